Source: an optimization exercise on an open RTL-to-GDS flow (aim: small area, a short achievable clock period and few clock cycles). Production flows keep margins and buffers that such runs may drop.
RTL that was checked went through simulation tests only; none was proved equivalent to the original.
Order is by start time. A run may have started before the one above it ended, and the first run may already hold edits.
Not every run is shown, and edits may drop behaviour that the tests do not exercise.
Function not checked in runs 3 to 16 and 20 to 22: the RTL went through the layout flow alone.
Power is estimated from default activity; no workload was simulated.

==> flow/design.v <==
module fb_blit (
    input  wire        clk,
    input  wire        rst,
    input  wire        cmd_valid,
    output wire        cmd_ready,
    input  wire [7:0]  cmd_op,
    input  wire [2:0]  cmd_mode,
    input  wire [1:0]  cmd_color,
    input  wire [15:0] cmd_arg0,
    input  wire [15:0] cmd_arg1,
    input  wire [15:0] cmd_arg2,
    input  wire [15:0] cmd_arg3,
    input  wire [15:0] cmd_arg4,
    input  wire [15:0] cmd_arg5,
    output reg         res_re,
    output reg  [15:0] res_addr,
    input  wire [7:0]  res_rdata,
    output reg         fb_re,
    output reg  [9:0]  fb_raddr,
    input  wire [7:0]  fb_rdata,
    output reg         fb_we,
    output reg  [9:0]  fb_waddr,
    output reg  [7:0]  fb_wdata
);
    localparam [7:0] OP_BITMAP = 8'h40;
    localparam [7:0] OP_SPRITE = 8'h50;
    localparam [1:0] C_OR   = 2'd0;    
    localparam [1:0] C_CLR  = 2'd1;    
    localparam [1:0] C_XOR  = 2'd2;    
    localparam [1:0] C_MASK = 2'd3;    
    localparam [1:0] M_NONE = 2'd0;    
    localparam [1:0] M_SEP  = 2'd1;    
    localparam [1:0] M_PLUS = 2'd2;    
    localparam [3:0] S_IDLE = 4'd0;
    localparam [3:0] S_DEC  = 4'd1;
    localparam [3:0] S_H1   = 4'd2;
    localparam [3:0] S_H2   = 4'd3;
    localparam [3:0] S_GEOM = 4'd4;
    localparam [3:0] S_PAGE = 4'd5;
    localparam [3:0] S_RS   = 4'd6;
    localparam [3:0] S_RM   = 4'd7;
    localparam [3:0] S_RM2  = 4'd8;
    localparam [3:0] S_FRL  = 4'd9;
    localparam [3:0] S_FWL  = 4'd10;
    localparam [3:0] S_FRH  = 4'd11;
    localparam [3:0] S_FWH  = 4'd12;
    localparam [3:0] S_NEXT = 4'd13;
    reg [3:0]  state;
    reg [7:0]  op;
    reg [2:0]  mode_in;
    reg [1:0]  color;
    reg [15:0] a0, a1, a2, a3, a4, a5;
    reg [1:0]  comb;
    reg [1:0]  mkind;
    reg [7:0]  w, h;
    reg [15:0] img, mk;
    reg [5:0]  rows;
    reg [7:0]  ilo, ihi;
    reg [2:0]  yo;
    reg signed [15:0] srow;
    reg [5:0]  pa;         
    reg [12:0] rowbase;    
    reg [7:0]  col;        
    reg        lo_ok, hi_ok;
    reg [7:0]  s_r, m_r;
    wire signed [15:0] x = a0;
    wire signed [15:0] y = a1;
    wire signed [17:0] x18   = {{2{a0[15]}}, a0};
    wire signed [17:0] y18   = {{2{a1[15]}}, a1};
    wire signed [17:0] w18   = {10'd0, w};
    wire signed [17:0] h18   = {10'd0, h};
    wire               g_none = (x18 + w18 <= 0) || (x18 >= 18'sd128) ||
                                (y18 + h18 <= 0) || (y18 >= 18'sd64);
    wire signed [17:0] g_ilo  = (x18 < 0) ? -x18 : 18'sd0;
    wire signed [17:0] g_rw   = 18'sd128 - x18;
    wire signed [17:0] g_ihi  = ((w18 < g_rw) ? w18 : g_rw) - 18'sd1;
    wire [8:0]         g_rows9 = ({1'b0, h} + 9'd7) >> 3;
    wire [5:0]         g_rows  = g_rows9[5:0];
    wire [13:0]        g_fsz  = w * g_rows;
    wire [14:0]        g_fsize = (mkind == M_PLUS) ? {g_fsz, 1'b0} : {1'b0, g_fsz};
    wire [15:0]        g_img  = a2 + 16'd2 + a3[7:0] * g_fsize;
    wire [15:0]        g_mk   = a4 + a5[7:0] * g_fsz;
    wire signed [15:0] page    = srow + {10'd0, pa};
    wire               p_lo_ok = (page >= 0) && (page < 16'sd8);
    wire               p_hi_ok = (yo != 3'd0) && (page >= -16'sd1) && (page < 16'sd7);
    wire [12:0]        n       = rowbase + {5'd0, col};
    wire [15:0]        s_addr  = (mkind == M_PLUS) ? img + {2'b00, n, 1'b0} : img + {3'b000, n};
    wire [15:0]        m_addr  = (mkind == M_PLUS) ? img + {2'b00, n, 1'b0} + 16'd1 : mk + {3'b000, n};
    wire [7:0]         dcol    = a0[7:0] + col;
    wire [9:0]         lo_addr = {page[2:0], dcol[6:0]};
    wire [9:0]         hi_addr = {page[2:0] + 3'd1, dcol[6:0]};
    wire [15:0]        s_sh    = {8'd0, s_r} << yo;
    wire [15:0]        m_sh    = {8'd0, m_r} << yo;
    function [7:0] combine;
        input [1:0] c;
        input [7:0] d;
        input [7:0] sb;
        input [7:0] mb;
        begin
            case (c)
                C_OR:    combine = d | sb;
                C_CLR:   combine = d & ~sb;
                C_XOR:   combine = d ^ sb;
                default: combine = (d & ~mb) | sb;
            endcase
        end
    endfunction
    assign cmd_ready = (state == S_IDLE);
    wire [2:0] mode_res = (mode_in == 3'd5) ? ((a4 != 16'd0) ? 3'd3 : 3'd0) : mode_in;
    always @(*) begin
        res_re   = 1'b0;
        res_addr = s_addr;
        fb_re    = 1'b0;
        fb_raddr = lo_addr;
        fb_we    = 1'b0;
        fb_waddr = lo_addr;
        fb_wdata = combine(comb, fb_rdata, s_sh[7:0], m_sh[7:0]);
        case (state)
            S_DEC: begin
                if (op == OP_SPRITE) begin
                    res_re   = 1'b1;
                    res_addr = a2;
                end
            end
            S_H1: begin
                res_re   = 1'b1;
                res_addr = a2 + 16'd1;
            end
            S_RS: begin
                res_re   = 1'b1;
                res_addr = s_addr;
            end
            S_RM: begin
                if (mkind != M_NONE) begin
                    res_re   = 1'b1;
                    res_addr = m_addr;
                end
            end
            S_FRL: begin
                fb_re    = lo_ok;
                fb_raddr = lo_addr;
            end
            S_FWL: begin
                fb_we    = 1'b1;
                fb_waddr = lo_addr;
                fb_wdata = combine(comb, fb_rdata, s_sh[7:0], m_sh[7:0]);
            end
            S_FRH: begin
                fb_re    = 1'b1;
                fb_raddr = hi_addr;
            end
            S_FWH: begin
                fb_we    = 1'b1;
                fb_waddr = hi_addr;
                fb_wdata = combine(comb, fb_rdata, s_sh[15:8], m_sh[15:8]);
            end
            default: ;
        endcase
    end
    always @(posedge clk) begin
        if (rst) begin
            state <= S_IDLE;
        end else begin
            case (state)
                S_IDLE: begin
                    if (cmd_valid) begin
                        op      <= cmd_op;
                        mode_in <= cmd_mode;
                        color   <= cmd_color;
                        a0      <= cmd_arg0;
                        a1      <= cmd_arg1;
                        a2      <= cmd_arg2;
                        a3      <= cmd_arg3;
                        a4      <= cmd_arg4;
                        a5      <= cmd_arg5;
                        state   <= S_DEC;
                    end
                end
                S_DEC: begin
                    if (op == OP_BITMAP) begin
                        w     <= a3[7:0];
                        h     <= a4[7:0];
                        mkind <= M_NONE;
                        case (color)
                            2'd0:    comb <= C_CLR;
                            2'd1:    comb <= C_OR;
                            default: comb <= C_XOR;
                        endcase
                        if (a2 == 16'd0 || a3[7:0] == 8'd0 || a4[7:0] == 8'd0 || color == 2'd3)
                            state <= S_IDLE;
                        else
                            state <= S_GEOM;
                    end else if (op == OP_SPRITE) begin
                        case (mode_res)
                            3'd0: begin comb <= C_MASK; mkind <= M_NONE; end
                            3'd1: begin comb <= C_OR;   mkind <= M_NONE; end
                            3'd2: begin comb <= C_CLR;  mkind <= M_NONE; end
                            3'd3: begin comb <= C_MASK; mkind <= M_SEP;  end
                            default: begin comb <= C_MASK; mkind <= M_PLUS; end
                        endcase
                        if (a2 == 16'd0 || mode_res > 3'd4 || (mode_res == 3'd3 && a4 == 16'd0))
                            state <= S_IDLE;
                        else
                            state <= S_H1;
                    end else begin
                        state <= S_IDLE;
                    end
                end
                S_H1: begin
                    w     <= res_rdata;
                    state <= S_H2;
                end
                S_H2: begin
                    h     <= res_rdata;
                    state <= (w == 8'd0 || res_rdata == 8'd0) ? S_IDLE : S_GEOM;
                end
                S_GEOM: begin
                    rows    <= g_rows;
                    ilo     <= g_ilo[7:0];
                    ihi     <= g_ihi[7:0];
                    yo      <= a1[2:0];
                    srow    <= y >>> 3;
                    img     <= (op == OP_BITMAP) ? a2 : g_img;
                    mk      <= g_mk;
                    pa      <= 6'd0;
                    rowbase <= 13'd0;
                    state   <= g_none ? S_IDLE : S_PAGE;
                end
                S_PAGE: begin
                    if (pa == rows) begin
                        state <= S_IDLE;
                    end else if (!p_lo_ok && !p_hi_ok) begin
                        pa      <= pa + 6'd1;
                        rowbase <= rowbase + {5'd0, w};
                    end else begin
                        lo_ok <= p_lo_ok;
                        hi_ok <= p_hi_ok;
                        col   <= ilo;
                        state <= S_RS;
                    end
                end
                S_RS: state <= S_RM;
                S_RM: begin
                    s_r <= res_rdata;
                    if (mkind == M_NONE) begin
                        m_r   <= 8'hFF;
                        state <= S_FRL;
                    end else begin
                        state <= S_RM2;
                    end
                end
                S_RM2: begin
                    m_r   <= res_rdata;
                    state <= S_FRL;
                end
                S_FRL: state <= lo_ok ? S_FWL : S_FRH;
                S_FWL: state <= hi_ok ? S_FRH : S_NEXT;
                S_FRH: state <= S_FWH;
                S_FWH: state <= S_NEXT;
                S_NEXT: begin
                    if (col == ihi) begin
                        pa      <= pa + 6'd1;
                        rowbase <= rowbase + {5'd0, w};
                        state   <= S_PAGE;
                    end else begin
                        col   <= col + 8'd1;
                        state <= S_RS;
                    end
                end
                default: state <= S_IDLE;
            endcase
        end
    end
endmodule
==> flow/run.sh <==
#!/bin/bash
# synth_recipe.tcl (not shown) runs the flow's synth.tcl, then flattens the netlist and writes it again
# the make line also repeats each setting of config.mk as NAME=value (left out here)
make -C /OpenROAD-flow-scripts/flow DESIGN_CONFIG=/design/flow/config.mk WORK_HOME=/design/flow/orfs CLKGATE_MAP_FILE= SYNTH_SCRIPT=/design/flow/synth_recipe.tcl finish
==> flow/config.mk <==
export PLATFORM = sky130hd
export DESIGN_NAME = fb_blit
export DESIGN_NICKNAME = fb_blit
export VERILOG_FILES = /design/flow/design.v
export SDC_FILE = /design/flow/constraint.sdc
export NUM_CORES = 4
export LEC_CHECK = 0
export CAP_MARGIN = 20
export CORE_MARGIN = 2
export CORE_UTILIZATION = 40
export SLEW_MARGIN = 20
==> flow/constraint.sdc <==
create_clock -name core_clock -period 12.0 [get_ports {clk}]
set_input_delay 2.4000 -clock core_clock [delete_from_list [all_inputs] [get_ports {clk}]]
set_output_delay 2.4000 -clock core_clock [all_outputs]
set_load 0.01 [all_outputs]
==> notes.md, run 1 <==
- Top cell type's share of synthesized area: 0.285
- Max Cap Violations: 0
- Htree depth: 1
- Hold EP: srow[11]
- Overall die height: 249 µm
- Post-layout minimum cycle time: 10.21 ns
- Clk root buf: clkbuf_16
- Most common cell in the netlist: inv_1
- GRT Total Usage: 0.223
- Via count: 19,300
- DIE AREA: 62,000 µm²
- Placed cell count: 3,456
- First-pass GRT wire length: 111,000 µm
- Total Nets Final: 3,215
- CP startpoint kind: register
- Synth async-reset ratio: 0
- Finish-stage setup viols: 0
- Reg2Reg Depth: 28
- Critical Path Fanout Max: 10
- Clock Pin Slew Worst Setup and Hold Paths: 0.06 ns
- Starting DRC count in detailed routing: 1,353
- Area after DPL: 26,300 µm²
- Initial antenna violation count: 1
- Hold_buf cts: 0
- Post-synthesis cell count: 2,600
- RSZ-0062 raised after global routing: false
- Worst path slowest cell: xor2_1
- Slew margin rel.: 0.194
- CTS tree: built
- Fmax: 98.0 MHz
- Routed Antenna Nets: 0
- Layout Cells excl Fill: 3,514
- Cell Area, Synth: 24,000 µm²
- Cell area after layout: 27,400 µm²
- Data required, critical path: 12.36 ns
- Fillers: 5,584
- Core Rows: 89
- Kind of critical path: reg -> reg
- Synth top area cells: edfxtp_1, fa_1, ha_1
- Worst hold-check path type: reg -> reg
- Worst skew pair latency: 0.61 ns
- CTS Buffer Depth: 3
- Post-CTS setup buffers: 0
- Final Hold Violating Endpoints: 0
- Synth top cells by count: inv_1, nand2_1, edfxtp_1
- Hold_sp: a1[14]
- Final period utilization: 0.851
- Pwr dens: 94.8 nW/µm²
- CP arrival: 10.56 ns
- Most frequent CP cell: fa_1
- Setup TNS: 0 ns
- Core outline area: 59,100 µm²
- Mapped Nets: 3,099
- Vias in the first global route: 19,800
- Area delta synth->final: 14.3%
- Hold path cells: 0
- Share of layout cells above drive strength 1: 0.0434
- IO Port Bufs: 159
- Mean Syn Cell Area: 9.23 µm²
- Starting Density: 0.406
- # DRC: 0
- Layout Skew: 0.0137 ns
- Leak: 11.3 nW
- Status: complete, no violations
- Synth Register Bits: 232
- Synth Warn #: 1
- Largest net degree at the start of global routing: 71
- Die width: 249 µm
- Ys flop type: edfxtp_1
- Sequential cell area fraction in the yosys report: 0.289
- Max VDD drop: 0.112 mV
- Vias per cell: 5.50
- Worst r2r src: h[1]
- Sink Count: 232
- Reg-to-Reg End: img[15]
- Overflow after GRT: 0
- Pins Over Slew Limit: 0
- Worst Tran Pin Value: 1.21 ns
- Number of enable flip-flop cells after synthesis: 228
- CTS Buf Count: 31
- Synth cell types: 94
- Wirelength per Cell: 19.5 µm
- First drt pass iteration count: 8
- # IOs: 176
- RD Place Congestion: 0.900
- Slowest cell delay on critical path: 0.77 ns
- Cell taking the most area after synthesis: edfxtp_1
- Crit. End Element: register
- Hpwl dp: 53,700 µm
- Post-CTS Resized: 0
- Reg2Reg Setup Slack: 1.79 ns
- WL final: 68,400 µm
-- per-stage QoR --
step | utilization | power [mW] | hold WS (ns) | worst slack, ns
after floorplan | - | 1.44 | 0.424 | 1.93
after global placement | 0.445 | 1.60 | 0.450 | 1.88
after detailed placement | 0.445 | 1.61 | 0.448 | 1.80
after CTS | 0.464 | 2.63 | 0.467 | 1.74
after global routing | 0.464 | 2.75 | 0.511 | 1.15
final | 0.464 | 2.60 | 0.474 | 1.79
-- flip-flops by register name, indices dropped and copies added (netlist names), 13 cells and up --
register  count
rowbase      13
a2           16
mk           16
a0           16
a1           16
a4           16
img          16
srow         13
-- worst max-delay path: cells and delay by family (launching register included) --
family                   cells  cell delay [ns]
AND/OR/NAND/NOR              7             1.09
AO/OA/AOI/OAI                5             2.06
buffers and inverters        2             0.09
XOR/XNOR                     4             1.81
adder cells (fa/ha/maj)      9             4.24
multiplexers                 1             0.27
flip-flops                   1             0.38
-- layer usage --
layer / part of all wire / wire length (µm) / global-route usage
met3: 0.049 / 3360 / 0.0229
met4: 0.033 / 2230 / 0.0667
met1: 0.45 / 30500 / 0.301
met2: 0.47 / 32200 / 0.379
met5: 0.00020 / 14 / 0
-- worst max-delay path by stage --
| stage | cells past startpoint | startpoint | to |
|---|---|---|---|
| floorplan | 2 | rst | a0[0] |
| global placement | 28 | h[1] | img[15] |
| detailed placement | 28 | h[1] | img[15] |
| CTS | 28 | h[1] | img[15] |
| global route | 28 | h[1] | img[15] |
| finish | 28 | h[1] | img[15] |
-- report_power, final --
part / switching, mW / internal [mW] / leakage (nW)
Combinational: 0.327 / 0.303 / 8.62
Clock: 0.385 / 0.623 / 0.534
Sequential: 0.0273 / 0.935 / 2.11
Total: 0.739 / 1.86 / 11.3
-- placed cells by master (no fill, tap or decap), types with 25 or more instances in the layout --
cell and instances:
clkbuf_16 31, inv_1 325, xor2_1 61, mux2i_1 25
nand2_1 319, a21o_1 29, o21ai_0 130, nand2b_1 31
clkdlybuf4s50_1 159, edfxtp_1 228, a21oi_1 138, and2_1 95
ha_1 189, nand3_1 56, nor3_1 52, nor2_1 160
xnor2_1 113, fa_1 182, and3_1 34
-- area by class of cell --
| class | instances | area (µm²) | share of cell area |
|---|---|---|---|
| multi-input cells | 1950 | 15500 | 0.565 |
| flip-flops and latches | 232 | 6930 | 0.252 |
| repair buffers | 175 | 1710 | 0.0624 |
| inverters | 326 | 1220 | 0.0446 |
| well taps | 773 | 967 | 0.0353 |
| clock buffers | 35 | 791 | 0.0288 |
| clock inverters | 22 | 308 | 0.0112 |
| diodes | 1 | 2.50 | 0.0000912 |
-- logic make-up after synthesis --
kind of cell	count (synthesis)	synth area share
and+or+nand+nor	869	0.174
xor gates and xnor gates	179	0.0679
buffers and inverters	418	0.0670
DFF	232	0.289
adders and majority gates	371	0.250
AOI/OAI and AO/OA	490	0.133
muxes	41	0.0193
Testbench counts, summed over its fixed seeds: cycles 128,035.
==> run 2: changes to the inputs <==
==> flow/design.v (replaced) <==
module fb_blit (
    input  wire        clk,
    input  wire        rst,
    input  wire        cmd_valid,
    output wire        cmd_ready,
    input  wire [7:0]  cmd_op,
    input  wire [2:0]  cmd_mode,
    input  wire [1:0]  cmd_color,
    input  wire [15:0] cmd_arg0,
    input  wire [15:0] cmd_arg1,
    input  wire [15:0] cmd_arg2,
    input  wire [15:0] cmd_arg3,
    input  wire [15:0] cmd_arg4,
    input  wire [15:0] cmd_arg5,
    output wire        res_re,
    output wire [15:0] res_addr,
    input  wire [7:0]  res_rdata,
    output wire        fb_re,
    output wire [9:0]  fb_raddr,
    input  wire [7:0]  fb_rdata,
    output reg         fb_we,
    output reg  [9:0]  fb_waddr,
    output reg  [7:0]  fb_wdata
);
    localparam [7:0] OP_BITMAP = 8'h40;
    localparam [7:0] OP_SPRITE = 8'h50;
    localparam [1:0] C_OR   = 2'd0;    
    localparam [1:0] C_CLR  = 2'd1;    
    localparam [1:0] C_XOR  = 2'd2;    
    localparam [1:0] C_MASK = 2'd3;    
    localparam [1:0] M_NONE = 2'd0;    
    localparam [1:0] M_SEP  = 2'd1;    
    localparam [1:0] M_PLUS = 2'd2;    
    localparam [3:0] S_IDLE  = 4'd0;
    localparam [3:0] S_HDR0  = 4'd1;    
    localparam [3:0] S_HDR1  = 4'd2;    
    localparam [3:0] S_HDR2  = 4'd3;    
    localparam [3:0] S_GEO   = 4'd4;    
    localparam [3:0] S_LOOP  = 4'd5;    
    localparam [3:0] S_SWAP0 = 4'd6;    
    localparam [3:0] S_SWAP1 = 4'd7;    
    localparam [3:0] S_PLUSM = 4'd8;    
    localparam [3:0] S_RUN   = 4'd9;    
    localparam [3:0] S_DR1   = 4'd10;
    localparam [3:0] S_DR2   = 4'd11;
    reg [3:0]  state;
    reg [15:0] ra, al;
    reg [1:0]  comb, mkind;
    reg [7:0]  w, h;
    reg [8:0]  x9, y9;            
    reg        far;               
    reg [7:0]  fc;                
    reg [7:0]  mf;                
    reg        spr;               
    reg [5:0]  rc;                
    reg        aph;               
    reg [3:0]  pd0, pd1, pu0, pu1;
    reg        td, tu;
    reg [6:0]  dc;
    reg [7:0]  cw;
    reg [3:0]  pg;
    reg        dir, ph, first;
    reg [7:0]  s_rot;
    reg        c_go, c_wv, c_rv, c_first, c_up;
    reg [9:0]  wa1;
    reg [7:0]  scar, mcar;
    wire       masked = (mkind != M_NONE);
    wire       plus   = (mkind == M_PLUS);
    wire [2:0]  yo    = y9[2:0];
    wire        yz    = (yo != 3'd0);
    wire [5:0]  srow  = y9[8:3];                  
    wire        sneg  = srow[5];
    wire [5:0]  rows  = ({1'b0, h[7:3]}) + {5'd0, (h[2:0] != 3'd0)};
    wire [7:0]  ilo   = x9[8] ? (~x9[7:0] + 8'd1) : 8'd0;
    wire [5:0]  as_   = sneg ? (~srow + {5'd0, ~yz}) : 6'd0;    
    wire [15:0] wk    = plus ? {7'd0, w, 1'b0} : {8'd0, w};
    wire [15:0] iloK  = plus ? {7'd0, ilo, 1'b0} : {8'd0, ilo};
    wire [9:0]  xw    = {x9[8], x9} + {2'b00, w};
    wire [9:0]  yh    = {y9[8], y9} + {2'b00, h};
    wire        g_off = far || (w == 8'd0) || (h == 8'd0) || xw[9] || (xw == 10'd0) ||
                        yh[9] || (yh == 10'd0);
    wire [6:0]  g_e   = {srow[5], srow} + {1'b0, rows} - 7'd1 + {6'd0, yz};   
    wire        g_big = !g_e[6] && (g_e[5:3] != 3'd0);                        
    wire [3:0]  g_phi = g_big ? 4'd7 : g_e[3:0];
    wire [3:0]  g_plo = sneg ? 4'd0 : {1'b0, srow[2:0]};
    wire [3:0]  g_pd0 = sneg ? (yz ? 4'hF : 4'd0) : {1'b0, srow[2:0]};
    wire [3:0]  g_pu0 = (g_big && yz) ? 4'd8 : g_phi;
    wire [7:0]  g_cw  = (x9[8] ? xw[7:0] : w) - 8'd1;
    wire [6:0]  g_dc  = x9[8] ? 7'd0 : x9[6:0];
    wire [3:0]  pend   = dir ? pu1 : pd1;
    wire        tdir   = dir ? tu : td;
    wire [3:0]  pnext  = dir ? pg - 4'd1 : pg + 4'd1;
    wire        lastp  = (pg == pend);
    wire        rv     = !(lastp && tdir);
    wire        rlast  = lastp || (tdir && (pnext == pend));
    wire        wv     = !pg[3];
    wire        lastc  = (cw == 8'd0) || (dc == 7'd127);
    wire        sph0   = masked && rv && !ph;         
    wire        lp_more = (rc != 6'd0) || (fc != 8'd0);
    wire        lp_last = (rc != 6'd0) ? ((rc == 6'd1) && (fc == 8'd0))
                                        : ((rows == 6'd1) && (fc == 8'd1));
    reg  [15:0] opnd;
    reg         cin;
    always @(*) begin
        opnd = 16'd0;
        cin  = 1'b0;
        case (state)
            S_HDR0, S_HDR1, S_PLUSM: opnd = 16'd1;
            S_HDR2:  opnd = iloK;
            S_GEO:   opnd = iloK;
            S_LOOP:  opnd = wk;
            S_SWAP1: opnd = {8'd0, ilo};
            S_RUN: begin
                if (rlast) begin
                    opnd = plus ? 16'd2 : 16'd1;
                end else if (dir) begin
                    opnd = ~wk;
                    cin  = 1'b1;
                end else begin
                    opnd = wk;
                end
            end
            default: ;
        endcase
    end
    wire [16:0] sum17 = {ra, 1'b1} + {opnd, cin};
    wire [15:0] sum   = sum17[16:1];
    wire        is_bmp  = (cmd_op == OP_BITMAP);
    wire        is_spr  = (cmd_op == OP_SPRITE);
    wire        mask_nz = (cmd_arg4 != 16'd0);
    wire [2:0]  mode_r  = (cmd_mode == 3'd5) ? (mask_nz ? 3'd3 : 3'd0) : cmd_mode;
    wire        b_zero  = (cmd_arg2 == 16'd0);
    wire        nop_bmp = b_zero || (cmd_arg3[7:0] == 8'd0) || (cmd_arg4[7:0] == 8'd0) ||
                          (cmd_color == 2'd3);
    wire        nop_spr = b_zero || (mode_r[2] && mode_r[1:0] != 2'd0) ||
                          (mode_r == 3'd3 && !mask_nz) || (mode_r == 3'd6) || (mode_r == 3'd7);
    wire        i_xfar  = cmd_arg0[15] ? (cmd_arg0[14:8] != 7'h7F) : (cmd_arg0[14:7] != 8'd0);
    wire        i_yfar  = cmd_arg1[15] ? (cmd_arg1[14:8] != 7'h7F) : (cmd_arg1[14:6] != 9'd0);
    assign cmd_ready = (state == S_IDLE);
    wire run = (state == S_RUN);
    assign res_addr = ra;
    assign res_re   = (state == S_HDR0) || (state == S_HDR1) || (run && rv);
    assign fb_raddr = {pg[2:0], dc};
    assign fb_re    = run && wv && !sph0;
    wire [15:0] rr2   = {res_rdata, res_rdata} << yo;
    wire [7:0]  rrot  = rr2[15:8];                        
    wire [7:0]  lom   = 8'hFF << yo;
    wire [7:0]  s_r   = c_rv ? (masked ? s_rot : rrot) : 8'd0;
    wire [7:0]  m_r   = c_rv ? (masked ? rrot : 8'hFF) : 8'd0;
    wire [7:0]  curm  = c_up ? ~lom : lom;
    wire [7:0]  S     = (s_r & curm) | (c_first ? 8'd0 : scar);
    wire [7:0]  M     = (m_r & curm) | (c_first ? 8'd0 : mcar);
    reg  [7:0]  wd;
    always @(*) begin
        case (comb)
            C_OR:    wd = fb_rdata | S;
            C_CLR:   wd = fb_rdata & ~S;
            C_XOR:   wd = fb_rdata ^ S;
            default: wd = (fb_rdata & ~M) | S;
        endcase
    end
    always @(posedge clk) begin
        s_rot    <= rrot;
        wa1      <= {pg[2:0], dc};
        fb_waddr <= wa1;
        fb_wdata <= wd;
        fb_we    <= !rst && c_go && c_wv;
        if (c_go) begin
            scar <= s_r & ~curm;
            mcar <= m_r & ~curm;
        end
        c_go    <= !rst && run && !sph0;
        c_wv    <= wv;
        c_rv    <= rv;
        c_first <= first;
        c_up    <= dir && yz;
    end
    always @(posedge clk) begin
        if (rst) begin
            state <= S_IDLE;
        end else begin
            case (state)
                S_IDLE: begin
                    if (cmd_valid) begin
                        ra    <= cmd_arg2;
                        al    <= cmd_arg4;
                        x9    <= cmd_arg0[8:0];
                        y9    <= cmd_arg1[8:0];
                        far   <= i_xfar || i_yfar;
                        w     <= cmd_arg3[7:0];
                        h     <= cmd_arg4[7:0];
                        fc    <= is_spr ? cmd_arg3[7:0] : 8'd0;
                        mf    <= cmd_arg5[7:0];
                        spr   <= is_spr;
                        aph   <= 1'b0;
                        if (is_bmp) begin
                            mkind <= M_NONE;
                            case (cmd_color)
                                2'd0:    comb <= C_CLR;
                                2'd1:    comb <= C_OR;
                                default: comb <= C_XOR;
                            endcase
                        end else begin
                            case (mode_r)
                                3'd0: begin comb <= C_MASK; mkind <= M_NONE; end
                                3'd1: begin comb <= C_OR;   mkind <= M_NONE; end
                                3'd2: begin comb <= C_CLR;  mkind <= M_NONE; end
                                3'd3: begin comb <= C_MASK; mkind <= M_SEP;  end
                                default: begin comb <= C_MASK; mkind <= M_PLUS; end
                            endcase
                        end
                        if (is_bmp && !nop_bmp)
                            state <= S_GEO;
                        else if (is_spr && !nop_spr)
                            state <= S_HDR0;
                    end
                end
                S_HDR0: begin
                    ra    <= sum;
                    state <= S_HDR1;
                end
                S_HDR1: begin
                    ra    <= sum;
                    w     <= res_rdata;
                    state <= S_HDR2;
                end
                S_HDR2: begin
                    ra    <= sum;           
                    h     <= res_rdata;
                    state <= S_GEO;
                end
                S_GEO: begin
                    pd0 <= g_pd0;
                    pd1 <= g_phi;
                    pu0 <= g_pu0;
                    pu1 <= g_plo;
                    td  <= yz && !g_big;
                    tu  <= yz && !sneg;
                    cw  <= g_cw;
                    dc  <= g_dc;
                    rc  <= as_;
                    pg    <= g_pd0;
                    dir   <= 1'b0;
                    ph    <= 1'b0;
                    first <= 1'b1;
                    if (!spr)
                        ra <= sum;          
                    if (g_off)
                        state <= S_IDLE;
                    else if (as_ != 6'd0 || fc != 8'd0)
                        state <= S_LOOP;
                    else if (mkind == M_SEP)
                        state <= S_SWAP0;
                    else if (mkind == M_PLUS)
                        state <= S_PLUSM;
                    else
                        state <= S_RUN;
                end
                S_LOOP: begin
                    if (lp_more) begin
                        ra <= sum;
                        if (rc != 6'd0) begin
                            rc <= rc - 6'd1;
                        end else begin
                            fc <= fc - 8'd1;
                            rc <= rows - 6'd1;
                        end
                    end
                    if (!lp_more || lp_last) begin
                        if (mkind == M_SEP)
                            state <= aph ? S_SWAP1 : S_SWAP0;
                        else if (mkind == M_PLUS)
                            state <= S_PLUSM;
                        else
                            state <= S_RUN;
                    end
                end
                S_SWAP0: begin
                    ra    <= al;
                    al    <= ra;
                    aph   <= 1'b1;
                    rc    <= as_;
                    fc    <= mf;
                    state <= (as_ != 6'd0 || mf != 8'd0) ? S_LOOP : S_SWAP1;
                end
                S_SWAP1: begin
                    ra    <= al;
                    al    <= sum;
                    state <= S_RUN;
                end
                S_PLUSM: begin
                    al    <= sum;
                    state <= S_RUN;
                end
                S_RUN: begin
                    if (rv) begin
                        if (masked) begin
                            ra <= al;
                            al <= sum;
                        end else begin
                            ra <= sum;
                        end
                    end
                    if (sph0) begin
                        ph <= 1'b1;
                    end else begin
                        ph <= 1'b0;
                        if (lastp) begin
                            if (lastc) begin
                                state <= S_DR1;
                            end else begin
                                dir   <= !dir;
                                pg    <= dir ? pd0 : pu0;
                                dc    <= dc + 7'd1;
                                cw    <= cw - 8'd1;
                                first <= 1'b1;
                            end
                        end else begin
                            pg    <= pnext;
                            first <= 1'b0;
                        end
                    end
                end
                S_DR1: state <= S_DR2;
                S_DR2: state <= S_IDLE;
                default: state <= S_IDLE;
            endcase
        end
    end
endmodule
==> notes.md, run 2 <==
- Post-CTS setup buffers: 0
- Mean Syn Cell Area: 10.1 µm²
- Die width: 182 µm
- Top cell type's share of synthesized area: 0.355
- Area delta synth->final: 20.5%
- Critical Path Fanout Max: 26
- Crit. End Element: output pin
- Slew margin rel.: 0.240
- Status: complete, no violations
- Starting DRC count in detailed routing: 875
- Hpwl dp: 27,700 µm
- Synth Register Bits: 196
- Total Nets Final: 1,602
- Max VDD drop: 0.0952 mV
- Worst hold-check path type: reg -> reg
- Fillers: 2,897
- Cell Area, Synth: 12,700 µm²
- Slowest cell delay on critical path: 0.56 ns
- # IOs: 176
- Crit-path cells: buf_4, mux2i_1, xnor2_1, a311oi_4, nand2_1, nand2_1, nand2_1, nor2_1, clkdlybuf4s50_1
- Synth async-reset ratio: 0
- Starting Density: 0.404
- Cell taking the most area after synthesis: edfxtp_1
- Most frequent cells in the layout: clkdlybuf4s50_1, edfxtp_1, nor2_1
- Finish-stage setup viols: 0
- CP startpoint kind: register
- Combinational Power Share: 0.139
- IO Port Bufs: 159
- Fmax: 175 MHz
- CP Buf/Inv Count: 2
- Placed cell count: 1,778
- Most common cell after layout, fill and taps aside: clkdlybuf4s50_1
- Final period utilization: 0.476
- CTS tree: built
- Clock Pin Slew Worst Setup and Hold Paths: 0.07 ns
- Post-synthesis cell count: 1,256
- Largest registers in the final layout: al x16, ra x16
- Layout Skew: 0.0135 ns
- Area of the multi-input gates: 6680 µm²
- Setup TNS: 0 ns
- Pins Over Slew Limit: 0
- Worst Tran Pin Value: 1.13 ns
- Leak: 5.69 nW
- Mapped Nets: 1,463
- RSZ-0062 raised after global routing: false
- WL final: 35,800 µm
- Hold Slack: 0.327 ns
- Kind of critical path: reg -> out
- Synth top area cells: edfxtp_1, ha_1, dfxtp_1
- Via count: 10,400
- Ys flop type: edfxtp_1
- DIE AREA: 33,100 µm²
- CTS Buf Count: 17
- Overall die height: 182 µm
- Synth top cells by count: edfxtp_1, nor2_1, o21ai_0
- GRT Total Usage: 0.216
- Core outline area: 31,400 µm²
- Vias per cell: 5.72
- Diodes inserted: 0
- Layout Cells excl Fill: 1,810
- Worst r2r src: dir
- Post-layout minimum cycle time: 5.71 ns
- Register share of total power: 0.467
- # DRC: 0
- Register area: 5430 µm²
- Clk pwr share: 0.394
- Net load switching power: 0.390 mW
- Sequential cell area fraction in the yosys report: 0.428
- CTS Buffer Depth: 2
- Final Hold Violating Endpoints: 0
- Htree depth: 4
- Largest net degree at the start of global routing: 29
- Most common cell in the netlist: edfxtp_1
- Core Rows: 65
- CP arrival: 3.31 ns
- Initial antenna violation count: 5
- Max Cap Violations: 0
- Share of layout cells above drive strength 1: 0.0824
- Clk root buf: clkbuf_16
- Routed Antenna Nets: 0
- Worst path slowest cell: clkdlybuf4s50_1
- Number of enable flip-flop cells after synthesis: 150
- Sw Ratio: 0.236
- Post-CTS Resized: 0
- Overall Power: 1.65 mW
- Sink Count: 196
- First drt pass iteration count: 7
- Most frequent CP cell: nand2_1
- Data required, critical path: 9.60 ns
- Hold_sp: wa1[0]
- Synth Warn #: 1
- First-pass GRT wire length: 55,600 µm
- Pint: 1.26 mW
- Hold_buf cts: 0
- Vias in the first global route: 10,100
- Pwr dens: 108 nW/µm²
- Crit path launch: dir
- Cell family with most CP delay: buffers and inverters
- Synth cell types: 93
- Worst skew pair latency: 0.44 ns
- Overflow after GRT: 0
- Wirelength per Cell: 19.8 µm
- RD Place Congestion: 0.935
-- run 2: kinds of logic after synthesis --
kind of cell	after synthesis	synth area share
and+or+nand+nor	360	0.140
AOI/OAI and AO/OA	335	0.178
DFF	196	0.428
buffers and inverters	133	0.0481
xor gates and xnor gates	91	0.0646
adders and majority gates	79	0.0809
muxes	62	0.0602
-- run 2: per-stage QoR --
| step | util | area, µm² | setup WS [ns] |
|---|---|---|---|
| CTS | 0.486 | 15300 | 6.22 |
| floorplan | - | 12700 | 6.34 |
| global placement | 0.465 | 14600 | 6.55 |
| detailed placement | 0.465 | 14600 | 6.55 |
| global route | 0.487 | 15300 | 6.10 |
| finish | 0.487 | 15300 | 6.29 |
-- run 2: final timing paths --
kind	end	slack, ns	cells past startpoint
max	fb_re	6.29	9
min	fb_waddr[0]	0.33	0
max reg2reg	al[11]	6.65	17
min reg2reg	fb_waddr[0]	0.33	0
-- run 2: final cells by class --
cell class                 count  share of cell area
clock buffer                  20              0.0286
inverter                      78              0.0192
timing repair buffer         175               0.112
multi-input combinational    927               0.437
clock inverter                12              0.0149
tap                          402              0.0329
sequential                   196               0.355
-- run 2: power by group through the flow --
stage	logic, mW	clock network (mW)	registers (mW)
2_1_floorplan	0.135	0	0.780
3_3_place_gp	0.222	0	0.786
3_5_place_dp	0.227	0	0.786
4_1_cts	0.229	0.660	0.771
5_1_grt	0.253	0.685	0.773
6_report	0.229	0.650	0.771
-- run 2: metal layers --
layer,vias up,global-route usage,part of all wire
met2,409,0.339,0.45
li1,4984,-,-
met3,78,0.0451,0.073
met5,-,0,0.0019
met4,10,0.0935,0.036
met1,4878,0.291,0.44
Testbench counts for the RTL of run 2, summed over its fixed seeds: cycles 35,875.
==> run 3: changes to the inputs <==
==> flow/design.v (replaced) <==
module fb_blit (
    input  wire        clk,
    input  wire        rst,
    input  wire        cmd_valid,
    output wire        cmd_ready,
    input  wire [7:0]  cmd_op,
    input  wire [2:0]  cmd_mode,
    input  wire [1:0]  cmd_color,
    input  wire [15:0] cmd_arg0,
    input  wire [15:0] cmd_arg1,
    input  wire [15:0] cmd_arg2,
    input  wire [15:0] cmd_arg3,
    input  wire [15:0] cmd_arg4,
    input  wire [15:0] cmd_arg5,
    output wire        res_re,
    output wire [15:0] res_addr,
    input  wire [7:0]  res_rdata,
    output wire        fb_re,
    output wire [9:0]  fb_raddr,
    input  wire [7:0]  fb_rdata,
    output reg         fb_we,
    output reg  [9:0]  fb_waddr,
    output reg  [7:0]  fb_wdata
);
    localparam [7:0] OP_BITMAP = 8'h40;
    localparam [7:0] OP_SPRITE = 8'h50;
    localparam [1:0] C_OR   = 2'd0;    
    localparam [1:0] C_CLR  = 2'd1;    
    localparam [1:0] C_XOR  = 2'd2;    
    localparam [1:0] C_MASK = 2'd3;    
    localparam [1:0] M_NONE = 2'd0;    
    localparam [1:0] M_SEP  = 2'd1;    
    localparam [1:0] M_PLUS = 2'd2;    
    localparam [3:0] S_IDLE  = 4'd0;
    localparam [3:0] S_HDR0  = 4'd1;    
    localparam [3:0] S_HDR1  = 4'd2;    
    localparam [3:0] S_HDR2  = 4'd3;    
    localparam [3:0] S_GEO   = 4'd4;    
    localparam [3:0] S_LOOP  = 4'd5;    
    localparam [3:0] S_SWAP0 = 4'd6;    
    localparam [3:0] S_SWAP1 = 4'd7;    
    localparam [3:0] S_PLUSM = 4'd8;    
    localparam [3:0] S_RUN   = 4'd9;    
    localparam [3:0] S_DR1   = 4'd10;
    localparam [3:0] S_DR2   = 4'd11;
    reg [3:0]  state;
    reg        busy;
    reg [15:0] ra, al;
    reg [1:0]  comb, mkind;
    reg        spr;
    reg [7:0]  w, h;
    reg [8:0]  x9, y9;            
    reg [7:0]  fc;                
    reg [7:0]  mf;                
    reg [5:0]  rc;                
    reg        aph;               
    reg [3:0]  pd1, pu1;          
    reg        td, tu;            
    reg [6:0]  dc;                
    reg [7:0]  cw;                
    reg [3:0]  pg;                
    reg        dir, ph, first;
    reg        lastp, rv, rlast, lastc;
    reg [7:0]  s_rot;
    reg        c_go, c_wv, c_rv, c_first, c_up;
    reg [9:0]  wa1;
    reg [7:0]  scar, mcar;
    wire       masked = (mkind != M_NONE);
    wire       plus   = (mkind == M_PLUS);
    wire [2:0]  yo    = y9[2:0];
    wire        yz    = (yo != 3'd0);
    wire [5:0]  srow  = y9[8:3];                  
    wire        sneg  = srow[5];
    wire [5:0]  rows  = ({1'b0, h[7:3]}) + {5'd0, (h[2:0] != 3'd0)};
    wire [7:0]  ilo   = x9[8] ? (~x9[7:0] + 8'd1) : 8'd0;
    wire [5:0]  as_   = sneg ? (~srow + {5'd0, ~yz}) : 6'd0;    
    wire [15:0] wk    = plus ? {7'd0, w, 1'b0} : {8'd0, w};
    wire [15:0] iloK  = plus ? {7'd0, ilo, 1'b0} : {8'd0, ilo};
    wire [9:0]  xw    = {x9[8], x9} + {2'b00, w};
    wire [9:0]  yh    = {y9[8], y9} + {2'b00, h};
    wire        g_off = (w == 8'd0) || (h == 8'd0) || xw[9] || (xw == 10'd0) ||
                        yh[9] || (yh == 10'd0);
    wire [6:0]  g_e   = {srow[5], srow} + {1'b0, rows} - 7'd1 + {6'd0, yz};   
    wire        g_big = !g_e[6] && (g_e[5:3] != 3'd0);                        
    wire [3:0]  g_phi = g_big ? 4'd7 : g_e[3:0];
    wire [3:0]  g_plo = sneg ? 4'd0 : {1'b0, srow[2:0]};
    wire [3:0]  g_pd0 = sneg ? (yz ? 4'hF : 4'd0) : {1'b0, srow[2:0]};
    wire        g_td  = yz && !g_big;
    wire [7:0]  g_cw  = (x9[8] ? xw[7:0] : w) - 8'd1;
    wire [6:0]  g_dc  = x9[8] ? 7'd0 : x9[6:0];
    wire        tdir   = dir ? tu : td;
    wire [3:0]  pnext  = dir ? pg - 4'd1 : pg + 4'd1;
    wire [3:0]  n_pg   = (!lastp || (yz && !tdir)) ? pnext : pg;
    wire        n_dir  = dir ^ lastp;
    wire [3:0]  pd1m   = pd1 - 4'd1;
    wire [3:0]  pu1p   = pu1 + 4'd1;
    wire        n_t    = n_dir ? tu : td;
    wire        n_last = (n_pg == (n_dir ? pu1 : pd1));
    wire        n_rl   = n_last || (n_t && (n_pg == (n_dir ? pu1p : pd1m)));
    wire        sph0   = masked && rv && !ph;         
    wire        f_last = (g_pd0 == g_phi);
    wire        f_rl   = f_last || (g_td && ((g_pd0 + 4'd1) == g_phi));
    wire        lp_more = (rc != 6'd0) || (fc != 8'd0);
    wire        lp_last = (rc != 6'd0) ? ((rc == 6'd1) && (fc == 8'd0))
                                        : ((rows == 6'd1) && (fc == 8'd1));
    wire [4:0]  rows1_in = res_rdata[7:3] - {4'd0, (res_rdata[2:0] == 3'd0)};
    wire        hd_more  = (rc != 6'd0) || (fc != 8'd0);
    reg  [15:0] opnd;
    reg         cin;
    always @(*) begin
        opnd = 16'd0;
        cin  = 1'b0;
        case (state)
            S_HDR0, S_PLUSM: opnd = 16'd1;
            S_HDR1:  begin opnd = iloK; cin = 1'b1; end
            S_HDR2, S_LOOP: opnd = wk;
            S_GEO:   opnd = spr ? wk : iloK;
            S_SWAP1: opnd = {8'd0, ilo};
            S_RUN: begin
                if (rlast) begin
                    opnd = plus ? 16'd2 : 16'd1;
                end else if (dir) begin
                    opnd = ~wk;
                    cin  = 1'b1;
                end else begin
                    opnd = wk;
                end
            end
            default: ;
        endcase
    end
    wire [16:0] sum17 = {ra, 1'b1} + {opnd, cin};
    wire [15:0] sum   = sum17[16:1];
    wire        is_bmp  = (cmd_op == OP_BITMAP);
    wire        is_spr  = (cmd_op == OP_SPRITE);
    wire        mask_nz = (cmd_arg4 != 16'd0);
    wire [2:0]  mode_r  = (cmd_mode == 3'd5) ? (mask_nz ? 3'd3 : 3'd0) : cmd_mode;
    wire        b_zero  = (cmd_arg2 == 16'd0);
    wire        nop_bmp = (cmd_arg3[7:0] == 8'd0) || (cmd_arg4[7:0] == 8'd0) ||
                          (cmd_color == 2'd3);
    wire        nop_spr = (mode_r[2] && mode_r[1:0] != 2'd0) || (mode_r == 3'd3 && !mask_nz);
    wire        i_xfar  = cmd_arg0[15] ? (cmd_arg0[14:8] != 7'h7F) : (cmd_arg0[14:7] != 8'd0);
    wire        i_yfar  = cmd_arg1[15] ? (cmd_arg1[14:8] != 7'h7F) : (cmd_arg1[14:6] != 9'd0);
    wire        go      = !b_zero && !i_xfar && !i_yfar &&
                          ((is_bmp && !nop_bmp) || (is_spr && !nop_spr));
    assign cmd_ready = !busy;
    wire run = (state == S_RUN);
    assign res_addr = ra;
    assign res_re   = busy;
    assign fb_raddr = {pg[2:0], dc};
    assign fb_re    = busy;
    wire [15:0] rr2   = {res_rdata, res_rdata} << yo;
    wire [7:0]  rrot  = rr2[15:8];                        
    wire [7:0]  lom   = 8'hFF << yo;
    wire [7:0]  s_r   = c_rv ? (masked ? s_rot : rrot) : 8'd0;
    wire [7:0]  m_r   = c_rv ? (masked ? rrot : 8'hFF) : 8'd0;
    wire [7:0]  curm  = c_up ? ~lom : lom;
    wire [7:0]  S     = (s_r & curm) | (c_first ? 8'd0 : scar);
    wire [7:0]  M     = (m_r & curm) | (c_first ? 8'd0 : mcar);
    reg  [7:0]  wd;
    always @(*) begin
        case (comb)
            C_OR:    wd = fb_rdata | S;
            C_CLR:   wd = fb_rdata & ~S;
            C_XOR:   wd = fb_rdata ^ S;
            default: wd = (fb_rdata & ~M) | S;
        endcase
    end
    always @(posedge clk) begin
        s_rot    <= rrot;
        wa1      <= {pg[2:0], dc};
        fb_waddr <= wa1;
        fb_wdata <= wd;
        fb_we    <= !rst && c_go && c_wv;
        if (c_go) begin
            scar <= s_r & ~curm;
            mcar <= m_r & ~curm;
        end
        c_go    <= !rst && run && !sph0;
        c_wv    <= !pg[3];
        c_rv    <= rv;
        c_first <= first;
        c_up    <= dir && yz;
    end
    task automatic loop_done;
        begin
            if (mkind == M_SEP)
                state <= aph ? S_SWAP1 : S_SWAP0;
            else if (mkind == M_PLUS)
                state <= S_PLUSM;
            else
                state <= S_RUN;
        end
    endtask
    always @(posedge clk) begin
        if (rst) begin
            state <= S_IDLE;
            busy  <= 1'b0;
        end else begin
            case (state)
                S_IDLE: begin
                    ra    <= cmd_arg2;
                    al    <= cmd_arg4;
                    x9    <= cmd_arg0[8:0];
                    y9    <= cmd_arg1[8:0];
                    w     <= cmd_arg3[7:0];
                    h     <= cmd_arg4[7:0];
                    fc    <= is_spr ? cmd_arg3[7:0] : 8'd0;
                    mf    <= cmd_arg5[7:0];
                    spr   <= is_spr;
                    aph   <= 1'b0;
                    if (is_bmp) begin
                        mkind <= M_NONE;
                        case (cmd_color)
                            2'd0:    comb <= C_CLR;
                            2'd1:    comb <= C_OR;
                            default: comb <= C_XOR;
                        endcase
                    end else begin
                        case (mode_r)
                            3'd0: begin comb <= C_MASK; mkind <= M_NONE; end
                            3'd1: begin comb <= C_OR;   mkind <= M_NONE; end
                            3'd2: begin comb <= C_CLR;  mkind <= M_NONE; end
                            3'd3: begin comb <= C_MASK; mkind <= M_SEP;  end
                            default: begin comb <= C_MASK; mkind <= M_PLUS; end
                        endcase
                    end
                    if (cmd_valid && go) begin
                        busy  <= 1'b1;
                        state <= is_spr ? S_HDR0 : S_GEO;
                    end
                end
                S_HDR0: begin
                    ra    <= sum;               
                    rc    <= as_;
                    state <= S_HDR1;
                end
                S_HDR1: begin
                    ra    <= sum;               
                    w     <= res_rdata;
                    state <= S_HDR2;
                end
                S_HDR2: begin
                    h     <= res_rdata;
                    if (hd_more) begin
                        ra <= sum;
                        if (rc != 6'd0) begin
                            rc <= rc - 6'd1;
                        end else begin
                            fc <= fc - 8'd1;
                            rc <= {1'b0, rows1_in};
                        end
                    end
                    state <= S_GEO;
                end
                S_GEO: begin
                    pd1   <= g_phi;
                    pu1   <= g_plo;
                    td    <= g_td;
                    tu    <= yz && !sneg;
                    cw    <= g_cw;
                    dc    <= g_dc;
                    pg    <= g_pd0;
                    dir   <= 1'b0;
                    ph    <= 1'b0;
                    first <= 1'b1;
                    lastp <= f_last;
                    rv    <= !(f_last && g_td);
                    rlast <= f_rl;
                    lastc <= (g_cw == 8'd0) || (g_dc == 7'd127);
                    if (!spr) begin
                        ra <= sum;              
                        rc <= as_;
                    end else if (lp_more) begin
                        ra <= sum;
                        if (rc != 6'd0) begin
                            rc <= rc - 6'd1;
                        end else begin
                            fc <= fc - 8'd1;
                            rc <= rows - 6'd1;
                        end
                    end
                    if (g_off) begin
                        state <= S_IDLE;
                        busy  <= 1'b0;
                    end else if (spr ? (lp_more && !lp_last) : (as_ != 6'd0)) begin
                        state <= S_LOOP;
                    end else begin
                        loop_done;
                    end
                end
                S_LOOP: begin
                    if (lp_more) begin
                        ra <= sum;
                        if (rc != 6'd0) begin
                            rc <= rc - 6'd1;
                        end else begin
                            fc <= fc - 8'd1;
                            rc <= rows - 6'd1;
                        end
                    end
                    if (!lp_more || lp_last)
                        loop_done;
                end
                S_SWAP0: begin
                    ra    <= al;
                    al    <= ra;
                    aph   <= 1'b1;
                    rc    <= as_;
                    fc    <= mf;
                    state <= (as_ != 6'd0 || mf != 8'd0) ? S_LOOP : S_SWAP1;
                end
                S_SWAP1: begin
                    ra    <= al;
                    al    <= sum;
                    state <= S_RUN;
                end
                S_PLUSM: begin
                    al    <= sum;
                    state <= S_RUN;
                end
                S_RUN: begin
                    if (rv) begin
                        if (masked) begin
                            ra <= al;
                            al <= sum;
                        end else begin
                            ra <= sum;
                        end
                    end
                    if (sph0) begin
                        ph <= 1'b1;
                    end else begin
                        ph <= 1'b0;
                        if (lastp && lastc) begin
                            state <= S_DR1;
                        end else begin
                            pg    <= n_pg;
                            dir   <= n_dir;
                            first <= lastp;
                            lastp <= n_last;
                            rv    <= !(n_last && n_t);
                            rlast <= n_rl;
                            if (lastp) begin
                                dc    <= dc + 7'd1;
                                cw    <= cw - 8'd1;
                                lastc <= (cw == 8'd1) || (dc == 7'd126);
                            end
                        end
                    end
                end
                S_DR1: state <= S_DR2;
                S_DR2: begin
                    state <= S_IDLE;
                    busy  <= 1'b0;
                end
                default: begin
                    state <= S_IDLE;
                    busy  <= 1'b0;
                end
            endcase
        end
    end
endmodule
==> notes.md, run 3 <==
- Largest net degree at the start of global routing: 39
- Hold_buf cts: 0
- Sink Count: 192
- DIE AREA: 34,900 µm²
- Reg2Reg Depth: 13
- Max VDD drop: 0.108 mV
- Post-CTS setup buffers: 0
- Register area: 5300 µm²
- Cell area after layout: 16,000 µm²
- Sequential cell area fraction in the yosys report: 0.396
- # DRC: 0
- Pwr dens: 105 nW/µm²
- Kind of critical path: reg -> reg
- Clock Pin Slew Worst Setup and Hold Paths: 0.07 ns
- Most common cell after layout, fill and taps aside: nand2_1
- Hold path cells: 0
- Max Cap Violations: 0
- Worst Tran Pin Value: 1.15 ns
- CP arrival: 5.19 ns
- Core outline area: 32,700 µm²
- Number of enable flip-flop cells after synthesis: 145
- Hold Slack: 0.324 ns
- CP startpoint kind: register
- Overall Power: 1.69 mW
- WL final: 38,500 µm
- Clk root buf: clkbuf_16
- Synth cell types: 88
- Fillers: 3,085
- Total Nets Final: 1,809
- Via count: 11,700
- Setup TNS: 0 ns
- Largest registers in the final layout: al x16, ra x16
- Reg-to-Reg End: ra[11]
- Overflow after GRT: 0
- Mean Syn Cell Area: 9.13 µm²
- GRT Total Usage: 0.217
- Starting Density: 0.409
- Slew margin rel.: 0.236
- Htree depth: 4
- Hold_sp: wa1[3]
- Data required, critical path: 12.21 ns
- Layout Skew: 0.0136 ns
- Wirelength per Cell: 18.8 µm
- Core Rows: 66
- Reg2Reg Setup Slack: 7.02 ns
- Layout Cells excl Fill: 2,053
- CTS Buffer Depth: 2
- Worst r2r src: state[2]
- Synth Register Bits: 192
- Fmax: 201 MHz
- Die width: 187 µm
- Finish-stage setup viols: 0
- Diodes inserted: 0
- Synth top area cells: edfxtp_1, ha_1, dfxtp_1
- CTS tree: built
- CTS Buf Count: 17
- Area after DPL: 15,400 µm²
- Vias per cell: 5.69
- Routed Antenna Nets: 0
- First-pass GRT wire length: 60,200 µm
- Cell taking the most area after synthesis: edfxtp_1
- Critical Path Fanout Max: 15
- Starting DRC count in detailed routing: 1,020
- Post-layout minimum cycle time: 4.98 ns
- Post-synthesis cell count: 1,464
- Area delta synth->final: 19.9%
- Final Hold Violating Endpoints: 0
- Ys flop type: edfxtp_1
- Status: complete, no violations
- Synth top cells by count: nand2_1, nor2_1, edfxtp_1
- Top cell type's share of synthesized area: 0.326
- Synth Warn #: 1
- Vias in the first global route: 11,200
- Most frequent cells in the layout: nand2_1, clkdlybuf4s50_1, nor2_1
- RD Place Congestion: 0.894
- Pins Over Slew Limit: 0
- Area of the multi-input gates: 7510 µm²
- Post-CTS Resized: 0
- Mapped Nets: 1,675
- IO Port Bufs: 159
- Initial antenna violation count: 0
- Overall die height: 187 µm
- Crit. End Element: register
- Final period utilization: 0.415
- Worst hold-check path type: reg -> reg
- Hold EP: fb_waddr[3]
- Placed cell count: 2,020
- # IOs: 176
- Hpwl dp: 28,900 µm
- Leak: 6.13 nW
- Synth async-reset ratio: 0
- RSZ-0062 raised after global routing: false
- Most common cell in the netlist: nand2_1
- Cell Area, Synth: 13,400 µm²
- Share of layout cells above drive strength 1: 0.0695
- Worst skew pair latency: 0.46 ns
- First drt pass iteration count: 5
## run 3: cell types whose count changed after synthesis, sizes merged, moves of 7 or more
cell / change
o21ai: +19
nor3: +16
mux2: -16
xor2: +8
nand4: +7
buf: +8
a221oi: +14
nor2: +33
nand2: +94
a21oi: +7
o21a: +8
o211ai: +7
## run 3: how the worst max path moves through the flow
stage / startpoint / to / slack [ns] / depth (start not counted)
after global placement: res_rdata[5] / fb_wdata[5] / 6.85 / 11
after CTS: state[2] / ra[11] / 7.11 / 13
after detailed placement: rst / dc[6] / 6.75 / 5
final: state[2] / ra[11] / 7.02 / 13
after global routing: state[0] / ra[11] / 6.72 / 12
after floorplan: rst / comb[0] / 7.46 / 3
## run 3: layout make-up
cell class | count | share of cell area
Multi-Input combinational cell | 1123 | 0.468
Sequential cell | 192 | 0.330
Timing Repair Buffer | 177 | 0.108
Tap cell | 442 | 0.0345
Clock buffer | 17 | 0.0265
Inverter | 87 | 0.0205
Clock inverter | 15 | 0.0122
## run 3: logic make-up (layout without fill, tap and decap cells)
group                      count (synthesis)  count (layout)  synth area share
buffers and inverters                    149             296            0.0440
adders and majority gates                 83              83            0.0805
AOI/OAI and AO/OA                        377             377             0.188
DFF                                      192             192             0.396
and+or+nand+nor                          523             523             0.186
xor gates and xnor gates                 100             100            0.0665
muxes                                     40              40            0.0391
## run 3: metrics by stage
| step | util | setup WS, ns |
|---|---|---|
| floorplan | - | 7.46 |
| global placement | 0.471 | 6.85 |
| detailed placement | 0.471 | 6.75 |
| CTS | 0.490 | 7.11 |
| global route | 0.490 | 6.72 |
| finish | 0.490 | 7.02 |
## run 3: report_power, final
group | switching [mW] | leakage (nW) | internal (mW)
Sequential | 0.0260 | 1.77 | 0.742
Clock | 0.282 | 0.291 | 0.335
Combinational | 0.161 | 4.06 | 0.142
## run 3: routing by layer
layer	wire length, µm	track usage	vias up
met5	0	0	-
met4	1130	0.0800	0
met3	2440	0.0388	67
met2	17500	0.349	452
met1	17500	0.293	5506
li1	-	-	5658
## run 3: critical path, cell delays in order (launching register included)
cell	delay [ns]
dfxtp_1	0.57
buf_4	0.28
nor2b_1	0.39
nand2_1	0.29
o21ai_0	0.69
a32oi_1	0.12
o221ai_1	0.31
ha_1	0.35
a2111oi_0	0.57
nand2_1	0.16
a32oi_1	0.35
a21oi_1	0.13
xor2_1	0.18
a221o_1	0.33
==> run 4: changes to the inputs <==
==> flow/flow/run.sh (new file) <==
#!/bin/bash
# Standard layout, with plain buffers (not delay cells) on the ports.
set -euo pipefail
export BUFFER_PORTS_ARGS="-buffer_cell sky130_fd_sc_hd__buf_2"
bash standard.sh > flow.log 2>&1
==> flow/standard.sh (new file) <==
#!/bin/bash
# synth_recipe.tcl (not shown) runs the flow's synth.tcl, then flattens the netlist and writes it again
# the make line also repeats each setting of config.mk as NAME=value (left out here)
make -C /OpenROAD-flow-scripts/flow DESIGN_CONFIG=/design/flow/config.mk WORK_HOME=/design/flow/orfs CLKGATE_MAP_FILE= SYNTH_SCRIPT=/design/flow/synth_recipe.tcl "${@:-finish}"
removed: flow/run.sh
==> notes.md, run 4 <==
- Via count: 11,600
- Initial antenna violation count: 2
- Starting Density: 0.409
- Crit-path cells: nor2b_1, nand2_1, o21ai_0, a32oi_1, o221ai_1, ha_1, a2111oi_0, nand2_1, a32oi_1, a21oi_1, xor2_1, a221o_1
- Hold Slack: 0.322 ns
- DIE AREA: 34,900 µm²
- CP arrival: 5.30 ns
- Slowest cell delay on critical path: 0.86 ns
- Synth Register Bits: 192
- Data required, critical path: 12.21 ns
- Sequential cell area fraction in the yosys report: 0.396
- Layout Cells excl Fill: 2,054
- Core outline area: 32,700 µm²
- Most frequent cells in the layout: nand2_1, buf_2, nor2_1
- Pins Over Slew Limit: 0
- CTS Buf Count: 17
- Most common cell after layout, fill and taps aside: nand2_1
- Cell family with most CP delay: compound AO/OA/AOI/OAI gates
- Register share of total power: 0.467
- Routed Antenna Nets: 0
- Worst hold-check path type: reg -> reg
- Final worst setup slack: 6.91 ns
- Clk pwr share: 0.365
- First drt pass iteration count: 5
- Pint: 1.17 mW
- Net load switching power: 0.475 mW
- Htree depth: 4
- Sink Count: 192
- Synth top cells by count: nand2_1, nor2_1, edfxtp_1
- Hpwl dp: 28,600 µm
- Total Nets Final: 1,808
- Worst path slowest cell: dfxtp_1
- Top cell type's share of synthesized area: 0.326
- Synth cell types: 88
- Area delta synth->final: 13.9%
- Share of layout cells above drive strength 1: 0.168
- Fmax: 196 MHz
- Setup TNS: 0 ns
- Status: complete, no violations
- Synth top area cells: edfxtp_1, ha_1, dfxtp_1
- RSZ-0062 raised after global routing: false
- Kind of critical path: reg -> reg
- CP Buf/Inv Count: 0
- Largest net degree at the start of global routing: 40
- CP startpoint kind: register
- Clock Pin Slew Worst Setup and Hold Paths: 0.08 ns
- Starting DRC count in detailed routing: 894
- Finish-stage setup viols: 0
- WL final: 38,100 µm
- # IOs: 176
- Vias in the first global route: 11,000
- Mapped Nets: 1,675
- Max Cap Violations: 0
- Fillers: 3,159
- Core Rows: 66
- Ys flop type: edfxtp_1
- Cell taking the most area after synthesis: edfxtp_1
- Worst skew pair latency: 0.46 ns
- Combinational Power Share: 0.168
- Placed cell count: 2,020
- # DRC: 0
- Pre-CTS setup slack: 7.11 ns
- Max VDD drop: 0.111 mV
- CTS Buffer Depth: 2
- Wirelength per Cell: 18.6 µm
- Pwr dens: 108 nW/µm²
- Sw Ratio: 0.289
- RD Place Congestion: 0.902
- Post-CTS setup buffers: 0
- Post-CTS Resized: 0
- Synth Warn #: 1
- Number of enable flip-flop cells after synthesis: 145
- Cell Area, Synth: 13,400 µm²
- Crit. End Element: register
- Leak: 6.14 nW
- Overall Power: 1.64 mW
- Die width: 187 µm
- Hold_buf cts: 0
- Mean Syn Cell Area: 9.13 µm²
- Largest registers in the final layout: al x16, ra x16
- GRT Total Usage: 0.215
- CTS tree: built
- Post-synthesis cell count: 1,464
- First-pass GRT wire length: 59,500 µm
- Critical Path Fanout Max: 25
- Overflow after GRT: 0
- Final period utilization: 0.424
- Post-layout minimum cycle time: 5.09 ns
- Overall die height: 187 µm
- Slew margin rel.: 0.238
- Final Hold Violating Endpoints: 0
- Layout Skew: 0.0161 ns
- Most common cell in the netlist: nand2_1
- Synth async-reset ratio: 0
- Clk root buf: clkbuf_16
- Worst Tran Pin Value: 1.14 ns
- IO Port Bufs: 159
- Vias per cell: 5.64
[run 4: cell counts after synthesis]
Identical to the previous run, type by type.
[run 4: worst paths after layout]
kind              slack (ns)     start           to  cells past startpoint
setup reg to reg        6.91  state[2]       ra[11]                     12
hold / removal          0.32    wa1[0]  fb_waddr[0]                      0
setup / recovery        6.91  state[2]       ra[11]                     12
hold reg to reg         0.32    wa1[0]  fb_waddr[0]                      0
[run 4: cell type report]
class	count	area (µm²)	share of cell area
clock buffer	18	450	0.0296
antenna	2	5.00	0.000329
inverter	87	329	0.0216
clock inverter	14	158	0.0104
tap	442	553	0.0363
timing repair buffer	176	923	0.0606
sequential	192	5300	0.348
multi-input combinational	1123	7510	0.493
[run 4: per-stage QoR]
stage / cell area (µm²) / util
4_1_cts: 15200 / 0.465
3_5_place_dp: 14600 / 0.447
6_report: 15200 / 0.466
5_1_grt: 15200 / 0.466
3_3_place_gp: 14600 / 0.447
2_1_floorplan: 13400 / -
[run 4: worst reg2reg max path, stage by stage, from the launching register on]
cell and delay [ns]:
dfxtp_1 0.86, nor2b_1 0.49, nand2_1 0.29, o21ai_0 0.60, a32oi_1 0.12, o221ai_1 0.31, ha_1 0.36, a2111oi_0 0.64
nand2_1 0.16, a32oi_1 0.37, a21oi_1 0.14, xor2_1 0.19, a221o_1 0.33
[run 4: kinds of logic after synthesis]
logic type | Yosys count | share of synthesized area
buffers and inverters | 149 | 0.0440
AOI/OAI and AO/OA | 377 | 0.188
and+or+nand+nor | 523 | 0.186
muxes | 40 | 0.0391
DFF | 192 | 0.396
adders and majority gates | 83 | 0.0805
xor gates and xnor gates | 100 | 0.0665
[run 4: layer usage]
metal	global-route usage	wire, µm	up-vias
met3	0.0381	2420	79
li1	-	-	5658
met2	0.349	17500	425
met5	0	0	-
met1	0.281	16900	5432
met4	0.0922	1320	0
[run 4: power by group through the flow]
stage	combinational [mW]	sequential, mW	clock [mW]
6_report	0.277	0.768	0.600
5_1_grt	0.309	0.771	0.635
4_1_cts	0.275	0.767	0.613
3_5_place_dp	0.273	0.782	0
3_3_place_gp	0.268	0.782	0
2_1_floorplan	0.192	0.773	0
==> run 5: changes to the inputs <==
--- a/flow/config.mk
+++ b/flow/config.mk
@@ -5,6 +5,7 @@
 export SDC_FILE = /design/flow/constraint.sdc
 export NUM_CORES = 4
 export LEC_CHECK = 0
+export ABC_CLOCK_PERIOD_IN_PS = 3000
 export CAP_MARGIN = 20
 export CORE_MARGIN = 2
 export CORE_UTILIZATION = 40
==> notes.md, run 5 <==
- # DRC: 0
- Most common cell in the netlist: nand2_1
- GRT busiest layer: met2
- Share of layout cells above drive strength 1: 0.168
- Mapped Nets: 1,675
- Synth async-reset ratio: 0
- CTS Buf Count: 17
- Starting Density: 0.409
- Hpwl dp: 28,600 µm
- Starting DRC count in detailed routing: 894
- # IOs: 176
- Met1 usage: 0.281
- Status: complete, no violations
- Crit path launch: state[2]
- First-pass GRT wire length: 59,500 µm
- Core Rows: 66
- Vias in the first global route: 11,000
- Max VDD drop: 0.111 mV
- Synth Register Bits: 192
- Post-CTS Resized: 0
- IO Port Bufs: 159
- Post-CTS setup buffers: 0
- Wirelength per Cell: 18.6 µm
- Critical Path Fanout Max: 25
- First drt pass iteration count: 5
- CP arrival: 5.30 ns
- Largest net degree at the start of global routing: 40
- Mean Syn Cell Area: 9.13 µm²
- Synth top cells by count: nand2_1, nor2_1, edfxtp_1
- Number of enable flip-flop cells after synthesis: 145
- Post-synthesis cell count: 1,464
- Fillers: 3,159
- CTS tree: built
- Setup TNS: 0 ns
- Overall Power: 1.64 mW
- Grt met3 use: 0.0381
- Sink Count: 192
- Clk root buf: clkbuf_16
- Htree depth: 4
- Top cell type's share of synthesized area: 0.326
- Clk pwr share: 0.365
- Overall die height: 187 µm
- CP startpoint kind: register
- Slowest cell delay on critical path: 0.86 ns
- RD Place Congestion: 0.902
- Fmax: 196 MHz
- CTS Buffer Depth: 2
- Kind of critical path: reg -> reg
- DIE AREA: 34,900 µm²
- Final Hold Violating Endpoints: 0
- Pwr dens: 108 nW/µm²
- M2 GR Usage: 0.349
- Sequential cell area fraction in the yosys report: 0.396
- Most common cell after layout, fill and taps aside: nand2_1
- Post-layout minimum cycle time: 5.09 ns
- Synth Warn #: 1
- Sw Ratio: 0.289
- GRT Total Usage: 0.215
- Pins Over Slew Limit: 0
- Net load switching power: 0.475 mW
- Die width: 187 µm
- Max Cap Violations: 0
- Layout Skew: 0.0161 ns
- Synth cell types: 88
- Worst hold-check path type: reg -> reg
- Area delta synth->final: 13.9%
- Finish-stage setup viols: 0
- Clock Pin Slew Worst Setup and Hold Paths: 0.08 ns
- Pint: 1.17 mW
- Fin util: 0.466
- Ys flop type: edfxtp_1
- Via count: 11,600
- Worst path slowest cell: dfxtp_1
- RSZ-0062 raised after global routing: false
- Routed Antenna Nets: 0
- Hold_buf cts: 0
- Initial antenna violation count: 2
- Core outline area: 32,700 µm²
- Worst skew pair latency: 0.46 ns
- Synth top area cells: edfxtp_1, ha_1, dfxtp_1
- Total Nets Final: 1,808
- Worst Tran Pin Value: 1.14 ns
- Combinational Power Share: 0.168
- Most frequent cells in the layout: nand2_1, buf_2, nor2_1
- Vias per cell: 5.64
- Hold_sp: wa1[0]
- Crit. End Element: register
- Register share of total power: 0.467
- Largest registers in the final layout: al x16, ra x16
- Leak: 6.14 nW
- Crit-path cells: nor2b_1, nand2_1, o21ai_0, a32oi_1, o221ai_1, ha_1, a2111oi_0, nand2_1, a32oi_1, a21oi_1, xor2_1, a221o_1
- Final period utilization: 0.424
- Overflow after GRT: 0
- Slew margin rel.: 0.238
- Worst r2r src: state[2]
- Cell Area, Synth: 13,400 µm²
- WL final: 38,100 µm
- Data required, critical path: 12.21 ns
- Cell taking the most area after synthesis: edfxtp_1
-- run 5: cell counts in the layout (fill, tap and decap cells not counted) --
Identical to the previous run, type by type.
-- run 5: layout make-up --
class                           instances  area, µm²  area share
Tap cell                              442        553      0.0363
Clock buffer                           18        450      0.0296
Inverter                               87        329      0.0216
Multi-Input combinational cell       1123       7510       0.493
Timing Repair Buffer                  176        923      0.0606
Clock inverter                         14        158      0.0104
Sequential cell                       192       5300       0.348
Antenna cell                            2       5.00    0.000329
-- run 5: critical path: cells and delay by family (launching register included) --
family                     cells  cell delay, ns
and+or+nand+nor                3            0.94
DFF                            1            0.86
AOI/OAI and AO/OA              7            2.49
xor gates and xnor gates       1            0.19
adders and majority gates      1            0.36
-- run 5: stage by stage --
step / setup WS, ns / hold WS (ns) / cell area, µm² / instances
2_1_floorplan: 7.46 / 0.310 / 13400 / 1464
3_3_place_gp: 7.11 / 0.310 / 14600 / 2020
3_5_place_dp: 7.11 / 0.313 / 14600 / 2020
4_1_cts: 7.07 / 0.322 / 15200 / 2052
5_1_grt: 6.55 / 0.325 / 15200 / 2054
6_report: 6.91 / 0.322 / 15200 / 2054
-- run 5: cell families (layout without fill, tap and decap cells) --
logic type               Yosys count  count (layout)  share of synthesized area
multiplexers                      40              40                     0.0391
other                              0               2                          0
buffers and inverters            149             295                     0.0440
XOR/XNOR                         100             100                     0.0665
adder cells (fa/ha/maj)           83              83                     0.0805
AO/OA/AOI/OAI                    377             377                      0.188
AND/OR/NAND/NOR                  523             523                      0.186
flip-flops                       192             192                      0.396
-- run 5: final timing paths --
check,endpoint,slack (ns),cells after the start
worst max-delay path,ra[11],6.91,12
worst min-delay path,fb_waddr[0],0.32,0
worst max register to register,ra[11],6.91,12
worst min register to register,fb_waddr[0],0.32,0
-- run 5: power groups by stage --
stage / clock network, mW / logic [mW] / registers, mW
floorplan: 0 / 0.192 / 0.773
global placement: 0 / 0.268 / 0.782
detailed placement: 0 / 0.273 / 0.782
CTS: 0.613 / 0.275 / 0.767
global route: 0.635 / 0.309 / 0.771
finish: 0.600 / 0.277 / 0.768
-- run 5: metal layers --
layer  up-vias  share of wire  routed length (µm)
met5         -              0                   0
li1       5658              -                   -
met2       425           0.46               17500
met4         0          0.035                1320
met1      5432           0.44               16900
met3        79          0.063                2420
==> run 6: changes to the inputs <==
--- a/flow/config.mk
+++ b/flow/config.mk
@@ -5,7 +5,7 @@
 export SDC_FILE = /design/flow/constraint.sdc
 export NUM_CORES = 4
 export LEC_CHECK = 0
-export ABC_CLOCK_PERIOD_IN_PS = 3000
+export ABC_CLOCK_PERIOD_IN_PS = 4500
 export CAP_MARGIN = 20
 export CORE_MARGIN = 2
 export CORE_UTILIZATION = 40
==> notes.md, run 6 <==
- Status: complete, no violations
- RSZ-0062 raised after global routing: false
- Via count: 11,600
- Clock Pin Slew Worst Setup and Hold Paths: 0.08 ns
- Fmax: 196 MHz
- Net load switching power: 0.475 mW
- Synth top area cells: edfxtp_1, ha_1, dfxtp_1
- Reg2Reg Setup Slack: 6.91 ns
- Worst skew pair latency: 0.46 ns
- CP Buf/Inv Count: 0
- Finish-stage setup viols: 0
- Slowest cell delay on critical path: 0.86 ns
- # DRC: 0
- Layout Skew: 0.0161 ns
- DIE AREA: 34,900 µm²
- Register share of total power: 0.467
- Largest net degree at the start of global routing: 40
- Routed Antenna Nets: 0
- Clk pwr share: 0.365
- Worst path slowest cell: dfxtp_1
- Max VDD drop: 0.111 mV
- Crit-path cells: nor2b_1, nand2_1, o21ai_0, a32oi_1, o221ai_1, ha_1, a2111oi_0, nand2_1, a32oi_1, a21oi_1, xor2_1, a221o_1
- Die width: 187 µm
- Max Cap Violations: 0
- GRT Total Usage: 0.215
- CTS Buf Count: 17
- Post-synthesis cell count: 1,464
- Fillers: 3,159
- # IOs: 176
- CP startpoint kind: register
- Ys flop type: edfxtp_1
- Wirelength per Cell: 18.6 µm
- Most common cell after layout, fill and taps aside: nand2_1
- Cell area after layout: 15,200 µm²
- Total Nets Final: 1,808
- Overall Power: 1.64 mW
- Kind of critical path: reg -> reg
- CTS tree: built
- Crit. End Element: register
- Overflow after GRT: 0
- Mean Syn Cell Area: 9.13 µm²
- Initial antenna violation count: 2
- Hold_buf cts: 0
- Vias in the first global route: 11,000
- Post-layout minimum cycle time: 5.09 ns
- Overall die height: 187 µm
- Most frequent cells in the layout: nand2_1, buf_2, nor2_1
- Sink Count: 192
- RD Place Congestion: 0.902
- Htree depth: 4
- Slew margin rel.: 0.238
- Number of enable flip-flop cells after synthesis: 145
- Cell taking the most area after synthesis: edfxtp_1
- Cell family with most CP delay: compound AO/OA/AOI/OAI gates
- Hold Slack: 0.322 ns
- Core Rows: 66
- Core outline area: 32,700 µm²
- Synth async-reset ratio: 0
- Post-CTS Resized: 0
- Leak: 6.14 nW
- Vias per cell: 5.64
- Final Hold Violating Endpoints: 0
- Synth Register Bits: 192
- Sw Ratio: 0.289
- Data required, critical path: 12.21 ns
- Largest registers in the final layout: al x16, ra x16
- Worst hold-check path type: reg -> reg
- Worst Tran Pin Value: 1.14 ns
- Critical Path Fanout Max: 25
- Starting DRC count in detailed routing: 894
- Share of layout cells above drive strength 1: 0.168
- Pwr dens: 108 nW/µm²
- First-pass GRT wire length: 59,500 µm
- Setup TNS: 0 ns
- Post-CTS setup buffers: 0
- Area after DPL: 14,600 µm²
- Synth Warn #: 1
- Top cell type's share of synthesized area: 0.326
- Synth top cells by count: nand2_1, nor2_1, edfxtp_1
- Combinational Power Share: 0.168
- Synth cell types: 88
- WL final: 38,100 µm
- Final period utilization: 0.424
- Area delta synth->final: 13.9%
- Pint: 1.17 mW
- CP arrival: 5.30 ns
- Mapped Nets: 1,675
- CTS Buffer Depth: 2
- Cell Area, Synth: 13,400 µm²
- Pins Over Slew Limit: 0
- Starting Density: 0.409
- Layout Cells excl Fill: 2,054
- Clk root buf: clkbuf_16
- IO Port Bufs: 159
- Most common cell in the netlist: nand2_1
- Placed cell count: 2,020
- Hpwl dp: 28,600 µm
- Sequential cell area fraction in the yosys report: 0.396
- First drt pass iteration count: 5
-- run 6: cell counts in the layout (fill, tap and decap cells not counted) --
No cell type changed its count.
-- run 6: metal layers --
| layer | GRT usage | part of all wire |
|---|---|---|
| met3 | 0.0381 | 0.063 |
| met5 | 0 | 0 |
| met4 | 0.0922 | 0.035 |
| met2 | 0.349 | 0.46 |
| met1 | 0.281 | 0.44 |
-- run 6: metrics by stage --
stage                      util  setup WS, ns
after detailed placement  0.447          7.11
after floorplan               -          7.46
after global routing      0.466          6.55
final                     0.466          6.91
after CTS                 0.465          7.07
after global placement    0.447          7.11
-- run 6: logic make-up after synthesis --
group	after synthesis	synth area share
adders and majority gates	83	0.0805
and+or+nand+nor	523	0.186
DFF	192	0.396
buffers and inverters	149	0.0440
xor gates and xnor gates	100	0.0665
muxes	40	0.0391
AOI/OAI and AO/OA	377	0.188
-- run 6: layout make-up --
| cell class | count | area (µm²) | area share |
|---|---|---|---|
| clock buffers | 18 | 450 | 0.0296 |
| diodes | 2 | 5.00 | 0.000329 |
| repair buffers | 176 | 923 | 0.0606 |
| multi-input cells | 1123 | 7510 | 0.493 |
| well taps | 442 | 553 | 0.0363 |
| clock inverters | 14 | 158 | 0.0104 |
| flip-flops and latches | 192 | 5300 | 0.348 |
| inverters | 87 | 329 | 0.0216 |
-- run 6: path summary, 6_finish.rpt --
kind	cells past startpoint	endpoint	startpoint
min reg2reg	0	fb_waddr[0]	wa1[0]
max reg2reg	12	ra[11]	state[2]
min	0	fb_waddr[0]	wa1[0]
max	12	ra[11]	state[2]
-- run 6: power by group through the flow --
stage | Clock (mW) | Sequential [mW] | Combinational [mW]
6_report | 0.600 | 0.768 | 0.277
5_1_grt | 0.635 | 0.771 | 0.309
4_1_cts | 0.613 | 0.767 | 0.275
3_5_place_dp | 0 | 0.782 | 0.273
3_3_place_gp | 0 | 0.782 | 0.268
2_1_floorplan | 0 | 0.773 | 0.192
-- run 6: worst reg2reg max path, delay by kind of cell, from the launching register on --
family,cells,cell delay [ns]
AO/OA/AOI/OAI,7,2.51
adder cells (fa/ha/maj),1,0.36
AND/OR/NAND/NOR,3,0.94
XOR/XNOR,1,0.19
flip-flops,1,0.86
==> run 7: changes to the inputs <==
==> flow/flow/run.sh (replaced) <==
#!/bin/bash
# Standard layout with the smallest plain buffers on the ports.
set -euo pipefail
export BUFFER_PORTS_ARGS="-buffer_cell sky130_fd_sc_hd__buf_1"
bash standard.sh > flow.log 2>&1
--- a/flow/config.mk
+++ b/flow/config.mk
@@ -5,8 +5,8 @@
 export SDC_FILE = /design/flow/constraint.sdc
 export NUM_CORES = 4
 export LEC_CHECK = 0
-export ABC_CLOCK_PERIOD_IN_PS = 4500
 export CAP_MARGIN = 20
 export CORE_MARGIN = 2
 export CORE_UTILIZATION = 40
+export CTS_BUF_LIST = sky130_fd_sc_hd__clkbuf_8
 export SLEW_MARGIN = 20
==> notes.md, run 7 <==
- # DRC: 0
- Core outline area: 32,700 µm²
- Setup TNS: 0 ns
- Sink Count: 192
- Clk root buf: clkbuf_8
- Post-layout minimum cycle time: 5.01 ns
- Synth Warn #: 1
- Mean Syn Cell Area: 9.13 µm²
- Hpwl dp: 28,800 µm
- Clk pwr share: 0.311
- Total Nets Final: 1,809
- Largest net degree at the start of global routing: 40
- Synth async-reset ratio: 0
- CTS tree: built
- Final worst setup slack: 6.99 ns
- Largest registers in the final layout: al x16, ra x16
- Number of enable flip-flop cells after synthesis: 145
- Initial antenna violation count: 1
- Top cell type's share of synthesized area: 0.326
- Starting DRC count in detailed routing: 897
- Die width: 187 µm
- Sequential cell area fraction in the yosys report: 0.396
- Worst skew pair latency: 0.51 ns
- Data required, critical path: 12.27 ns
- Most frequent cells in the layout: nand2_1, buf_1, nor2_1
- Combinational Power Share: 0.180
- Mapped Nets: 1,675
- Reg2Reg Depth: 12
- Cell taking the most area after synthesis: edfxtp_1
- Placed cell count: 2,021
- Via count: 11,700
- Hold Slack: 0.334 ns
- CP arrival: 5.28 ns
- RSZ-0062 raised after global routing: false
- Core Rows: 66
- Slowest cell delay on critical path: 0.86 ns
- Register share of total power: 0.509
- Critical Path Fanout Max: 25
- Hold path cells: 0
- Pre-CTS setup slack: 7.07 ns
- First drt pass iteration count: 5
- Overall die height: 187 µm
- CP startpoint kind: register
- Wirelength per Cell: 18.5 µm
- Cell area after layout: 14,900 µm²
- Worst Tran Pin Value: 1.07 ns
- WL final: 38,000 µm
- Worst path slowest cell: dfxtp_1
- Hold EP: fb_waddr[5]
- Synth Register Bits: 192
- Status: complete, no violations
- Kind of critical path: reg -> reg
- Max Cap Violations: 0
- Final period utilization: 0.418
- Post-CTS setup buffers: 0
- Overflow after GRT: 0
- Finish-stage setup viols: 0
- Fillers: 3,221
- CTS Buf Count: 17
- Area delta synth->final: 11.1%
- Sw Ratio: 0.305
- Pins Over Slew Limit: 0
- Hold_buf cts: 0
- Area after DPL: 14,400 µm²
- Most common cell in the netlist: nand2_1
- Max VDD drop: 0.0732 mV
- First-pass GRT wire length: 59,800 µm
- Starting Density: 0.409
- GRT Total Usage: 0.216
- RD Place Congestion: 0.905
- Worst hold-check path type: reg -> reg
- Crit. End Element: register
- Cell Area, Synth: 13,400 µm²
- Worst r2r src: state[2]
- Slew margin rel.: 0.284
- Reg2Reg Setup Slack: 6.99 ns
- CTS Buffer Depth: 2
- Most common cell after layout, fill and taps aside: nand2_1
- Vias per cell: 5.68
- Crit-path cells: nor2b_1, nand2_1, o21ai_0, a32oi_1, o221ai_1, ha_1, a2111oi_0, nand2_1, a32oi_1, a21oi_1, xor2_1, a221o_1
- IO Port Bufs: 159
- Layout Skew: 0.0185 ns
- Htree depth: 4
- Pint: 1.05 mW
- Hold_sp: wa1[5]
- DIE AREA: 34,900 µm²
- Share of layout cells above drive strength 1: 0.0708
- # IOs: 176
- Pwr dens: 102 nW/µm²
- Ys flop type: edfxtp_1
- Vias in the first global route: 11,000
- Post-CTS Resized: 0
- Post-synthesis cell count: 1,464
- Layout Cells excl Fill: 2,054
- Clock Pin Slew Worst Setup and Hold Paths: 0.11 ns
- Fmax: 199 MHz
- Routed Antenna Nets: 0
- Net load switching power: 0.460 mW
- Synth top cells by count: nand2_1, nor2_1, edfxtp_1
- Synth cell types: 88
- Synth top area cells: edfxtp_1, ha_1, dfxtp_1
- Final Hold Violating Endpoints: 0
- Leak: 5.62 nW
- Reg-to-Reg End: ra[11]
[run 7: how the worst max path moves through the flow]
| stage | startpoint | endpoint | slack (ns) | cells after the start |
|---|---|---|---|---|
| global placement | state[2] | ra[11] | 7.10 | 12 |
| floorplan | rst | comb[0] | 7.46 | 3 |
| finish | state[2] | ra[11] | 6.99 | 12 |
| detailed placement | state[2] | ra[11] | 7.07 | 12 |
| global route | state[2] | ra[11] | 6.64 | 12 |
| CTS | state[2] | ra[11] | 7.04 | 12 |
[run 7: power by group through the flow]
stage / Sequential (mW) / Clock, mW / Combinational [mW]
floorplan: 0.773 / 0 / 0.192
global placement: 0.782 / 0 / 0.262
detailed placement: 0.783 / 0 / 0.268
CTS: 0.767 / 0.481 / 0.269
global route: 0.771 / 0.507 / 0.304
finish: 0.768 / 0.469 / 0.271
[run 7: per-stage QoR]
| step | util | total power, mW |
|---|---|---|
| final | 0.454 | 1.51 |
| after detailed placement | 0.441 | 1.05 |
| after global placement | 0.441 | 1.04 |
| after global routing | 0.454 | 1.58 |
| after floorplan | - | 0.965 |
| after CTS | 0.454 | 1.52 |
[run 7: layout make-up]
class                      instances  area [µm²]  area share
multi-input combinational       1123        7520       0.506
tap                              442         553      0.0372
clock buffer                      17         234      0.0157
clock inverter                    15         190      0.0128
antenna                            1        2.50    0.000168
timing repair buffer             177         732      0.0493
inverter                          87         329      0.0222
sequential                       192        5300       0.356
[run 7: logic make-up after synthesis]
logic type	Yosys count	share of synthesized area
buf+inv	149	0.0440
xor+xnor	100	0.0665
fa+ha+maj	83	0.0805
compound gates	377	0.188
flops	192	0.396
mux	40	0.0391
simple gates	523	0.186
[run 7: critical path: cells and delay by family, from the launching register on]
family | cells | cell delay (ns)
compound gates | 7 | 2.45
simple gates | 3 | 0.91
flops | 1 | 0.86
fa+ha+maj | 1 | 0.35
xor+xnor | 1 | 0.19
[run 7: routing by layer]
layer  wire length, µm  up-vias  global-route usage
met5                12        -                   0
li1                  -     5662                   -
met3              2490       72              0.0356
met1             16900     5501               0.290
met2             17600      423               0.349
met4              1080        2              0.0806
==> run 8: changes to the inputs <==
==> flow/flow/run.sh (replaced) <==
#!/bin/bash
# Standard layout with plain port buffers; timing repair aims for 8 ns of setup slack.
set -euo pipefail
export BUFFER_PORTS_ARGS="-buffer_cell sky130_fd_sc_hd__buf_2"
export SETUP_SLACK_MARGIN=8
bash standard.sh > flow.log 2>&1
--- a/flow/config.mk
+++ b/flow/config.mk
@@ -8,5 +8,4 @@
 export CAP_MARGIN = 20
 export CORE_MARGIN = 2
 export CORE_UTILIZATION = 40
-export CTS_BUF_LIST = sky130_fd_sc_hd__clkbuf_8
 export SLEW_MARGIN = 20
==> notes.md, run 8 <==
- Overall Power: 1.68 mW
- Area delta synth->final: 21.2%
- CTS Buffer Depth: 2
- CP startpoint kind: primary input
- Sink Count: 192
- Synth Warn #: 1
- Routed Antenna Nets: 0
- Worst skew pair latency: 0.45 ns
- Critical Path Fanout Max: 3
- Via count: 12,000
- Slew margin rel.: 0.166
- Total Nets Final: 1,858
- Die width: 187 µm
- Final period utilization: 0.340
- Synth top area cells: edfxtp_1, ha_1, dfxtp_1
- First drt pass iteration count: 6
- Crit. End Element: register
- Post-synthesis cell count: 1,464
- Post-layout minimum cycle time: 4.08 ns
- Leak: 6.53 nW
- Largest net degree at the start of global routing: 40
- Max Cap Violations: 0
- Most common cell in the netlist: nand2_1
- Most common cell after layout, fill and taps aside: nand2_1
- Synth async-reset ratio: 0
- Starting Density: 0.409
- Pins Over Slew Limit: 0
- Worst path slowest cell: or4b_4
- Worst Tran Pin Value: 1.25 ns
- Share of layout cells above drive strength 1: 0.238
- Top cell type's share of synthesized area: 0.326
- Kind of critical path: in -> reg
- IO Port Bufs: 159
- Mapped Nets: 1,675
- Data required, critical path: 12.35 ns
- Overall die height: 187 µm
- Fin util: 0.496
- Core Rows: 66
- # DRC: 0
- DIE AREA: 34,900 µm²
- GRT Total Usage: 0.226
- Sequential cell area fraction in the yosys report: 0.396
- First-pass GRT wire length: 62,300 µm
- Crit-path cells: buf_6, or4b_4, nor3_4, nand3_2, a2111oi_4, buf_4, nor2_1, nor2_2, inv_1, a311oi_2
- RSZ-0062 raised after global routing: true
- Wirelength per Cell: 19.1 µm
- Max VDD drop: 0.103 mV
- Vias in the first global route: 11,500
- Hpwl dp: 29,400 µm
- Clock Pin Slew Worst Setup and Hold Paths: 0.07 ns
- Ys flop type: edfxtp_1
- Mean Syn Cell Area: 9.13 µm²
- Initial antenna violation count: 1
- WL final: 40,200 µm
- Largest registers in the final layout: al x16, ra x16
- Fmax: 245 MHz
- Synth top cells by count: nand2_1, nor2_1, edfxtp_1
- Vias per cell: 5.72
- Most frequent cells in the layout: nand2_1, buf_2, edfxtp_1
- Setup TNS: 0 ns
- CTS tree: built
- Htree depth: 4
- CP arrival: 4.43 ns
- Starting DRC count in detailed routing: 1,037
- Cell Area, Synth: 13,400 µm²
- Worst hold-check path type: reg -> reg
- Status: complete, no violations
- Number of enable flip-flop cells after synthesis: 145
- Slowest cell delay on critical path: 0.57 ns
- Pre-CTS setup slack: 7.23 ns
- Clk root buf: clkbuf_16
- Synth cell types: 88
- Diodes inserted: 0
- Final Hold Violating Endpoints: 0
- Finish-stage setup viols: 0
- CTS Buf Count: 17
- Layout Skew: 0.0116 ns
- Synth Register Bits: 192
- RD Place Congestion: 0.894
- Core outline area: 32,700 µm²
- Final worst setup slack: 7.92 ns
- Cell taking the most area after synthesis: edfxtp_1
- # IOs: 176
- Pwr dens: 103 nW/µm²
- Overflow after GRT: 0
## run 8: worst max-delay path, delay by kind of cell
| kind | cells | cell delay [ns] |
|---|---|---|
| AOI/OAI and AO/OA | 2 | 0.56 |
| buffers and inverters | 3 | 0.36 |
| and+or+nand+nor | 5 | 1.12 |
## run 8: kinds of logic (layout without fill, tap and decap cells)
kind of cell,Yosys count,after routing,synth area share
AO/OA/AOI/OAI,377,377,0.188
XOR/XNOR,100,100,0.0665
adder cells (fa/ha/maj),83,83,0.0805
buffers and inverters,149,345,0.0440
flip-flops,192,192,0.396
multiplexers,40,40,0.0391
AND/OR/NAND/NOR,523,523,0.186
## run 8: worst paths after layout
| path | from | endpoint | slack, ns | depth (start not counted) |
|---|---|---|---|---|
| max reg2reg | state[3] | ra[11] | 8.03 | 13 |
| max | cmd_op[7] | state[0] | 7.92 | 10 |
| min reg2reg | wa1[9] | fb_waddr[9] | 0.33 | 0 |
| min | wa1[9] | fb_waddr[9] | 0.33 | 0 |
## run 8: power breakdown
part           internal (mW)  leakage (nW)  switching, mW
registers              0.742          1.78         0.0259
logic                  0.150          4.47          0.184
clock network          0.306         0.282          0.268
## run 8: layout make-up
class / instances / area (µm²)
timing repair buffer: 226 / 1450
tap: 442 / 553
sequential: 192 / 5300
multi-input combinational: 1123 / 7990
inverter: 87 / 329
fill: 3117 / 16500
clock inverter: 11 / 106
clock buffer: 21 / 472
## run 8: stage by stage
| stage | hold slack (ns) | std cells | instance area (µm²) |
|---|---|---|---|
| 2_1_floorplan | 0.310 | 1464 | 13500 |
| 3_3_place_gp | 0.310 | 2021 | 14700 |
| 3_5_place_dp | 0.312 | 2021 | 14700 |
| 4_1_cts | 0.328 | 2071 | 15600 |
| 5_1_grt | 0.331 | 2102 | 16200 |
| 6_report | 0.327 | 2102 | 16200 |
## run 8: what timing repair did
item | in CTS | in global routing
gates resized for setup | 39 | 93
pin swaps | 10 | 29
hold buffers | 0 | 0
setup buffers | 18 | 30
endpoints found under the setup margin | 38 | 35
## run 8: per-layer routing
layer,share of wire,GRT usage,wire length (µm)
met1,0.43,0.296,17400
met3,0.070,0.0381,2800
met5,0,0,0
met2,0.47,0.374,18800
met4,0.031,0.0861,1240
==> run 9: changes to the inputs <==
==> flow/design.v (replaced) <==
module fb_blit (
    input  wire        clk,
    input  wire        rst,
    input  wire        cmd_valid,
    output wire        cmd_ready,
    input  wire [7:0]  cmd_op,
    input  wire [2:0]  cmd_mode,
    input  wire [1:0]  cmd_color,
    input  wire [15:0] cmd_arg0,
    input  wire [15:0] cmd_arg1,
    input  wire [15:0] cmd_arg2,
    input  wire [15:0] cmd_arg3,
    input  wire [15:0] cmd_arg4,
    input  wire [15:0] cmd_arg5,
    output wire        res_re,
    output wire [15:0] res_addr,
    input  wire [7:0]  res_rdata,
    output wire        fb_re,
    output wire [9:0]  fb_raddr,
    input  wire [7:0]  fb_rdata,
    output reg         fb_we,
    output reg  [9:0]  fb_waddr,
    output reg  [7:0]  fb_wdata
);
    localparam [7:0] OP_BITMAP = 8'h40;
    localparam [7:0] OP_SPRITE = 8'h50;
    localparam [1:0] C_OR   = 2'd0;    
    localparam [1:0] C_CLR  = 2'd1;    
    localparam [1:0] C_XOR  = 2'd2;    
    localparam [1:0] C_MASK = 2'd3;    
    localparam [1:0] M_NONE = 2'd0;    
    localparam [1:0] M_SEP  = 2'd1;    
    localparam [1:0] M_PLUS = 2'd2;    
    localparam S_IDLE  = 0;
    localparam S_HDR0  = 1;     
    localparam S_HDR1  = 2;     
    localparam S_HDR2  = 3;     
    localparam S_GEO   = 4;     
    localparam S_LOOP  = 5;     
    localparam S_SWAP0 = 6;     
    localparam S_SWAP1 = 7;     
    localparam S_PLUSM = 8;     
    localparam S_PRE   = 9;     
    localparam S_RUN   = 10;    
    localparam S_DR1   = 11;
    localparam S_DR2   = 12;
    localparam NS      = 13;
    reg [NS-1:0] st;
    reg          busy;
    reg [15:0] ra, al;
    reg [1:0]  comb, mkind;
    reg        spr;
    reg [7:0]  w, h;
    reg [8:0]  x9, y9;            
    reg [7:0]  fc;                
    reg [7:0]  mf;                
    reg [5:0]  rc;                
    reg        aph;               
    reg [3:0]  pd1, pu1;          
    reg        td, tu;            
    reg [6:0]  dc;                
    reg [7:0]  cw;                
    reg [3:0]  pg;                
    reg        dir, ph, first;
    reg        lastp, rv, rlast, lastc;
    reg [7:0]  s_rot;
    reg        c_go, c_wv, c_rv, c_first, c_up;
    reg [9:0]  wa1;
    reg [7:0]  scar, mcar;
    wire       masked = (mkind != M_NONE);
    wire       plus   = (mkind == M_PLUS);
    wire [2:0]  yo    = y9[2:0];
    wire        yz    = (yo != 3'd0);
    wire [5:0]  srow  = y9[8:3];                  
    wire        sneg  = srow[5];
    wire [5:0]  rows  = ({1'b0, h[7:3]}) + {5'd0, (h[2:0] != 3'd0)};
    wire [7:0]  ilo   = x9[8] ? (~x9[7:0] + 8'd1) : 8'd0;
    wire [5:0]  as_   = sneg ? (~srow + {5'd0, ~yz}) : 6'd0;    
    wire [15:0] wk    = plus ? {7'd0, w, 1'b0} : {8'd0, w};
    wire [15:0] iloK  = plus ? {7'd0, ilo, 1'b0} : {8'd0, ilo};
    wire [9:0]  xw    = {x9[8], x9} + {2'b00, w};
    wire [9:0]  yh    = {y9[8], y9} + {2'b00, h};
    wire        g_off = (w == 8'd0) || (h == 8'd0) || xw[9] || (xw == 10'd0) ||
                        yh[9] || (yh == 10'd0);
    wire [6:0]  g_e   = {srow[5], srow} + {1'b0, rows} - 7'd1 + {6'd0, yz};   
    wire        g_big = !g_e[6] && (g_e[5:3] != 3'd0);                        
    wire [3:0]  g_phi = g_big ? 4'd7 : g_e[3:0];
    wire [3:0]  g_plo = sneg ? 4'd0 : {1'b0, srow[2:0]};
    wire [3:0]  g_pd0 = sneg ? (yz ? 4'hF : 4'd0) : {1'b0, srow[2:0]};
    wire        g_td  = yz && !g_big;
    wire [7:0]  g_cw  = (x9[8] ? xw[7:0] : w) - 8'd1;
    wire [6:0]  g_dc  = x9[8] ? 7'd0 : x9[6:0];
    wire        tdir   = dir ? tu : td;
    wire [3:0]  pnext  = dir ? pg - 4'd1 : pg + 4'd1;
    wire [3:0]  n_pg   = (!lastp || (yz && !tdir)) ? pnext : pg;
    wire        n_dir  = dir ^ lastp;
    wire [3:0]  pd1m   = pd1 - 4'd1;
    wire [3:0]  pu1p   = pu1 + 4'd1;
    wire        n_t    = n_dir ? tu : td;
    wire        n_last = (n_pg == (n_dir ? pu1 : pd1));
    wire        n_rl   = n_last || (n_t && (n_pg == (n_dir ? pu1p : pd1m)));
    wire        sph0   = masked && rv && !ph;         
    wire        f_last = (pg == pd1);
    wire        f_rl   = f_last || (td && ((pg + 4'd1) == pd1));
    wire        lp_more = (rc != 6'd0) || (fc != 8'd0);
    wire        lp_last = (rc != 6'd0) ? ((rc == 6'd1) && (fc == 8'd0))
                                        : ((rows == 6'd1) && (fc == 8'd1));
    wire [4:0]  rows1_in = res_rdata[7:3] - {4'd0, (res_rdata[2:0] == 3'd0)};
    wire        hd_more  = (rc != 6'd0) || (fc != 8'd0);
    reg  [15:0] opnd;
    reg         cin;
    wire o_one = st[S_HDR0] || st[S_PLUSM] || (st[S_RUN] && rlast && !plus);
    wire o_two = st[S_RUN] && rlast && plus;
    wire o_ilo = st[S_HDR1] || st[S_SWAP1] || (st[S_GEO] && !spr);
    wire o_wk  = st[S_HDR2] || st[S_LOOP] || (st[S_GEO] && spr) || (st[S_RUN] && !rlast);
    wire o_neg = st[S_RUN] && dir;
    always @(*) begin
        opnd = ({16{o_wk}} & (o_neg ? ~wk : wk)) | ({16{o_ilo}} & iloK) |
               {14'd0, o_two, o_one};
        cin  = st[S_HDR1] || (o_wk && o_neg);
    end
    wire [16:0] sum17 = {ra, 1'b1} + {opnd, cin};
    wire [15:0] sum   = sum17[16:1];
    wire        is_bmp  = (cmd_op == OP_BITMAP);
    wire        is_spr  = (cmd_op == OP_SPRITE);
    wire        mask_nz = (cmd_arg4 != 16'd0);
    wire [2:0]  mode_r  = (cmd_mode == 3'd5) ? (mask_nz ? 3'd3 : 3'd0) : cmd_mode;
    wire        b_zero  = (cmd_arg2 == 16'd0);
    wire        nop_bmp = (cmd_arg3[7:0] == 8'd0) || (cmd_arg4[7:0] == 8'd0) ||
                          (cmd_color == 2'd3);
    wire        nop_spr = (mode_r[2] && mode_r[1:0] != 2'd0) || (mode_r == 3'd3 && !mask_nz);
    wire        i_xfar  = cmd_arg0[15] ? (cmd_arg0[14:8] != 7'h7F) : (cmd_arg0[14:7] != 8'd0);
    wire        i_yfar  = cmd_arg1[15] ? (cmd_arg1[14:8] != 7'h7F) : (cmd_arg1[14:6] != 9'd0);
    wire        go      = !b_zero && !i_xfar && !i_yfar &&
                          ((is_bmp && !nop_bmp) || (is_spr && !nop_spr));
    assign cmd_ready = !busy;
    wire run = st[S_RUN];
    assign res_addr = ra;
    assign res_re   = busy;
    assign fb_raddr = {pg[2:0], dc};
    assign fb_re    = busy;
    wire [15:0] rr2   = {res_rdata, res_rdata} << yo;
    wire [7:0]  rrot  = rr2[15:8];                        
    wire [7:0]  lom   = 8'hFF << yo;
    wire [7:0]  s_r   = c_rv ? (masked ? s_rot : rrot) : 8'd0;
    wire [7:0]  m_r   = c_rv ? (masked ? rrot : 8'hFF) : 8'd0;
    wire [7:0]  curm  = c_up ? ~lom : lom;
    wire [7:0]  S     = (s_r & curm) | (c_first ? 8'd0 : scar);
    wire [7:0]  M     = (m_r & curm) | (c_first ? 8'd0 : mcar);
    reg  [7:0]  wd;
    always @(*) begin
        case (comb)
            C_OR:    wd = fb_rdata | S;
            C_CLR:   wd = fb_rdata & ~S;
            C_XOR:   wd = fb_rdata ^ S;
            default: wd = (fb_rdata & ~M) | S;
        endcase
    end
    always @(posedge clk) begin
        s_rot    <= rrot;
        wa1      <= {pg[2:0], dc};
        fb_waddr <= wa1;
        fb_wdata <= wd;
        fb_we    <= !rst && c_go && c_wv;
        if (c_go) begin
            scar <= s_r & ~curm;
            mcar <= m_r & ~curm;
        end
        c_go    <= !rst && run && !sph0;
        c_wv    <= !pg[3];
        c_rv    <= rv;
        c_first <= first;
        c_up    <= dir && yz;
    end
    wire        lp_end  = !lp_more || lp_last;       
    wire        g_loop  = spr ? (lp_more && !lp_last) : (as_ != 6'd0);
    wire        run_end = !sph0 && lastp && lastc;
    wire        to_swap0 = (mkind == M_SEP) && !aph;
    wire        to_swap1 = (mkind == M_SEP) && aph;
    wire        to_plusm = (mkind == M_PLUS);
    wire        to_run   = (mkind == M_NONE);
    reg [NS-1:0] nst;
    always @(*) begin
        nst = {NS{1'b0}};
        if (st[S_IDLE])
            nst[(cmd_valid && go) ? (is_spr ? S_HDR0 : S_GEO) : S_IDLE] = 1'b1;
        if (st[S_HDR0]) nst[S_HDR1] = 1'b1;
        if (st[S_HDR1]) nst[S_HDR2] = 1'b1;
        if (st[S_HDR2]) nst[S_GEO]  = 1'b1;
        if (st[S_GEO]) begin
            if (g_off)       nst[S_IDLE]  = 1'b1;
            else if (g_loop) nst[S_LOOP]  = 1'b1;
            else if (to_run) nst[S_PRE]   = 1'b1;
            else begin
                nst[S_SWAP0] = to_swap0;
                nst[S_PLUSM] = to_plusm;
            end
        end
        if (st[S_LOOP]) begin
            if (!lp_end) nst[S_LOOP] = 1'b1;
            else begin
                nst[S_SWAP0] = to_swap0;
                nst[S_SWAP1] = to_swap1;
                nst[S_PLUSM] = to_plusm;
                nst[S_RUN]   = to_run;
            end
        end
        if (st[S_SWAP0]) nst[(as_ != 6'd0 || mf != 8'd0) ? S_LOOP : S_SWAP1] = 1'b1;
        if (st[S_SWAP1] || st[S_PLUSM] || st[S_PRE]) nst[S_RUN] = 1'b1;
        if (st[S_RUN])  nst[run_end ? S_DR1 : S_RUN] = 1'b1;
        if (st[S_DR1])  nst[S_DR2]  = 1'b1;
        if (st[S_DR2])  nst[S_IDLE] = 1'b1;
    end
    wire        to_first = (st[S_LOOP] && lp_end && to_run) || st[S_SWAP1] || st[S_PLUSM] ||
                           st[S_PRE];
    always @(posedge clk) begin
        if (rst) begin
            st   <= {{(NS-1){1'b0}}, 1'b1};
            busy <= 1'b0;
        end else begin
            st   <= nst;
            busy <= !nst[S_IDLE];
        end
    end
    always @(posedge clk) begin
        if (st[S_IDLE]) begin
            ra    <= cmd_arg2;
            al    <= cmd_arg4;
            x9    <= cmd_arg0[8:0];
            y9    <= cmd_arg1[8:0];
            w     <= cmd_arg3[7:0];
            h     <= cmd_arg4[7:0];
            fc    <= is_spr ? cmd_arg3[7:0] : 8'd0;
            mf    <= cmd_arg5[7:0];
            spr   <= is_spr;
            aph   <= 1'b0;
            if (is_bmp) begin
                mkind <= M_NONE;
                case (cmd_color)
                    2'd0:    comb <= C_CLR;
                    2'd1:    comb <= C_OR;
                    default: comb <= C_XOR;
                endcase
            end else begin
                case (mode_r)
                    3'd0: begin comb <= C_MASK; mkind <= M_NONE; end
                    3'd1: begin comb <= C_OR;   mkind <= M_NONE; end
                    3'd2: begin comb <= C_CLR;  mkind <= M_NONE; end
                    3'd3: begin comb <= C_MASK; mkind <= M_SEP;  end
                    default: begin comb <= C_MASK; mkind <= M_PLUS; end
                endcase
            end
        end
        if (st[S_HDR0]) begin
            ra <= sum;                  
            rc <= as_;
        end
        if (st[S_HDR1]) begin
            ra <= sum;                  
            w  <= res_rdata;
        end
        if (st[S_HDR2]) begin
            h <= res_rdata;
            if (hd_more) begin
                ra <= sum;
                if (rc != 6'd0) begin
                    rc <= rc - 6'd1;
                end else begin
                    fc <= fc - 8'd1;
                    rc <= {1'b0, rows1_in};
                end
            end
        end
        if (st[S_GEO]) begin
            pd1 <= g_phi;
            pu1 <= g_plo;
            td  <= g_td;
            tu  <= yz && !sneg;
            cw  <= g_cw;
            dc  <= g_dc;
            pg  <= g_pd0;
            if (!spr) begin
                ra <= sum;              
                rc <= as_;
            end
        end
        if ((st[S_GEO] && spr) || st[S_LOOP]) begin
            if (lp_more) begin
                ra <= sum;
                if (rc != 6'd0) begin
                    rc <= rc - 6'd1;
                end else begin
                    fc <= fc - 8'd1;
                    rc <= rows - 6'd1;
                end
            end
        end
        if (st[S_SWAP0]) begin
            ra  <= al;
            al  <= ra;
            aph <= 1'b1;
            rc  <= as_;
            fc  <= mf;
        end
        if (st[S_SWAP1]) begin
            ra <= al;
            al <= sum;
        end
        if (st[S_PLUSM])
            al <= sum;
        if (to_first) begin
            dir   <= 1'b0;
            ph    <= 1'b0;
            first <= 1'b1;
            lastp <= f_last;
            rv    <= !(f_last && td);
            rlast <= f_rl;
            lastc <= (cw == 8'd0) || (dc == 7'd127);
        end
        if (st[S_RUN]) begin
            if (rv) begin
                if (masked) begin
                    ra <= al;
                    al <= sum;
                end else begin
                    ra <= sum;
                end
            end
            if (sph0) begin
                ph <= 1'b1;
            end else begin
                ph    <= 1'b0;
                pg    <= n_pg;
                dir   <= n_dir;
                first <= lastp;
                lastp <= n_last;
                rv    <= !(n_last && n_t);
                rlast <= n_rl;
                if (lastp) begin
                    dc    <= dc + 7'd1;
                    cw    <= cw - 8'd1;
                    lastc <= (cw == 8'd1) || (dc == 7'd126);
                end
            end
        end
    end
endmodule
==> flow/flow/run.sh (replaced) <==
#!/bin/bash
# Standard layout with the smallest plain buffers on the ports; timing repair
# aims for 9.5 ns of setup slack.
set -euo pipefail
export BUFFER_PORTS_ARGS="-buffer_cell sky130_fd_sc_hd__buf_1"
export SETUP_SLACK_MARGIN=9.5
bash standard.sh > flow.log 2>&1
==> notes.md, run 9 <==
- Pre-CTS setup slack: 6.32 ns
- Clock Pin Slew Worst Setup and Hold Paths: 0.06 ns
- Final Hold Violating Endpoints: 0
- Core Rows: 66
- Max VDD drop: 0.110 mV
- CTS tree: built
- Total Nets Final: 2,023
- Hpwl dp: 28,500 µm
- CP startpoint kind: primary input
- Htree depth: 1
- CP Buf/Inv Count: 3
- Die width: 186 µm
- Worst skew pair latency: 0.54 ns
- Post-synthesis cell count: 1,504
- Kind of critical path: in -> reg
- Ys flop type: dfxtp_1
- Overall die height: 186 µm
- First-pass GRT wire length: 66,100 µm
- Cell Area, Synth: 13,200 µm²
- RSZ-0062 raised after global routing: true
- Synth Warn #: 1
- Top cell type's share of synthesized area: 0.194
- Fillers: 2,792
- Slowest cell delay on critical path: 0.52 ns
- Register area: 4860 µm²
- Leak: 7.80 nW
- IO Port Bufs: 159
- Max Cap Violations: 0
- Layout Cells excl Fill: 2,272
- Sequential cell area fraction in the yosys report: 0.359
- Most common cell in the netlist: nand2_1
- Hold_buf cts: 0
- Area fraction in compound gates after synthesis: 0.186
- Final period utilization: 0.405
- Setup TNS: 0 ns
- Largest net degree at the start of global routing: 61
- CTS Buf Count: 26
- Cell family with most CP delay: simple AND/OR/NAND/NOR gates
- Largest family of logic cells by synthesized area: compound AO/OA/AOI/OAI gates
- Most common cell after layout, fill and taps aside: nand2_1
- Cell taking the most area after synthesis: dfxtp_1
- Data required, critical path: 12.45 ns
- Core outline area: 32,500 µm²
- Diodes inserted: 0
- Synth top cells by count: nand2_1, dfxtp_1, nor2_1
- Status: complete, no violations
- GRT Total Usage: 0.244
- Vias per cell: 5.64
- Mean Syn Cell Area: 8.80 µm²
- Synth cell types: 83
- Worst path slowest cell: or4_1
- # DRC: 0
- Starting DRC count in detailed routing: 987
- Fmax: 206 MHz
- Worst Tran Pin Value: 1.10 ns
- Final worst setup slack: 7.14 ns
- Critical Path Fanout Max: 3
- Finish-stage setup viols: 0
- Wirelength per Cell: 19.4 µm
- Share of layout cells above drive strength 1: 0.363
- Largest registers in the final layout: al x16, ra x16, st x13
- Layout Skew: 0.0122 ns
- WL final: 44,100 µm
- Area of the multi-input gates: 9590 µm²
- Area delta synth->final: 44.2%
- Placed cell count: 2,043
- CP arrival: 5.31 ns
- Overflow after GRT: 0
- Pwr dens: 119 nW/µm²
- Post-layout minimum cycle time: 4.86 ns
- Post-synthesis xor/xnor area fraction: 0.0629
- CTS Buffer Depth: 3
- Clk root buf: clkbuf_16
- Vias in the first global route: 12,300
- Synth Register Bits: 201
- Routed Antenna Nets: 0
- Simple-gate portion of the synthesized area: 0.182
- Mux share of post-synthesis cell area: 0.0797
- Pins Over Slew Limit: 0
- # IOs: 176
- Most frequent cells in the layout: nand2_1, buf_6, buf_4
- Worst hold-check path type: reg -> reg
- Mapped Nets: 1,717
- Synth async-reset ratio: 0
- Adder-cell share of the synthesized area: 0.0826
- Starting Density: 0.407
- Slew margin rel.: 0.263
- Synth top area cells: dfxtp_1, edfxtp_1, ha_1
- Via count: 12,800
- Crit. End Element: register
- Number of enable flip-flop cells after synthesis: 73
- First drt pass iteration count: 5
- RD Place Congestion: 0.890
- Sink Count: 201
- DIE AREA: 34,600 µm²
- Initial antenna violation count: 4
- Crit-path cells: buf_1, nor4_1, nand2_1, o22ai_4, nand3_2, buf_6, a2111oi_4, inv_2, ha_1, or4_1, or4_4, a311o_1, o31ai_1
[run 9: cell types whose count changed after synthesis, sizes merged, moves of 9 or more]
cell / previous run / this run
dfxtp: 47 / 128
edfxtp: 145 / 73
a21oi: 84 / 116
mux2i: 17 / 48
nor2: 150 / 128
mux2: 15 / 35
nand2: 172 / 153
a22oi: 20 / 7
o22ai: 7 / 19
o21ai: 104 / 93
a222oi: 10 / 1
[run 9: where the power goes]
part           internal [mW]  total [mW]  leakage (nW)  switching (mW)
Clock                  0.470       0.780         0.422           0.310
Sequential             0.771       0.832          1.81          0.0606
Combinational          0.325       0.653          5.56           0.328
[run 9: final cells by class]
type,count,area share
clock buffer,37,0.0406
clock inverter,11,0.00433
inverter,89,0.0183
multi-input combinational,1145,0.502
sequential,201,0.255
tap,442,0.0290
timing repair buffer,347,0.151
[run 9: logic make-up after synthesis]
family                   Yosys count
multiplexers                      91
buffers and inverters            158
adder cells (fa/ha/maj)           85
XOR/XNOR                          95
AO/OA/AOI/OAI                    385
AND/OR/NAND/NOR                  489
flip-flops                       201
[run 9: worst paths after layout]
| check | from | end | slack [ns] | cells past startpoint |
|---|---|---|---|---|
| hold / removal | wa1[4] | fb_waddr[4] | 0.32 | 0 |
| setup reg to reg | spr | al[8] | 8.37 | 15 |
| setup / recovery | cmd_arg0[11] | st[8] | 7.14 | 13 |
| hold reg to reg | wa1[4] | fb_waddr[4] | 0.32 | 0 |
[run 9: worst reg2reg max path, stage by stage, from the launching register on]
cell and delay, ns:
edfxtp_1 0.46, buf_6 0.16, a211o_4 0.35, a21oi_4 0.15, nor2_2 0.06, or4_4 0.52, ha_4 0.26, a21o_1 0.16
a21oi_2 0.12, o21ai_2 0.10, a31oi_4 0.26, buf_6 0.16, o21ai_4 0.06, a21o_1 0.20, or4b_4 0.49, nand3_2 0.07
[run 9: through the flow]
step,hold WS [ns],utilization,area (µm²),power (mW)
final,0.324,0.587,19100,2.27
after global routing,0.325,0.587,19100,2.38
after CTS,0.325,0.550,17900,2.21
after detailed placement,0.312,0.454,14800,1.30
after global placement,0.311,0.454,14800,1.29
after floorplan,0.310,-,13900,1.18
[run 9: timing repair]
action,in CTS,in global routing
setup endpoints to repair,186,175
hold endpoints to repair,0,0
pin swaps,106,84
setup buffers,124,57
gates resized for setup,342,155
[run 9: per-layer routing]
layer	routed length, µm	track usage
met4	1690	0.103
met1	18400	0.310
met2	21300	0.406
met5	15	0
met3	2780	0.0434
==> run 10: changes to the inputs <==
==> flow/flow/run.sh (replaced) <==
#!/bin/bash
# Standard layout with the smallest plain buffers on the ports; timing repair
# aims for 8.5 ns of setup slack.
set -euo pipefail
export BUFFER_PORTS_ARGS="-buffer_cell sky130_fd_sc_hd__buf_1"
export SETUP_SLACK_MARGIN=8.5
bash standard.sh > flow.log 2>&1
==> notes.md, run 10 <==
- Overall die height: 186 µm
- Status: complete, no violations
- # IOs: 176
- Data required, critical path: 12.46 ns
- DIE AREA: 34,600 µm²
- First drt pass iteration count: 5
- Initial antenna violation count: 1
- Sequential cell area fraction in the yosys report: 0.359
- Starting Density: 0.407
- Clk root buf: clkbuf_16
- Share of layout cells above drive strength 1: 0.241
- Finish-stage setup viols: 0
- Most common cell after layout, fill and taps aside: nand2_1
- First-pass GRT wire length: 61,100 µm
- Simple-gate portion of the synthesized area: 0.182
- Synth cell types: 83
- Mapped Nets: 1,717
- Overflow after GRT: 0
- Setup TNS: 0 ns
- Mux share of post-synthesis cell area: 0.0797
- Top cell type's share of synthesized area: 0.194
- Fmax: 208 MHz
- Hpwl dp: 28,400 µm
- RSZ-0062 raised after global routing: true
- Vias per cell: 5.54
- Ys flop type: dfxtp_1
- Crit. End Element: register
- Most frequent cells in the layout: nand2_1, buf_1, nor2_1
- RD Place Congestion: 0.900
- Pwr dens: 130 nW/µm²
- Worst skew pair latency: 0.55 ns
- Synth top cells by count: nand2_1, dfxtp_1, nor2_1
- Most common cell in the netlist: nand2_1
- GRT Total Usage: 0.225
- Sink Count: 201
- CP arrival: 5.26 ns
- Cell taking the most area after synthesis: dfxtp_1
- CTS Buf Count: 26
- Routed Antenna Nets: 0
- Total Nets Final: 1,935
- WL final: 40,500 µm
- Pins Over Slew Limit: 0
- Synth top area cells: dfxtp_1, edfxtp_1, ha_1
- Core outline area: 32,500 µm²
- Hold_sp: wa1[6]
- Worst Tran Pin Value: 1.03 ns
- Final Hold Violating Endpoints: 0
- Clock Pin Slew Worst Setup and Hold Paths: 0.06 ns
- Synth async-reset ratio: 0
- Crit path launch: cmd_arg2[1]
- # DRC: 0
- Starting DRC count in detailed routing: 829
- Post-synthesis xor/xnor area fraction: 0.0629
- Worst hold-check path type: reg -> reg
- Mean Syn Cell Area: 8.80 µm²
- Post-synthesis cell count: 1,504
- Synth Register Bits: 201
- Vias in the first global route: 11,400
- Post-layout minimum cycle time: 4.80 ns
- Critical Path Fanout Max: 3
- Diodes inserted: 0
- Leak: 6.92 nW
- Fillers: 3,050
- Via count: 12,100
- Largest registers in the final layout: al x16, ra x16, st x13
- Core Rows: 66
- Wirelength per Cell: 18.6 µm
- Max Cap Violations: 0
- CTS Buffer Depth: 3
- Adder-cell share of the synthesized area: 0.0826
- Kind of critical path: in -> reg
- Largest family of logic cells by synthesized area: compound AO/OA/AOI/OAI gates
- Number of enable flip-flop cells after synthesis: 73
- Die width: 186 µm
- Cell Area, Synth: 13,200 µm²
- Layout Skew: 0.0138 ns
- Slew margin rel.: 0.315
- CTS tree: built
- Htree depth: 1
- Largest net degree at the start of global routing: 64
- Area fraction in compound gates after synthesis: 0.186
- Area delta synth->final: 28.2%
- IO Port Bufs: 159
- Worst r2r src: spr
- Hold_buf cts: 0
- Synth Warn #: 1
- Overall Power: 2.21 mW
- Final period utilization: 0.400
- CP startpoint kind: primary input
- Max VDD drop: 0.104 mV
run 10: cell count changes in the layout (fill, tap and decap cells not counted), sizes merged:
cell and delta:
inv +1, clkinvlp +1, clkinv +1, buf -94
bufinv +3
run 10: logic make-up after synthesis:
logic type | after synthesis
compound gates | 385
xor+xnor | 95
fa+ha+maj | 85
buf+inv | 158
flops | 201
mux | 91
simple gates | 489
run 10: critical path: stages:
cell and delay [ns]:
buf_1 0.16, nor4_1 0.09, a41oi_1 0.60, nand3_4 0.17
a2111oi_4 0.27, inv_2 0.11, ha_4 0.25, or4_1 0.46
or4_1 0.42, a311o_1 0.28, o31ai_1 0.06
run 10: timing repair:
action / in CTS / in global routing
hold endpoints to repair: 0 / 0
endpoints found under the setup margin: 86 / 64
gates resized for setup: 141 / 133
setup buffers: 43 / 49
pin swaps: 22 / 71
run 10: worst paths after layout:
| check | end | cells after the start | slack, ns |
|---|---|---|---|
| setup / recovery | st[8] | 11 | 7.20 |
| hold / removal | fb_waddr[6] | 0 | 0.33 |
| setup reg to reg | ra[14] | 15 | 8.20 |
| hold reg to reg | fb_waddr[6] | 0 | 0.33 |
run 10: layer usage:
metal | part of all wire | vias up | global-route usage
li1 | - | 5938 | -
met1 | 0.42 | 5740 | 0.287
met2 | 0.48 | 342 | 0.380
met3 | 0.059 | 76 | 0.0387
met4 | 0.033 | 2 | 0.0809
met5 | 0.00037 | - | 0
run 10: stage by stage:
| step | cell area [µm²] | hold WS [ns] | worst slack, ns | utilization | std cells |
|---|---|---|---|---|---|
| floorplan | 13400 | 0.310 | 6.92 | - | 1504 |
| global placement | 14300 | 0.311 | 6.19 | 0.441 | 2044 |
| detailed placement | 14300 | 0.312 | 6.16 | 0.441 | 2044 |
| CTS | 16000 | 0.327 | 7.21 | 0.492 | 2135 |
| global route | 17000 | 0.331 | 7.09 | 0.522 | 2184 |
| finish | 17000 | 0.326 | 7.20 | 0.522 | 2184 |
run 10: layout make-up:
cell class              count  area (µm²)  area share
flip-flops and latches    201        4820       0.284
inverters                  89         338      0.0199
clock inverters            17         224      0.0132
clock buffers              31         722      0.0425
well taps                 442         553      0.0326
repair buffers            259        1600      0.0941
multi-input cells        1145        8720       0.513
run 10: report_power, final:
part / internal [mW] / switching, mW
Combinational: 0.242 / 0.286
Sequential: 0.769 / 0.0547
Clock: 0.521 / 0.334
Total: 1.53 / 0.674
==> run 11: changes to the inputs <==
--- a/flow/design.v
+++ b/flow/design.v
@@ -59,7 +59,8 @@
     reg [3:0]  pd1, pu1;          
     reg        td, tu;            
     reg [6:0]  dc;                
-    reg [7:0]  cw;                
+    reg [6:0]  dl;                
+    reg        nul;               
     reg [3:0]  pg;                
     reg        dir, ph, first;
     reg        lastp, rv, rlast, lastc;
@@ -80,7 +81,7 @@
     wire [15:0] iloK  = plus ? {7'd0, ilo, 1'b0} : {8'd0, ilo};
     wire [9:0]  xw    = {x9[8], x9} + {2'b00, w};
     wire [9:0]  yh    = {y9[8], y9} + {2'b00, h};
-    wire        g_off = (w == 8'd0) || (h == 8'd0) || xw[9] || (xw == 10'd0) ||
+    wire        g_off = nul || (w == 8'd0) || (h == 8'd0) || xw[9] || (xw == 10'd0) ||
                         yh[9] || (yh == 10'd0);
     wire [6:0]  g_e   = {srow[5], srow} + {1'b0, rows} - 7'd1 + {6'd0, yz};   
     wire        g_big = !g_e[6] && (g_e[5:3] != 3'd0);                        
@@ -88,7 +89,8 @@
     wire [3:0]  g_plo = sneg ? 4'd0 : {1'b0, srow[2:0]};
     wire [3:0]  g_pd0 = sneg ? (yz ? 4'hF : 4'd0) : {1'b0, srow[2:0]};
     wire        g_td  = yz && !g_big;
-    wire [7:0]  g_cw  = (x9[8] ? xw[7:0] : w) - 8'd1;
+    wire [9:0]  xw1   = xw - 10'd1;
+    wire [6:0]  g_dl  = (xw1[9:7] != 3'd0) ? 7'd127 : xw1[6:0];
     wire [6:0]  g_dc  = x9[8] ? 7'd0 : x9[6:0];
     wire        tdir   = dir ? tu : td;
     wire [3:0]  pnext  = dir ? pg - 4'd1 : pg + 4'd1;
@@ -126,13 +128,12 @@
     wire        mask_nz = (cmd_arg4 != 16'd0);
     wire [2:0]  mode_r  = (cmd_mode == 3'd5) ? (mask_nz ? 3'd3 : 3'd0) : cmd_mode;
     wire        b_zero  = (cmd_arg2 == 16'd0);
-    wire        nop_bmp = (cmd_arg3[7:0] == 8'd0) || (cmd_arg4[7:0] == 8'd0) ||
-                          (cmd_color == 2'd3);
-    wire        nop_spr = (mode_r[2] && mode_r[1:0] != 2'd0) || (mode_r == 3'd3 && !mask_nz);
     wire        i_xfar  = cmd_arg0[15] ? (cmd_arg0[14:8] != 7'h7F) : (cmd_arg0[14:7] != 8'd0);
     wire        i_yfar  = cmd_arg1[15] ? (cmd_arg1[14:8] != 7'h7F) : (cmd_arg1[14:6] != 9'd0);
-    wire        go      = !b_zero && !i_xfar && !i_yfar &&
-                          ((is_bmp && !nop_bmp) || (is_spr && !nop_spr));
+    wire        go      = !i_xfar && !i_yfar &&
+                          ((is_bmp && cmd_color != 2'd3) ||
+                           (is_spr && !(cmd_mode[2] && cmd_mode[1])));
+    wire        i_nul   = b_zero || (is_spr && cmd_mode == 3'd3 && !mask_nz);
     assign cmd_ready = !busy;
     wire run = st[S_RUN];
     assign res_addr = ra;
@@ -180,36 +181,26 @@
     wire        to_plusm = (mkind == M_PLUS);
     wire        to_run   = (mkind == M_NONE);
     reg [NS-1:0] nst;
+    wire        acc     = st[S_IDLE] && cmd_valid && go;
+    wire        sw0_lp  = (as_ != 6'd0) || (mf != 8'd0);
+    wire        geo_ok  = st[S_GEO] && !g_off && !g_loop;
+    wire        lp_fin  = st[S_LOOP] && lp_end;
     always @(*) begin
-        nst = {NS{1'b0}};
-        if (st[S_IDLE])
-            nst[(cmd_valid && go) ? (is_spr ? S_HDR0 : S_GEO) : S_IDLE] = 1'b1;
-        if (st[S_HDR0]) nst[S_HDR1] = 1'b1;
-        if (st[S_HDR1]) nst[S_HDR2] = 1'b1;
-        if (st[S_HDR2]) nst[S_GEO]  = 1'b1;
-        if (st[S_GEO]) begin
-            if (g_off)       nst[S_IDLE]  = 1'b1;
-            else if (g_loop) nst[S_LOOP]  = 1'b1;
-            else if (to_run) nst[S_PRE]   = 1'b1;
-            else begin
-                nst[S_SWAP0] = to_swap0;
-                nst[S_PLUSM] = to_plusm;
-            end
-        end
-        if (st[S_LOOP]) begin
-            if (!lp_end) nst[S_LOOP] = 1'b1;
-            else begin
-                nst[S_SWAP0] = to_swap0;
-                nst[S_SWAP1] = to_swap1;
-                nst[S_PLUSM] = to_plusm;
-                nst[S_RUN]   = to_run;
-            end
-        end
-        if (st[S_SWAP0]) nst[(as_ != 6'd0 || mf != 8'd0) ? S_LOOP : S_SWAP1] = 1'b1;
-        if (st[S_SWAP1] || st[S_PLUSM] || st[S_PRE]) nst[S_RUN] = 1'b1;
-        if (st[S_RUN])  nst[run_end ? S_DR1 : S_RUN] = 1'b1;
-        if (st[S_DR1])  nst[S_DR2]  = 1'b1;
-        if (st[S_DR2])  nst[S_IDLE] = 1'b1;
+        nst[S_IDLE]  = (st[S_IDLE] && !acc) || (st[S_GEO] && g_off) || st[S_DR2];
+        nst[S_HDR0]  = acc && is_spr;
+        nst[S_HDR1]  = st[S_HDR0];
+        nst[S_HDR2]  = st[S_HDR1];
+        nst[S_GEO]   = st[S_HDR2] || (acc && !is_spr);
+        nst[S_LOOP]  = (st[S_GEO] && !g_off && g_loop) || (st[S_LOOP] && !lp_end) ||
+                       (st[S_SWAP0] && sw0_lp);
+        nst[S_PRE]   = geo_ok && to_run;
+        nst[S_SWAP0] = (geo_ok || lp_fin) && to_swap0;
+        nst[S_SWAP1] = (lp_fin && to_swap1) || (st[S_SWAP0] && !sw0_lp);
+        nst[S_PLUSM] = (geo_ok || lp_fin) && to_plusm;
+        nst[S_RUN]   = (lp_fin && to_run) || st[S_SWAP1] || st[S_PLUSM] || st[S_PRE] ||
+                       (st[S_RUN] && !run_end);
+        nst[S_DR1]   = st[S_RUN] && run_end;
+        nst[S_DR2]   = st[S_DR1];
     end
     wire        to_first = (st[S_LOOP] && lp_end && to_run) || st[S_SWAP1] || st[S_PLUSM] ||
                            st[S_PRE];
@@ -233,6 +224,7 @@
             fc    <= is_spr ? cmd_arg3[7:0] : 8'd0;
             mf    <= cmd_arg5[7:0];
             spr   <= is_spr;
+            nul   <= i_nul;
             aph   <= 1'b0;
             if (is_bmp) begin
                 mkind <= M_NONE;
@@ -276,7 +268,7 @@
             pu1 <= g_plo;
             td  <= g_td;
             tu  <= yz && !sneg;
-            cw  <= g_cw;
+            dl  <= g_dl;
             dc  <= g_dc;
             pg  <= g_pd0;
             if (!spr) begin
@@ -315,7 +307,7 @@
             lastp <= f_last;
             rv    <= !(f_last && td);
             rlast <= f_rl;
-            lastc <= (cw == 8'd0) || (dc == 7'd127);
+            lastc <= (dc == dl);
         end
         if (st[S_RUN]) begin
             if (rv) begin
@@ -338,8 +330,7 @@
                 rlast <= n_rl;
                 if (lastp) begin
                     dc    <= dc + 7'd1;
-                    cw    <= cw - 8'd1;
-                    lastc <= (cw == 8'd1) || (dc == 7'd126);
+                    lastc <= (dc + 7'd1 == dl);
                 end
             end
         end
--- a/flow/config.mk
+++ b/flow/config.mk
@@ -8,4 +8,5 @@
 export CAP_MARGIN = 20
 export CORE_MARGIN = 2
 export CORE_UTILIZATION = 40
+export CTS_BUF_LIST = sky130_fd_sc_hd__clkbuf_8
 export SLEW_MARGIN = 20
==> notes.md, run 11 <==
- Largest net degree at the start of global routing: 66
- Slew margin rel.: 0.307
- Synth Warn #: 1
- Die width: 184 µm
- Post-layout minimum cycle time: 3.81 ns
- CTS Buf Count: 39
- GRT Total Usage: 0.230
- Synth Register Bits: 201
- Wirelength per Cell: 18.9 µm
- Number of enable flip-flop cells after synthesis: 81
- Setup TNS: 0 ns
- Layout Cells excl Fill: 2,136
- Most common cell after layout, fill and taps aside: nand2_1
- Combinational Power Share: 0.233
- Worst Tran Pin Value: 1.03 ns
- Data required, critical path: 12.44 ns
- Hold_sp: wa1[0]
- Sequential cell area fraction in the yosys report: 0.375
- # IOs: 176
- Area delta synth->final: 29.9%
- Synth top area cells: edfxtp_1, dfxtp_1, ha_1
- Mapped Nets: 1,632
- Via count: 12,000
- Core Rows: 65
- Sw Ratio: 0.302
- Critical Path Fanout Max: 5
- Register share of total power: 0.408
- Clock Pin Slew Worst Setup and Hold Paths: 0.05 ns
- Final Hold Violating Endpoints: 0
- Final worst setup slack: 8.19 ns
- Status: complete, no violations
- Reg-to-Reg End: ra[14]
- CTS tree: built
- Final period utilization: 0.317
- Clk root buf: clkbuf_8
- Starting DRC count in detailed routing: 845
- Fmax: 263 MHz
- Pre-CTS setup slack: 7.32 ns
- Share of layout cells above drive strength 1: 0.266
- CP startpoint kind: primary input
- Pint: 1.37 mW
- Starting Density: 0.408
- Vias in the first global route: 11,500
- Overflow after GRT: 0
- Largest registers in the final layout: al x16, ra x16, st x13
- Net load switching power: 0.593 mW
- Cell Area, Synth: 12,900 µm²
- Clk pwr share: 0.359
- RSZ-0062 raised after global routing: true
- Pins Over Slew Limit: 0
- Diodes inserted: 0
- Overall die height: 184 µm
- CP arrival: 4.24 ns
- First-pass GRT wire length: 60,900 µm
- Crit. End Element: register
- Htree depth: 2
- Pwr dens: 117 nW/µm²
- Core outline area: 31,600 µm²
- Worst r2r src: spr
- Top cell type's share of synthesized area: 0.189
- Fillers: 2,841
- Cell taking the most area after synthesis: edfxtp_1
- WL final: 40,400 µm
- Hold_buf cts: 0
- CTS Buffer Depth: 3
- IO Port Bufs: 159
- Ys flop type: dfxtp_1
- Placed cell count: 1,937
- First drt pass iteration count: 5
- Total Nets Final: 1,911
- Worst skew pair latency: 0.55 ns
- Synth async-reset ratio: 0
- Hpwl dp: 27,400 µm
- Hold EP: fb_waddr[0]
- Reg2Reg Depth: 15
- Mean Syn Cell Area: 9.05 µm²
- Initial antenna violation count: 2
- Fin util: 0.530
- Leak: 6.78 nW
- Routed Antenna Nets: 0
- Sink Count: 201
- Worst hold-check path type: reg -> reg
- Synth top cells by count: nand2_1, dfxtp_1, nor2_1
- Post-synthesis cell count: 1,425
- Vias per cell: 5.63
- Max VDD drop: 0.0715 mV
- # DRC: 0
- Hold path cells: 0
- Most frequent cells in the layout: nand2_1, buf_4, buf_1
- Most common cell in the netlist: nand2_1
- Synth cell types: 81
- Max Cap Violations: 0
- Kind of critical path: in -> reg
- Finish-stage setup viols: 0
- RD Place Congestion: 0.889
- Layout Skew: 0.0218 ns
- Reg2Reg Setup Slack: 8.41 ns
- DIE AREA: 33,700 µm²
## run 11: cell types whose count changed after synthesis, sizes merged, moves of 9 or more
cell	previous run	this run
nand2	153	141
nor2	128	117
a21oi	116	96
o211ai	10	25
mux2i	48	36
nand2b	15	24
## run 11: logic make-up after synthesis
family | count (synthesis) | synth area share
XOR/XNOR | 107 | 0.0738
AO/OA/AOI/OAI | 367 | 0.189
flip-flops | 201 | 0.375
buffers and inverters | 140 | 0.0423
multiplexers | 80 | 0.0733
adder cells (fa/ha/maj) | 79 | 0.0790
AND/OR/NAND/NOR | 451 | 0.168
## run 11: critical path, stage by stage
cell	delay, ns
buf_12	0.11
mux4_2	0.51
mux2i_4	0.19
nor2_2	0.05
a21oi_2	0.12
nor2_1	0.06
a21oi_2	0.14
ha_1	0.25
nor2b_1	0.12
a21oi_1	0.06
a22oi_1	0.21
## run 11: timing repair
item	in CTS	in global routing
setup endpoints to repair	80	66
gates cloned	0	1
resized for setup	183	103
setup buffers	82	45
hold endpoints to repair	0	0
pin swaps	45	80
## run 11: how the worst max path moves through the flow
stage | from | endpoint | slack [ns] | cells past startpoint
floorplan | res_rdata[5] | fb_wdata[4] | 7.79 | 10
global placement | st[4] | al[14] | 7.32 | 15
detailed placement | res_rdata[6] | fb_wdata[2] | 7.32 | 11
CTS | res_rdata[4] | fb_wdata[3] | 8.23 | 9
global route | res_rdata[3] | fb_wdata[6] | 8.10 | 11
finish | res_rdata[3] | fb_wdata[6] | 8.19 | 11
## run 11: cell type report
class / count / area, µm² / area share
clock buffers: 43 / 592 / 0.0353
inverters: 83 / 319 / 0.0190
flip-flops and latches: 201 / 4920 / 0.294
clock inverters: 28 / 195 / 0.0116
multi-input cells: 1085 / 8410 / 0.502
repair buffers: 294 / 1820 / 0.109
well taps: 402 / 503 / 0.0300
## run 11: routing by layer
layer	vias up	global-route usage	wire length [µm]	part of all wire
li1	5792	-	-	-
met1	5665	0.297	17000	0.42
met2	472	0.376	18800	0.47
met3	87	0.0557	3500	0.087
met4	4	0.0794	1080	0.027
met5	-	0	28	0.00069
## run 11: power groups by stage
stage               clock [mW]  sequential [mW]  combinational [mW]
CTS                      0.722            0.802               0.418
floorplan                    0            0.804               0.265
finish                   0.705            0.802               0.457
global placement             0            0.822               0.339
global route             0.752            0.807               0.505
detailed placement           0            0.822               0.345
## run 11: metrics by stage
stage                     hold WS, ns  power (mW)  area, µm²
after detailed placement        0.312        1.17      14000
after floorplan                 0.310        1.07      13000
after CTS                       0.327        1.94      16000
after global routing            0.330        2.06      16800
final                           0.323        1.96      16800
after global placement          0.310        1.16      14000
==> run 12: changes to the inputs <==
--- a/flow/config.mk
+++ b/flow/config.mk
@@ -8,5 +8,4 @@
 export CAP_MARGIN = 20
 export CORE_MARGIN = 2
 export CORE_UTILIZATION = 40
-export CTS_BUF_LIST = sky130_fd_sc_hd__clkbuf_8
 export SLEW_MARGIN = 20
==> notes.md, run 12 <==
- Status: complete, no violations
- Synth top area cells: edfxtp_1, dfxtp_1, ha_1
- Synth cell types: 81
- Diodes inserted: 0
- WL final: 40,500 µm
- Crit path depth: 9
- Synth Register Bits: 201
- Placed cell count: 1,937
- Core outline area: 31,600 µm²
- Worst Tran Pin Value: 1.00 ns
- Pre-CTS setup slack: 7.32 ns
- Most frequent cells in the layout: nand2_1, buf_1, buf_4
- Worst r2r src: spr
- Fin util: 0.533
- Core Rows: 65
- CP Buf/Inv Count: 2
- Slew margin rel.: 0.329
- Mean Syn Cell Area: 9.05 µm²
- Total Nets Final: 1,888
- Area delta synth->final: 30.8%
- Layout Cells excl Fill: 2,103
- Vias in the first global route: 11,300
- Critical Path Fanout Max: 5
- Ys flop type: dfxtp_1
- Sink Count: 201
- Wirelength per Cell: 19.3 µm
- Initial antenna violation count: 2
- Slowest cell delay on critical path: 0.50 ns
- CP arrival: 4.19 ns
- Overflow after GRT: 0
- Cell taking the most area after synthesis: edfxtp_1
- IO Port Bufs: 159
- Final worst setup slack: 8.21 ns
- Starting DRC count in detailed routing: 883
- Synth top cells by count: nand2_1, dfxtp_1, nor2_1
- Kind of critical path: in -> reg
- Pwr dens: 125 nW/µm²
- Worst hold-check path type: reg -> reg
- Vias per cell: 5.69
- RSZ-0062 raised after global routing: true
- CP startpoint kind: primary input
- Finish-stage setup viols: 0
- Overall die height: 184 µm
- Largest net degree at the start of global routing: 66
- Die width: 184 µm
- RD Place Congestion: 0.889
- Mapped Nets: 1,632
- Share of layout cells above drive strength 1: 0.260
- Final Hold Violating Endpoints: 0
- Synth async-reset ratio: 0
- Layout Skew: 0.0163 ns
- # DRC: 0
- CTS Buf Count: 26
- Area of the multi-input gates: 8430 µm²
- Post-synthesis cell count: 1,425
- First drt pass iteration count: 5
- Post-layout minimum cycle time: 3.79 ns
- Hold Slack: 0.324 ns
- GRT Total Usage: 0.225
- Most common cell in the netlist: nand2_1
- Starting Density: 0.408
- Reg2Reg Setup Slack: 8.32 ns
- DIE AREA: 33,700 µm²
- Clk root buf: clkbuf_16
- Critical Path Sink: fb_wdata[3]
- Data required, critical path: 12.40 ns
- Cell Area, Synth: 12,900 µm²
- Max VDD drop: 0.115 mV
- Cell family with most CP delay: multiplexers
- Most common cell after layout, fill and taps aside: nand2_1
- CTS tree: built
- Htree depth: 1
- Number of enable flip-flop cells after synthesis: 81
- Crit-path cells: buf_12, mux4_2, mux2_4, mux2i_2, o32a_1, ha_1, inv_2, a221oi_2, a31oi_1
- Pins Over Slew Limit: 0
- Max Cap Violations: 0
- Via count: 12,000
- Top cell type's share of synthesized area: 0.189
- Reg2Reg Depth: 15
- Final period utilization: 0.316
- First-pass GRT wire length: 60,300 µm
- Crit path launch: res_rdata[3]
- CTS Buffer Depth: 3
- Fmax: 264 MHz
- Setup TNS: 0 ns
- Leak: 6.74 nW
- Reg-to-Reg End: ra[15]
- Worst skew pair latency: 0.55 ns
- # IOs: 176
- Crit. End Element: register
- Worst path slowest cell: mux4_2
- Fillers: 2,824
- Register area: 4910 µm²
- Hpwl dp: 27,400 µm
- Sequential cell area fraction in the yosys report: 0.375
- Synth Warn #: 1
- Routed Antenna Nets: 0
- Largest registers in the final layout: al x16, ra x16, st x13
- Clock Pin Slew Worst Setup and Hold Paths: 0.06 ns
-- run 12: cell counts after synthesis --
Identical to the previous run, type by type.
-- run 12: power breakdown --
| group | switching, mW | internal [mW] |
|---|---|---|
| clock | 0.316 | 0.520 |
| sequential | 0.0471 | 0.757 |
| combinational | 0.242 | 0.227 |
-- run 12: layer usage --
metal,global-route usage,part of all wire,up-vias
li1,-,-,5751
met1,0.298,0.43,5687
met2,0.375,0.47,454
met3,0.0428,0.071,71
met4,0.0653,0.028,4
met5,0,0.00062,-
-- run 12: worst register-to-register path, stage by stage, from the launching register on --
cell,delay [ns]
edfxtp_1,0.51
a211oi_4,0.41
o21a_1,0.19
nor2_1,0.05
a311o_1,0.40
inv_2,0.09
fa_2,0.21
nor2b_1,0.06
o21ai_2,0.21
a21boi_4,0.09
o211ai_1,0.31
a21oi_2,0.13
o211a_1,0.29
nor3_4,0.27
nor2_1,0.07
o31a_1,0.27
-- run 12: repair_timing --
item                                   CTS  global route
gates cloned                             0             1
endpoints found under the hold margin    0             0
setup endpoints to repair               81            73
pin swaps                               42            74
hold buffers                             0             0
gates resized for setup                163           130
setup buffers                           75            42
-- run 12: worst min-delay path by stage --
| stage | from | endpoint | slack, ns | cells past startpoint |
|---|---|---|---|---|
| floorplan | wa1[0] | fb_waddr[0] | 0.31 | 0 |
| global route | wa1[6] | fb_waddr[6] | 0.33 | 0 |
| finish | wa1[8] | fb_waddr[8] | 0.32 | 0 |
| global placement | wa1[1] | fb_waddr[1] | 0.31 | 0 |
| detailed placement | wa1[8] | fb_waddr[8] | 0.31 | 0 |
| CTS | wa1[9] | fb_waddr[9] | 0.33 | 0 |
-- run 12: cell families (layout without fill, tap and decap cells) --
kind of cell | Yosys count | in the layout | share of synthesized area
adder cells (fa/ha/maj) | 79 | 79 | 0.0790
XOR/XNOR | 107 | 107 | 0.0738
buffers and inverters | 140 | 415 | 0.0423
multiplexers | 80 | 80 | 0.0733
AO/OA/AOI/OAI | 367 | 368 | 0.189
flip-flops | 201 | 201 | 0.375
AND/OR/NAND/NOR | 451 | 451 | 0.168
-- run 12: layout make-up --
cell class,count,share of cell area
Multi-Input combinational cell,1085,0.500
Sequential cell,201,0.291
Timing Repair Buffer,284,0.105
Clock buffer,37,0.0465
Tap cell,402,0.0298
Inverter,83,0.0191
Clock inverter,11,0.00890
-- run 12: per-stage QoR --
step                      instance area (µm²)  total power [mW]
after global placement                  14000              1.16
after floorplan                         13000              1.07
after detailed placement                14000              1.17
final                                   16900              2.11
after global routing                    16900              2.20
after CTS                               16000              2.07
==> run 13: changes to the inputs <==
==> flow/flow/run.sh (replaced) <==
#!/bin/bash
# Standard layout with the smallest plain buffers on the ports; timing repair
# aims for 9.0 ns of setup slack.
set -euo pipefail
export BUFFER_PORTS_ARGS="-buffer_cell sky130_fd_sc_hd__buf_1"
export SETUP_SLACK_MARGIN=9.0
bash standard.sh > flow.log 2>&1
==> notes.md, run 13 <==
- Status: complete, no violations
- Most common cell after layout, fill and taps aside: nand2_1
- CP Buf/Inv Count: 2
- Vias per cell: 5.66
- Metal3 WL: 2450 µm
- Largest net degree at the start of global routing: 66
- Reg2Reg Depth: 13
- Htree depth: 1
- Synth top area cells: edfxtp_1, dfxtp_1, ha_1
- Worst hold-check path type: reg -> reg
- Routed Antenna Nets: 0
- Sink Count: 201
- Simple-gate portion of the synthesized area: 0.168
- Core Rows: 65
- Clk pwr share: 0.349
- Cell taking the most area after synthesis: edfxtp_1
- First drt pass iteration count: 5
- Overall die height: 184 µm
- Worst path slowest cell: mux4_2
- Via count: 12,100
- Worst Tran Pin Value: 1.10 ns
- Setup TNS: 0 ns
- Most common cell in the netlist: nand2_1
- Cell family with most CP delay: multiplexers
- Register share of total power: 0.395
- Pins Over Slew Limit: 0
- Sequential cell area fraction in the yosys report: 0.375
- Finish-stage setup viols: 0
- Top cell type's share of synthesized area: 0.189
- Worst skew pair latency: 0.54 ns
- Hold path cells: 0
- Data required, critical path: 12.39 ns
- Critical Path Fanout Max: 5
- Final Hold Violating Endpoints: 0
- Largest registers in the final layout: al x16, ra x16, st x13
- Hold Slack: 0.324 ns
- Cell Area, Synth: 12,900 µm²
- Clock Pin Slew Worst Setup and Hold Paths: 0.06 ns
- Hpwl dp: 27,600 µm
- Area fraction in compound gates after synthesis: 0.189
- Max Cap Violations: 0
- Fmax: 260 MHz
- Initial antenna violation count: 0
- Final period utilization: 0.321
- Mux share of post-synthesis cell area: 0.0733
- Pwr dens: 114 nW/µm²
- Total Nets Final: 1,932
- Largest family of logic cells by synthesized area: compound AO/OA/AOI/OAI gates
- CP arrival: 4.24 ns
- Synth Warn #: 1
- Mapped Nets: 1,632
- Combinational Power Share: 0.256
- Fillers: 2,731
- Met2 wire length: 19,000 µm
- Most frequent cells in the layout: nand2_1, buf_4, nor2_1
- Crit-path cells: buf_12, mux4_2, mux2_4, mux2i_2, o32a_1, ha_1, inv_2, a221oi_2, a31oi_1
- CP startpoint kind: primary input
- Crit path depth: 9
- Post-synthesis xor/xnor area fraction: 0.0738
- RSZ-0062 raised after global routing: true
- WL final: 41,000 µm
- Ys flop type: dfxtp_1
- CTS Buf Count: 25
- Placed cell count: 1,934
- Layout Skew: 0.0121 ns
- Synth Register Bits: 201
- Die width: 184 µm
- WL met1: 18,100 µm
- Number of enable flip-flop cells after synthesis: 81
- Share of layout cells above drive strength 1: 0.327
- Synth async-reset ratio: 0
- Crit. End Element: register
- CTS tree: built
- Overflow after GRT: 0
- Clk root buf: clkbuf_16
- Net load switching power: 0.607 mW
- Synth cell types: 81
- Starting Density: 0.408
- Mean Syn Cell Area: 9.05 µm²
- Wirelength per Cell: 19.1 µm
- Uppermost layer routed: met4
- Slowest cell delay on critical path: 0.52 ns
- Layout Cells excl Fill: 2,146
- GRT Total Usage: 0.233
- IO Port Bufs: 159
- CTS Buffer Depth: 3
- DIE AREA: 33,700 µm²
- Post-layout minimum cycle time: 3.85 ns
- Core outline area: 31,600 µm²
- Max VDD drop: 0.0978 mV
- Diodes inserted: 0
- # IOs: 176
- RD Place Congestion: 0.892
- Area delta synth->final: 38.8%
- Leak: 7.21 nW
- Synth top cells by count: nand2_1, dfxtp_1, nor2_1
- Kind of critical path: in -> reg
- Post-synthesis cell count: 1,425
- Adder-cell share of the synthesized area: 0.0790
- Starting DRC count in detailed routing: 934
- # DRC: 0
- Slew margin rel.: 0.265
- Vias in the first global route: 11,500
- Sw Ratio: 0.298
- First-pass GRT wire length: 62,000 µm
- Pint: 1.43 mW
[run 13: cell counts after synthesis]
Identical to the previous run, type by type.
[run 13: final timing paths]
kind | startpoint | end | slack [ns]
worst min-delay path | wa1[3] | fb_waddr[3] | 0.32
worst max register to register | x9[0] | st[6] | 8.31
worst max-delay path | res_rdata[4] | fb_wdata[3] | 8.15
worst min register to register | wa1[3] | fb_waddr[3] | 0.32
[run 13: power groups by stage]
stage / Clock, mW / Combinational [mW] / Sequential [mW]
after floorplan: 0 / 0.277 / 0.804
after global placement: 0 / 0.353 / 0.822
after detailed placement: 0 / 0.361 / 0.823
after CTS: 0.723 / 0.466 / 0.800
after global routing: 0.750 / 0.570 / 0.808
final: 0.709 / 0.520 / 0.803
[run 13: worst register-to-register path: cells and delay by family (launching register included)]
kind / cells / cell delay (ns)
AND/OR/NAND/NOR: 3 / 1.13
AO/OA/AOI/OAI: 5 / 1.11
adder cells (fa/ha/maj): 2 / 0.49
flip-flops: 1 / 0.42
buffers and inverters: 2 / 0.25
XOR/XNOR: 1 / 0.17
[run 13: area by class of cell]
class	count	area [µm²]	area share
clock buffer	40	722	0.0403
inverter	83	319	0.0178
sequential	201	4920	0.275
tap	402	503	0.0281
clock inverter	6	33.8	0.00189
timing repair buffer	330	2530	0.142
multi-input combinational	1084	8860	0.495
[run 13: per-stage QoR]
| stage | util | instance area [µm²] | power [mW] | setup slack (ns) |
|---|---|---|---|---|
| 6_report | 0.566 | 17900 | 2.03 | 8.15 |
| 3_3_place_gp | 0.450 | 14200 | 1.18 | 7.36 |
| 4_1_cts | 0.539 | 17100 | 1.99 | 8.19 |
| 3_5_place_dp | 0.450 | 14200 | 1.18 | 7.33 |
| 2_1_floorplan | - | 13300 | 1.08 | 7.79 |
| 5_1_grt | 0.566 | 17900 | 2.13 | 8.09 |
[run 13: what timing repair did]
| item | in CTS | in global routing |
|---|---|---|
| pin swaps | 113 | 98 |
| setup endpoints to repair | 157 | 153 |
| resized for setup | 318 | 136 |
| hold buffers | 0 | 0 |
| setup buffers | 130 | 36 |
[run 13: per-layer routing]
metal	vias up	global-route usage
li1	5835	-
met1	5793	0.316
met2	420	0.379
met3	97	0.0347
met4	0	0.0819
met5	-	0
[run 13: cells by family after synthesis]
kind of cell / after synthesis
xor+xnor: 107
buf+inv: 140
fa+ha+maj: 79
mux: 80
simple gates: 451
compound gates: 367
flops: 201
==> run 14: changes to the inputs <==
==> flow/flow/run.sh (replaced) <==
#!/bin/bash
# Standard layout with the smallest plain buffers on the ports; timing repair
# aims for 8.0 ns of setup slack.
set -euo pipefail
export BUFFER_PORTS_ARGS="-buffer_cell sky130_fd_sc_hd__buf_1"
export SETUP_SLACK_MARGIN=8.0
bash standard.sh > flow.log 2>&1
==> notes.md, run 14 <==
- Synth Register Bits: 201
- Vias per cell: 5.60
- Htree depth: 1
- RSZ-0062 raised after global routing: true
- CP Buf/Inv Count: 2
- First drt pass iteration count: 5
- Final period utilization: 0.329
- Finish-stage setup viols: 0
- Hpwl dp: 27,500 µm
- Largest net degree at the start of global routing: 64
- Worst Tran Pin Value: 0.876 ns
- Critical Path Fanout Max: 9
- Largest registers in the final layout: al x16, ra x16, st x13
- Hold_buf cts: 0
- Most common cell after layout, fill and taps aside: buf_1
- Data required, critical path: 12.46 ns
- # IOs: 176
- CTS Buffer Depth: 3
- Worst hold-check path type: reg -> reg
- RD Place Congestion: 0.878
- Max VDD drop: 0.106 mV
- Via count: 11,300
- Synth top cells by count: nand2_1, dfxtp_1, nor2_1
- Worst skew pair latency: 0.54 ns
- Layout Skew: 0.0220 ns
- Initial antenna violation count: 0
- Sink Count: 201
- # DRC: 0
- Mean Syn Cell Area: 9.05 µm²
- Pins Over Slew Limit: 0
- Overflow after GRT: 0
- Worst path slowest cell: mux4_2
- Kind of critical path: in -> reg
- Routed Antenna Nets: 0
- IO Port Bufs: 159
- Most frequent cells in the layout: buf_1, nand2_1, dfxtp_1
- Starting DRC count in detailed routing: 694
- DIE AREA: 33,700 µm²
- Most common cell in the netlist: nand2_1
- Met2 wire length: 17,200 µm
- Cell Area, Synth: 12,900 µm²
- Starting Density: 0.408
- Overall die height: 184 µm
- WL met1: 16,400 µm
- Synth async-reset ratio: 0
- Fin util: 0.481
- Area delta synth->final: 17.9%
- Leak: 5.99 nW
- Clock Pin Slew Worst Setup and Hold Paths: 0.06 ns
- Setup TNS: 0 ns
- Post-layout minimum cycle time: 3.95 ns
- Fmax: 253 MHz
- Synth cell types: 81
- Uppermost layer routed: met4
- Crit-path cells: clkbuf_4, mux4_2, mux2_4, mux2i_2, nor3_1, a21oi_1, ha_1, inv_1, a221oi_2, a31oi_1
- Clk root buf: clkbuf_16
- Synth Warn #: 1
- Post-synthesis cell count: 1,425
- Number of enable flip-flop cells after synthesis: 81
- Ys flop type: dfxtp_1
- Status: complete, no violations
- CTS Buf Count: 26
- Top cell type's share of synthesized area: 0.189
- Mapped Nets: 1,632
- Cell family with most CP delay: multiplexers
- Sequential cell area fraction in the yosys report: 0.375
- Synth top area cells: edfxtp_1, dfxtp_1, ha_1
- Diodes inserted: 0
- Metal3 WL: 2560 µm
- Cell taking the most area after synthesis: edfxtp_1
- WL final: 37,400 µm
- CP startpoint kind: primary input
- CP arrival: 4.41 ns
- First-pass GRT wire length: 57,800 µm
- Total Nets Final: 1,798
- GRT Total Usage: 0.217
- Die width: 184 µm
- Slowest cell delay on critical path: 0.53 ns
- Core outline area: 31,600 µm²
- Crit. End Element: register
- Cell area after layout: 15,200 µm²
- Max Cap Violations: 0
- Overall Power: 1.94 mW
- Area after DPL: 13,900 µm²
- Vias in the first global route: 10,800
- Slew margin rel.: 0.410
- Core Rows: 65
- Pwr dens: 127 nW/µm²
- CTS tree: built
- Share of layout cells above drive strength 1: 0.123
- Final Hold Violating Endpoints: 0
- Wirelength per Cell: 18.6 µm
[run 14: cell counts after synthesis]
No cell type changed its count.
[run 14: area by class of cell]
| class | instances | area, µm² |
|---|---|---|
| clock inverters | 3 | 15.0 |
| clock buffers | 44 | 812 |
| inverters | 83 | 315 |
| repair buffers | 195 | 931 |
| flip-flops and latches | 201 | 4840 |
| well taps | 402 | 503 |
| fillers | 3018 | 16400 |
| multi-input cells | 1084 | 7790 |
[run 14: cells by family (layout without fill, tap and decap cells)]
family	after synthesis	in the layout	synth area share
buf+inv	140	325	0.0423
simple gates	451	451	0.168
mux	80	80	0.0733
xor+xnor	107	107	0.0738
fa+ha+maj	79	79	0.0790
compound gates	367	367	0.189
flops	201	201	0.375
[run 14: timing repair]
item / CTS / global route
resized for setup: 26 / 41
setup buffers: 8 / 19
setup endpoints to repair: 34 / 27
pin swaps: 3 / 8
[run 14: where the power goes]
part | total, mW | switching (mW) | internal, mW
clock | 0.755 | 0.299 | 0.457
sequential | 0.808 | 0.0502 | 0.757
combinational | 0.372 | 0.206 | 0.167
[run 14: per-layer routing]
metal / track usage / up-vias
met1: 0.287 / 5281
met4: 0.0726 / 0
met5: 0 / -
met2: 0.357 / 377
met3: 0.0384 / 69
li1: - / 5550
[run 14: stage by stage]
step                setup WS (ns)  instances  hold slack, ns
floorplan                    7.79       1425           0.310
global placement             6.65       1938           0.310
detailed placement           6.89       1938           0.312
CTS                          8.03       1993           0.325
global route                 7.94       2012           0.329
finish                       8.05       2012           0.324
[run 14: path summary, 6_finish.rpt]
check	startpoint	endpoint	slack, ns	depth (start not counted)
max	res_rdata[5]	fb_wdata[4]	8.05	10
min	wa1[0]	fb_waddr[0]	0.32	0
max reg2reg	x9[0]	st[6]	8.18	11
min reg2reg	wa1[0]	fb_waddr[0]	0.32	0
==> run 15: changes to the inputs <==
==> flow/flow/run.sh (replaced) <==
#!/bin/bash
# Standard layout with the smallest plain buffers on the ports; timing repair
# aims for 7.5 ns of setup slack.
set -euo pipefail
export BUFFER_PORTS_ARGS="-buffer_cell sky130_fd_sc_hd__buf_1"
export SETUP_SLACK_MARGIN=7.5
bash standard.sh > flow.log 2>&1
==> notes.md, run 15 <==
- WL met1: 16,200 µm
- Synth Register Bits: 201
- Overall die height: 184 µm
- Post-synthesis xor/xnor area fraction: 0.0738
- Hold Slack: 0.325 ns
- Sequential cell area fraction in the yosys report: 0.375
- Adder-cell share of the synthesized area: 0.0790
- Mapped Nets: 1,632
- Metal3 WL: 2840 µm
- RSZ-0062 raised after global routing: false
- Die width: 184 µm
- Max Cap Violations: 0
- Net load switching power: 0.557 mW
- CP startpoint kind: primary input
- Htree depth: 1
- Number of enable flip-flop cells after synthesis: 81
- Synth async-reset ratio: 0
- Clk root buf: clkbuf_16
- Pwr dens: 129 nW/µm²
- Reg2Reg Setup Slack: 7.80 ns
- Slowest cell delay on critical path: 0.54 ns
- Synth Warn #: 1
- Kind of critical path: in -> reg
- First drt pass iteration count: 5
- Fmax: 236 MHz
- Register share of total power: 0.425
- Top cell type's share of synthesized area: 0.189
- Uppermost layer routed: met4
- Max VDD drop: 0.117 mV
- Vias per cell: 5.65
- Synth top cells by count: nand2_1, dfxtp_1, nor2_1
- Post-layout minimum cycle time: 4.23 ns
- CTS tree: built
- Pins Over Slew Limit: 0
- Final period utilization: 0.352
- Routed Antenna Nets: 0
- # DRC: 0
- Initial antenna violation count: 1
- Clock Pin Slew Worst Setup and Hold Paths: 0.05 ns
- Worst path slowest cell: mux4_2
- DIE AREA: 33,700 µm²
- Sink Count: 201
- Core outline area: 31,600 µm²
- Share of layout cells above drive strength 1: 0.0872
- Hpwl dp: 27,200 µm
- Layout Skew: 0.0185 ns
- Largest registers in the final layout: al x16, ra x16, st x13
- Worst r2r src: y9[2]
- Data required, critical path: 12.45 ns
- Most common cell in the netlist: nand2_1
- Finish-stage setup viols: 0
- Pint: 1.35 mW
- Met2 wire length: 16,600 µm
- Worst Tran Pin Value: 1.02 ns
- IO Port Bufs: 159
- GRT Total Usage: 0.213
- Largest net degree at the start of global routing: 70
- Cell taking the most area after synthesis: edfxtp_1
- Mean Syn Cell Area: 9.05 µm²
- CTS Buffer Depth: 3
- Worst skew pair latency: 0.54 ns
- RD Place Congestion: 0.904
- Most frequent cells in the layout: buf_1, nand2_1, nor2_1, dfxtp_1, a21oi_1
- Crit-path cells: buf_1, mux4_2, mux2i_1, nor2_1, a21oi_1, nor2_1, a21oi_1, ha_1, nor2b_1, a21oi_1, a22oi_1
- Status: complete, no violations
- WL final: 36,600 µm
- Wirelength per Cell: 18.4 µm
- Crit. End Element: register
- Ys flop type: dfxtp_1
- Mux share of post-synthesis cell area: 0.0733
- Area fraction in compound gates after synthesis: 0.189
- Clk pwr share: 0.396
- Starting DRC count in detailed routing: 756
- Combinational Power Share: 0.180
- Leak: 5.78 nW
- Final Hold Violating Endpoints: 0
- Most frequent CP cell: a21oi_1
- Worst hold-check path type: reg -> reg
- Synth cell types: 81
- Critical Path Fanout Max: 7
- Core Rows: 65
- Sw Ratio: 0.292
- Total Nets Final: 1,771
- Overflow after GRT: 0
- Vias in the first global route: 10,600
- Critical Path Sink: fb_wdata[6]
- Cell Area, Synth: 12,900 µm²
- Area delta synth->final: 14.1%
- Slew margin rel.: 0.315
- Crit path launch: res_rdata[7]
- Synth top area cells: edfxtp_1, dfxtp_1, ha_1
- Most common cell after layout, fill and taps aside: buf_1
- CTS Buf Count: 25
- Simple-gate portion of the synthesized area: 0.168
- CP arrival: 4.67 ns
- Post-synthesis cell count: 1,425
- Largest family of logic cells by synthesized area: compound AO/OA/AOI/OAI gates
- Via count: 11,200
- Reg2Reg Depth: 10
- Hold_buf cts: 0
- Reg-to-Reg End: st[6]
- # IOs: 176
- Starting Density: 0.408
- First-pass GRT wire length: 56,800 µm
- Setup TNS: 0 ns
-- run 15: worst max-delay path, delay by kind of cell --
family / cells / cell delay [ns]
AND/OR/NAND/NOR: 3 / 0.27
buffers and inverters: 1 / 0.24
adder cells (fa/ha/maj): 1 / 0.28
AO/OA/AOI/OAI: 4 / 0.57
multiplexers: 2 / 0.89
-- run 15: metal layers --
layer / global-route usage / vias up
met5: 0 / -
met4: 0.0637 / 0
met3: 0.0406 / 71
met2: 0.349 / 396
met1: 0.286 / 5228
li1: - / 5523
-- run 15: repair_timing --
item,in CTS,in global routing
gates resized for setup,3,11
setup endpoints to repair,8,10
setup buffers,0,3
-- run 15: through the flow --
stage	instances	setup slack (ns)	util	area, µm²	power, mW
2_1_floorplan	1425	7.74	-	12900	1.06
3_3_place_gp	1936	7.10	0.437	13800	1.15
3_5_place_dp	1936	7.15	0.437	13800	1.16
4_1_cts	1982	7.51	0.464	14700	1.92
5_1_grt	1986	7.53	0.465	14700	2.00
6_report	1986	7.77	0.465	14700	1.91
-- run 15: worst min path at each step --
stage	from	slack [ns]	end	cells past startpoint
2_1_floorplan	wa1[0]	0.31	fb_waddr[0]	0
3_3_place_gp	wa1[2]	0.31	fb_waddr[2]	0
3_5_place_dp	wa1[2]	0.31	fb_waddr[2]	0
4_1_cts	wa1[2]	0.33	fb_waddr[2]	0
5_1_grt	wa1[7]	0.33	fb_waddr[7]	0
6_report	wa1[0]	0.32	fb_waddr[0]	0
-- run 15: cell type report --
| cell class | instances | area [µm²] |
|---|---|---|
| fill | 3036 | 16900 |
| multi-input combinational | 1084 | 7560 |
| sequential | 201 | 4840 |
| clock buffer | 34 | 711 |
| timing repair buffer | 169 | 672 |
| tap | 402 | 503 |
| inverter | 83 | 315 |
| clock inverter | 12 | 114 |
| antenna | 1 | 2.50 |
-- run 15: cells by family after synthesis --
family,Yosys count
and+or+nand+nor,451
AOI/OAI and AO/OA,367
adders and majority gates,79
DFF,201
xor gates and xnor gates,107
buffers and inverters,140
muxes,80
-- run 15: power by group through the flow --
stage	logic, mW	clock network, mW	registers, mW
finish	0.343	0.754	0.809
global placement	0.331	0	0.822
detailed placement	0.339	0	0.823
CTS	0.341	0.773	0.808
global route	0.386	0.800	0.815
floorplan	0.258	0	0.804
==> run 16: changes to the inputs <==
==> flow/flow/run.sh (replaced) <==
#!/bin/bash
# Standard layout with the smallest plain buffers on the ports; timing repair
# aims for 7.0 ns of setup slack.
set -euo pipefail
export BUFFER_PORTS_ARGS="-buffer_cell sky130_fd_sc_hd__buf_1"
export SETUP_SLACK_MARGIN=7.0
bash standard.sh > flow.log 2>&1
==> notes.md, run 16 <==
- Kind of critical path: reg -> reg
- Via count: 11,200
- First drt pass iteration count: 6
- Final Hold Violating Endpoints: 0
- Share of layout cells above drive strength 1: 0.0804
- Critical Path Fanout Max: 11
- Max Cap Violations: 0
- Cell taking the most area after synthesis: edfxtp_1
- Synth cell types: 81
- Fmax: 221 MHz
- Crit-path cells: inv_1, o21ai_0, nand3_1, inv_1, nor2_1, fa_1, nor2b_1, o21ai_0, a21boi_0, o211ai_1, a21oi_1, nor3_1, nor3_1, nor2_1, o31a_1
- Synth top cells by count: nand2_1, dfxtp_1, nor2_1
- # IOs: 176
- Most common cell in the netlist: nand2_1
- Worst path slowest cell: dfxtp_1
- Worst skew pair latency: 0.54 ns
- First-pass GRT wire length: 56,800 µm
- Core Rows: 65
- Routed Antenna Nets: 0
- # DRC: 0
- Total Nets Final: 1,768
- Slowest cell delay on critical path: 0.55 ns
- Mapped Nets: 1,632
- Slew margin rel.: 0.339
- Leak: 5.76 nW
- IO Port Bufs: 159
- Worst Tran Pin Value: 0.987 ns
- Synth top area cells: edfxtp_1, dfxtp_1, ha_1
- Top cell type's share of synthesized area: 0.189
- Data required, critical path: 12.43 ns
- CP startpoint kind: register
- Crit. End Element: register
- DIE AREA: 33,700 µm²
- Initial antenna violation count: 1
- Finish-stage setup viols: 0
- Starting DRC count in detailed routing: 802
- Largest net degree at the start of global routing: 70
- Max VDD drop: 0.116 mV
- Clock Pin Slew Worst Setup and Hold Paths: 0.06 ns
- Area delta synth->final: 13.7%
- Sequential cell area fraction in the yosys report: 0.375
- Pins Over Slew Limit: 0
- Die width: 184 µm
- Layout Skew: 0.0197 ns
- Synth Warn #: 1
- CP arrival: 4.95 ns
- Ys flop type: dfxtp_1
- Vias in the first global route: 10,600
- Pwr dens: 130 nW/µm²
- Reg2Reg Depth: 15
- Overflow after GRT: 0
- Setup TNS: 0 ns
- Most common cell after layout, fill and taps aside: buf_1
- Hpwl dp: 27,200 µm
- GRT Total Usage: 0.213
- CTS tree: built
- Starting Density: 0.408
- Largest registers in the final layout: al x16, ra x16, st x13
- Worst hold-check path type: reg -> reg
- RSZ-0062 raised after global routing: false
- Number of enable flip-flop cells after synthesis: 81
- Most frequent cells in the layout: buf_1, nand2_1, dfxtp_1
- Core outline area: 31,600 µm²
- Synth async-reset ratio: 0
- Sink Count: 201
- Post-layout minimum cycle time: 4.52 ns
- Mean Syn Cell Area: 9.05 µm²
- Htree depth: 1
- Hold path cells: 0
- Status: complete, no violations
- Fin util: 0.464
- Clk root buf: clkbuf_16
- Final period utilization: 0.377
- Synth Register Bits: 201
- Cell Area, Synth: 12,900 µm²
- CTS Buf Count: 25
- RD Place Congestion: 0.904
- Overall die height: 184 µm
- Post-CTS setup buffers: 0
- Hold_buf cts: 0
- Post-synthesis cell count: 1,425
- WL final: 36,600 µm
- Vias per cell: 5.65
- CTS Buffer Depth: 3
- Wirelength per Cell: 18.5 µm
==> run 16: area by class of cell <==
| type | instances | area [µm²] |
|---|---|---|
| flip-flops and latches | 201 | 4840 |
| diodes | 1 | 2.50 |
| well taps | 402 | 503 |
| fillers | 3035 | 17000 |
| multi-input cells | 1084 | 7540 |
| repair buffers | 166 | 649 |
| clock inverters | 12 | 114 |
| clock buffers | 34 | 711 |
| inverters | 83 | 312 |
==> run 16: repair_timing <==
action / 4_1_cts / 5_1_grt
endpoints found under the setup margin: 0 / 4
resized for setup: 0 / 2
endpoints found under the hold margin: 0 / 0
==> run 16: per-layer routing <==
layer  global-route usage  wire, µm  vias up
li1                     -         -     5514
met1                0.286     16500     5264
met2                0.349     16600      358
met3               0.0406      2490       66
met4               0.0637       981        0
met5                    0         0        -
==> run 16: logic make-up after synthesis <==
group           count (synthesis)  share of synthesized area
flops                         201                      0.375
mux                            80                     0.0733
compound gates                367                      0.189
xor+xnor                      107                     0.0738
buf+inv                       140                     0.0423
simple gates                  451                      0.168
fa+ha+maj                      79                     0.0790
==> run 16: path summary, 6_finish.rpt <==
kind,start,endpoint,slack (ns)
worst max-delay path,st[10],ra[15],7.48
worst min-delay path,wa1[4],fb_waddr[4],0.33
worst max register to register,st[10],ra[15],7.48
worst min register to register,wa1[4],fb_waddr[4],0.33
==> run 16: worst max-delay path: cells and delay by family, from the launching register on <==
| kind | cells | cell delay [ns] |
|---|---|---|
| compound gates | 6 | 1.81 |
| simple gates | 6 | 1.08 |
| buf+inv | 2 | 0.54 |
| flops | 1 | 0.55 |
| fa+ha+maj | 1 | 0.43 |
==> run 16: power by group <==
group | total [mW] | leakage (nW) | switching (mW) | internal (mW)
clock network | 0.757 | 0.393 | 0.316 | 0.441
logic | 0.343 | 3.56 | 0.193 | 0.150
registers | 0.809 | 1.81 | 0.0519 | 0.757
total | 1.91 | 5.76 | 0.560 | 1.35
==> run 16: through the flow <==
step / worst slack (ns) / total power, mW / hold slack, ns / std cells / instance area (µm²)
detailed placement: 7.15 / 1.16 / 0.312 / 1936 / 13800
global route: 7.02 / 2.00 / 0.335 / 1983 / 14700
global placement: 7.10 / 1.15 / 0.310 / 1936 / 13800
floorplan: 7.74 / 1.06 / 0.310 / 1425 / 12900
finish: 7.48 / 1.91 / 0.325 / 1983 / 14700
CTS: 7.10 / 1.92 / 0.326 / 1982 / 14700
==> run 17: changes to the inputs <==
--- a/flow/design.v
+++ b/flow/design.v
@@ -64,6 +64,7 @@
     reg [3:0]  pg;                
     reg        dir, ph, first;
     reg        lastp, rv, rlast, lastc;
+    reg        sd, su;            
     reg [7:0]  s_rot;
     reg        c_go, c_wv, c_rv, c_first, c_up;
     reg [9:0]  wa1;
@@ -102,8 +103,13 @@
     wire        n_last = (n_pg == (n_dir ? pu1 : pd1));
     wire        n_rl   = n_last || (n_t && (n_pg == (n_dir ? pu1p : pd1m)));
     wire        sph0   = masked && rv && !ph;         
+    wire        merge  = masked && !rv && !lastc;
+    wire        r_rl   = merge ? (dir ? sd : su) : rlast;
+    wire        r_dir  = merge ? !dir : dir;
     wire        f_last = (pg == pd1);
     wire        f_rl   = f_last || (td && ((pg + 4'd1) == pd1));
+    wire [3:0]  f_pu0  = pd1 + {3'd0, yz && !td};    
+    wire        f_su   = (f_pu0 == pu1) || (tu && (f_pu0 == pu1 + 4'd1));
     wire        lp_more = (rc != 6'd0) || (fc != 8'd0);
     wire        lp_last = (rc != 6'd0) ? ((rc == 6'd1) && (fc == 8'd0))
                                         : ((rows == 6'd1) && (fc == 8'd1));
@@ -111,11 +117,11 @@
     wire        hd_more  = (rc != 6'd0) || (fc != 8'd0);
     reg  [15:0] opnd;
     reg         cin;
-    wire o_one = st[S_HDR0] || st[S_PLUSM] || (st[S_RUN] && rlast && !plus);
-    wire o_two = st[S_RUN] && rlast && plus;
+    wire o_one = st[S_HDR0] || st[S_PLUSM] || (st[S_RUN] && r_rl && !plus);
+    wire o_two = st[S_RUN] && r_rl && plus;
     wire o_ilo = st[S_HDR1] || st[S_SWAP1] || (st[S_GEO] && !spr);
-    wire o_wk  = st[S_HDR2] || st[S_LOOP] || (st[S_GEO] && spr) || (st[S_RUN] && !rlast);
-    wire o_neg = st[S_RUN] && dir;
+    wire o_wk  = st[S_HDR2] || st[S_LOOP] || (st[S_GEO] && spr) || (st[S_RUN] && !r_rl);
+    wire o_neg = st[S_RUN] && r_dir;
     always @(*) begin
         opnd = ({16{o_wk}} & (o_neg ? ~wk : wk)) | ({16{o_ilo}} & iloK) |
                {14'd0, o_two, o_one};
@@ -308,6 +314,8 @@
             rv    <= !(f_last && td);
             rlast <= f_rl;
             lastc <= (dc == dl);
+            sd    <= f_rl;
+            su    <= f_su;
         end
         if (st[S_RUN]) begin
             if (rv) begin
@@ -317,11 +325,14 @@
                 end else begin
                     ra <= sum;
                 end
+            end else if (merge) begin
+                ra <= al;
+                al <= sum;
             end
             if (sph0) begin
                 ph <= 1'b1;
             end else begin
-                ph    <= 1'b0;
+                ph    <= merge;
                 pg    <= n_pg;
                 dir   <= n_dir;
                 first <= lastp;
==> flow/flow/run.sh (replaced) <==
#!/bin/bash
# Standard layout with the smallest plain buffers on the ports; timing repair
# aims for 8.0 ns of setup slack.
set -euo pipefail
export BUFFER_PORTS_ARGS="-buffer_cell sky130_fd_sc_hd__buf_1"
export SETUP_SLACK_MARGIN=8.0
bash standard.sh > flow.log 2>&1
==> notes.md, run 17 <==
- Post-synthesis cell count: 1,495
- Top cell type's share of synthesized area: 0.187
- CTS tree: built
- # DRC: 0
- Cell taking the most area after synthesis: edfxtp_1
- Core outline area: 32,600 µm²
- Hpwl dp: 28,800 µm
- Layout Cells excl Fill: 2,114
- Most frequent cells in the layout: buf_1, nand2_1, dfxtp_1
- Cell area after layout: 15,700 µm²
- Setup TNS: 0 ns
- Synth async-reset ratio: 0
- Worst skew pair latency: 0.54 ns
- # IOs: 176
- Overflow after GRT: 0
- Max VDD drop: 0.0982 mV
- Slew margin rel.: 0.230
- Share of layout cells above drive strength 1: 0.122
- Area after DPL: 14,300 µm²
- Number of enable flip-flop cells after synthesis: 83
- Overall die height: 186 µm
- Final Hold Violating Endpoints: 0
- RD Place Congestion: 0.896
- Total Nets Final: 1,859
- Htree depth: 1
- Post-layout minimum cycle time: 4.04 ns
- Starting DRC count in detailed routing: 995
- Fin util: 0.482
- Pre-CTS setup slack: 7.13 ns
- IO Port Bufs: 159
- Sink Count: 203
- Fmax: 247 MHz
- Max Cap Violations: 0
- Via count: 11,900
- Clock Pin Slew Worst Setup and Hold Paths: 0.06 ns
- Crit. End Element: register
- Area delta synth->final: 18.2%
- Ys flop type: dfxtp_1
- Crit path launch: st[4]
- Reg-to-Reg End: al[15]
- Synth top area cells: edfxtp_1, dfxtp_1, ha_1
- Largest registers in the final layout: al x16, ra x16, st x13
- Worst hold-check path type: reg -> reg
- Vias per cell: 5.64
- Worst Tran Pin Value: 1.15 ns
- Starting Density: 0.408
- Clk root buf: clkbuf_16
- Synth Register Bits: 203
- Wirelength per Cell: 18.9 µm
- Synth Warn #: 1
- Finish-stage setup viols: 0
- Reg2Reg Setup Slack: 7.96 ns
- Cell Area, Synth: 13,300 µm²
- Final worst setup slack: 7.96 ns
- Reg2Reg Depth: 17
- Status: complete, no violations
- Pins Over Slew Limit: 0
- Final period utilization: 0.337
- First-pass GRT wire length: 61,500 µm
- Synth cell types: 78
- Die width: 186 µm
- Data required, critical path: 12.41 ns
- First drt pass iteration count: 5
- Sequential cell area fraction in the yosys report: 0.368
- Synth top cells by count: nand2_1, dfxtp_1, nor2_1
- Most common cell in the netlist: nand2_1
- Layout Skew: 0.0123 ns
- Critical Path Fanout Max: 19
- Mapped Nets: 1,703
- GRT Total Usage: 0.220
- Routed Antenna Nets: 0
- Critical Path Sink: al[15]
- WL final: 40,000 µm
- Worst r2r src: st[4]
- Vias in the first global route: 11,100
- DIE AREA: 34,800 µm²
- Hold Slack: 0.325 ns
- Leak: 6.38 nW
- Mean Syn Cell Area: 8.91 µm²
- Kind of critical path: reg -> reg
- CP startpoint kind: register
- Most common cell after layout, fill and taps aside: buf_1
- Largest net degree at the start of global routing: 64
- CTS Buf Count: 25
- CTS Buffer Depth: 3
- Overall Power: 1.97 mW
- RSZ-0062 raised after global routing: true
- Initial antenna violation count: 3
- CP arrival: 4.45 ns
- Placed cell count: 2,029
- Core Rows: 66
- Pwr dens: 125 nW/µm²
run 17: changes by cell type in the layout (fill, tap and decap cells not counted), moves of 8 or more:
cell	previous run	this run
a21oi_1	96	86
buf_1	159	151
buf_4	7	37
mux2_2	36	22
mux2i_1	36	45
nand2_1	141	150
nand3_1	29	39
nor2_1	117	100
nor2b_1	13	24
o21ai_0	92	81
xor2_1	41	52
run 17: worst max-delay path, cell delays in order, from the launching register on:
cell	delay [ns]
dfxtp_4	0.45
nor2b_4	0.21
nor3_4	0.23
nand2b_1	0.22
o22ai_1	0.13
nand2_1	0.11
o21ai_2	0.06
or3_4	0.41
inv_2	0.07
fa_2	0.24
nor2b_4	0.05
o31a_1	0.30
o311a_1	0.40
o41ai_4	0.42
o2111ai_2	0.22
a21oi_2	0.19
xnor2_1	0.13
a21oi_1	0.08
run 17: routing by layer:
layer	vias up	part of all wire	GRT usage
li1	5780	-	-
met1	5608	0.46	0.308
met2	454	0.44	0.346
met3	81	0.071	0.0361
met4	0	0.029	0.0754
met5	-	0	0
run 17: logic make-up (layout without fill, tap and decap cells):
| group | after synthesis | in the layout | synth area share |
|---|---|---|---|
| adders and majority gates | 80 | 80 | 0.0774 |
| and+or+nand+nor | 483 | 484 | 0.177 |
| AOI/OAI and AO/OA | 373 | 373 | 0.183 |
| other | 0 | 3 | 0 |
| DFF | 203 | 203 | 0.368 |
| xor gates and xnor gates | 116 | 116 | 0.0763 |
| buffers and inverters | 155 | 328 | 0.0450 |
| muxes | 85 | 85 | 0.0740 |
run 17: worst min path at each step:
stage           start     endpoint  slack (ns)  cells past startpoint
2_1_floorplan  wa1[0]  fb_waddr[0]        0.31                      0
6_report       wa1[3]  fb_waddr[3]        0.33                      0
4_1_cts        wa1[5]  fb_waddr[5]        0.33                      0
3_5_place_dp   wa1[5]  fb_waddr[5]        0.31                      0
5_1_grt        wa1[5]  fb_waddr[5]        0.33                      0
3_3_place_gp   wa1[3]  fb_waddr[3]        0.31                      0
run 17: cell type report:
cell class	count	area (µm²)
timing repair buffer	201	956
sequential	203	4910
multi-input combinational	1138	8150
fill	3157	16900
clock inverter	12	75.1
tap	442	553
clock buffer	33	771
inverter	82	308
antenna	3	7.51
run 17: power by group:
part           total [mW]  internal, mW  leakage, nW  switching, mW
Combinational       0.391         0.175         4.13          0.216
Clock               0.764         0.453        0.417          0.311
Sequential          0.819         0.765         1.83         0.0540
Total                1.97          1.39         6.38          0.581
run 17: what timing repair did:
| item | in CTS | in global routing |
|---|---|---|
| setup endpoints to repair | 30 | 25 |
| gates resized for setup | 31 | 51 |
| pin swaps | 5 | 35 |
| hold buffers | 0 | 0 |
| cloned | 1 | 0 |
| setup buffers | 10 | 26 |
| hold endpoints to repair | 0 | 0 |
Testbench counts for the RTL of run 17, summed over its fixed seeds: cycles 33,382.
==> run 18: changes to the inputs <==
==> flow/flow/run.sh (replaced) <==
#!/bin/bash
# Standard layout with the smallest plain buffers on the ports; timing repair
# aims for 8.3 ns of setup slack.
set -euo pipefail
export BUFFER_PORTS_ARGS="-buffer_cell sky130_fd_sc_hd__buf_1"
export SETUP_SLACK_MARGIN=8.3
bash standard.sh > flow.log 2>&1
--- a/flow/config.mk
+++ b/flow/config.mk
@@ -7,5 +7,6 @@
 export LEC_CHECK = 0
 export CAP_MARGIN = 20
 export CORE_MARGIN = 2
-export CORE_UTILIZATION = 40
+export CORE_UTILIZATION = 60
+export CTS_BUF_LIST = sky130_fd_sc_hd__clkbuf_8
 export SLEW_MARGIN = 20
==> notes.md, run 18 <==
- Critical Path Fanout Max: 6
- Final period utilization: 0.319
- Worst r2r src: mkind[1]
- Slew margin rel.: 0.332
- Vias per cell: 6.14
- IO Port Bufs: 159
- Synth Register Bits: 203
- Wirelength per Cell: 19.5 µm
- Worst hold-check path type: reg -> reg
- Hold_buf cts: 0
- Hold_sp: wa1[6]
- CP arrival: 4.25 ns
- Hold Slack: 0.325 ns
- CP startpoint kind: register
- Sequential cell area fraction in the yosys report: 0.368
- Layout Skew: 0.0435 ns
- Reg2Reg Setup Slack: 8.17 ns
- Top cell type's share of synthesized area: 0.187
- Clock Pin Slew Worst Setup and Hold Paths: 0.06 ns
- Core Rows: 54
- Synth async-reset ratio: 0
- Cell taking the most area after synthesis: edfxtp_1
- Hold EP: fb_waddr[6]
- Kind of critical path: reg -> reg
- Status: complete, no violations
- Leak: 6.70 nW
- # IOs: 176
- Crit. End Element: register
- Total Nets Final: 1,915
- Most frequent cells in the layout: buf_1, nand2_1, dfxtp_1
- Post-layout minimum cycle time: 3.83 ns
- Htree depth: 2
- First drt pass iteration count: 8
- Mean Syn Cell Area: 8.91 µm²
- Crit path launch: mkind[1]
- CTS tree: built
- Area after DPL: 14,100 µm²
- GRT Total Usage: 0.325
- Starting Density: 0.610
- Via count: 12,400
- Sink Count: 203
- Final Hold Violating Endpoints: 0
- Number of enable flip-flop cells after synthesis: 83
- Finish-stage setup viols: 0
- CTS Buffer Depth: 3
- # DRC: 0
- Max VDD drop: 0.0844 mV
- Worst skew pair latency: 0.55 ns
- RD Place Congestion: 0.898
- Worst Tran Pin Value: 0.998 ns
- Diodes inserted: 0
- Hpwl dp: 27,400 µm
- Setup TNS: 0 ns
- WL final: 39,400 µm
- Pins Over Slew Limit: 0
- Largest registers in the final layout: al x16, ra x16, st x13
- Synth top area cells: edfxtp_1, dfxtp_1, ha_1
- Placed cell count: 1,866
- Mapped Nets: 1,703
- Clk root buf: clkbuf_8
- Largest net degree at the start of global routing: 56
- Overflow after GRT: 0
- Core outline area: 21,800 µm²
- Most common cell after layout, fill and taps aside: buf_1
- Routed Antenna Nets: 0
- RSZ-0062 raised after global routing: true
- Ys flop type: dfxtp_1
- Reg2Reg Depth: 16
- Cell area after layout: 16,000 µm²
- Synth cell types: 78
- Cell Area, Synth: 13,300 µm²
- Synth Warn #: 1
- Hold path cells: 0
- Vias in the first global route: 11,700
- Post-synthesis cell count: 1,495
- Most common cell in the netlist: nand2_1
- Overall die height: 153 µm
- Max Cap Violations: 0
- Initial antenna violation count: 0
- Reg-to-Reg End: al[14]
- Synth top cells by count: nand2_1, dfxtp_1, nor2_1
- Area delta synth->final: 20.4%
- Starting DRC count in detailed routing: 931
- DIE AREA: 23,400 µm²
- Share of layout cells above drive strength 1: 0.166
- Pwr dens: 117 nW/µm²
- Fmax: 261 MHz
- First-pass GRT wire length: 61,300 µm
- Layout Cells excl Fill: 2,015
- Data required, critical path: 12.42 ns
- CTS Buf Count: 37
- Die width: 153 µm
[run 18: cell count changes in the layout (fill, tap and decap cells not counted), moves of 4 or more]
cell / change
a21oi_1: -4
clkbuf_16: -29
buf_2: -4
buf_4: +43
clkbuf_8: +39
nand2b_4: +4
nor2_1: -4
buf_12: +7
a21oi_2: +4
o21ai_0: -5
inv_1: +15
[run 18: layout make-up]
| type | count | area [µm²] |
|---|---|---|
| well taps | 280 | 350 |
| flip-flops and latches | 203 | 4910 |
| repair buffers | 245 | 1400 |
| multi-input cells | 1138 | 8380 |
| clock buffers | 42 | 578 |
| fillers | 1697 | 5790 |
| clock inverters | 25 | 103 |
| inverters | 82 | 308 |
[run 18: logic make-up (layout without fill, tap and decap cells)]
group           after synthesis  in the layout  synth area share
mux                          85             85            0.0740
simple gates                483            484             0.177
xor+xnor                    116            116            0.0763
buf+inv                     155            394            0.0450
compound gates              373            373             0.183
fa+ha+maj                    80             80            0.0774
flops                       203            203             0.368
[run 18: per-layer routing]
metal  vias up  share of wire  track usage
met5         -              0            0
met4         0          0.042        0.144
met3       113          0.081       0.0601
met2       557           0.46        0.535
met1      5808           0.41        0.420
li1       5904              -            -
[run 18: per-stage QoR]
| stage | power (mW) | util | setup slack, ns |
|---|---|---|---|
| detailed placement | 1.19 | 0.648 | 7.20 |
| CTS | 1.85 | 0.718 | 8.20 |
| global route | 1.96 | 0.735 | 8.04 |
| finish | 1.87 | 0.735 | 8.17 |
| global placement | 1.18 | 0.648 | 7.22 |
| floorplan | 1.09 | - | 7.82 |
[run 18: report_power, final]
group	switching (mW)	total, mW	internal (mW)
Combinational	0.229	0.434	0.205
Clock	0.298	0.617	0.320
Sequential	0.0537	0.819	0.765
Total	0.581	1.87	1.29
[run 18: critical path: stages (launching register included)]
cell,delay [ns]
edfxtp_1,0.49
nor2_4,0.24
nor4b_4,0.08
or2_4,0.30
buf_4,0.18
xor2_2,0.19
o22ai_2,0.20
ha_1,0.28
a21o_1,0.18
a311o_1,0.38
a21o_1,0.19
a21o_1,0.18
o211ai_1,0.24
buf_4,0.17
o211ai_1,0.15
mux2i_1,0.20
nand3_1,0.09
[run 18: worst max path at each step]
stage,to,slack (ns),depth (start not counted)
finish,al[14],8.17,16
global route,al[15],8.04,18
CTS,fb_wdata[2],8.20,10
detailed placement,al[15],7.20,17
global placement,al[15],7.22,17
floorplan,fb_wdata[2],7.82,10
[run 18: repair_timing]
action	CTS	global route
cloned	1	0
endpoints found under the setup margin	39	46
resized for setup	99	44
pin swaps	40	33
setup buffers	62	18
==> run 19: changes to the inputs <==
==> flow/flow/run.sh (replaced) <==
#!/bin/bash
# Standard layout with the smallest plain buffers on the ports; timing repair
# aims for 8.0 ns of setup slack.
set -euo pipefail
export BUFFER_PORTS_ARGS="-buffer_cell sky130_fd_sc_hd__buf_1"
export SETUP_SLACK_MARGIN=8.0
bash standard.sh > flow.log 2>&1
--- a/flow/config.mk
+++ b/flow/config.mk
@@ -7,6 +7,6 @@
 export LEC_CHECK = 0
 export CAP_MARGIN = 20
 export CORE_MARGIN = 2
-export CORE_UTILIZATION = 60
+export CORE_UTILIZATION = 70
 export CTS_BUF_LIST = sky130_fd_sc_hd__clkbuf_8
 export SLEW_MARGIN = 20
==> notes.md, run 19 <==
- Kind of critical path: in -> reg
- Pwr dens: 124 nW/µm²
- Hpwl dp: 27,100 µm
- Vias per cell: 6.52
- Clock Pin Slew Worst Setup and Hold Paths: 0.06 ns
- Core Rows: 50
- Slew margin rel.: 0.183
- Ys flop type: dfxtp_1
- Initial antenna violation count: 0
- Synth cell types: 78
- Worst hold-check path type: reg -> reg
- Core outline area: 18,700 µm²
- Sink Count: 203
- Setup TNS: 0 ns
- Pins Over Slew Limit: 0
- Starting Density: 0.712
- Most common cell in the netlist: nand2_1
- Number of enable flip-flop cells after synthesis: 83
- Hold Slack: 0.325 ns
- Final period utilization: 0.332
- Mapped Nets: 1,703
- Pint: 1.31 mW
- Net load switching power: 0.578 mW
- Fillers: 1,217
- Area delta synth->final: 14.6%
- Sw Ratio: 0.306
- Largest net degree at the start of global routing: 59
- Register area: 4910 µm²
- First-pass GRT wire length: 59,300 µm
- Vias in the first global route: 11,700
- Overflow after GRT: 0
- Diodes inserted: 0
- Synth Warn #: 1
- Wirelength per Cell: 20.2 µm
- Status: complete, no violations
- Hold_buf cts: 0
- Final Hold Violating Endpoints: 0
- Pre-CTS setup slack: 7.21 ns
- CTS Buf Count: 36
- Synth async-reset ratio: 0
- RSZ-0062 raised after global routing: true
- Data required, critical path: 12.46 ns
- Max Cap Violations: 0
- Post-synthesis cell count: 1,495
- Combinational Power Share: 0.206
- Most frequent cells in the layout: buf_1, nand2_1, dfxtp_1
- Post-layout minimum cycle time: 3.98 ns
- Clk root buf: clkbuf_8
- Layout Skew: 0.0144 ns
- Final worst setup slack: 8.02 ns
- Leak: 6.32 nW
- Area of the multi-input gates: 8130 µm²
- CTS tree: built
- Worst skew pair latency: 0.54 ns
- WL final: 38,500 µm
- Cell taking the most area after synthesis: edfxtp_1
- Synth Register Bits: 203
- Max VDD drop: 0.104 mV
- Most common cell after layout, fill and taps aside: buf_1
- Cell Area, Synth: 13,300 µm²
- # IOs: 176
- Crit. End Element: register
- Fmax: 251 MHz
- Clk pwr share: 0.360
- Share of layout cells above drive strength 1: 0.116
- Worst Tran Pin Value: 1.22 ns
- First drt pass iteration count: 6
- Routed Antenna Nets: 0
- Critical Path Fanout Max: 7
- RD Place Congestion: 0.941
- Htree depth: 2
- Total Nets Final: 1,856
- Via count: 12,500
- CP startpoint kind: primary input
- Sequential cell area fraction in the yosys report: 0.368
- IO Port Bufs: 159
- # DRC: 0
- Register share of total power: 0.434
- CTS Buffer Depth: 3
- Finish-stage setup viols: 0
- Starting DRC count in detailed routing: 1,291
- GRT Total Usage: 0.373
- Mean Syn Cell Area: 8.91 µm²
- Synth top area cells: edfxtp_1, dfxtp_1, ha_1
- Die width: 142 µm
- Overall die height: 142 µm
- Largest registers in the final layout: al x16, ra x16, st x13
- Top cell type's share of synthesized area: 0.187
- CP arrival: 4.44 ns
- DIE AREA: 20,100 µm²
- Synth top cells by count: nand2_1, dfxtp_1, nor2_1
run 19: cell counts after synthesis:
No cell type changed its count.
run 19: path summary, 6_finish.rpt:
path / from / to / slack, ns / cells after the start
max reg2reg: mkind[1] / al[15] / 8.05 / 17
min reg2reg: wa1[9] / fb_waddr[9] / 0.32 / 0
min: wa1[9] / fb_waddr[9] / 0.32 / 0
max: res_rdata[2] / fb_wdata[6] / 8.02 / 11
run 19: cell type report:
class | instances | area share
timing repair buffer | 187 | 0.0569
clock inverter | 22 | 0.0100
clock buffer | 44 | 0.0397
multi-input combinational | 1138 | 0.533
inverter | 82 | 0.0202
tap | 234 | 0.0192
sequential | 203 | 0.322
run 19: cells by family (layout without fill, tap and decap cells):
group | count (synthesis) | in the layout | share of synthesized area
xor gates and xnor gates | 116 | 116 | 0.0763
buffers and inverters | 155 | 335 | 0.0450
AOI/OAI and AO/OA | 373 | 373 | 0.183
muxes | 85 | 85 | 0.0740
and+or+nand+nor | 483 | 484 | 0.177
adders and majority gates | 80 | 80 | 0.0774
DFF | 203 | 203 | 0.368
run 19: worst max-delay path: stages:
cell and delay [ns]:
buf_2 0.16, mux4_2 0.51, mux2i_4 0.22, nand2_2 0.08
o211ai_1 0.13, nor2_1 0.12, a21oi_2 0.19, ha_1 0.27
nor2b_1 0.14, a21oi_1 0.07, a22oi_1 0.16
run 19: timing repair:
item	in CTS	in global routing
hold endpoints to repair	0	0
gates cloned	1	0
pin swaps	8	14
setup buffers	13	9
gates resized for setup	31	62
setup endpoints to repair	32	24
run 19: metal layers:
metal  vias to the layer above  GRT usage  routed length [µm]
li1                       5786          -                   -
met4                         0      0.200                2060
met5                         -          0                   0
met2                       682      0.599               18100
met3                       173     0.0634                3400
met1                      5814      0.483               15000
run 19: power groups by stage:
stage | Sequential (mW) | Clock [mW] | Combinational, mW
floorplan | 0.811 | 0 | 0.275
global placement | 0.829 | 0 | 0.341
detailed placement | 0.831 | 0 | 0.357
CTS | 0.817 | 0.680 | 0.367
global route | 0.826 | 0.714 | 0.428
finish | 0.821 | 0.681 | 0.389
run 19: metrics by stage:
step | area [µm²] | util | power [mW] | instances
finish | 15300 | 0.816 | 1.89 | 1910
global route | 15300 | 0.816 | 1.97 | 1910
CTS | 15000 | 0.801 | 1.86 | 1901
detailed placement | 14000 | 0.749 | 1.19 | 1821
global placement | 14000 | 0.749 | 1.17 | 1821
floorplan | 13400 | - | 1.09 | 1495
==> run 20: changes to the inputs <==
--- a/flow/design.v
+++ b/flow/design.v
@@ -75,7 +75,8 @@
     wire        yz    = (yo != 3'd0);
     wire [5:0]  srow  = y9[8:3];                  
     wire        sneg  = srow[5];
-    wire [5:0]  rows  = ({1'b0, h[7:3]}) + {5'd0, (h[2:0] != 3'd0)};
+    reg  [5:0]  rows;               
+    reg         off_q;              
     wire [7:0]  ilo   = x9[8] ? (~x9[7:0] + 8'd1) : 8'd0;
     wire [5:0]  as_   = sneg ? (~srow + {5'd0, ~yz}) : 6'd0;    
     wire [15:0] wk    = plus ? {7'd0, w, 1'b0} : {8'd0, w};
@@ -189,22 +190,23 @@
     reg [NS-1:0] nst;
     wire        acc     = st[S_IDLE] && cmd_valid && go;
     wire        sw0_lp  = (as_ != 6'd0) || (mf != 8'd0);
-    wire        geo_ok  = st[S_GEO] && !g_off && !g_loop;
+    wire        geo_ok  = st[S_GEO] && !g_loop;
     wire        lp_fin  = st[S_LOOP] && lp_end;
+    wire        ab      = off_q && (st[S_PRE] || st[S_LOOP] || st[S_SWAP0] || st[S_PLUSM]);
     always @(*) begin
-        nst[S_IDLE]  = (st[S_IDLE] && !acc) || (st[S_GEO] && g_off) || st[S_DR2];
+        nst[S_IDLE]  = (st[S_IDLE] && !acc) || ab || st[S_DR2];
         nst[S_HDR0]  = acc && is_spr;
         nst[S_HDR1]  = st[S_HDR0];
         nst[S_HDR2]  = st[S_HDR1];
         nst[S_GEO]   = st[S_HDR2] || (acc && !is_spr);
-        nst[S_LOOP]  = (st[S_GEO] && !g_off && g_loop) || (st[S_LOOP] && !lp_end) ||
-                       (st[S_SWAP0] && sw0_lp);
+        nst[S_LOOP]  = (st[S_GEO] && g_loop) || (st[S_LOOP] && !lp_end && !off_q) ||
+                       (st[S_SWAP0] && sw0_lp && !off_q);
         nst[S_PRE]   = geo_ok && to_run;
-        nst[S_SWAP0] = (geo_ok || lp_fin) && to_swap0;
-        nst[S_SWAP1] = (lp_fin && to_swap1) || (st[S_SWAP0] && !sw0_lp);
-        nst[S_PLUSM] = (geo_ok || lp_fin) && to_plusm;
-        nst[S_RUN]   = (lp_fin && to_run) || st[S_SWAP1] || st[S_PLUSM] || st[S_PRE] ||
-                       (st[S_RUN] && !run_end);
+        nst[S_SWAP0] = (geo_ok || (lp_fin && !off_q)) && to_swap0;
+        nst[S_SWAP1] = (lp_fin && !off_q && to_swap1) || (st[S_SWAP0] && !sw0_lp && !off_q);
+        nst[S_PLUSM] = (geo_ok || (lp_fin && !off_q)) && to_plusm;
+        nst[S_RUN]   = (lp_fin && !off_q && to_run) || st[S_SWAP1] ||
+                       ((st[S_PLUSM] || st[S_PRE]) && !off_q) || (st[S_RUN] && !run_end);
         nst[S_DR1]   = st[S_RUN] && run_end;
         nst[S_DR2]   = st[S_DR1];
     end
@@ -227,6 +229,7 @@
             y9    <= cmd_arg1[8:0];
             w     <= cmd_arg3[7:0];
             h     <= cmd_arg4[7:0];
+            rows  <= {1'b0, cmd_arg4[7:3]} + {5'd0, (cmd_arg4[2:0] != 3'd0)};
             fc    <= is_spr ? cmd_arg3[7:0] : 8'd0;
             mf    <= cmd_arg5[7:0];
             spr   <= is_spr;
@@ -258,7 +261,8 @@
             w  <= res_rdata;
         end
         if (st[S_HDR2]) begin
-            h <= res_rdata;
+            h    <= res_rdata;
+            rows <= {1'b0, res_rdata[7:3]} + {5'd0, (res_rdata[2:0] != 3'd0)};
             if (hd_more) begin
                 ra <= sum;
                 if (rc != 6'd0) begin
@@ -270,6 +274,7 @@
             end
         end
         if (st[S_GEO]) begin
+            off_q <= g_off;
             pd1 <= g_phi;
             pu1 <= g_plo;
             td  <= g_td;
--- a/flow/config.mk
+++ b/flow/config.mk
@@ -7,6 +7,6 @@
 export LEC_CHECK = 0
 export CAP_MARGIN = 20
 export CORE_MARGIN = 2
-export CORE_UTILIZATION = 70
+export CORE_UTILIZATION = 60
 export CTS_BUF_LIST = sky130_fd_sc_hd__clkbuf_8
 export SLEW_MARGIN = 20
==> notes.md, run 20 <==
- Top cell type's share of synthesized area: 0.195
- Number of enable flip-flop cells after synthesis: 90
- Mux share of post-synthesis cell area: 0.0810
- Cell Area, Synth: 13,800 µm²
- Critical Path Fanout Max: 3
- Sequential cell area fraction in the yosys report: 0.369
- Starting DRC count in detailed routing: 864
- Synth Warn #: 1
- Mapped Nets: 1,729
- Largest net degree at the start of global routing: 44
- Most common cell after layout, fill and taps aside: buf_1
- Overflow after GRT: 0
- Slew margin rel.: 0.278
- Share of layout cells above drive strength 1: 0.112
- Htree depth: 2
- Sink Count: 210
- Clock Pin Slew Worst Setup and Hold Paths: 0.07 ns
- Clk root buf: clkbuf_8
- Synth cell types: 90
- CP startpoint kind: primary input
- Worst skew pair latency: 0.54 ns
- Via count: 12,200
- Pwr dens: 122 nW/µm²
- Starting Density: 0.611
- RD Place Congestion: 0.888
- Reg2Reg Depth: 15
- Area of the multi-input gates: 8310 µm²
- Crit. End Element: register
- CTS Buf Count: 38
- Largest family of logic cells by synthesized area: compound AO/OA/AOI/OAI gates
- Mean Syn Cell Area: 9.10 µm²
- Die width: 156 µm
- Register area: 5120 µm²
- Hpwl dp: 28,200 µm
- Wirelength per Cell: 19.4 µm
- CTS tree: built
- Worst hold-check path type: reg -> reg
- Area delta synth->final: 13.9%
- Hold Slack: 0.326 ns
- Overall die height: 156 µm
- Largest registers in the final layout: al x16, ra x16, st x13
- GRT Total Usage: 0.314
- DIE AREA: 24,300 µm²
- Adder-cell share of the synthesized area: 0.0764
- Routed Antenna Nets: 0
- Post-layout minimum cycle time: 3.96 ns
- First-pass GRT wire length: 59,900 µm
- Most common cell in the netlist: nand2_1
- Hold path cells: 0
- Fillers: 1,872
- Core outline area: 22,600 µm²
- WL final: 38,500 µm
- CP arrival: 4.35 ns
- Simple-gate portion of the synthesized area: 0.166
- Area fraction in compound gates after synthesis: 0.190
- First drt pass iteration count: 5
- Fmax: 253 MHz
- Synth top cells by count: nand2_1, dfxtp_1, nor2_1
- Post-synthesis xor/xnor area fraction: 0.0723
- RSZ-0062 raised after global routing: true
- Final period utilization: 0.330
- Synth async-reset ratio: 0
- # IOs: 176
- # DRC: 0
- CTS Buffer Depth: 3
- Layout Skew: 0.0187 ns
- Synth top area cells: edfxtp_1, dfxtp_1, ha_1
- Vias in the first global route: 11,300
- Final Hold Violating Endpoints: 0
- Data required, critical path: 12.39 ns
- Most frequent cells in the layout: buf_1, nand2_1, nor2_1
- Max VDD drop: 0.110 mV
- Status: complete, no violations
- Leak: 6.46 nW
- Initial antenna violation count: 1
- Finish-stage setup viols: 0
- Max Cap Violations: 0
- Synth Register Bits: 210
- Ys flop type: dfxtp_1
- Diodes inserted: 0
- Setup TNS: 0 ns
- Post-synthesis cell count: 1,519
- IO Port Bufs: 159
- Core Rows: 55
- Worst Tran Pin Value: 1.08 ns
- Pins Over Slew Limit: 0
- Cell taking the most area after synthesis: edfxtp_1
- Total Nets Final: 1,882
- Kind of critical path: in -> reg
- Vias per cell: 6.12
[run 20: metal layers]
metal  vias up  GRT usage  wire [µm]
met5         -          0         13
met1      5746      0.426      17000
met4         2     0.0922       1090
met3        75     0.0575       2820
met2       444      0.514      17700
li1       5889          -          -
[run 20: cell type report]
class,instances,share of cell area
Timing Repair Buffer,181,0.0505
Inverter,86,0.0208
Sequential cell,210,0.325
Tap cell,285,0.0226
Multi-Input combinational cell,1155,0.527
Clock buffer,49,0.0428
Clock inverter,21,0.0107
[run 20: where the power goes]
part | leakage (nW) | internal, mW | switching [mW]
Clock | 0.472 | 0.433 | 0.313
Combinational | 4.07 | 0.150 | 0.188
Sequential | 1.92 | 0.788 | 0.0474
Total | 6.46 | 1.37 | 0.548
[run 20: what timing repair did]
| action | 4_1_cts | 5_1_grt |
|---|---|---|
| setup endpoints to repair | 37 | 16 |
| setup buffers | 3 | 8 |
| pin swaps | 0 | 2 |
| hold buffers | 0 | 0 |
| gates resized for setup | 20 | 40 |
[run 20: cell families (layout without fill, tap and decap cells)]
logic type | count (synthesis) | in the layout
muxes | 97 | 97
AOI/OAI and AO/OA | 401 | 401
buffers and inverters | 154 | 337
and+or+nand+nor | 464 | 464
DFF | 210 | 210
xor gates and xnor gates | 111 | 111
adders and majority gates | 82 | 82
[run 20: final timing paths]
path / slack, ns / start / endpoint
min reg2reg: 0.33 / wa1[1] / fb_waddr[1]
max: 8.04 / cmd_op[2] / st[0]
max reg2reg: 8.13 / spr / ra[15]
min: 0.33 / wa1[1] / fb_waddr[1]
[run 20: per-stage QoR]
stage               area, µm²  setup WS (ns)  instances  power, mW  utilization
floorplan               13900           7.78       1519       1.08            -
global placement        14600           6.98       1905       1.16        0.645
detailed placement      14600           6.96       1905       1.17        0.645
CTS                     15500           8.00       1978       1.91        0.687
global route            15800           7.93       1987       2.01        0.696
finish                  15800           8.04       1987       1.92        0.696
[run 20: worst max-delay path: stages]
cell      delay (ns)
buf_1           0.07
or4b_1          0.56
nor4_4          0.27
o211ai_1        0.22
or4_1           0.61
nand2_1         0.11
nand3_1         0.11
==> run 21: changes to the inputs <==
--- a/flow/design.v
+++ b/flow/design.v
@@ -75,8 +75,7 @@
     wire        yz    = (yo != 3'd0);
     wire [5:0]  srow  = y9[8:3];                  
     wire        sneg  = srow[5];
-    reg  [5:0]  rows;               
-    reg         off_q;              
+    wire [5:0]  rows  = ({1'b0, h[7:3]}) + {5'd0, (h[2:0] != 3'd0)};
     wire [7:0]  ilo   = x9[8] ? (~x9[7:0] + 8'd1) : 8'd0;
     wire [5:0]  as_   = sneg ? (~srow + {5'd0, ~yz}) : 6'd0;    
     wire [15:0] wk    = plus ? {7'd0, w, 1'b0} : {8'd0, w};
@@ -153,17 +152,27 @@
     wire [7:0]  s_r   = c_rv ? (masked ? s_rot : rrot) : 8'd0;
     wire [7:0]  m_r   = c_rv ? (masked ? rrot : 8'hFF) : 8'd0;
     wire [7:0]  curm  = c_up ? ~lom : lom;
-    wire [7:0]  S     = (s_r & curm) | (c_first ? 8'd0 : scar);
-    wire [7:0]  M     = (m_r & curm) | (c_first ? 8'd0 : mcar);
-    reg  [7:0]  wd;
-    always @(*) begin
-        case (comb)
-            C_OR:    wd = fb_rdata | S;
-            C_CLR:   wd = fb_rdata & ~S;
-            C_XOR:   wd = fb_rdata ^ S;
-            default: wd = (fb_rdata & ~M) | S;
-        endcase
-    end
+    wire [7:0]  ks    = {8{c_rv && !masked}} & curm;               
+    wire [7:0]  km    = {8{c_rv &&  masked}} & curm;               
+    wire [7:0]  S0    = ({8{c_rv && masked}} & curm & s_rot) | (c_first ? 8'd0 : scar);
+    wire [7:0]  M0    = ({8{c_rv && !masked}} & curm) | (c_first ? 8'd0 : mcar);
+    wire [7:0]  S1    = S0 | ks;
+    wire [7:0]  M1    = M0 | km;
+    function [7:0] cmb;
+        input [1:0] c;
+        input [7:0] d, s, m;
+        begin
+            case (c)
+                C_OR:    cmb = d | s;
+                C_CLR:   cmb = d & ~s;
+                C_XOR:   cmb = d ^ s;
+                default: cmb = (d & ~m) | s;
+            endcase
+        end
+    endfunction
+    wire [7:0]  wd0   = cmb(comb, fb_rdata, S0, M0);
+    wire [7:0]  wd1   = cmb(comb, fb_rdata, S1, M1);
+    wire [7:0]  wd    = (rrot & wd1) | (~rrot & wd0);
     always @(posedge clk) begin
         s_rot    <= rrot;
         wa1      <= {pg[2:0], dc};
@@ -190,23 +199,22 @@
     reg [NS-1:0] nst;
     wire        acc     = st[S_IDLE] && cmd_valid && go;
     wire        sw0_lp  = (as_ != 6'd0) || (mf != 8'd0);
-    wire        geo_ok  = st[S_GEO] && !g_loop;
+    wire        geo_ok  = st[S_GEO] && !g_off && !g_loop;
     wire        lp_fin  = st[S_LOOP] && lp_end;
-    wire        ab      = off_q && (st[S_PRE] || st[S_LOOP] || st[S_SWAP0] || st[S_PLUSM]);
     always @(*) begin
-        nst[S_IDLE]  = (st[S_IDLE] && !acc) || ab || st[S_DR2];
+        nst[S_IDLE]  = (st[S_IDLE] && !acc) || (st[S_GEO] && g_off) || st[S_DR2];
         nst[S_HDR0]  = acc && is_spr;
         nst[S_HDR1]  = st[S_HDR0];
         nst[S_HDR2]  = st[S_HDR1];
         nst[S_GEO]   = st[S_HDR2] || (acc && !is_spr);
-        nst[S_LOOP]  = (st[S_GEO] && g_loop) || (st[S_LOOP] && !lp_end && !off_q) ||
-                       (st[S_SWAP0] && sw0_lp && !off_q);
+        nst[S_LOOP]  = (st[S_GEO] && !g_off && g_loop) || (st[S_LOOP] && !lp_end) ||
+                       (st[S_SWAP0] && sw0_lp);
         nst[S_PRE]   = geo_ok && to_run;
-        nst[S_SWAP0] = (geo_ok || (lp_fin && !off_q)) && to_swap0;
-        nst[S_SWAP1] = (lp_fin && !off_q && to_swap1) || (st[S_SWAP0] && !sw0_lp && !off_q);
-        nst[S_PLUSM] = (geo_ok || (lp_fin && !off_q)) && to_plusm;
-        nst[S_RUN]   = (lp_fin && !off_q && to_run) || st[S_SWAP1] ||
-                       ((st[S_PLUSM] || st[S_PRE]) && !off_q) || (st[S_RUN] && !run_end);
+        nst[S_SWAP0] = (geo_ok || lp_fin) && to_swap0;
+        nst[S_SWAP1] = (lp_fin && to_swap1) || (st[S_SWAP0] && !sw0_lp);
+        nst[S_PLUSM] = (geo_ok || lp_fin) && to_plusm;
+        nst[S_RUN]   = (lp_fin && to_run) || st[S_SWAP1] || st[S_PLUSM] || st[S_PRE] ||
+                       (st[S_RUN] && !run_end);
         nst[S_DR1]   = st[S_RUN] && run_end;
         nst[S_DR2]   = st[S_DR1];
     end
@@ -229,7 +237,6 @@
             y9    <= cmd_arg1[8:0];
             w     <= cmd_arg3[7:0];
             h     <= cmd_arg4[7:0];
-            rows  <= {1'b0, cmd_arg4[7:3]} + {5'd0, (cmd_arg4[2:0] != 3'd0)};
             fc    <= is_spr ? cmd_arg3[7:0] : 8'd0;
             mf    <= cmd_arg5[7:0];
             spr   <= is_spr;
@@ -261,8 +268,7 @@
             w  <= res_rdata;
         end
         if (st[S_HDR2]) begin
-            h    <= res_rdata;
-            rows <= {1'b0, res_rdata[7:3]} + {5'd0, (res_rdata[2:0] != 3'd0)};
+            h <= res_rdata;
             if (hd_more) begin
                 ra <= sum;
                 if (rc != 6'd0) begin
@@ -274,7 +280,6 @@
             end
         end
         if (st[S_GEO]) begin
-            off_q <= g_off;
             pd1 <= g_phi;
             pu1 <= g_plo;
             td  <= g_td;
==> notes.md, run 21 <==
- CTS Buffer Depth: 3
- Diodes inserted: 0
- Most frequent cells in the layout: buf_1, nand2_1, dfxtp_1
- Sink Count: 203
- Kind of critical path: reg -> reg
- Status: complete, no violations
- Critical Path Fanout Max: 6
- Synth Warn #: 1
- Clk root buf: clkbuf_8
- Initial antenna violation count: 0
- Synth cell types: 88
- Overall die height: 155 µm
- Via count: 12,600
- DIE AREA: 24,100 µm²
- Largest family of logic cells by synthesized area: compound AO/OA/AOI/OAI gates
- Data required, critical path: 12.38 ns
- Cell taking the most area after synthesis: edfxtp_1
- IO Port Bufs: 159
- WL final: 39,700 µm
- Cell area after layout: 15,800 µm²
- Max VDD drop: 0.0861 mV
- Die width: 155 µm
- Hold Slack: 0.324 ns
- Area fraction in compound gates after synthesis: 0.196
- Starting Density: 0.608
- Most frequent CP cell: xor2_1
- Area after DPL: 14,500 µm²
- Worst skew pair latency: 0.54 ns
- Mapped Nets: 1,746
- Post-synthesis xor/xnor area fraction: 0.0702
- Core outline area: 22,600 µm²
- Fmax: 251 MHz
- Crit. End Element: register
- Share of layout cells above drive strength 1: 0.121
- Synth top cells by count: nand2_1, dfxtp_1, nor2_1
- Simple-gate portion of the synthesized area: 0.172
- Most common cell in the netlist: nand2_1
- Adder-cell share of the synthesized area: 0.0824
- Area delta synth->final: 15.2%
- Clock Pin Slew Worst Setup and Hold Paths: 0.06 ns
- Final period utilization: 0.332
- Overflow after GRT: 0
- Routed Antenna Nets: 0
- Ys flop type: dfxtp_1
- Post-synthesis cell count: 1,530
- Layout Cells excl Fill: 2,014
- CTS Buf Count: 38
- Largest registers in the final layout: al x16, ra x16, st x13
- Synth Register Bits: 203
- RD Place Congestion: 0.997
- Number of enable flip-flop cells after synthesis: 83
- CP startpoint kind: register
- Setup TNS: 0 ns
- Met1 usage: 0.436
- First-pass GRT wire length: 61,600 µm
- CP arrival: 4.37 ns
- Final worst setup slack: 8.01 ns
- Cell Area, Synth: 13,700 µm²
- Pins Over Slew Limit: 0
- Finish-stage setup viols: 0
- Synth top area cells: edfxtp_1, dfxtp_1, ha_1
- Overall Power: 1.84 mW
- Post-layout minimum cycle time: 3.99 ns
- GRT Total Usage: 0.320
- Htree depth: 2
- Largest net degree at the start of global routing: 47
- Slowest cell delay on critical path: 0.49 ns
- Final Hold Violating Endpoints: 0
- Worst path slowest cell: edfxtp_1
- Worst Tran Pin Value: 0.974 ns
- Crit-path cells: or2_1, buf_12, a21oi_4, or2_4, xor2_1, nor2_1, a21oi_1, o21ai_1, ha_1, nor2b_1, o31a_1, o41a_1, a41o_4, mux2i_2, a2111oi_4, xor2_1, o221ai_1
- # IOs: 176
- M2 GR Usage: 0.515
- Slew margin rel.: 0.351
- Most common cell after layout, fill and taps aside: buf_1
- Pwr dens: 116 nW/µm²
- Pre-CTS setup slack: 7.38 ns
- First drt pass iteration count: 7
- CTS tree: built
- RSZ-0062 raised after global routing: true
- Vias per cell: 6.25
- Synth async-reset ratio: 0
- Starting DRC count in detailed routing: 1,024
- Mux share of post-synthesis cell area: 0.0756
- Layout Skew: 0.0329 ns
- Fillers: 1,866
- Top cell type's share of synthesized area: 0.181
- Fin util: 0.701
- Max Cap Violations: 0
- Worst hold-check path type: reg -> reg
- Wirelength per Cell: 19.7 µm
- Vias in the first global route: 11,600
- Sequential cell area fraction in the yosys report: 0.356
- Mean Syn Cell Area: 8.98 µm²
- Total Nets Final: 1,916
- Hpwl dp: 28,800 µm
- Leak: 6.59 nW
- Placed cell count: 1,911
- Core Rows: 55
- Grt met3 use: 0.0549
- # DRC: 0
- GRT busiest layer: met2
-- run 21: path summary, 6_finish.rpt --
| check | from | slack, ns | to | cells past startpoint |
|---|---|---|---|---|
| max | mkind[0] | 8.01 | ra[15] | 17 |
| min | wa1[2] | 0.32 | fb_waddr[2] | 0 |
| max reg2reg | mkind[0] | 8.01 | ra[15] | 17 |
| min reg2reg | wa1[2] | 0.32 | fb_waddr[2] | 0 |
-- run 21: logic make-up after synthesis --
kind of cell / Yosys count
fa+ha+maj: 88
compound gates: 396
xor+xnor: 110
flops: 203
buf+inv: 161
mux: 90
simple gates: 482
-- run 21: critical path, delay by kind of cell (launching register included) --
| kind | cells | cell delay (ns) |
|---|---|---|
| adder cells (fa/ha/maj) | 1 | 0.31 |
| multiplexers | 1 | 0.17 |
| AND/OR/NAND/NOR | 4 | 0.68 |
| AO/OA/AOI/OAI | 8 | 1.69 |
| flip-flops | 1 | 0.49 |
| buffers and inverters | 1 | 0.15 |
| XOR/XNOR | 2 | 0.35 |
-- run 21: cell type report --
| type | count | area [µm²] | share of cell area |
|---|---|---|---|
| clock buffers | 46 | 633 | 0.0400 |
| inverters | 88 | 338 | 0.0214 |
| multi-input cells | 1166 | 8490 | 0.536 |
| repair buffers | 203 | 957 | 0.0605 |
| well taps | 285 | 357 | 0.0225 |
| clock inverters | 23 | 149 | 0.00941 |
| flip-flops and latches | 203 | 4900 | 0.310 |
-- run 21: power by group --
| group | switching, mW | total (mW) | internal [mW] |
|---|---|---|---|
| Combinational | 0.198 | 0.354 | 0.156 |
| Sequential | 0.0420 | 0.798 | 0.756 |
| Clock | 0.300 | 0.690 | 0.390 |
-- run 21: metal layers --
metal  share of wire  vias to the layer above
li1                -                     6012
met1            0.44                     5956
met2            0.46                      528
met3           0.074                       92
met4           0.030                        0
met5               0                        -
-- run 21: repair_timing --
item	CTS	global route
cloned	1	0
gates resized for setup	18	50
pin swaps	7	19
hold buffers	0	0
setup buffers	9	24
setup endpoints to repair	21	20
==> run 22: changes to the inputs <==
--- a/flow/design.v
+++ b/flow/design.v
@@ -65,6 +65,9 @@
     reg        dir, ph, first;
     reg        lastp, rv, rlast, lastc;
     reg        sd, su;            
+    reg [3:0]  nd, nu;            
+    reg [3:0]  left;              
+    reg        rle, dre;          
     reg [7:0]  s_rot;
     reg        c_go, c_wv, c_rv, c_first, c_up;
     reg [9:0]  wa1;
@@ -97,19 +100,26 @@
     wire [3:0]  pnext  = dir ? pg - 4'd1 : pg + 4'd1;
     wire [3:0]  n_pg   = (!lastp || (yz && !tdir)) ? pnext : pg;
     wire        n_dir  = dir ^ lastp;
-    wire [3:0]  pd1m   = pd1 - 4'd1;
-    wire [3:0]  pu1p   = pu1 + 4'd1;
     wire        n_t    = n_dir ? tu : td;
-    wire        n_last = (n_pg == (n_dir ? pu1 : pd1));
-    wire        n_rl   = n_last || (n_t && (n_pg == (n_dir ? pu1p : pd1m)));
+    wire [3:0]  n_left = lastp ? (dir ? nd : nu) : left - 4'd1;
+    wire        n_last = lastp ? (dir ? (nd == 4'd0) : (nu == 4'd0)) : (left == 4'd1);
+    wire        n_rl   = n_last || (n_t && (lastp ? (dir ? (nd == 4'd1) : (nu == 4'd1))
+                                                  : (left == 4'd2)));
+    wire        n_rv   = !(n_last && n_t);
+    wire        n_lc   = lastp ? (dc + 7'd1 == dl) : lastc;
+    wire        n_mg   = masked && !n_rv && !n_lc;
     wire        sph0   = masked && rv && !ph;         
     wire        merge  = masked && !rv && !lastc;
-    wire        r_rl   = merge ? (dir ? sd : su) : rlast;
-    wire        r_dir  = merge ? !dir : dir;
-    wire        f_last = (pg == pd1);
-    wire        f_rl   = f_last || (td && ((pg + 4'd1) == pd1));
-    wire [3:0]  f_pu0  = pd1 + {3'd0, yz && !td};    
-    wire        f_su   = (f_pu0 == pu1) || (tu && (f_pu0 == pu1 + 4'd1));
+    wire        r_rl   = rle;
+    wire        r_dir  = dre;
+    wire [3:0]  f_nd   = pd1 - pg;
+    wire [3:0]  f_nu   = pd1 + {3'd0, yz && !td} - pu1;
+    wire        f_last = (f_nd == 4'd0);
+    wire        f_rl   = f_last || (td && (f_nd == 4'd1));
+    wire        f_su   = (f_nu == 4'd0) || (tu && (f_nu == 4'd1));
+    wire        f_rv   = !(f_last && td);
+    wire        f_lc   = (dc == dl);
+    wire        f_mg   = masked && !f_rv && !f_lc;
     wire        lp_more = (rc != 6'd0) || (fc != 8'd0);
     wire        lp_last = (rc != 6'd0) ? ((rc == 6'd1) && (fc == 8'd0))
                                         : ((rows == 6'd1) && (fc == 8'd1));
@@ -321,11 +331,16 @@
             ph    <= 1'b0;
             first <= 1'b1;
             lastp <= f_last;
-            rv    <= !(f_last && td);
+            rv    <= f_rv;
             rlast <= f_rl;
-            lastc <= (dc == dl);
+            lastc <= f_lc;
             sd    <= f_rl;
             su    <= f_su;
+            nd    <= f_nd;
+            nu    <= f_nu;
+            left  <= f_nd;
+            rle   <= f_mg ? f_su : f_rl;
+            dre   <= f_mg;
         end
         if (st[S_RUN]) begin
             if (rv) begin
@@ -347,12 +362,14 @@
                 dir   <= n_dir;
                 first <= lastp;
                 lastp <= n_last;
-                rv    <= !(n_last && n_t);
+                rv    <= n_rv;
                 rlast <= n_rl;
-                if (lastp) begin
-                    dc    <= dc + 7'd1;
-                    lastc <= (dc + 7'd1 == dl);
-                end
+                left  <= n_left;
+                lastc <= n_lc;
+                rle   <= n_mg ? (n_dir ? sd : su) : n_rl;
+                dre   <= n_mg ? !n_dir : n_dir;
+                if (lastp)
+                    dc <= dc + 7'd1;
             end
         end
     end
==> notes.md, run 22 <==
- Status: complete, no violations
- Overflow after GRT: 0
- Hold_buf cts: 0
- CTS tree: built
- Final period utilization: 0.335
- Post-synthesis cell count: 1,610
- Cell taking the most area after synthesis: edfxtp_1
- Starting Density: 0.607
- IO Port Bufs: 159
- GRT Total Usage: 0.320
- Wirelength per Cell: 19.8 µm
- Most common cell in the netlist: nor2_1
- CTS Buffer Depth: 3
- Most common cell after layout, fill and taps aside: buf_1
- WL final: 41,900 µm
- RD Place Congestion: 0.934
- CTS Buf Count: 40
- Overall die height: 160 µm
- DIE AREA: 25,600 µm²
- First drt pass iteration count: 6
- # IOs: 176
- Pwr dens: 124 nW/µm²
- Post-layout minimum cycle time: 4.02 ns
- Most frequent cells in the layout: buf_1, nor2_1, nand2_1
- Ys flop type: dfxtp_1
- Slowest cell delay on critical path: 0.62 ns
- Register area: 5290 µm²
- Met2 wire length: 19,400 µm
- Worst path slowest cell: nor3_1
- Critical Path Fanout Max: 4
- First-pass GRT wire length: 65,700 µm
- Reg-to-Reg End: st[6]
- Clk root buf: clkbuf_8
- Fillers: 2,018
- Max Cap Violations: 0
- Fmax: 249 MHz
- Share of layout cells above drive strength 1: 0.0937
- Sink Count: 216
- Final worst setup slack: 7.98 ns
- Worst Tran Pin Value: 1.07 ns
- Clock Pin Slew Worst Setup and Hold Paths: 0.06 ns
- Vias per cell: 6.26
- Metal3 WL: 3110 µm
- Layout Skew: 0.0361 ns
- Area delta synth->final: 12.5%
- Total Nets Final: 1,990
- Htree depth: 2
- Hold EP: fb_waddr[9]
- Synth Register Bits: 216
- Synth async-reset ratio: 0
- Cell family with most CP delay: simple AND/OR/NAND/NOR gates
- Data required, critical path: 12.45 ns
- Finish-stage setup viols: 0
- Synth top cells by count: nor2_1, nand2_1, dfxtp_1
- Synth top area cells: edfxtp_1, dfxtp_1, ha_1
- CP startpoint kind: primary input
- Mapped Nets: 1,838
- Vias in the first global route: 12,300
- CP Buf/Inv Count: 1
- Hold path cells: 0
- Pre-CTS setup slack: 6.89 ns
- Slew margin rel.: 0.270
- Mean Syn Cell Area: 9.08 µm²
- Top cell type's share of synthesized area: 0.195
- CP arrival: 4.47 ns
- Core Rows: 57
- Sequential cell area fraction in the yosys report: 0.361
- Die width: 160 µm
- Hpwl dp: 30,900 µm
- Core outline area: 24,100 µm²
- Reg2Reg Depth: 11
- Uppermost layer routed: met4
- Via count: 13,300
- Max VDD drop: 0.0948 mV
- Leak: 6.71 nW
- Synth Warn #: 1
- Crit. End Element: register
- Worst skew pair latency: 0.56 ns
- Area of the multi-input gates: 8810 µm²
- Fin util: 0.682
- Cell Area, Synth: 14,600 µm²
- Reg2Reg Setup Slack: 8.19 ns
- RSZ-0062 raised after global routing: false
- Final Hold Violating Endpoints: 0
- Initial antenna violation count: 0
- Worst r2r src: y9[0]
- Setup TNS: 0 ns
- Largest registers in the final layout: al x16, ra x16, st x13
- # DRC: 0
- Kind of critical path: in -> reg
- Area after DPL: 15,400 µm²
- Cell area after layout: 16,500 µm²
- Starting DRC count in detailed routing: 1,059
- Number of enable flip-flop cells after synthesis: 95
- Synth cell types: 89
- WL met1: 17,500 µm
- Crit-path cells: buf_1, nor4b_1, nand2_1, nor3_1, nand3_1, a221o_1
- Largest net degree at the start of global routing: 50
- Pins Over Slew Limit: 0
- Worst hold-check path type: reg -> reg
- Routed Antenna Nets: 0
- Hold_sp: wa1[9]
## run 22: cell types whose count changed in the layout (fill, tap and decap cells not counted), moves of 13 or more
cell	before	now
xor2_1	49	24
nand2_1	150	120
mux2i_1	48	62
inv_1	96	114
a211oi_1	12	25
o211ai_1	20	34
nor2_1	101	132
o21ai_0	84	102
buf_4	39	18
## run 22: cell families (layout without fill, tap and decap cells)
group	Yosys count	in the layout	synth area share
other cells	0	1	0
mux	105	105	0.0815
simple gates	490	490	0.165
buf+inv	170	353	0.0452
fa+ha+maj	100	100	0.0892
xor+xnor	83	83	0.0497
compound gates	446	446	0.208
flops	216	216	0.361
## run 22: area by class of cell
cell class                      count  area share
Tap cell                          324      0.0246
Clock buffer                       47      0.0393
Multi-Input combinational cell   1224       0.536
Inverter                          101      0.0231
Sequential cell                   216       0.321
Antenna cell                        1    0.000152
Timing Repair Buffer              179      0.0468
Clock inverter                     26     0.00890
## run 22: stage by stage
stage | instances | power [mW] | hold slack [ns]
3_3_place_gp | 2029 | 1.32 | 0.310
4_1_cts | 2105 | 2.04 | 0.314
5_1_grt | 2117 | 2.13 | 0.317
6_report | 2118 | 2.03 | 0.309
2_1_floorplan | 1610 | 1.20 | 0.310
3_5_place_dp | 2029 | 1.33 | 0.315
## run 22: worst max path at each step
| stage | slack [ns] | from | cells past startpoint | endpoint |
|---|---|---|---|---|
| after floorplan | 7.93 | res_rdata[5] | 6 | fb_wdata[2] |
| after global placement | 6.98 | st[4] | 15 | ra[13] |
| after detailed placement | 6.89 | st[4] | 15 | ra[13] |
| after CTS | 8.00 | mkind[1] | 13 | ra[13] |
| after global routing | 8.00 | cmd_op[2] | 6 | busy |
| final | 7.98 | cmd_op[2] | 6 | st[0] |
## run 22: power breakdown
part           leakage, nW  switching [mW]  internal (mW)
logic                 4.29           0.250          0.189
registers             1.95          0.0641          0.827
clock network        0.469           0.324          0.381
## run 22: repair_timing
action                                  in CTS  in global routing
cloned                                       0                  0
resized for setup                           10                 10
pin swaps                                    0                  2
endpoints found under the setup margin      27                 32
setup buffers                                3                 11
## run 22: metal layers
metal,GRT usage,vias to the layer above
met2,0.524,535
li1,-,6334
met1,0.419,6286
met5,0,-
met4,0.145,0
met3,0.0514,106
==> run 23: changes to the inputs <==
==> flow/design.v: back to that of run 17 <==
==> notes.md, run 23 <==
- Status: complete, no violations
- CTS Buffer Depth: 3
- Vias per cell: 6.11
- Most common cell after layout, fill and taps aside: buf_1
- Area after DPL: 14,100 µm²
- Synth async-reset ratio: 0
- Worst skew pair latency: 0.53 ns
- Leak: 6.38 nW
- CP startpoint kind: primary input
- Via count: 12,000
- Pwr dens: 123 nW/µm²
- Data required, critical path: 12.43 ns
- Worst Tran Pin Value: 1.14 ns
- Largest net degree at the start of global routing: 47
- Post-layout minimum cycle time: 3.90 ns
- Register share of total power: 0.433
- Ys flop type: dfxtp_1
- Die width: 153 µm
- Initial antenna violation count: 1
- Max Cap Violations: 0
- Starting Density: 0.610
- CP arrival: 4.34 ns
- Clk root buf: clkbuf_8
- Pins Over Slew Limit: 0
- Synth Register Bits: 203
- Max VDD drop: 0.0869 mV
- Worst hold-check path type: reg -> reg
- Routed Antenna Nets: 0
- Sink Count: 203
- IO Port Bufs: 159
- Final period utilization: 0.325
- DIE AREA: 23,400 µm²
- # DRC: 0
- Post-synthesis cell count: 1,495
- Crit. End Element: register
- First-pass GRT wire length: 58,600 µm
- Number of enable flip-flop cells after synthesis: 83
- WL final: 37,600 µm
- Total Nets Final: 1,865
- First drt pass iteration count: 5
- Clk pwr share: 0.366
- Cell Area, Synth: 13,300 µm²
- Overall die height: 153 µm
- Net load switching power: 0.568 mW
- Final Hold Violating Endpoints: 0
- Top cell type's share of synthesized area: 0.187
- Sequential cell area fraction in the yosys report: 0.368
- CTS Buf Count: 38
- Area delta synth->final: 15.7%
- Most frequent cells in the layout: buf_1, nand2_1, dfxtp_1
- RD Place Congestion: 0.900
- Largest registers in the final layout: al x16, ra x16, st x13
- Cell area after layout: 15,400 µm²
- Vias in the first global route: 11,200
- Mean Syn Cell Area: 8.91 µm²
- # IOs: 176
- Kind of critical path: in -> reg
- Core outline area: 21,800 µm²
- Combinational Power Share: 0.201
- Pint: 1.33 mW
- Mapped Nets: 1,703
- Share of layout cells above drive strength 1: 0.120
- Slew margin rel.: 0.239
- Sw Ratio: 0.300
- Overflow after GRT: 0
- Layout Skew: 0.0210 ns
- Critical Path Fanout Max: 7
- CTS tree: built
- RSZ-0062 raised after global routing: true
- Core Rows: 54
- Setup TNS: 0 ns
- Cell taking the most area after synthesis: edfxtp_1
- Starting DRC count in detailed routing: 892
- Finish-stage setup viols: 0
- Wirelength per Cell: 19.1 µm
- Htree depth: 2
- Hpwl dp: 27,200 µm
- Synth top cells by count: nand2_1, dfxtp_1, nor2_1
- Fmax: 256 MHz
- Clock Pin Slew Worst Setup and Hold Paths: 0.06 ns
- Fillers: 1,804
- Synth Warn #: 1
- Synth cell types: 78
- Synth top area cells: edfxtp_1, dfxtp_1, ha_1
- Most common cell in the netlist: nand2_1
- GRT Total Usage: 0.311
run 23: final cells by class:
| class | instances | area (µm²) | share of cell area |
|---|---|---|---|
| Inverter | 82 | 308 | 0.0200 |
| Clock inverter | 21 | 121 | 0.00788 |
| Tap cell | 280 | 350 | 0.0227 |
| Multi-Input combinational cell | 1138 | 8080 | 0.525 |
| Clock buffer | 49 | 674 | 0.0438 |
| Sequential cell | 203 | 4910 | 0.319 |
| Antenna cell | 2 | 5.00 | 0.000325 |
| Timing Repair Buffer | 194 | 947 | 0.0615 |
run 23: stage by stage:
step	hold WS, ns	setup slack (ns)	total power [mW]	cells	utilization
6_report	0.325	8.10	1.89	1969	0.706
3_3_place_gp	0.310	7.12	1.17	1866	0.644
5_1_grt	0.328	7.81	1.98	1968	0.706
4_1_cts	0.328	8.01	1.89	1950	0.691
3_5_place_dp	0.313	7.10	1.19	1866	0.644
2_1_floorplan	0.310	7.82	1.09	1495	-
run 23: cells by family after synthesis:
family	count (synthesis)	synth area share
buffers and inverters	155	0.0450
adders and majority gates	80	0.0774
muxes	85	0.0740
xor gates and xnor gates	116	0.0763
and+or+nand+nor	483	0.177
DFF	203	0.368
AOI/OAI and AO/OA	373	0.183
run 23: power by group through the flow:
stage	registers [mW]	clock network, mW	logic [mW]
floorplan	0.811	0	0.275
global placement	0.830	0	0.345
detailed placement	0.831	0	0.354
CTS	0.817	0.704	0.364
global route	0.825	0.734	0.424
finish	0.819	0.694	0.381
run 23: final timing paths:
| path | from | endpoint | slack (ns) | cells past startpoint |
|---|---|---|---|---|
| worst max-delay path | res_rdata[2] | fb_wdata[5] | 8.10 | 8 |
| worst min-delay path | wa1[3] | fb_waddr[3] | 0.32 | 0 |
| worst max register to register | mkind[1] | ra[12] | 8.11 | 17 |
| worst min register to register | wa1[3] | fb_waddr[3] | 0.32 | 0 |
run 23: worst max-delay path, stage by stage:
cell      delay (ns)
buf_4           0.14
mux4_2          0.54
mux2i_4         0.23
o21ai_0         0.15
a32oi_1         0.29
ha_1            0.28
nand2b_1        0.14
a32oi_1         0.17
run 23: metal layers:
metal / vias to the layer above / wire length [µm] / global-route usage
li1: 5803 / - / -
met1: 5670 / 16200 / 0.416
met2: 484 / 17400 / 0.506
met3: 82 / 2920 / 0.0584
met4: 0 / 1060 / 0.112
met5: - / 0 / 0
run 23: what timing repair did:
item                                    in CTS  in global routing
setup buffers                               13                 16
resized for setup                           32                 57
cloned                                       1                  0
hold buffers                                 0                  0
pin swaps                                    6                 14
endpoints found under the setup margin      33                 27
Testbench counts for the RTL of run 23, summed over its fixed seeds: cycles 33,382.
==> run 24: changes to the inputs <==
--- a/flow/config.mk
+++ b/flow/config.mk
@@ -9,4 +9,5 @@
 export CORE_MARGIN = 2
 export CORE_UTILIZATION = 60
 export CTS_BUF_LIST = sky130_fd_sc_hd__clkbuf_8
+export CTS_CLUSTER_SIZE = 25
 export SLEW_MARGIN = 20
==> notes.md, run 24 <==
- Status: complete, no violations
- RSZ-0062 raised after global routing: true
- Register area: 4910 µm²
- Top cell type's share of synthesized area: 0.187
- CTS Buffer Depth: 3
- Kind of critical path: in -> reg
- Layout Skew: 0.0210 ns
- Setup TNS: 0 ns
- RD Place Congestion: 0.900
- Area of the multi-input gates: 8080 µm²
- Total Nets Final: 1,865
- Max Cap Violations: 0
- Finish-stage setup viols: 0
- Data required, critical path: 12.43 ns
- Post-layout minimum cycle time: 3.90 ns
- Leak: 6.38 nW
- First-pass GRT wire length: 58,600 µm
- Htree depth: 2
- WL final: 37,600 µm
- Worst skew pair latency: 0.53 ns
- Overflow after GRT: 0
- Largest net degree at the start of global routing: 47
- Slowest cell delay on critical path: 0.54 ns
- Mapped Nets: 1,703
- Vias per cell: 6.11
- Worst hold-check path type: reg -> reg
- Vias in the first global route: 11,200
- Crit-path cells: buf_4, mux4_2, mux2i_4, o21ai_0, a32oi_1, ha_1, nand2b_1, a32oi_1
- Area delta synth->final: 15.7%
- Via count: 12,000
- Pwr dens: 123 nW/µm²
- CP startpoint kind: primary input
- Hold Slack: 0.325 ns
- Worst path slowest cell: mux4_2
- Routed Antenna Nets: 0
- Overall die height: 153 µm
- Ys flop type: dfxtp_1
- Largest registers in the final layout: al x16, ra x16, st x13
- Most frequent CP cell: a32oi_1
- Final Hold Violating Endpoints: 0
- Cell Area, Synth: 13,300 µm²
- IO Port Bufs: 159
- Clk root buf: clkbuf_8
- Final period utilization: 0.325
- Worst Tran Pin Value: 1.14 ns
- Die width: 153 µm
- Synth Warn #: 1
- Synth Register Bits: 203
- Wirelength per Cell: 19.1 µm
- Slew margin rel.: 0.239
- Initial antenna violation count: 1
- Clock Pin Slew Worst Setup and Hold Paths: 0.06 ns
- Share of layout cells above drive strength 1: 0.120
- Most common cell after layout, fill and taps aside: buf_1
- Cell taking the most area after synthesis: edfxtp_1
- Fillers: 1,804
- Most common cell in the netlist: nand2_1
- Sink Count: 203
- CP arrival: 4.34 ns
- Mean Syn Cell Area: 8.91 µm²
- # IOs: 176
- Hpwl dp: 27,200 µm
- Critical Path Fanout Max: 7
- Post-synthesis cell count: 1,495
- Starting Density: 0.610
- GRT Total Usage: 0.311
- Max VDD drop: 0.0869 mV
- Sequential cell area fraction in the yosys report: 0.368
- Core outline area: 21,800 µm²
- Core Rows: 54
- Synth async-reset ratio: 0
- Synth top cells by count: nand2_1, dfxtp_1, nor2_1
- Most frequent cells in the layout: buf_1, nand2_1, dfxtp_1
- Crit. End Element: register
- First drt pass iteration count: 5
- Starting DRC count in detailed routing: 892
- Synth cell types: 78
- CTS tree: built
- Number of enable flip-flop cells after synthesis: 83
- # DRC: 0
- Synth top area cells: edfxtp_1, dfxtp_1, ha_1
- CTS Buf Count: 38
- DIE AREA: 23,400 µm²
- Pins Over Slew Limit: 0
- Fmax: 256 MHz
-- run 24: cell counts in the layout (fill, tap and decap cells not counted) --
No cell type changed its count.
-- run 24: repair_timing --
item                       CTS  global route
hold buffers                 0             0
setup endpoints to repair   33            27
gates cloned                 1             0
setup buffers               13            16
resized for setup           32            57
pin swaps                    6            14
-- run 24: cell families (layout without fill, tap and decap cells) --
family,Yosys count,count (layout),synth area share
buf+inv,155,346,0.0450
mux,85,85,0.0740
fa+ha+maj,80,80,0.0774
xor+xnor,116,116,0.0763
simple gates,483,484,0.177
flops,203,203,0.368
other cells,0,2,0
compound gates,373,373,0.183
-- run 24: layer usage --
metal / up-vias / routed length [µm] / GRT usage
met4: 0 / 1060 / 0.112
met1: 5670 / 16200 / 0.416
met5: - / 0 / 0
li1: 5803 / - / -
met2: 484 / 17400 / 0.506
met3: 82 / 2920 / 0.0584
-- run 24: worst max-delay path, delay by kind of cell --
family | cells | cell delay, ns
mux | 2 | 0.77
compound gates | 3 | 0.61
fa+ha+maj | 1 | 0.28
buf+inv | 1 | 0.14
simple gates | 1 | 0.14
-- run 24: layout make-up --
type	count	share of cell area
multi-input combinational	1138	0.525
sequential	203	0.319
timing repair buffer	194	0.0615
clock buffer	49	0.0438
tap	280	0.0227
inverter	82	0.0200
clock inverter	21	0.00788
antenna	2	0.000325
-- run 24: path summary, 6_finish.rpt --
| kind | start | to | slack [ns] | cells after the start |
|---|---|---|---|---|
| max | res_rdata[2] | fb_wdata[5] | 8.10 | 8 |
| min | wa1[3] | fb_waddr[3] | 0.32 | 0 |
| max reg2reg | mkind[1] | ra[12] | 8.11 | 17 |
| min reg2reg | wa1[3] | fb_waddr[3] | 0.32 | 0 |
-- run 24: stage by stage --
| stage | cells | setup slack, ns | area, µm² | util | total power, mW |
|---|---|---|---|---|---|
| after global placement | 1866 | 7.12 | 14100 | 0.644 | 1.17 |
| after CTS | 1950 | 8.01 | 15100 | 0.691 | 1.89 |
| after floorplan | 1495 | 7.82 | 13400 | - | 1.09 |
| after global routing | 1968 | 7.81 | 15400 | 0.706 | 1.98 |
| after detailed placement | 1866 | 7.10 | 14100 | 0.644 | 1.19 |
| final | 1969 | 8.10 | 15400 | 0.706 | 1.89 |
-- run 24: where the power goes --
group / internal (mW) / switching [mW] / leakage [nW]
Clock: 0.390 / 0.304 / 0.450
Sequential: 0.765 / 0.0544 / 1.83
Combinational: 0.171 / 0.209 / 4.10
Total: 1.33 / 0.568 / 6.38
==> run 25: changes to the inputs <==
--- a/flow/config.mk
+++ b/flow/config.mk
@@ -8,6 +8,7 @@
 export CAP_MARGIN = 20
 export CORE_MARGIN = 2
 export CORE_UTILIZATION = 60
-export CTS_BUF_LIST = sky130_fd_sc_hd__clkbuf_8
-export CTS_CLUSTER_SIZE = 25
+export CTS_BUF_LIST = sky130_fd_sc_hd__clkbuf_16
+export CTS_CLUSTER_DIAMETER = 50
+export CTS_CLUSTER_SIZE = 32
 export SLEW_MARGIN = 20
==> notes.md, run 25 <==
- Status: complete, no violations
- Cell Area, Synth: 13,300 µm²
- Most common cell in the netlist: nand2_1
- # DRC: 0
- Mean Syn Cell Area: 8.91 µm²
- Post-synthesis cell count: 1,495
- Mapped Nets: 1,703
- Leak: 6.39 nW
- Share of layout cells above drive strength 1: 0.113
- Most common cell after layout, fill and taps aside: buf_1
- Worst skew pair latency: 0.55 ns
- Number of enable flip-flop cells after synthesis: 83
- CTS Buffer Depth: 3
- Area delta synth->final: 16.6%
- Total Nets Final: 1,856
- Die width: 153 µm
- Routed Antenna Nets: 0
- Hpwl dp: 27,200 µm
- Kind of critical path: in -> reg
- Synth async-reset ratio: 0
- Worst Tran Pin Value: 1.00 ns
- Initial antenna violation count: 0
- Cell area after layout: 15,500 µm²
- Final Hold Violating Endpoints: 0
- Sink Count: 203
- Cell taking the most area after synthesis: edfxtp_1
- Hold_sp: wa1[7]
- Worst path slowest cell: mux4_2
- Starting Density: 0.610
- Critical Path Fanout Max: 7
- Sequential cell area fraction in the yosys report: 0.368
- Pins Over Slew Limit: 0
- Starting DRC count in detailed routing: 898
- Overall die height: 153 µm
- Overflow after GRT: 0
- IO Port Bufs: 159
- CP Buf/Inv Count: 1
- Area after DPL: 14,100 µm²
- Hold_buf cts: 0
- Crit path launch: res_rdata[7]
- Crit. End Element: register
- Finish-stage setup viols: 0
- CP arrival: 4.38 ns
- Max VDD drop: 0.119 mV
- Core outline area: 21,800 µm²
- CTS tree: built
- RSZ-0062 raised after global routing: true
- Clock Pin Slew Worst Setup and Hold Paths: 0.07 ns
- Slowest cell delay on critical path: 0.51 ns
- Synth cell types: 78
- Layout Skew: 0.0162 ns
- Synth top cells by count: nand2_1, dfxtp_1, nor2_1
- Synth Register Bits: 203
- Final period utilization: 0.327
- Core Rows: 54
- CTS Buf Count: 28
- Slew margin rel.: 0.330
- Crit-path cells: clkbuf_4, mux4_2, mux2_4, nor2_1, or3_1, nor2_1, a21oi_2, ha_1, nand2b_1, a32oi_1
- Most frequent CP cell: nor2_1
- Vias in the first global route: 11,200
- Setup TNS: 0 ns
- Post-layout minimum cycle time: 3.92 ns
- Synth Warn #: 1
- Clk root buf: clkbuf_16
- Overall Power: 2.04 mW
- Wirelength per Cell: 19.2 µm
- Cell family with most CP delay: multiplexers
- Ys flop type: dfxtp_1
- Data required, critical path: 12.46 ns
- DIE AREA: 23,400 µm²
- Via count: 12,000
- Synth top area cells: edfxtp_1, dfxtp_1, ha_1
- Worst hold-check path type: reg -> reg
- Max Cap Violations: 0
- First-pass GRT wire length: 58,500 µm
- Most frequent cells in the layout: buf_1, nand2_1, dfxtp_1
- # IOs: 176
- Top cell type's share of synthesized area: 0.187
- RD Place Congestion: 0.900
- Vias per cell: 6.17
- WL final: 37,500 µm
- Htree depth: 1
- CP startpoint kind: primary input
- Fmax: 255 MHz
- First drt pass iteration count: 7
- Largest registers in the final layout: al x16, ra x16, st x13
- Pwr dens: 132 nW/µm²
- Worst r2r src: mkind[1]
- Largest net degree at the start of global routing: 47
- GRT Total Usage: 0.310
-- run 25: final cells by class --
cell class                      instances  area (µm²)
Multi-Input combinational cell       1138        8040
Fill cell                            1758        6300
Sequential cell                       203        4910
Timing Repair Buffer                  195         937
Clock buffer                           30         751
Tap cell                              280         350
Inverter                               82         308
Clock inverter                         22         220
Antenna cell                            1        2.50
-- run 25: metrics by stage --
stage          utilization  hold WS [ns]  std cells  setup WS (ns)
5_1_grt              0.711         0.329       1950           7.90
2_1_floorplan            -         0.310       1495           7.82
6_report             0.711         0.327       1951           8.08
3_5_place_dp         0.644         0.313       1866           7.10
3_3_place_gp         0.644         0.310       1866           7.12
4_1_cts              0.699         0.328       1931           8.01
-- run 25: cell families after synthesis --
logic type | synth area share
DFF | 0.368
and+or+nand+nor | 0.177
buffers and inverters | 0.0450
AOI/OAI and AO/OA | 0.183
muxes | 0.0740
adders and majority gates | 0.0774
xor gates and xnor gates | 0.0763
-- run 25: worst register-to-register path, delay by kind of cell, from the launching register on --
kind | cells | cell delay, ns
AOI/OAI and AO/OA | 8 | 1.81
and+or+nand+nor | 4 | 0.68
DFF | 1 | 0.45
adders and majority gates | 1 | 0.33
buffers and inverters | 2 | 0.29
xor gates and xnor gates | 1 | 0.15
-- run 25: path summary, 6_finish.rpt --
check / end / slack [ns] / cells past startpoint
max: fb_wdata[2] / 8.08 / 10
min: fb_waddr[7] / 0.33 / 0
max reg2reg: ra[12] / 8.13 / 16
min reg2reg: fb_waddr[7] / 0.33 / 0
-- run 25: report_power, final --
| part | switching (mW) | internal (mW) | total (mW) |
|---|---|---|---|
| registers | 0.0543 | 0.765 | 0.819 |
| logic | 0.208 | 0.170 | 0.378 |
| clock network | 0.339 | 0.506 | 0.845 |
| total | 0.602 | 1.44 | 2.04 |
-- run 25: repair_timing --
action / in CTS / in global routing
hold endpoints to repair: 0 / 0
setup buffers: 12 / 18
pin swaps: 5 / 9
cloned: 1 / 0
setup endpoints to repair: 33 / 27
gates resized for setup: 33 / 36
-- run 25: per-layer routing --
metal	routed length, µm	global-route usage
met5	0	0
met4	1290	0.111
met3	2760	0.0542
met2	17500	0.506
met1	16000	0.417
==> run 26: changes to the inputs <==
--- a/flow/config.mk
+++ b/flow/config.mk
@@ -8,7 +8,7 @@
 export CAP_MARGIN = 20
 export CORE_MARGIN = 2
 export CORE_UTILIZATION = 60
-export CTS_BUF_LIST = sky130_fd_sc_hd__clkbuf_16
-export CTS_CLUSTER_DIAMETER = 50
-export CTS_CLUSTER_SIZE = 32
+export CTS_BUF_LIST = sky130_fd_sc_hd__clkbuf_8 sky130_fd_sc_hd__clkbuf_16
+export CTS_CLUSTER_DIAMETER = 40
+export CTS_CLUSTER_SIZE = 40
 export SLEW_MARGIN = 20
==> notes.md, run 26 <==
- Starting Density: 0.610
- Post-synthesis cell count: 1,495
- Slowest cell delay on critical path: 0.52 ns
- Hold_sp: wa1[2]
- # IOs: 176
- Pwr dens: 137 nW/µm²
- Hold path cells: 0
- Cell taking the most area after synthesis: edfxtp_1
- Hold_buf cts: 0
- Fmax: 256 MHz
- Share of layout cells above drive strength 1: 0.122
- Vias per cell: 6.14
- Final period utilization: 0.325
- Starting DRC count in detailed routing: 886
- Area delta synth->final: 18.8%
- RSZ-0062 raised after global routing: true
- Overflow after GRT: 0
- Final Hold Violating Endpoints: 0
- GRT Total Usage: 0.313
- Clk root buf: clkbuf_16
- Synth top cells by count: nand2_1, dfxtp_1, nor2_1
- WL final: 37,800 µm
- RD Place Congestion: 0.900
- Synth Warn #: 1
- CTS Buffer Depth: 3
- CTS Buf Count: 35
- Mapped Nets: 1,703
- Die width: 153 µm
- Post-layout minimum cycle time: 3.90 ns
- Initial antenna violation count: 0
- # DRC: 0
- Setup TNS: 0 ns
- Synth cell types: 78
- Mean Syn Cell Area: 8.91 µm²
- Vias in the first global route: 11,300
- Sequential cell area fraction in the yosys report: 0.368
- Fin util: 0.725
- DIE AREA: 23,400 µm²
- Worst r2r src: mkind[1]
- Crit. End Element: register
- Critical Path Fanout Max: 7
- Hpwl dp: 27,200 µm
- Core Rows: 54
- Hold EP: fb_waddr[2]
- Worst hold-check path type: reg -> reg
- Largest net degree at the start of global routing: 47
- Routed Antenna Nets: 0
- Most common cell in the netlist: nand2_1
- Reg2Reg Setup Slack: 8.10 ns
- CP startpoint kind: primary input
- Max Cap Violations: 0
- CP arrival: 4.31 ns
- Leak: 6.55 nW
- Synth top area cells: edfxtp_1, dfxtp_1, ha_1
- Worst path slowest cell: mux4_2
- Worst skew pair latency: 0.50 ns
- Via count: 12,100
- First drt pass iteration count: 5
- Synth Register Bits: 203
- CP Buf/Inv Count: 1
- Number of enable flip-flop cells after synthesis: 83
- Reg-to-Reg End: ra[12]
- Fillers: 1,717
- Worst Tran Pin Value: 1.12 ns
- Clock Pin Slew Worst Setup and Hold Paths: 0.06 ns
- Kind of critical path: in -> reg
- Crit-path cells: buf_6, mux4_2, mux2_4, nor2_1, or3_1, nor2_1, a21oi_2, ha_1, nand2b_1, a32oi_1
- Max VDD drop: 0.120 mV
- Data required, critical path: 12.41 ns
- First-pass GRT wire length: 58,900 µm
- Most frequent cells in the layout: buf_1, nand2_1, dfxtp_1
- Top cell type's share of synthesized area: 0.187
- Synth async-reset ratio: 0
- Layout Skew: 0.0162 ns
- Most common cell after layout, fill and taps aside: buf_1
- Pins Over Slew Limit: 0
- Slew margin rel.: 0.253
- Total Nets Final: 1,867
- Finish-stage setup viols: 0
- Htree depth: 2
- Cell family with most CP delay: multiplexers
- Largest registers in the final layout: al x16, ra x16, st x13
- Status: complete, no violations
- Ys flop type: dfxtp_1
- Cell Area, Synth: 13,300 µm²
- Core outline area: 21,800 µm²
- Reg2Reg Depth: 17
- IO Port Bufs: 159
- Overall die height: 153 µm
- Most frequent CP cell: nor2_1
- Sink Count: 203
- CTS tree: built
- Wirelength per Cell: 19.2 µm
==> run 26: cell counts after synthesis <==
No cell type changed its count.
==> run 26: cell type report <==
| type | count | area (µm²) | area share |
|---|---|---|---|
| diodes | 1 | 2.50 | 0.000158 |
| clock buffers | 40 | 967 | 0.0612 |
| clock inverters | 22 | 173 | 0.0109 |
| inverters | 82 | 308 | 0.0195 |
| multi-input cells | 1138 | 8090 | 0.511 |
| flip-flops and latches | 203 | 4910 | 0.310 |
| well taps | 280 | 350 | 0.0222 |
| repair buffers | 199 | 1020 | 0.0643 |
==> run 26: layer usage <==
layer / vias up / GRT usage / share of wire
li1: 5818 / - / -
met1: 5731 / 0.421 / 0.44
met2: 429 / 0.511 / 0.47
met3: 84 / 0.0502 / 0.066
met4: 0 / 0.115 / 0.031
met5: - / 0 / 0
==> run 26: worst max path at each step <==
stage / from / end / depth (start not counted)
after floorplan: res_rdata[5] / fb_wdata[2] / 10
after global placement: st[4] / ra[15] / 15
after detailed placement: st[4] / ra[15] / 15
after CTS: res_rdata[0] / fb_wdata[3] / 11
after global routing: mkind[0] / al[15] / 17
final: res_rdata[7] / fb_wdata[2] / 10
==> run 26: per-stage QoR <==
stage / instances / instance area, µm² / power (mW) / hold slack [ns] / worst slack (ns)
3_5_place_dp: 1866 / 14100 / 1.19 / 0.313 / 7.10
2_1_floorplan: 1495 / 13400 / 1.09 / 0.310 / 7.82
5_1_grt: 1964 / 15800 / 2.26 / 0.328 / 7.85
4_1_cts: 1942 / 15400 / 2.16 / 0.327 / 8.00
6_report: 1965 / 15800 / 2.17 / 0.325 / 8.10
3_3_place_gp: 1866 / 14100 / 1.17 / 0.310 / 7.12
==> run 26: timing repair <==
item	in CTS	in global routing
cloned	1	0
gates resized for setup	34	65
pin swaps	5	12
setup buffers	13	21
setup endpoints to repair	33	26
==> run 26: kinds of logic (layout without fill, tap and decap cells) <==
logic type,Yosys count,after routing,share of synthesized area
fa+ha+maj,80,80,0.0774
simple gates,483,484,0.177
buf+inv,155,343,0.0450
compound gates,373,373,0.183
other cells,0,1,0
xor+xnor,116,116,0.0763
flops,203,203,0.368
mux,85,85,0.0740
==> run 26: power breakdown <==
group          internal [mW]  switching (mW)
sequential             0.766          0.0543
clock                  0.606           0.359
combinational          0.174           0.211
==> run 27: changes to the inputs <==
--- a/flow/config.mk
+++ b/flow/config.mk
@@ -8,7 +8,6 @@
 export CAP_MARGIN = 20
 export CORE_MARGIN = 2
 export CORE_UTILIZATION = 60
-export CTS_BUF_LIST = sky130_fd_sc_hd__clkbuf_8 sky130_fd_sc_hd__clkbuf_16
-export CTS_CLUSTER_DIAMETER = 40
-export CTS_CLUSTER_SIZE = 40
+export CTS_BUF_LIST = sky130_fd_sc_hd__clkbuf_16
+export CTS_CLUSTER_SIZE = 28
 export SLEW_MARGIN = 20
==> notes.md, run 27 <==
- Final period utilization: 0.330
- Register share of total power: 0.434
- # IOs: 176
- Layout Skew: 0.0147 ns
- Htree depth: 1
- Synth top area cells: edfxtp_1, dfxtp_1, ha_1
- RSZ-0062 raised after global routing: true
- Slew margin rel.: 0.260
- Ys flop type: dfxtp_1
- # DRC: 0
- Max VDD drop: 0.102 mV
- Starting Density: 0.610
- Core Rows: 54
- Die width: 153 µm
- RD Place Congestion: 0.900
- Leak: 6.29 nW
- Kind of critical path: reg -> reg
- Status: complete, no violations
- Critical Path Fanout Max: 4
- Starting DRC count in detailed routing: 884
- Overall Power: 1.88 mW
- Sequential cell area fraction in the yosys report: 0.368
- Synth Register Bits: 203
- Hpwl dp: 27,200 µm
- Most common cell after layout, fill and taps aside: buf_1
- Largest net degree at the start of global routing: 47
- Vias per cell: 6.18
- Pins Over Slew Limit: 0
- Via count: 12,000
- Pint: 1.32 mW
- Worst skew pair latency: 0.53 ns
- CP startpoint kind: register
- CP arrival: 4.35 ns
- IO Port Bufs: 159
- Post-layout minimum cycle time: 3.95 ns
- Synth async-reset ratio: 0
- Area delta synth->final: 15.0%
- Sink Count: 203
- Pwr dens: 123 nW/µm²
- First-pass GRT wire length: 58,400 µm
- Final Hold Violating Endpoints: 0
- Crit. End Element: register
- Hold_buf cts: 0
- Cell area after layout: 15,300 µm²
- Data required, critical path: 12.39 ns
- Synth top cells by count: nand2_1, dfxtp_1, nor2_1
- Cell Area, Synth: 13,300 µm²
- Most frequent cells in the layout: buf_1, nand2_1, dfxtp_1
- Net load switching power: 0.569 mW
- WL final: 37,500 µm
- First drt pass iteration count: 5
- Sw Ratio: 0.302
- Setup TNS: 0 ns
- CTS Buffer Depth: 3
- Total Nets Final: 1,851
- Share of layout cells above drive strength 1: 0.110
- Post-synthesis cell count: 1,495
- DIE AREA: 23,400 µm²
- CTS tree: built
- Mean Syn Cell Area: 8.91 µm²
- Clk pwr share: 0.363
- Area after DPL: 14,100 µm²
- Wirelength per Cell: 19.3 µm
- Max Cap Violations: 0
- GRT Total Usage: 0.308
- Routed Antenna Nets: 0
- Clock Pin Slew Worst Setup and Hold Paths: 0.06 ns
- Clk root buf: clkbuf_16
- Number of enable flip-flop cells after synthesis: 83
- Overflow after GRT: 0
- Overall die height: 153 µm
- Worst hold-check path type: reg -> reg
- Top cell type's share of synthesized area: 0.187
- Combinational Power Share: 0.202
- Cell taking the most area after synthesis: edfxtp_1
- Mapped Nets: 1,703
- Initial antenna violation count: 0
- Finish-stage setup viols: 0
- CTS Buf Count: 24
- Largest registers in the final layout: al x16, ra x16, st x13
- Worst Tran Pin Value: 1.11 ns
- Synth cell types: 78
- Fmax: 253 MHz
- Synth Warn #: 1
- Most common cell in the netlist: nand2_1
- Vias in the first global route: 11,100
- Core outline area: 21,800 µm²
==> run 27: power groups by stage <==
stage                     logic [mW]  clock network (mW)  registers [mW]
final                          0.381               0.685           0.819
after global routing           0.424               0.717           0.825
after CTS                      0.366               0.688           0.817
after floorplan                0.275                   0           0.811
after detailed placement       0.354                   0           0.831
after global placement         0.345                   0           0.830
==> run 27: metal layers <==
layer | global-route usage | part of all wire | vias up
met5 | 0 | 0 | -
met4 | 0.102 | 0.032 | 0
met3 | 0.0473 | 0.066 | 80
met2 | 0.507 | 0.46 | 432
met1 | 0.420 | 0.44 | 5706
li1 | - | - | 5776
==> run 27: stage by stage <==
step,hold slack [ns],util,instances,setup slack [ns]
3_3_place_gp,0.310,0.644,1866,7.12
3_5_place_dp,0.313,0.644,1866,7.10
2_1_floorplan,0.310,-,1495,7.82
4_1_cts,0.326,0.689,1929,8.01
6_report,0.325,0.702,1942,8.05
5_1_grt,0.327,0.701,1941,7.84
==> run 27: path summary, 6_finish.rpt <==
path | start | slack (ns) | depth (start not counted) | endpoint
max | mkind[1] | 8.05 | 18 | al[15]
min | wa1[7] | 0.33 | 0 | fb_waddr[7]
max reg2reg | mkind[1] | 8.05 | 18 | al[15]
min reg2reg | wa1[7] | 0.33 | 0 | fb_waddr[7]
==> run 27: worst max-delay path, stage by stage, from the launching register on <==
cell	delay, ns
edfxtp_1	0.45
nor2_2	0.20
buf_6	0.13
nor4b_4	0.05
or2_4	0.27
buf_4	0.14
xor2_1	0.14
nor2_1	0.06
a21oi_1	0.12
o21ai_1	0.11
ha_1	0.34
nor2b_1	0.16
o31a_1	0.27
o311a_1	0.37
o41ai_4	0.40
o2111ai_2	0.20
a21oi_2	0.19
xnor2_1	0.13
a21oi_1	0.08
==> run 27: cells by family (layout without fill, tap and decap cells) <==
logic type                 count (synthesis)  after routing  share of synthesized area
xor gates and xnor gates                 116            116                     0.0763
DFF                                      203            203                      0.368
AOI/OAI and AO/OA                        373            373                      0.183
muxes                                     85             85                     0.0740
other                                      0              1                          0
adders and majority gates                 80             80                     0.0774
and+or+nand+nor                          483            484                      0.177
buffers and inverters                    155            320                     0.0450
==> run 27: area by class of cell <==
| type | instances | area [µm²] |
|---|---|---|
| multi-input cells | 1138 | 8090 |
| fillers | 1774 | 6510 |
| flip-flops and latches | 203 | 4910 |
| repair buffers | 194 | 917 |
| clock buffers | 25 | 626 |
| well taps | 280 | 350 |
| inverters | 82 | 308 |
| clock inverters | 19 | 109 |
| diodes | 1 | 2.50 |
==> run 27: what timing repair did <==
item                       4_1_cts  5_1_grt
setup buffers                   18       12
setup endpoints to repair       33       24
cloned                           1        0
resized for setup               33       55
pin swaps                        5       14
==> run 28: changes to the inputs <==
--- a/flow/config.mk
+++ b/flow/config.mk
@@ -8,6 +8,6 @@
 export CAP_MARGIN = 20
 export CORE_MARGIN = 2
 export CORE_UTILIZATION = 60
-export CTS_BUF_LIST = sky130_fd_sc_hd__clkbuf_16
-export CTS_CLUSTER_SIZE = 28
+export CTS_BUF_LIST = sky130_fd_sc_hd__clkbuf_8
+export CTS_CLUSTER_SIZE = 16
 export SLEW_MARGIN = 20
==> notes.md, run 28 <==
- Status: complete, no violations
- Routed Antenna Nets: 0
- First drt pass iteration count: 6
- CTS Buf Count: 38
- Overflow after GRT: 0
- Die width: 153 µm
- Cell taking the most area after synthesis: edfxtp_1
- Synth async-reset ratio: 0
- Most common cell in the netlist: nand2_1
- Worst Tran Pin Value: 1.12 ns
- Wirelength per Cell: 19.1 µm
- Sink Count: 203
- Worst skew pair latency: 0.53 ns
- Area delta synth->final: 15.5%
- Ys flop type: dfxtp_1
- Synth top area cells: edfxtp_1, dfxtp_1, ha_1
- Final Hold Violating Endpoints: 0
- Post-layout minimum cycle time: 3.92 ns
- Most common cell after layout, fill and taps aside: buf_1
- Register share of total power: 0.438
- Clk pwr share: 0.359
- Starting Density: 0.610
- Pwr dens: 122 nW/µm²
- Worst hold-check path type: reg -> reg
- Top cell type's share of synthesized area: 0.187
- Synth cell types: 78
- Vias in the first global route: 11,200
- Crit-path cells: buf_4, mux4_2, mux2i_4, o21ai_0, a32oi_1, ha_1, nand2b_1, a32oi_1
- Overall Power: 1.87 mW
- Clk root buf: clkbuf_8
- CP Buf/Inv Count: 1
- Core Rows: 54
- Largest registers in the final layout: al x16, ra x16, st x13
- Post-synthesis cell count: 1,495
- CTS Buffer Depth: 3
- Cell area after layout: 15,400 µm²
- Hpwl dp: 27,200 µm
- Htree depth: 2
- Hold_buf cts: 0
- DIE AREA: 23,400 µm²
- IO Port Bufs: 159
- Crit. End Element: register
- Via count: 12,100
- Finish-stage setup viols: 0
- Clock Pin Slew Worst Setup and Hold Paths: 0.06 ns
- Layout Skew: 0.0261 ns
- CP arrival: 4.35 ns
- CP startpoint kind: primary input
- Starting DRC count in detailed routing: 948
- Sw Ratio: 0.303
- Synth Warn #: 1
- Mean Syn Cell Area: 8.91 µm²
- Initial antenna violation count: 1
- Pint: 1.31 mW
- Max Cap Violations: 0
- Cell Area, Synth: 13,300 µm²
- RSZ-0062 raised after global routing: true
- Most frequent cells in the layout: buf_1, nand2_1, dfxtp_1
- Leak: 6.37 nW
- Cell family with most CP delay: multiplexers
- Synth top cells by count: nand2_1, dfxtp_1, nor2_1
- RD Place Congestion: 0.900
- First-pass GRT wire length: 58,500 µm
- Mapped Nets: 1,703
- Most frequent CP cell: a32oi_1
- Area after DPL: 14,100 µm²
- Setup TNS: 0 ns
- Slew margin rel.: 0.255
- Fmax: 255 MHz
- GRT Total Usage: 0.310
- Synth Register Bits: 203
- Largest net degree at the start of global routing: 47
- Net load switching power: 0.567 mW
- Worst path slowest cell: mux4_2
- Data required, critical path: 12.43 ns
- CTS tree: built
- Combinational Power Share: 0.203
- Core outline area: 21,800 µm²
- Kind of critical path: in -> reg
- # IOs: 176
- Max VDD drop: 0.0971 mV
- Number of enable flip-flop cells after synthesis: 83
- WL final: 37,500 µm
- Slowest cell delay on critical path: 0.54 ns
- Vias per cell: 6.13
- Share of layout cells above drive strength 1: 0.120
- Pins Over Slew Limit: 0
- # DRC: 0
- Total Nets Final: 1,865
- Overall die height: 153 µm
- Critical Path Fanout Max: 7
- Sequential cell area fraction in the yosys report: 0.368
- Final period utilization: 0.327
==> run 28: cell counts after synthesis <==
Identical to the previous run, type by type.
==> run 28: cell families (layout without fill, tap and decap cells) <==
| kind of cell | Yosys count | after routing | share of synthesized area |
|---|---|---|---|
| buffers and inverters | 155 | 346 | 0.0450 |
| xor gates and xnor gates | 116 | 116 | 0.0763 |
| other | 0 | 2 | 0 |
| muxes | 85 | 85 | 0.0740 |
| AOI/OAI and AO/OA | 373 | 373 | 0.183 |
| adders and majority gates | 80 | 80 | 0.0774 |
| DFF | 203 | 203 | 0.368 |
| and+or+nand+nor | 483 | 484 | 0.177 |
==> run 28: metrics by stage <==
stage               worst slack [ns]  hold WS [ns]  std cells  utilization
floorplan                       7.82         0.310       1495            -
global route                    7.79         0.328       1968        0.705
CTS                             8.01         0.328       1950        0.690
global placement                7.12         0.310       1866        0.644
finish                          8.08         0.325       1969        0.705
detailed placement              7.10         0.313       1866        0.644
==> run 28: final timing paths <==
path / start / endpoint / slack, ns / cells past startpoint
setup reg to reg: mkind[1] / ra[12] / 8.11 / 17
hold / removal: wa1[3] / fb_waddr[3] / 0.32 / 0
setup / recovery: res_rdata[2] / fb_wdata[5] / 8.08 / 8
hold reg to reg: wa1[3] / fb_waddr[3] / 0.32 / 0
==> run 28: final cells by class <==
class,count,area (µm²)
Tap cell,280,350
Sequential cell,203,4910
Timing Repair Buffer,194,951
Antenna cell,2,5.00
Multi-Input combinational cell,1138,8080
Clock buffer,49,674
Fill cell,1814,6440
Inverter,82,308
Clock inverter,21,98.8
==> run 28: routing by layer <==
layer	global-route usage	vias to the layer above	share of wire	routed length (µm)
met2	0.506	489	0.46	17400
met5	0	-	0	0
met4	0.110	0	0.030	1130
met3	0.0527	85	0.079	2970
li1	-	5809	-	-
met1	0.418	5687	0.43	16100
==> run 28: what timing repair did <==
| action | in CTS | in global routing |
|---|---|---|
| cloned | 1 | 0 |
| setup buffers | 13 | 16 |
| hold endpoints to repair | 0 | 0 |
| pin swaps | 5 | 14 |
| endpoints found under the setup margin | 33 | 27 |
| resized for setup | 32 | 58 |
==> run 28: power by group through the flow <==
stage	Sequential (mW)	Combinational [mW]	Clock, mW
after floorplan	0.811	0.275	0
after global placement	0.830	0.345	0
after detailed placement	0.831	0.354	0
after CTS	0.817	0.364	0.683
after global routing	0.825	0.424	0.712
final	0.819	0.381	0.672
==> run 29: changes to the inputs <==
--- a/flow/config.mk
+++ b/flow/config.mk
@@ -8,6 +8,7 @@
 export CAP_MARGIN = 20
 export CORE_MARGIN = 2
 export CORE_UTILIZATION = 60
-export CTS_BUF_LIST = sky130_fd_sc_hd__clkbuf_8
-export CTS_CLUSTER_SIZE = 16
+export CTS_BUF_LIST = sky130_fd_sc_hd__clkbuf_16
+export CTS_CLUSTER_DIAMETER = 70
+export CTS_CLUSTER_SIZE = 40
 export SLEW_MARGIN = 20
==> notes.md, run 29 <==
- Status: complete, no violations
- DIE AREA: 23,400 µm²
- Crit path launch: res_rdata[6]
- Ys flop type: dfxtp_1
- CTS tree: built
- Core outline area: 21,800 µm²
- Simple-gate portion of the synthesized area: 0.177
- Area fraction in compound gates after synthesis: 0.183
- Layout Cells excl Fill: 1,923
- Synth top cells by count: nand2_1, dfxtp_1, nor2_1
- Starting Density: 0.610
- Final worst setup slack: 8.08 ns
- Via count: 11,900
- CTS Buffer Depth: 3
- Metal3 WL: 2600 µm
- Uppermost layer routed: met4
- RSZ-0062 raised after global routing: true
- Fmax: 255 MHz
- Worst hold-check path type: reg -> reg
- Hpwl dp: 27,200 µm
- Pins Over Slew Limit: 0
- Crit path depth: 8
- Setup TNS: 0 ns
- Hold_sp: wa1[7]
- Most frequent cells in the layout: buf_1, nand2_1, dfxtp_1
- Pint: 1.21 mW
- Adder-cell share of the synthesized area: 0.0774
- Synth cell types: 78
- GRT Total Usage: 0.307
- Cell Area, Synth: 13,300 µm²
- Clk root buf: clkbuf_16
- CP arrival: 4.34 ns
- Data required, critical path: 12.42 ns
- CP startpoint kind: primary input
- Clk pwr share: 0.333
- Share of layout cells above drive strength 1: 0.104
- Combinational Power Share: 0.212
- Mapped Nets: 1,703
- Vias per cell: 6.20
- Largest family of logic cells by synthesized area: compound AO/OA/AOI/OAI gates
- CP Buf/Inv Count: 1
- Area after DPL: 14,100 µm²
- Vias in the first global route: 11,000
- Number of enable flip-flop cells after synthesis: 83
- Overall die height: 153 µm
- Leak: 6.22 nW
- Largest registers in the final layout: al x16, ra x16, st x13
- RD Place Congestion: 0.900
- Pwr dens: 118 nW/µm²
- Final Hold Violating Endpoints: 0
- Cell family with most CP delay: multiplexers
- Synth async-reset ratio: 0
- Mean Syn Cell Area: 8.91 µm²
- Synth Register Bits: 203
- Final period utilization: 0.326
- Cell area after layout: 15,200 µm²
- Most frequent CP cell: a32oi_1
- Critical Path Fanout Max: 8
- Sequential cell area fraction in the yosys report: 0.368
- Post-synthesis xor/xnor area fraction: 0.0763
- Worst skew pair latency: 0.51 ns
- Starting DRC count in detailed routing: 833
- Pre-CTS setup slack: 7.10 ns
- Mux share of post-synthesis cell area: 0.0740
- IO Port Bufs: 159
- Largest net degree at the start of global routing: 47
- Post-synthesis cell count: 1,495
- Cell taking the most area after synthesis: edfxtp_1
- Register share of total power: 0.454
- Crit. End Element: register
- Overflow after GRT: 0
- Hold path cells: 0
- # DRC: 0
- Htree depth: 1
- Synth Warn #: 1
- Most common cell in the netlist: nand2_1
- Sink Count: 203
- Top cell type's share of synthesized area: 0.187
- Hold_buf cts: 0
- Placed cell count: 1,866
- Clock Pin Slew Worst Setup and Hold Paths: 0.11 ns
- WL final: 37,200 µm
- Wirelength per Cell: 19.4 µm
- Finish-stage setup viols: 0
- Slew margin rel.: 0.231
- Fillers: 1,796
- Reg2Reg Depth: 17
- First drt pass iteration count: 5
- Kind of critical path: in -> reg
- Met2 wire length: 17,300 µm
- Post-layout minimum cycle time: 3.92 ns
- Crit-path cells: buf_6, mux4_2, mux2i_4, o21ai_0, a32oi_1, ha_1, nand2b_1, a32oi_1
- Synth top area cells: edfxtp_1, dfxtp_1, ha_1
- Max Cap Violations: 0
- Worst Tran Pin Value: 1.15 ns
- Area delta synth->final: 14.5%
- Initial antenna violation count: 0
- Sw Ratio: 0.328
- Most common cell after layout, fill and taps aside: buf_1
- Worst r2r src: mkind[0]
- Total Nets Final: 1,842
- Layout Skew: 0.0270 ns
- First-pass GRT wire length: 58,000 µm
- Worst path slowest cell: mux4_2
- Core Rows: 54
- WL met1: 16,100 µm
- Die width: 153 µm
- Max VDD drop: 0.142 mV
- Net load switching power: 0.591 mW
- # IOs: 176
- CTS Buf Count: 15
- Routed Antenna Nets: 0
- Slowest cell delay on critical path: 0.54 ns
[run 29: worst reg2reg max path, stage by stage, from the launching register on]
cell,delay [ns]
edfxtp_1,0.46
buf_4,0.19
nor2b_2,0.12
buf_6,0.15
mux2i_2,0.23
xor2_1,0.17
nor2_1,0.06
a21oi_1,0.12
o21ai_1,0.11
ha_1,0.35
nor2b_1,0.16
o31a_1,0.28
o311a_1,0.36
o41ai_4,0.40
o21ai_2,0.16
and4_1,0.21
o21ai_0,0.15
o211ai_1,0.10
[run 29: routing by layer]
metal / track usage / up-vias
met5: 0 / -
met4: 0.100 / 0
met3: 0.0439 / 81
met2: 0.509 / 451
met1: 0.416 / 5676
li1: - / 5722
[run 29: repair_timing]
| item | CTS | global route |
|---|---|---|
| endpoints found under the setup margin | 33 | 27 |
| setup buffers | 12 | 17 |
| resized for setup | 34 | 62 |
| pin swaps | 5 | 14 |
| gates cloned | 1 | 0 |
[run 29: stage by stage]
stage	power, mW	hold slack (ns)	utilization
floorplan	1.09	0.310	-
global placement	1.17	0.310	0.644
detailed placement	1.19	0.313	0.644
CTS	1.79	0.328	0.681
global route	1.88	0.333	0.698
finish	1.80	0.326	0.698
[run 29: worst paths after layout]
kind	end	slack [ns]
max	fb_wdata[5]	8.08
min	fb_waddr[7]	0.33
max reg2reg	ra[15]	8.13
min reg2reg	fb_waddr[7]	0.33
[run 29: final cells by class]
type,instances,area [µm²],share of cell area
Tap cell,280,350,0.0230
Antenna cell,1,2.50,0.000164
Clock buffer,15,375,0.0246
Timing Repair Buffer,194,967,0.0635
Multi-Input combinational cell,1138,8100,0.532
Inverter,82,308,0.0202
Sequential cell,203,4910,0.322
Clock inverter,10,223,0.0146
[run 29: kinds of logic after synthesis]
kind of cell    Yosys count
compound gates          373
simple gates            483
fa+ha+maj                80
mux                      85
buf+inv                 155
flops                   203
xor+xnor                116
[run 29: power groups by stage]
stage | combinational, mW | sequential [mW] | clock, mW
2_1_floorplan | 0.275 | 0.811 | 0
3_3_place_gp | 0.345 | 0.830 | 0
3_5_place_dp | 0.354 | 0.831 | 0
4_1_cts | 0.364 | 0.816 | 0.609
5_1_grt | 0.426 | 0.824 | 0.630
6_report | 0.383 | 0.818 | 0.600

[port drivers added, routing unchanged]
In the flow no input, the clock included, has a driving cell. The finished layouts below were timed again as built, in two steps.
Step 1 assumes that a clkbuf_16 drives the clock port and a buf_2 every other input.
Step 2 also shifts input and output timing later by t, the mid clock arrival at the registers, as if the neighbouring blocks saw the same clock.
Slacks: ideal / step 1 / step 2; pairs: ideal / step 1.
run | shift t [ns] | setup slack, ns | hold WS [ns] | latest minus earliest clock arrival (ns) | worst register clock-pin slew, ns
run 1 | 0.663 | 1.792 / 1.792 / 1.792 | 0.474 / 0.474 / 0.474 | 0.016 / 0.016 | 0.06 / 0.06
run 2 | 0.488 | 6.293 / 6.239 / 6.491 | 0.327 / 0.327 / 0.327 | 0.014 / 0.014 | 0.08 / 0.08
run 3 | 0.504 | 7.018 / 7.018 / 6.770 | 0.324 / 0.324 / 0.324 | 0.014 / 0.014 | 0.08 / 0.08
run 4 | 0.504 | 6.910 / 6.910 / 6.910 | 0.322 / 0.322 / 0.322 | 0.018 / 0.017 | 0.08 / 0.08
run 5 | 0.504 | 6.910 / 6.910 / 6.910 | 0.322 / 0.322 / 0.322 | 0.018 / 0.017 | 0.08 / 0.08
run 6 | 0.504 | 6.910 / 6.910 / 6.910 | 0.322 / 0.322 / 0.322 | 0.018 / 0.017 | 0.08 / 0.08
run 7 | 0.550 | 6.986 / 6.986 / 6.986 | 0.334 / 0.334 / 0.334 | 0.019 / 0.019 | 0.12 / 0.12
run 8 | 0.500 | 7.917 / 7.935 / 7.435 | 0.327 / 0.327 / 0.327 | 0.013 / 0.012 | 0.08 / 0.08
run 9 | 0.588 | 7.142 / 7.162 / 6.574 | 0.324 / 0.324 / 0.324 | 0.013 / 0.012 | 0.06 / 0.06
run 10 | 0.601 | 7.203 / 7.237 / 6.636 | 0.326 / 0.326 / 0.326 | 0.016 / 0.017 | 0.06 / 0.06
run 11 | 0.585 | 8.194 / 8.196 / 7.611 | 0.323 / 0.323 / 0.323 | 0.025 / 0.025 | 0.07 / 0.07
run 12 | 0.590 | 8.211 / 8.194 / 7.604 | 0.324 / 0.324 / 0.324 | 0.017 / 0.018 | 0.06 / 0.06
run 13 | 0.586 | 8.154 / 8.145 / 7.559 | 0.324 / 0.324 / 0.324 | 0.014 / 0.014 | 0.07 / 0.07
run 14 | 0.585 | 8.050 / 8.079 / 7.494 | 0.324 / 0.324 / 0.324 | 0.022 / 0.022 | 0.06 / 0.06
run 15 | 0.581 | 7.770 / 7.764 / 7.184 | 0.325 / 0.325 / 0.325 | 0.020 / 0.019 | 0.07 / 0.07
run 16 | 0.581 | 7.475 / 7.475 / 7.208 | 0.325 / 0.325 / 0.325 | 0.021 / 0.021 | 0.07 / 0.07
run 17 | 0.577 | 7.957 / 7.957 / 7.491 | 0.325 / 0.325 / 0.325 | 0.015 / 0.015 | 0.06 / 0.06
run 18 | 0.573 | 8.168 / 8.168 / 7.610 | 0.325 / 0.325 / 0.325 | 0.044 / 0.044 | 0.07 / 0.07
run 19 | 0.581 | 8.018 / 8.016 / 7.435 | 0.325 / 0.325 / 0.325 | 0.015 / 0.015 | 0.07 / 0.07
run 20 | 0.577 | 8.041 / 8.067 / 7.490 | 0.326 / 0.326 / 0.326 | 0.021 / 0.021 | 0.07 / 0.07
run 21 | 0.569 | 8.014 / 8.014 / 7.540 | 0.324 / 0.324 / 0.324 | 0.034 / 0.034 | 0.06 / 0.06
run 22 | 0.594 | 7.978 / 8.004 / 7.410 | 0.309 / 0.309 / 0.309 | 0.036 / 0.036 | 0.07 / 0.07
run 23 | 0.568 | 8.095 / 8.100 / 7.533 | 0.325 / 0.325 / 0.325 | 0.021 / 0.021 | 0.07 / 0.07
run 24 | 0.568 | 8.095 / 8.100 / 7.533 | 0.325 / 0.325 / 0.325 | 0.021 / 0.021 | 0.07 / 0.07
run 25 | 0.590 | 8.081 / 8.103 / 7.513 | 0.327 / 0.327 / 0.327 | 0.016 / 0.016 | 0.07 / 0.07
run 26 | 0.550 | 8.097 / 8.098 / 7.560 | 0.325 / 0.325 / 0.325 | 0.016 / 0.016 | 0.06 / 0.06
run 27 | 0.573 | 8.045 / 8.045 / 7.511 | 0.325 / 0.325 / 0.325 | 0.015 / 0.015 | 0.07 / 0.07
run 28 | 0.568 | 8.082 / 8.083 / 7.516 | 0.325 / 0.325 / 0.325 | 0.027 / 0.027 | 0.07 / 0.07
run 29 | 0.550 | 8.084 / 8.104 / 7.554 | 0.326 / 0.326 / 0.326 | 0.028 / 0.028 | 0.12 / 0.12
After both steps every run listed still meets setup and hold. For run 12, which loses most, drivers alone change the setup slack by -0.017 ns; drivers and shift together by -0.607 ns.
